What follows belongs to an exercise in optimizing a design on an open flow for small area, a short achievable clock period and few clock cycles per item; a production flow would make more cautious choices.
Only simulation tests tie the RTL to the original design; equivalence was not proved.
Runs are listed by start time; runs that overlapped did not see each other's results, and the first one shown may already differ from the original design.
The series may have gaps, and a smaller design here may also do less where the tests do not look.
Power is estimated from default activity; no workload was simulated.

[design/flow/design.v]
module esp3_codec (
    input  wire        clk,
    input  wire        rst,
    input  wire        teach_en,
    input  wire [31:0] local_addr,
    input  wire        in_valid,
    input  wire [7:0]  in_data,
    output wire        in_ready,
    output wire        res_valid,
    input  wire        res_ready,
    output wire [1:0]  res_status,
    output wire [1:0]  res_tag,
    output wire [7:0]  res_type,
    output wire [15:0] res_dlen,
    output wire [7:0]  res_olen,
    output wire [63:0] res_head,
    output wire [31:0] res_sender,
    output wire [7:0]  res_rstatus,
    output wire [31:0] res_dest,
    output wire        res_resp,
    output wire        tx_valid,
    input  wire        tx_ready,
    output reg  [7:0]  tx_data,
    output wire        tx_last
);
    localparam [2:0] S_HUNT = 3'd0,   
                     S_HDR  = 3'd1,   
                     S_HCRC = 3'd2,   
                     S_BODY = 3'd3,   
                     S_DCRC = 3'd4,   
                     S_DONE = 3'd5;   
    localparam [1:0] ST_OK = 2'd0, ST_CRC_MISMATCH = 2'd3;
    localparam [1:0] TAG_GENERIC = 2'd0, TAG_RADIO = 2'd1,
                     TAG_UTE = 2'd2, TAG_BS4 = 2'd3;
    function [7:0] crc8;
        input [7:0] c;
        input [7:0] b;
        integer k;
        reg [7:0] x;
        begin
            x = c ^ b;
            for (k = 0; k < 8; k = k + 1)
                x = x[7] ? ((x << 1) ^ 8'h07) : (x << 1);
            crc8 = x;
        end
    endfunction
    reg [2:0]  state;
    reg [1:0]  hcnt;
    reg [15:0] dlen;
    reg [7:0]  olen;
    reg [7:0]  ptype;
    reg [7:0]  crc;
    reg        hdr_ok;
    reg [16:0] cnt;
    reg [7:0]  head [0:7];
    reg [7:0]  win  [0:4];
    reg [7:0]  dest [0:3];
    reg [1:0]  status;
    reg        resp;
    reg [31:0] la;
    reg        res_pend;
    reg        tx_busy;
    reg [4:0]  tx_idx;
    reg [7:0]  tx_crc;
    wire take = in_valid && in_ready;
    wire [16:0] body_len = {1'b0, dlen} + {9'd0, olen};
    wire is_radio = (ptype == 8'h01);
    wire is_ute   = is_radio && (dlen >= 16'd1) && (head[0] == 8'hD4);
    wire is_bs4   = is_radio && (dlen >= 16'd5) && (head[0] == 8'hA5) && !head[4][3];
    wire [1:0] tag = !is_radio ? TAG_GENERIC :
                     is_ute    ? TAG_UTE :
                     is_bs4    ? TAG_BS4 : TAG_RADIO;
    wire has_sender = (dlen >= 16'd6);
    wire want_resp = teach_en &&
                     ((is_ute && dlen == 16'd13) || (is_bs4 && dlen == 16'd10));
    assign in_ready = (state != S_DONE);
    always @(posedge clk) begin
        if (rst) begin
            state    <= S_HUNT;
            res_pend <= 1'b0;
            tx_busy  <= 1'b0;
            tx_idx   <= 5'd0;
            tx_crc   <= 8'd0;
        end else begin
            case (state)
            S_HUNT: if (take && in_data == 8'h55) begin
                state  <= S_HDR;
                hcnt   <= 2'd0;
                crc    <= 8'd0;
                head[0] <= 8'd0; head[1] <= 8'd0; head[2] <= 8'd0; head[3] <= 8'd0;
                head[4] <= 8'd0; head[5] <= 8'd0; head[6] <= 8'd0; head[7] <= 8'd0;
            end
            S_HDR: if (take) begin
                crc  <= crc8(crc, in_data);
                hcnt <= hcnt + 2'd1;
                case (hcnt)
                2'd0: dlen[15:8] <= in_data;
                2'd1: dlen[7:0]  <= in_data;
                2'd2: olen       <= in_data;
                default: ptype   <= in_data;
                endcase
                if (hcnt == 2'd3)
                    state <= S_HCRC;
            end
            S_HCRC: if (take) begin
                hdr_ok <= (in_data == crc);
                crc    <= 8'd0;
                cnt    <= 17'd0;
                state  <= (body_len == 17'd0) ? S_DCRC : S_BODY;
            end
            S_BODY: if (take) begin
                crc <= crc8(crc, in_data);
                cnt <= cnt + 17'd1;
                if (cnt < {1'b0, dlen}) begin
                    if (cnt < 17'd8)
                        head[cnt[2:0]] <= in_data;
                    win[0] <= win[1]; win[1] <= win[2]; win[2] <= win[3];
                    win[3] <= win[4]; win[4] <= in_data;
                end else begin
                    case (cnt - {1'b0, dlen})
                    17'd1: dest[0] <= in_data;
                    17'd2: dest[1] <= in_data;
                    17'd3: dest[2] <= in_data;
                    17'd4: dest[3] <= in_data;
                    default: ;
                    endcase
                end
                if (cnt == body_len - 17'd1)
                    state <= S_DCRC;
            end
            S_DCRC: if (take) begin
                state    <= S_DONE;
                res_pend <= 1'b1;
                if (hdr_ok && in_data == crc) begin
                    status  <= ST_OK;
                    resp    <= want_resp;
                    tx_busy <= want_resp;
                end else begin
                    status  <= ST_CRC_MISMATCH;
                    resp    <= 1'b0;
                    tx_busy <= 1'b0;
                end
                la     <= local_addr;
                tx_idx <= 5'd0;
                tx_crc <= 8'd0;
            end
            default: begin  
                if (res_pend && res_ready)
                    res_pend <= 1'b0;
                if (tx_busy && tx_ready) begin
                    tx_idx <= tx_idx + 5'd1;
                    if (tx_idx >= 5'd6)
                        tx_crc <= crc8(tx_crc, tx_data);
                    if (tx_last)
                        tx_busy <= 1'b0;
                end
                if ((!res_pend || res_ready) && (!tx_busy || (tx_ready && tx_last)))
                    state <= S_HUNT;
            end
            endcase
        end
    end
    assign res_valid   = (state == S_DONE) && res_pend;
    assign res_status  = status;
    assign res_tag     = tag;
    assign res_type    = ptype;
    assign res_dlen    = dlen;
    assign res_olen    = olen;
    assign res_head    = {head[0], head[1], head[2], head[3],
                          head[4], head[5], head[6], head[7]};
    assign res_sender  = has_sender ? {win[0], win[1], win[2], win[3]} : 32'd0;
    assign res_rstatus = has_sender ? win[4] : 8'd0;
    assign res_dest    = (olen >= 8'd5) ? {dest[0], dest[1], dest[2], dest[3]}
                                        : 32'hFFFF_FFFF;
    assign res_resp    = resp;
    wire       tx_ute = (head[0] == 8'hD4);
    assign tx_valid = (state == S_DONE) && tx_busy;
    assign tx_last  = tx_ute ? (tx_idx == 5'd26) : (tx_idx == 5'd23);
    always @(*) begin
        tx_data = 8'h00;
        if (tx_ute) begin
            case (tx_idx)
            5'd0:  tx_data = 8'h55;
            5'd1:  tx_data = 8'h00;
            5'd2:  tx_data = 8'h0D;
            5'd3:  tx_data = 8'h07;
            5'd4:  tx_data = 8'h01;
            5'd5:  tx_data = 8'hFD;
            5'd6:  tx_data = 8'hD4;
            5'd7:  tx_data = 8'h91;
            5'd8:  tx_data = head[2];
            5'd9:  tx_data = head[3];
            5'd10: tx_data = head[4];
            5'd11: tx_data = head[5];
            5'd12: tx_data = head[6];
            5'd13: tx_data = head[7];
            5'd14: tx_data = la[31:24];
            5'd15: tx_data = la[23:16];
            5'd16: tx_data = la[15:8];
            5'd17: tx_data = la[7:0];
            5'd18: tx_data = 8'h00;
            5'd19: tx_data = 8'h03;
            5'd20: tx_data = win[0];
            5'd21: tx_data = win[1];
            5'd22: tx_data = win[2];
            5'd23: tx_data = win[3];
            5'd24: tx_data = 8'hFF;
            5'd25: tx_data = 8'h00;
            default: tx_data = tx_crc;
            endcase
        end else begin
            case (tx_idx)
            5'd0:  tx_data = 8'h55;
            5'd1:  tx_data = 8'h00;
            5'd2:  tx_data = 8'h0A;
            5'd3:  tx_data = 8'h07;
            5'd4:  tx_data = 8'h01;
            5'd5:  tx_data = 8'hEB;
            5'd6:  tx_data = 8'hA5;
            5'd7:  tx_data = head[1];
            5'd8:  tx_data = head[2];
            5'd9:  tx_data = head[3];
            5'd10: tx_data = 8'hF0;
            5'd11: tx_data = la[31:24];
            5'd12: tx_data = la[23:16];
            5'd13: tx_data = la[15:8];
            5'd14: tx_data = la[7:0];
            5'd15: tx_data = 8'h00;
            5'd16: tx_data = 8'h03;
            5'd17: tx_data = win[0];
            5'd18: tx_data = win[1];
            5'd19: tx_data = win[2];
            5'd20: tx_data = win[3];
            5'd21: tx_data = 8'hFF;
            5'd22: tx_data = 8'h00;
            default: tx_data = tx_crc;
            endcase
        end
    end
endmodule
[design/flow/run.sh]
#!/bin/bash
# synth_recipe.tcl (not shown) runs the flow's synth.tcl, then flattens the netlist and writes it again
# the make line also repeats each setting of config.mk as NAME=value (left out here)
make -C /OpenROAD-flow-scripts/flow DESIGN_CONFIG=/design/flow/config.mk WORK_HOME=/design/flow/orfs CLKGATE_MAP_FILE= SYNTH_SCRIPT=/design/flow/synth_recipe.tcl finish
[design/flow/config.mk]
export PLATFORM = sky130hd
export DESIGN_NAME = esp3_codec
export DESIGN_NICKNAME = esp3_codec
export VERILOG_FILES = /design/flow/design.v
export SDC_FILE = /design/flow/constraint.sdc
export NUM_CORES = 4
export LEC_CHECK = 0
export CAP_MARGIN = 20
export CORE_MARGIN = 2
export CORE_UTILIZATION = 40
export SLEW_MARGIN = 20
[design/flow/constraint.sdc]
create_clock -name core_clock -period 6.5 [get_ports {clk}]
set_input_delay 1.3000 -clock core_clock [delete_from_list [all_inputs] [get_ports {clk}]]
set_output_delay 1.3000 -clock core_clock [all_outputs]
set_load 0.01 [all_outputs]
==> key figures, run 1 <==
Layout
  – Fillers: 3164
  – Area overhead of the layout relative to synthesis: 26.5%
  – Sequential cell area: 7270 µm²
  – Diode insertion count for antenna repair: 0
  – Total area of multi-input combinational cells: 6600 µm²
  – Final layout net count: 1639
  – Final non-filler cell area: 18200 µm²
  – Share of cells above drive strength 1: 0.0992

Global routing
  – Number of antenna violations at the first check in global routing: 1
  – Global-route wire length before repair: 76.3 mm
  – Overall track demand over capacity in global routing: 0.268
  – Overall overflow remaining after global route: 0
  – Via count of the first global-routing pass: 11500
  – Maximum number of pins on one net before global-route repair: 45

Critical path
  – Worst EP arrival: 4.28 ns
  – Crit path required time: 5.20 ns
  – CP Buf/Inv Count: 2
  – Cell class contributing the biggest share of worst-path delay: compound AO/OA/AOI/OAI gates
  – Cells along the critical path: inv_1 > ha_1 > nor2b_1 > a2111o_1 > a311oi_1 > and2_1 > nand2_1 > a22o_1 > o21ai_0 > clkdlybuf4s50_1
  – Maximum fanout along the worst path: 18
  – Crit-path max cell delay: 0.60 ns
  – Critical Path Slowest Stage Cell: clkdlybuf4s50_1
  – Setup Crit Path Kind: reg2out
  – Endpoint class of the critical path: output pin
  – Startpoint type of the worst setup path: flop

Placed design
  – DP HPWL: 39.3 mm
  – GPL Wtd Cong: 0.927
  – Post-detailed-placement cell area: 17100 µm²
  – Number of buffers inserted by port buffering: 230

Floorplan
  – Die boundary height: 194 µm
  – Core area: 35500 µm²
  – Number of I/O pins: 231
  – Area of the die: 37500 µm²
  – Chip Width: 194 µm
  – Cell Rows: 69
  – Initial Utilization: 0.405

Synth
  – Simple-gate area share of the yosys netlist: 0.207
  – Number of synthesis warnings: 3
  – Adder-cell area share of the yosys netlist: 0.0367
  – Number of storage elements in the synthesis netlist: 248
  – Number of distinct library cells after synthesis: 100
  – Fraction of post-synthesis cell area in the top cell type by area: 0.481
  – Post-synthesis cell count: 1333
  – Mux share of post-synthesis cell area: 0.0104
  – Fraction of the mapped netlist area in compound gates: 0.150
  – Post-Syn Area: 14400 µm²
  – Number of flops mapped to enable cells by yosys: 230
  – Post-synthesis async set-or-reset flop share: 0
  – Post-synthesis share of cell area spent on xor and xnor gates: 0.0518
  – Share of synthesized area occupied by flip-flops and latches: 0.506
  – Nets in the synthesized netlist: 1420
  – Synthesized area per cell: 10.8 µm²
  – Dominant cell by count in the synthesized netlist: edfxtp_1
  – Top flip-flop cell by instance count after synthesis: edfxtp_1
  – Combinational family with the most area after synthesis: simple AND/OR/NAND/NOR gates
  – Ranking of synthesized cells by area: edfxtp_1, and2_1, xnor2_1
  – Leading area contributor after synthesis: edfxtp_1
  – Commonest cells in the netlist: edfxtp_1, and2_1, nor2_1

CTS
  – H-tree lvl count: 1
  – Buffers from clock root to sink, at most: 3
  – Postcts setup bufs: 0
  – Clock-pin slew of the registers on the worst-case setup and hold paths: 0.06 ns
  – Inserted Clock Buffers: 29
  – CTS Hold Buffers Added: 0
  – Clk Tree Root Cell: clkbuf_16
  – CTS resizes: 0
  – Clock insertion delay at the later pin of the skew report: 0.58 ns
  – Clk sinks: 248
  – TritonCTS clock tree: done

Power
  – Fraction of power consumed by the clock network: 0.472
  – Switching power as a share of total power: 0.219
  – Max IR drop VDD: 0.000211 V
  – Standby leakage power: 0.00643 µW
  – Switching power of the nets: 825 µW
  – PD cells: 207 nW/µm²
  – Internal power summed over all cells: 2940 µW
  – Share of power burned in registers: 0.469
  – Fraction of power consumed by combinational cells: 0.058

STA
  – Number of max-slew violations in the final report: 0
  – RSZ-0062 raised after global routing: false
  – Final count of negative-setup-slack endpoints: 0
  – Minimum clock period after layout: 5.58 ns
  – Relative max-transition margin: 0.167
  – Setup TNS: 0 ns
  – Endpoints failing hold: 0
  – Setup clock skew after layout: 0.0274 ns
  – Share of the cycle needed by the critical path after routing: 0.858
  – Achievable frequency: 0.179 GHz
  – Slew @ Worst Pin: 1.23 ns

Detailed routing
  – Vias per std cell: 5.90
  – First DRT Iteration DRCs: 1308
  – Wirelength per Cell: 25.6 µm
  – Final antenna-violating net count: 0
  – Pre-Repair DR Iteration Count: 7
  – Detailed-route via count: 12000
  – # DRC: 0
  – Routed wire length: 52.1 mm

Run status
  – Outcome: timing/DRC/antenna clean

Hold path
  – Path category of the worst min-delay check: reg2reg

Run
  – Count of maximum capacitance violations: 0
## metal layers
metal / vias up / track usage / routed length, µm
met5: - / 0 / 0
met4: 0 / 0.0458 / 819
met3: 56 / 0.0791 / 5190
met2: 618 / 0.415 / 23000
li1: 5425 / - / -
met1: 5893 / 0.378 / 23100
## logic make-up (layout without fill, tap and decap cells)
family | after synthesis | in the layout
buffers and inverters | 123 | 363
xor gates and xnor gates | 85 | 85
adders and majority gates | 41 | 41
and+or+nand+nor | 519 | 519
AOI/OAI and AO/OA | 304 | 304
DFF | 248 | 248
muxes | 13 | 13
## cell type report
| cell class | instances | share of cell area |
|---|---|---|
| Multi-Input combinational cell | 962 | 0.363 |
| Tap cell | 461 | 0.0317 |
| Inverter | 56 | 0.0116 |
| Sequential cell | 248 | 0.400 |
| Clock inverter | 17 | 0.0159 |
| Timing Repair Buffer | 255 | 0.137 |
| Clock buffer | 35 | 0.0411 |
## metrics by stage
| step | utilization | hold slack [ns] | std cells | total power, µW | setup slack, ns |
|---|---|---|---|---|---|
| after floorplan | - | 0.417 | 1333 | 1930 | 0.735 |
| after global placement | 0.483 | 0.422 | 1982 | 2010 | 1.58 |
| after detailed placement | 0.483 | 0.424 | 1982 | 2020 | 1.42 |
| after CTS | 0.512 | 0.437 | 2034 | 3780 | 0.935 |
| after global routing | 0.513 | 0.448 | 2034 | 3870 | 0.734 |
| final | 0.513 | 0.438 | 2034 | 3770 | 0.921 |
## power groups by stage
| stage | combinational (µW) | clock, µW | sequential (µW) |
|---|---|---|---|
| final | 219 | 1780 | 1770 |
| after global routing | 237 | 1860 | 1770 |
| after CTS | 216 | 1800 | 1770 |
| after detailed placement | 214 | 0 | 1800 |
| after global placement | 212 | 0 | 1800 |
| after floorplan | 136 | 0 | 1790 |
## flip-flops by register name, summed over array words and instances, names as in the netlist, 2 cells and up
register and flops:
head 64, win 40, dest 32, crc 8, dlen 16, la 32, ptype 8, cnt 17
tx_idx 5, state 3, hcnt 2, tx_crc 8, olen 8
## path summary, 6_finish.rpt
check                          from              endpoint  slack (ns)  cells past startpoint
max          tx_idx[0]$_SDFFE_PP0P_            tx_data[1]        0.92                     10
min             win[4][6]$_DFFE_PP_   win[3][6]$_DFFE_PP_        0.44                      0
max reg2reg    cnt[0]$_SDFFCE_PN0P_  dest[3][7]$_DFFE_PP_        1.56                     15
min reg2reg     win[4][6]$_DFFE_PP_   win[3][6]$_DFFE_PP_        0.44                      0
## cell usage in the layout, fill, tap and decap left out, types with 19 or more instances in the layout
cell,count
a21oi_1,48
a22oi_1,45
and2_1,112
buf_4,25
clkbuf_16,29
clkdlybuf4s50_1,230
edfxtp_1,230
ha_1,39
inv_1,54
nand2_1,71
nand3_1,31
nand4_1,22
nor2_1,93
nor3_1,19
o21ai_0,46
or2_2,42
xnor2_1,56
xor2_1,29
Testbench counts, summed over its fixed seeds: cycles 75,710, bytes 55,529.
==> inputs of run 2 (changes only) <==
==> design/flow/design.v (replaced) <==
module esp3_codec (
    input  wire        clk,
    input  wire        rst,
    input  wire        teach_en,
    input  wire [31:0] local_addr,
    input  wire        in_valid,
    input  wire [7:0]  in_data,
    output wire        in_ready,
    output wire        res_valid,
    input  wire        res_ready,
    output wire [1:0]  res_status,
    output wire [1:0]  res_tag,
    output wire [7:0]  res_type,
    output wire [15:0] res_dlen,
    output wire [7:0]  res_olen,
    output wire [63:0] res_head,
    output wire [31:0] res_sender,
    output wire [7:0]  res_rstatus,
    output wire [31:0] res_dest,
    output wire        res_resp,
    output wire        tx_valid,
    input  wire        tx_ready,
    output reg  [7:0]  tx_data,
    output wire        tx_last
);
    localparam [2:0] S_HUNT = 3'd0,   
                     S_HDR  = 3'd1,   
                     S_HCRC = 3'd2,   
                     S_DATA = 3'd3,   
                     S_OPT  = 3'd4,   
                     S_DCRC = 3'd5;   
    function [7:0] crc8;
        input [7:0] c;
        input [7:0] b;
        integer k;
        reg [7:0] x;
        begin
            x = c ^ b;
            for (k = 0; k < 8; k = k + 1)
                x = x[7] ? ((x << 1) ^ 8'h07) : (x << 1);
            crc8 = x;
        end
    endfunction
    reg [2:0]  state;
    reg [1:0]  hcnt;
    reg [15:0] dlen;
    reg [7:0]  olen;
    reg [7:0]  ptype;
    reg [7:0]  crc;
    reg        hdr_ok;
    reg [15:0] rem;       
    reg [3:0]  idx;       
    reg [63:0] head;      
    reg [39:0] win;       
    reg [31:0] dest;      
    reg        bad;
    reg        resp;
    reg        res_pend;
    reg [31:0] la;
    reg [31:0] tx_snd;
    reg        tx_busy;
    reg        tx_ute;
    reg [4:0]  tx_idx;
    reg [7:0]  tx_crc;
    wire take = in_valid && in_ready;
    wire is_radio = (ptype == 8'h01);
    wire dlen_hi  = |dlen[15:3];
    wire is_ute   = is_radio && (dlen != 16'd0) && (head[63:56] == 8'hD4);
    wire is_bs4   = is_radio && (dlen_hi || dlen[2:0] >= 3'd5) &&
                    (head[63:56] == 8'hA5) && !head[27];
    wire [1:0] tag = !is_radio ? 2'd0 :
                     is_ute    ? 2'd2 :
                     is_bs4    ? 2'd3 : 2'd1;
    wire has_sender = dlen_hi || (dlen[2:0] >= 3'd6);
    wire can_resp = (is_ute && dlen == 16'd13) || (is_bs4 && dlen == 16'd10);
    wire stall_res  = res_pend && (state != S_HUNT);
    wire stall_head = tx_busy && (state == S_DATA) && !idx[3] &&
                      ({1'b0, tx_idx} <= {2'b0, idx} + 6'd6);
    wire stall_last = tx_busy && (state == S_DCRC) && can_resp;
    assign in_ready = !(stall_res || stall_head || stall_last);
    wire tx_take = tx_busy && tx_ready;
    always @(posedge clk) begin
        if (rst) begin
            state    <= S_HUNT;
            res_pend <= 1'b0;
            tx_busy  <= 1'b0;
        end else begin
            if (res_pend && res_ready)
                res_pend <= 1'b0;
            if (tx_take) begin
                tx_idx <= tx_idx + 5'd1;
                if (tx_idx >= 5'd6)
                    tx_crc <= crc8(tx_crc, tx_data);
                if (tx_last)
                    tx_busy <= 1'b0;
            end
            if (state == S_HUNT) begin
                hcnt <= 2'd0;
                crc  <= 8'd0;
            end else if (take) begin
                crc <= crc8(crc, in_data);
            end
            case (state)
            S_HUNT: if (take && in_data == 8'h55)
                state <= S_HDR;
            S_HDR: if (take) begin
                hcnt <= hcnt + 2'd1;
                case (hcnt)
                2'd0: dlen[15:8] <= in_data;
                2'd1: dlen[7:0]  <= in_data;
                2'd2: olen       <= in_data;
                default: ptype   <= in_data;
                endcase
                if (hcnt == 2'd3)
                    state <= S_HCRC;
            end
            S_HCRC: if (take) begin
                hdr_ok <= (in_data == crc);
                idx    <= 4'd0;
                if (dlen != 16'd0) begin
                    rem   <= dlen;
                    state <= S_DATA;
                end else if (olen != 8'd0) begin
                    rem   <= {8'd0, olen};
                    state <= S_OPT;
                end else
                    state <= S_DCRC;
            end
            S_DATA: if (take) begin
                win <= {win[31:0], in_data};
                case (idx)
                4'd0: head[63:56] <= in_data;
                4'd1: head[55:48] <= in_data;
                4'd2: head[47:40] <= in_data;
                4'd3: head[39:32] <= in_data;
                4'd4: head[31:24] <= in_data;
                4'd5: head[23:16] <= in_data;
                4'd6: head[15:8]  <= in_data;
                4'd7: head[7:0]   <= in_data;
                default: ;
                endcase
                if (rem == 16'd1) begin
                    idx <= 4'd0;
                    if (olen != 8'd0) begin
                        rem   <= {8'd0, olen};
                        state <= S_OPT;
                    end else
                        state <= S_DCRC;
                end else begin
                    rem <= rem - 16'd1;
                    if (!idx[3])
                        idx <= idx + 4'd1;
                end
            end
            S_OPT: if (take) begin
                case (idx)
                4'd1: dest[31:24] <= in_data;
                4'd2: dest[23:16] <= in_data;
                4'd3: dest[15:8]  <= in_data;
                4'd4: dest[7:0]   <= in_data;
                default: ;
                endcase
                if (!idx[3])
                    idx <= idx + 4'd1;
                rem <= rem - 16'd1;
                if (rem == 16'd1)
                    state <= S_DCRC;
            end
            S_DCRC: if (take) begin
                state    <= S_HUNT;
                res_pend <= 1'b1;
                bad      <= !(hdr_ok && in_data == crc);
                resp     <= hdr_ok && in_data == crc && teach_en && can_resp;
                if (!tx_busy) begin
                    tx_busy <= hdr_ok && in_data == crc && teach_en && can_resp;
                    tx_ute  <= !tag[0];
                    tx_idx  <= 5'd0;
                    tx_crc  <= 8'd0;
                    la      <= local_addr;
                    tx_snd  <= win[39:8];
                end
            end
            default: state <= S_HUNT;
            endcase
        end
    end
    function [7:0] keep;
        input       k;
        input [7:0] b;
        keep = k ? b : 8'd0;
    endfunction
    assign res_valid   = res_pend;
    assign res_status  = {bad, bad};
    assign res_tag     = tag;
    assign res_type    = ptype;
    assign res_dlen    = dlen;
    assign res_olen    = olen;
    assign res_head    = {keep(dlen != 16'd0,            head[63:56]),
                          keep(dlen_hi || dlen[2:0] > 3'd1, head[55:48]),
                          keep(dlen_hi || dlen[2:0] > 3'd2, head[47:40]),
                          keep(dlen_hi || dlen[2:0] > 3'd3, head[39:32]),
                          keep(dlen_hi || dlen[2:0] > 3'd4, head[31:24]),
                          keep(dlen_hi || dlen[2:0] > 3'd5, head[23:16]),
                          keep(dlen_hi || dlen[2:0] > 3'd6, head[15:8]),
                          keep(dlen_hi,                   head[7:0])};
    assign res_sender  = has_sender ? win[39:8] : 32'd0;
    assign res_rstatus = has_sender ? win[7:0] : 8'd0;
    assign res_dest    = (olen >= 8'd5) ? dest : 32'hFFFF_FFFF;
    assign res_resp    = resp;
    assign tx_valid = tx_busy;
    assign tx_last  = tx_ute ? (tx_idx == 5'd26) : (tx_idx == 5'd23);
    always @(*) begin
        tx_data = 8'h00;
        if (tx_ute) begin
            case (tx_idx)
            5'd0:  tx_data = 8'h55;
            5'd1:  tx_data = 8'h00;
            5'd2:  tx_data = 8'h0D;
            5'd3:  tx_data = 8'h07;
            5'd4:  tx_data = 8'h01;
            5'd5:  tx_data = 8'hFD;
            5'd6:  tx_data = 8'hD4;
            5'd7:  tx_data = 8'h91;
            5'd8:  tx_data = head[47:40];
            5'd9:  tx_data = head[39:32];
            5'd10: tx_data = head[31:24];
            5'd11: tx_data = head[23:16];
            5'd12: tx_data = head[15:8];
            5'd13: tx_data = head[7:0];
            5'd14: tx_data = la[31:24];
            5'd15: tx_data = la[23:16];
            5'd16: tx_data = la[15:8];
            5'd17: tx_data = la[7:0];
            5'd18: tx_data = 8'h00;
            5'd19: tx_data = 8'h03;
            5'd20: tx_data = tx_snd[31:24];
            5'd21: tx_data = tx_snd[23:16];
            5'd22: tx_data = tx_snd[15:8];
            5'd23: tx_data = tx_snd[7:0];
            5'd24: tx_data = 8'hFF;
            5'd25: tx_data = 8'h00;
            default: tx_data = tx_crc;
            endcase
        end else begin
            case (tx_idx)
            5'd0:  tx_data = 8'h55;
            5'd1:  tx_data = 8'h00;
            5'd2:  tx_data = 8'h0A;
            5'd3:  tx_data = 8'h07;
            5'd4:  tx_data = 8'h01;
            5'd5:  tx_data = 8'hEB;
            5'd6:  tx_data = 8'hA5;
            5'd7:  tx_data = head[55:48];
            5'd8:  tx_data = head[47:40];
            5'd9:  tx_data = head[39:32];
            5'd10: tx_data = 8'hF0;
            5'd11: tx_data = la[31:24];
            5'd12: tx_data = la[23:16];
            5'd13: tx_data = la[15:8];
            5'd14: tx_data = la[7:0];
            5'd15: tx_data = 8'h00;
            5'd16: tx_data = 8'h03;
            5'd17: tx_data = tx_snd[31:24];
            5'd18: tx_data = tx_snd[23:16];
            5'd19: tx_data = tx_snd[15:8];
            5'd20: tx_data = tx_snd[7:0];
            5'd21: tx_data = 8'hFF;
            5'd22: tx_data = 8'h00;
            default: tx_data = tx_crc;
            endcase
        end
    end
endmodule
==> key figures, run 2 <==
Run status
  – Outcome: timing/DRC/antenna clean (unchanged)

STA
  – Setup TNS: 0 ns (unchanged)
  – Achievable frequency: 0.178 GHz (was 0.179 GHz)
  – Slew @ Worst Pin: 1.00 ns (was 1.23 ns)
  – Minimum clock period after layout: 5.62 ns (was 5.58 ns)
  – RSZ-0062 raised after global routing: false (unchanged)
  – Share of the cycle needed by the critical path after routing: 0.865 (was 0.858)
  – Endpoints failing hold: 0 (unchanged)
  – Number of max-slew violations in the final report: 0 (unchanged)
  – Setup clock skew after layout: 0.0164 ns (was 0.0274 ns)
  – Relative max-transition margin: 0.333 (was 0.167)
  – Final count of negative-setup-slack endpoints: 0 (unchanged)
  – Hold WS: 0.437 ns (was 0.438 ns)

Critical path
  – Endpoint class of the critical path: output pin (unchanged)
  – Maximum fanout along the worst path: 32 (was 18)
  – Setup Crit Path Kind: reg2out (unchanged)
  – Crit-path max cell delay: 1.00 ns (was 0.60 ns)
  – Worst EP arrival: 4.32 ns (was 4.28 ns)
  – Crit path required time: 5.20 ns (about the same)
  – Startpoint type of the worst setup path: flop (unchanged)
  – Cells along the critical path: buf_4 > and4bb_2 > a22oi_1 > o211ai_1 > nor4_1 > o21ai_0 > and3_1 > clkdlybuf4s50_1 (was inv_1 > ha_1 > nor2b_1 > a2111o_1 > a311oi_1 > and2_1 > nand2_1 > a22o_1 > o21ai_0 > clkdlybuf4s50_1)
  – Critical Path Slowest Stage Cell: edfxtp_1 (was clkdlybuf4s50_1)

Layout
  – Biggest registers after layout: head x64, win x40 (unchanged)
  – Final layout net count: 1438 (was 1639)
  – Share of cells above drive strength 1: 0.0935 (was 0.0992)
  – Largest reg by FF count: head (unchanged)
  – Highest-count cells in the layout ignoring fill and taps: edfxtp_1, clkdlybuf4s50_1, and2_1, nor2_1, nand2_1 (unchanged)
  – Max reg flops: 64 (unchanged)
  – Commonest non-fill, non-tap cell in the layout: edfxtp_1
  – Area overhead of the layout relative to synthesis: 26.5% (about the same)
  – Diode insertion count for antenna repair: 0 (unchanged)

Floorplan
  – Number of I/O pins: 231 (unchanged)
  – Die boundary height: 192 µm (was 194 µm)
  – Core area: 35300 µm² (was 35500 µm²)
  – Initial Utilization: 0.402 (was 0.405)
  – Area of the die: 37000 µm² (was 37500 µm²)
  – Cell Rows: 69 (unchanged)
  – Chip Width: 192 µm (was 194 µm)

Synth
  – Adder-cell area share of the yosys netlist: 0.0229 (was 0.0367)
  – Number of synthesis warnings: 1 (was 3)
  – Post-synthesis share of cell area spent on xor and xnor gates: 0.0280 (was 0.0518)
  – Post-synthesis cell count: 1144 (was 1333)
  – Mux share of post-synthesis cell area: 0.00775 (was 0.0104)
  – Post-synthesis async set-or-reset flop share: 0 (unchanged)
  – Dominant cell by count in the synthesized netlist: edfxtp_1 (unchanged)
  – Share of synthesized area occupied by flip-flops and latches: 0.597 (was 0.506)
  – Synthesized area per cell: 12.4 µm² (was 10.8 µm²)
  – Combinational family with the most area after synthesis: simple AND/OR/NAND/NOR gates (unchanged)
  – Top flip-flop cell by instance count after synthesis: edfxtp_1 (unchanged)
  – Commonest cells in the netlist: edfxtp_1, and2_1, nor2_1 (unchanged)
  – Fraction of post-synthesis cell area in the top cell type by area: 0.590 (was 0.481)
  – Fraction of the mapped netlist area in compound gates: 0.117 (was 0.150)
  – Number of storage elements in the synthesis netlist: 284 (was 248)
  – Ranking of synthesized cells by area: edfxtp_1, and2_1, a22oi_1 (was edfxtp_1, and2_1, xnor2_1)
  – Post-Syn Area: 14200 µm² (was 14400 µm²)
  – Nets in the synthesized netlist: 1216 (was 1420)
  – Number of distinct library cells after synthesis: 93 (was 100)
  – Simple-gate area share of the yosys netlist: 0.193 (was 0.207)
  – Number of flops mapped to enable cells by yosys: 279 (was 230)
  – Leading area contributor after synthesis: edfxtp_1 (unchanged)

CTS
  – Clock insertion delay at the later pin of the skew report: 0.60 ns (was 0.58 ns)
  – Postcts setup bufs: 0 (unchanged)
  – Clk sinks: 284 (was 248)
  – TritonCTS clock tree: done (unchanged)
  – Clk Tree Root Cell: clkbuf_16 (unchanged)
  – Buffers from clock root to sink, at most: 3 (unchanged)
  – H-tree lvl count: 1 (unchanged)
  – CTS Hold Buffers Added: 0 (unchanged)
  – Inserted Clock Buffers: 31 (was 29)
  – Clock-pin slew of the registers on the worst-case setup and hold paths: 0.06 ns (about the same)
  – CTS resizes: 0 (unchanged)

Power
  – Standby leakage power: 0.00613 µW (was 0.00643 µW)
  – PD cells: 232 nW/µm² (was 207 nW/µm²)
  – Max IR drop VDD: 0.000227 V (was 0.000211 V)

Global routing
  – Maximum number of pins on one net before global-route repair: 66 (was 45)
  – Overall track demand over capacity in global routing: 0.260 (was 0.268)
  – Number of antenna violations at the first check in global routing: 0 (was 1)
  – Overall overflow remaining after global route: 0 (unchanged)
  – Global-route wire length before repair: 70.2 mm (was 76.3 mm)
  – Via count of the first global-routing pass: 10500 (was 11500)

Detailed routing
  – # DRC: 0 (unchanged)
  – Detailed-route via count: 10500 (was 12000)
  – Final antenna-violating net count: 0 (unchanged)
  – Wirelength per Cell: 26.2 µm (was 25.6 µm)
  – Vias per std cell: 5.69 (was 5.90)
  – Routed wire length: 48.5 mm (was 52.1 mm)
  – First DRT Iteration DRCs: 1059 (was 1308)
  – Pre-Repair DR Iteration Count: 7 (unchanged)

Placed design
  – GPL Wtd Cong: 0.928 (was 0.927)
  – DP HPWL: 34.6 mm (was 39.3 mm)
  – Number of buffers inserted by port buffering: 230 (unchanged)

Run
  – Count of maximum capacitance violations: 0 (unchanged)

Hold path
  – Path category of the worst min-delay check: reg2reg (unchanged)
run 2: layer usage:
metal	wire length (µm)	part of all wire	global-route usage
met4	1510	0.031	0.0787
met5	0	0	0
met2	22100	0.46	0.404
met1	20600	0.42	0.355
met3	4270	0.088	0.0720
run 2: worst paths after layout:
check,slack [ns],depth (start not counted),from,endpoint
worst max register to register,2.11,12,dlen[9]$_DFFE_PP_,win[16]$_DFFE_PP_
worst max-delay path,0.88,8,tx_idx[3]$_DFFE_PN_,tx_data[1]
worst min register to register,0.44,0,win[0]$_DFFE_PP_,win[8]$_DFFE_PP_
worst min-delay path,0.44,0,win[0]$_DFFE_PP_,win[8]$_DFFE_PP_
run 2: logic make-up after synthesis:
logic type                 count (synthesis)
AOI/OAI and AO/OA                        221
xor gates and xnor gates                  42
adders and majority gates                 26
buffers and inverters                     94
DFF                                      284
muxes                                     10
and+or+nand+nor                          467
run 2: power breakdown:
group / switching, µW / leakage (µW) / internal (µW) / total (µW)
Sequential: 11.1 / 0.00258 / 2010 / 2020
Combinational: 177 / 0.00305 / 139 / 316
Clock: 755 / 0.000505 / 1070 / 1830
Total: 943 / 0.00613 / 3220 / 4160
run 2: worst max-delay path, delay by kind of cell (launching register included):
kind | cells | cell delay [ns]
simple gates | 3 | 1.28
flops | 1 | 1.00
buf+inv | 2 | 0.82
compound gates | 3 | 0.62
run 2: cell type report:
cell class / instances / area [µm²]
clock inverters: 21 / 246
fillers: 3087 / 17300
multi-input cells: 766 / 5270
clock buffers: 37 / 798
repair buffers: 253 / 2490
flip-flops and latches: 284 / 8480
well taps: 461 / 577
inverters: 30 / 113
run 2: stage by stage:
step / worst slack, ns / std cells / cell area, µm² / total power (µW) / util
floorplan: 1.24 / 1144 / 14200 / 2250 / -
global placement: 1.68 / 1793 / 16900 / 2370 / 0.479
detailed placement: 1.59 / 1794 / 16900 / 2370 / 0.479
CTS: 0.925 / 1852 / 18000 / 4200 / 0.509
global route: 0.741 / 1852 / 18000 / 4280 / 0.509
finish: 0.877 / 1852 / 18000 / 4160 / 0.509
Testbench counts for the RTL of run 2, summed over its fixed seeds: cycles 56,705, bytes 55,529.
==> inputs of run 3 (changes only) <==
==> design/flow/design.v (replaced) <==
module esp3_codec (
    input  wire        clk,
    input  wire        rst,
    input  wire        teach_en,
    input  wire [31:0] local_addr,
    input  wire        in_valid,
    input  wire [7:0]  in_data,
    output reg         in_ready,
    output reg         res_valid,
    input  wire        res_ready,
    output wire [1:0]  res_status,
    output reg  [1:0]  res_tag,
    output wire [7:0]  res_type,
    output wire [15:0] res_dlen,
    output wire [7:0]  res_olen,
    output wire [63:0] res_head,
    output wire [31:0] res_sender,
    output wire [7:0]  res_rstatus,
    output wire [31:0] res_dest,
    output reg         res_resp,
    output reg         tx_valid,
    input  wire        tx_ready,
    output reg  [7:0]  tx_data,
    output reg         tx_last
);
    localparam [2:0] S_HUNT = 3'd0,   
                     S_HDR  = 3'd1,   
                     S_HCRC = 3'd2,   
                     S_DATA = 3'd3,   
                     S_OPT  = 3'd4,   
                     S_DCRC = 3'd5;   
    function [7:0] crc8;
        input [7:0] c;
        input [7:0] b;
        integer k;
        reg [7:0] x;
        begin
            x = c ^ b;
            for (k = 0; k < 8; k = k + 1)
                x = x[7] ? ((x << 1) ^ 8'h07) : (x << 1);
            crc8 = x;
        end
    endfunction
    reg [2:0]  state;
    reg [1:0]  hcnt;
    reg [15:0] dlen;
    reg [7:0]  olen;
    reg [7:0]  ptype;
    reg [7:0]  crc;
    reg        hdr_ok;
    reg [15:0] rem;       
    reg [3:0]  idx;       
    reg [63:0] head;      
    reg [7:0]  hmask;     
    reg [39:0] win;       
    reg        has_snd;   
    reg [31:0] dest;      
    reg        has_dest;  
    reg        bad;
    reg [31:0] la;
    reg [31:0] tx_snd;
    reg        tx_ute;
    reg [4:0]  tx_idx;    
    reg [7:0]  tx_crc;
    wire take    = in_valid && in_ready;
    wire tx_take = tx_valid && tx_ready;
    wire is_radio = (ptype == 8'h01);
    wire is_ute   = is_radio && hmask[7] && (head[63:56] == 8'hD4);
    wire is_bs4   = is_radio && hmask[3] && (head[63:56] == 8'hA5) && !head[27];
    wire [1:0] tag = !is_radio ? 2'd0 :
                     is_ute    ? 2'd2 :
                     is_bs4    ? 2'd3 : 2'd1;
    wire can_resp = (is_ute && dlen == 16'd13) || (is_bs4 && dlen == 16'd10);
    wire data_ok  = hdr_ok && (in_data == crc);
    wire want     = data_ok && teach_en && can_resp;
    reg [2:0] state_n;
    reg       res_pend_n, tx_busy_n;
    reg [4:0] tx_idx_n;
    reg [3:0] idx_n;
    always @(*) begin
        state_n    = state;
        idx_n      = idx;
        res_pend_n = res_valid && !res_ready;
        tx_busy_n  = tx_valid && !(tx_ready && tx_last);
        tx_idx_n   = tx_take ? tx_idx + 5'd1 : tx_idx;
        if (take) begin
            case (state)
            S_HUNT: if (in_data == 8'h55) state_n = S_HDR;
            S_HDR:  if (hcnt == 2'd3) state_n = S_HCRC;
            S_HCRC: begin
                idx_n = 4'd0;
                state_n = (dlen != 16'd0) ? S_DATA :
                          (olen != 8'd0)  ? S_OPT  : S_DCRC;
            end
            S_DATA: if (rem == 16'd1) begin
                idx_n   = 4'd0;
                state_n = (olen != 8'd0) ? S_OPT : S_DCRC;
            end else if (!idx[3])
                idx_n = idx + 4'd1;
            S_OPT: begin
                if (!idx[3]) idx_n = idx + 4'd1;
                if (rem == 16'd1) state_n = S_DCRC;
            end
            default: begin
                state_n    = S_HUNT;
                res_pend_n = 1'b1;
                if (want) begin
                    tx_busy_n = 1'b1;
                    tx_idx_n  = 5'd0;
                end
            end
            endcase
        end
    end
    wire stall_res_n  = res_pend_n && (state_n != S_HUNT);
    wire stall_head_n = tx_busy_n && (state_n == S_DATA) && !idx_n[3] &&
                        ({1'b0, tx_idx_n} < {2'b0, idx_n} + 6'd6);
    wire stall_last_n = tx_busy_n && (state_n == S_DCRC) && can_resp;
    wire [7:0] tx_crc_n = crc8(tx_crc, tx_data);
    reg  [7:0] tx_next;
    always @(*) begin
        tx_next = 8'h00;
        if (tx_ute) begin
            case (tx_idx)
            5'd0:  tx_next = 8'h00;
            5'd1:  tx_next = 8'h0D;
            5'd2:  tx_next = 8'h07;
            5'd3:  tx_next = 8'h01;
            5'd4:  tx_next = 8'hFD;
            5'd5:  tx_next = 8'hD4;
            5'd6:  tx_next = 8'h91;
            5'd7:  tx_next = head[47:40];
            5'd8:  tx_next = head[39:32];
            5'd9:  tx_next = head[31:24];
            5'd10: tx_next = head[23:16];
            5'd11: tx_next = head[15:8];
            5'd12: tx_next = head[7:0];
            5'd13: tx_next = la[31:24];
            5'd14: tx_next = la[23:16];
            5'd15: tx_next = la[15:8];
            5'd16: tx_next = la[7:0];
            5'd17: tx_next = 8'h00;
            5'd18: tx_next = 8'h03;
            5'd19: tx_next = tx_snd[31:24];
            5'd20: tx_next = tx_snd[23:16];
            5'd21: tx_next = tx_snd[15:8];
            5'd22: tx_next = tx_snd[7:0];
            5'd23: tx_next = 8'hFF;
            5'd24: tx_next = 8'h00;
            default: tx_next = tx_crc_n;
            endcase
        end else begin
            case (tx_idx)
            5'd0:  tx_next = 8'h00;
            5'd1:  tx_next = 8'h0A;
            5'd2:  tx_next = 8'h07;
            5'd3:  tx_next = 8'h01;
            5'd4:  tx_next = 8'hEB;
            5'd5:  tx_next = 8'hA5;
            5'd6:  tx_next = head[55:48];
            5'd7:  tx_next = head[47:40];
            5'd8:  tx_next = head[39:32];
            5'd9:  tx_next = 8'hF0;
            5'd10: tx_next = la[31:24];
            5'd11: tx_next = la[23:16];
            5'd12: tx_next = la[15:8];
            5'd13: tx_next = la[7:0];
            5'd14: tx_next = 8'h00;
            5'd15: tx_next = 8'h03;
            5'd16: tx_next = tx_snd[31:24];
            5'd17: tx_next = tx_snd[23:16];
            5'd18: tx_next = tx_snd[15:8];
            5'd19: tx_next = tx_snd[7:0];
            5'd20: tx_next = 8'hFF;
            5'd21: tx_next = 8'h00;
            default: tx_next = tx_crc_n;
            endcase
        end
    end
    always @(posedge clk) begin
        if (rst) begin
            state     <= S_HUNT;
            in_ready  <= 1'b1;
            res_valid <= 1'b0;
            tx_valid  <= 1'b0;
        end else begin
            state     <= state_n;
            idx       <= idx_n;
            res_valid <= res_pend_n;
            tx_valid  <= tx_busy_n;
            tx_idx    <= tx_idx_n;
            in_ready  <= !(stall_res_n || stall_head_n || stall_last_n);
            if (tx_take) begin
                tx_data <= tx_next;
                tx_last <= tx_ute ? (tx_idx == 5'd25) : (tx_idx == 5'd22);
                if (tx_idx >= 5'd6)
                    tx_crc <= tx_crc_n;
            end
            if (state == S_HUNT) begin
                hcnt <= 2'd0;
                crc  <= 8'd0;
            end else if (take) begin
                crc <= crc8(crc, in_data);
            end
            if (take) begin
                case (state)
                S_HUNT: ;
                S_HDR: begin
                    hcnt <= hcnt + 2'd1;
                    case (hcnt)
                    2'd0: dlen[15:8] <= in_data;
                    2'd1: dlen[7:0]  <= in_data;
                    2'd2: olen       <= in_data;
                    default: ptype   <= in_data;
                    endcase
                end
                S_HCRC: begin
                    hdr_ok   <= (in_data == crc);
                    rem      <= (dlen != 16'd0) ? dlen : {8'd0, olen};
                    hmask[7] <= (dlen != 16'd0);
                    hmask[6] <= (dlen > 16'd1);
                    hmask[5] <= (dlen > 16'd2);
                    hmask[4] <= (dlen > 16'd3);
                    hmask[3] <= (dlen > 16'd4);
                    hmask[2] <= (dlen > 16'd5);
                    hmask[1] <= (dlen > 16'd6);
                    hmask[0] <= (dlen > 16'd7);
                    has_snd  <= (dlen > 16'd5);
                    has_dest <= (olen > 8'd4);
                end
                S_DATA: begin
                    win <= {win[31:0], in_data};
                    case (idx)
                    4'd0: head[63:56] <= in_data;
                    4'd1: head[55:48] <= in_data;
                    4'd2: head[47:40] <= in_data;
                    4'd3: head[39:32] <= in_data;
                    4'd4: head[31:24] <= in_data;
                    4'd5: head[23:16] <= in_data;
                    4'd6: head[15:8]  <= in_data;
                    4'd7: head[7:0]   <= in_data;
                    default: ;
                    endcase
                    rem <= (rem == 16'd1) ? {8'd0, olen} : rem - 16'd1;
                end
                S_OPT: begin
                    case (idx)
                    4'd1: dest[31:24] <= in_data;
                    4'd2: dest[23:16] <= in_data;
                    4'd3: dest[15:8]  <= in_data;
                    4'd4: dest[7:0]   <= in_data;
                    default: ;
                    endcase
                    rem <= rem - 16'd1;
                end
                default: begin  
                    bad      <= !data_ok;
                    res_resp <= want;
                    res_tag  <= tag;
                    if (want) begin
                        tx_data <= 8'h55;
                        tx_last <= 1'b0;
                        tx_ute  <= !tag[0];
                        tx_crc  <= 8'd0;
                        la      <= local_addr;
                        tx_snd  <= win[39:8];
                    end
                end
                endcase
            end
        end
    end
    assign res_status  = {bad, bad};
    assign res_type    = ptype;
    assign res_dlen    = dlen;
    assign res_olen    = olen;
    assign res_head    = head & {{8{hmask[7]}}, {8{hmask[6]}}, {8{hmask[5]}}, {8{hmask[4]}},
                                 {8{hmask[3]}}, {8{hmask[2]}}, {8{hmask[1]}}, {8{hmask[0]}}};
    assign res_sender  = has_snd ? win[39:8] : 32'd0;
    assign res_rstatus = has_snd ? win[7:0] : 8'd0;
    assign res_dest    = has_dest ? dest : 32'hFFFF_FFFF;
endmodule
==> key figures, run 3 <==
Placed design
  – Number of buffers inserted by port buffering: 230 (unchanged)
  – GPL Wtd Cong: 0.928 (about the same)
  – DP HPWL: 34.5 mm (was 34.6 mm)
  – # placed instances: 1775 (was 1794)
  – Post-detailed-placement cell area: 17300 µm² (was 16900 µm²)

Synth
  – Post-synthesis cell count: 1125 (was 1144)
  – Commonest cells in the netlist: edfxtp_1, and2_1, nand2_1 (was edfxtp_1, and2_1, nor2_1)
  – Number of flops mapped to enable cells by yosys: 299 (was 279)
  – Nets in the synthesized netlist: 1195 (was 1216)
  – Number of storage elements in the synthesis netlist: 305 (was 284)
  – Top flip-flop cell by instance count after synthesis: edfxtp_1 (unchanged)
  – Number of distinct library cells after synthesis: 81 (was 93)
  – Dominant cell by count in the synthesized netlist: edfxtp_1 (unchanged)
  – Leading area contributor after synthesis: edfxtp_1 (unchanged)
  – Ranking of synthesized cells by area: edfxtp_1, and2_1, a22oi_1 (unchanged)
  – Number of synthesis warnings: 1 (unchanged)
  – Share of synthesized area occupied by flip-flops and latches: 0.628 (was 0.597)
  – Post-synthesis async set-or-reset flop share: 0 (unchanged)
  – Post-Syn Area: 14500 µm² (was 14200 µm²)
  – Synthesized area per cell: 12.9 µm² (was 12.4 µm²)
  – Fraction of post-synthesis cell area in the top cell type by area: 0.620 (was 0.590)

Global routing
  – Number of antenna violations at the first check in global routing: 1 (was 0)
  – Maximum number of pins on one net before global-route repair: 66 (unchanged)
  – Via count of the first global-routing pass: 10700 (was 10500)
  – Overall track demand over capacity in global routing: 0.250 (was 0.260)
  – Met1 Track Usage GR: 0.338 (was 0.355)
  – Global-route wire length before repair: 70.1 mm (was 70.2 mm)
  – Highest-utilization routing layer at the global route stage: met2 (unchanged)
  – Overall overflow remaining after global route: 0 (unchanged)
  – Met3 Track Usage GR: 0.0725 (was 0.0720)
  – Met2 capacity usage during global routing: 0.388 (was 0.404)

STA
  – Setup TNS: 0 ns (unchanged)
  – Achievable frequency: 0.213 GHz (was 0.178 GHz)
  – Share of the cycle needed by the critical path after routing: 0.723 (was 0.865)
  – Setup clock skew after layout: 0.0128 ns (was 0.0164 ns)
  – Number of max-slew violations in the final report: 0 (unchanged)
  – Final count of negative-setup-slack endpoints: 0 (unchanged)
  – Endpoints failing hold: 0 (unchanged)
  – Relative max-transition margin: 0.261 (was 0.333)
  – RSZ-0062 raised after global routing: false (unchanged)
  – Minimum clock period after layout: 4.70 ns (was 5.62 ns)
  – Slew @ Worst Pin: 1.09 ns (was 1.00 ns)

Layout
  – Area overhead of the layout relative to synthesis: 27.1% (was 26.5%)
  – Commonest non-fill, non-tap cell in the layout: edfxtp_1 (unchanged)
  – Final layout net count: 1423 (was 1438)
  – Final non-filler cell area: 18400 µm² (was 18000 µm²)
  – Highest-count cells in the layout ignoring fill and taps: edfxtp_1, clkdlybuf4s50_1, and2_1, nand2_1, nor2_1 (was edfxtp_1, clkdlybuf4s50_1, and2_1, nor2_1, nand2_1)
  – Diode insertion count for antenna repair: 0 (unchanged)
  – Core occupancy in the finished layout: 0.518 (was 0.509)
  – Largest reg by FF count: head (unchanged)
  – Post-Layout Cell Count: 1841 (was 1852)
  – Fillers: 3132 (was 3087)
  – Share of cells above drive strength 1: 0.0754 (was 0.0935)
  – Max reg flops: 64 (unchanged)
  – Biggest registers after layout: head x64, win x40 (unchanged)

Floorplan
  – Die boundary height: 194 µm (was 192 µm)
  – Chip Width: 194 µm (was 192 µm)
  – Core area: 35600 µm² (was 35300 µm²)
  – Number of I/O pins: 231 (unchanged)
  – Area of the die: 37700 µm² (was 37000 µm²)
  – Cell Rows: 69 (unchanged)
  – Initial Utilization: 0.407 (was 0.402)

Critical path
  – Maximum fanout along the worst path: 8 (was 32)
  – Cell class contributing the biggest share of worst-path delay: simple AND/OR/NAND/NOR gates (unchanged)
  – CP Buf/Inv Count: 1 (was 2)
  – Crit-path max cell delay: 0.60 ns (was 1.00 ns)
  – R2r startpoint: crc[3]$_SDFFCE_PP0P_ (was dlen[9]$_DFFE_PP_)
  – Startpoint type of the worst setup path: primary input (was flop)
  – Worst flop-to-flop path endpoint: in_ready$_SDFF_PP1_ (was win[16]$_DFFE_PP_)
  – Crit path required time: 6.88 ns (was 5.20 ns)
  – Logic depth of the worst register-to-register path: 14 (was 12)
  – Cells along the critical path: clkdlybuf4s50_1 > xnor2_1 > ha_1 > nand3_1 > nor3_1 > nand4_1 > nor2_1 > nor2_1 > ha_1 > a21o_1 > a21o_1 > a21oi_1 > nand3_1 > nor4_1 > o211ai_1 (was buf_4 > and4bb_2 > a22oi_1 > o211ai_1 > nor4_1 > o21ai_0 > and3_1 > clkdlybuf4s50_1)
  – Critical Path Slowest Stage Cell: nor3_1 (was edfxtp_1)
  – R2R setup slack: 2.60 ns (was 2.11 ns)
  – Setup Crit Path Kind: in2reg (was reg2out)
  – Endpoint class of the critical path: flop (was output pin)
  – Worst EP arrival: 5.08 ns (was 4.32 ns)

Run status
  – Outcome: timing/DRC/antenna clean (unchanged)

Detailed routing
  – Detailed-route via count: 10600 (was 10500)
  – Pre-Repair DR Iteration Count: 6 (was 7)
  – Final antenna-violating net count: 0 (unchanged)
  – First DRT Iteration DRCs: 1276 (was 1059)
  – # DRC: 0 (unchanged)
  – Vias per std cell: 5.78 (was 5.69)
  – Wirelength per Cell: 25.9 µm (was 26.2 µm)
  – Routed wire length: 47.8 mm (was 48.5 mm)

CTS
  – CTS resizes: 0 (unchanged)
  – Postcts setup bufs: 0 (unchanged)
  – Buffers from clock root to sink, at most: 3 (unchanged)
  – Inserted Clock Buffers: 36 (was 31)
  – H-tree lvl count: 2 (was 1)
  – Clk Tree Root Cell: clkbuf_16 (unchanged)
  – CTS Hold Buffers Added: 0 (unchanged)
  – TritonCTS clock tree: done (unchanged)
  – Clk sinks: 305 (was 284)
  – Clock-pin slew of the registers on the worst-case setup and hold paths: 0.06 ns (about the same)
  – Clock insertion delay at the later pin of the skew report: 0.52 ns (was 0.60 ns)

Hold path
  – Path category of the worst min-delay check: reg2reg (unchanged)
  – Hold Crit Start: win[35]$_DFFE_PP_ (was win[0]$_DFFE_PP_)
  – Worst hold path stage count: 0 (unchanged)
  – Terminating pin of the worst hold path: tx_snd[27]$_DFFE_PP_ (was win[8]$_DFFE_PP_)

Run
  – Count of maximum capacitance violations: 0 (unchanged)

Power
  – PD cells: 238 nW/µm² (was 232 nW/µm²)
  – Standby leakage power: 0.00618 µW (was 0.00613 µW)
  – Max IR drop VDD: 0.000212 V (was 0.000227 V)
==> run 3: power breakdown <==
group / switching (µW) / internal (µW) / leakage (µW)
Combinational: 166 / 117 / 0.00289
Clock: 796 / 1140 / 0.000549
Sequential: 12.6 / 2160 / 0.00274
Total: 974 / 3420 / 0.00618
==> run 3: kinds of logic after synthesis <==
family,after synthesis,synth area share
compound gates,206,0.105
xor+xnor,61,0.0369
fa+ha+maj,24,0.0207
buf+inv,88,0.0289
flops,305,0.628
mux,7,0.00501
simple gates,434,0.175
==> run 3: how the worst max path moves through the flow <==
stage | from | end | slack [ns] | depth (start not counted)
final | in_data[7] | in_ready$_SDFF_PP1_ | 1.80 | 15
after floorplan | in_data[7] | la[0]$_DFFE_PP_ | 0.04 | 6
after global routing | in_data[6] | in_ready$_SDFF_PP1_ | 1.26 | 15
after global placement | in_data[4] | in_ready$_SDFF_PP1_ | 1.31 | 15
after CTS | in_data[7] | in_ready$_SDFF_PP1_ | 1.84 | 15
after detailed placement | in_data[4] | in_ready$_SDFF_PP1_ | 1.30 | 15
==> run 3: final cells by class <==
type / count / area [µm²] / area share
clock inverters: 20 / 163 / 0.00884
multi-input cells: 732 / 5030 / 0.273
well taps: 461 / 577 / 0.0313
repair buffers: 254 / 2490 / 0.135
flip-flops and latches: 305 / 9100 / 0.494
inverters: 24 / 90.1 / 0.00489
clock buffers: 45 / 966 / 0.0525
==> run 3: metal layers <==
layer,part of all wire,wire (µm)
met5,0.00038,18
met3,0.097,4620
met1,0.42,19900
met4,0.030,1430
met2,0.46,21800
==> run 3: per-stage QoR <==
| stage | power, µW | hold WS [ns] | worst slack, ns |
|---|---|---|---|
| 2_1_floorplan | 2380 | 0.418 | 0.0406 |
| 3_3_place_gp | 2490 | 0.426 | 1.31 |
| 3_5_place_dp | 2490 | 0.427 | 1.30 |
| 4_1_cts | 4420 | 0.440 | 1.84 |
| 5_1_grt | 4530 | 0.458 | 1.26 |
| 6_report | 4390 | 0.441 | 1.80 |
Testbench counts for the RTL of run 3, summed over its fixed seeds: cycles 56,340, bytes 55,529.
==> inputs of run 4 (changes only) <==
==> design/flow/design.v (replaced) <==
module esp3_codec (
    input  wire        clk,
    input  wire        rst,
    input  wire        teach_en,
    input  wire [31:0] local_addr,
    input  wire        in_valid,
    input  wire [7:0]  in_data,
    output reg         in_ready,
    output reg         res_valid,
    input  wire        res_ready,
    output wire [1:0]  res_status,
    output reg  [1:0]  res_tag,
    output wire [7:0]  res_type,
    output wire [15:0] res_dlen,
    output wire [7:0]  res_olen,
    output wire [63:0] res_head,
    output wire [31:0] res_sender,
    output wire [7:0]  res_rstatus,
    output wire [31:0] res_dest,
    output reg         res_resp,
    output reg         tx_valid,
    input  wire        tx_ready,
    output reg  [7:0]  tx_data,
    output reg         tx_last
);
    localparam [2:0] S_HUNT = 3'd0,   
                     S_HDR  = 3'd1,   
                     S_HCRC = 3'd2,   
                     S_DATA = 3'd3,   
                     S_OPT  = 3'd4,   
                     S_DCRC = 3'd5;   
    function [7:0] crc8;
        input [7:0] c;
        input [7:0] b;
        integer k;
        reg [7:0] x;
        begin
            x = c ^ b;
            for (k = 0; k < 8; k = k + 1)
                x = x[7] ? ((x << 1) ^ 8'h07) : (x << 1);
            crc8 = x;
        end
    endfunction
    reg [2:0]  state;
    reg [1:0]  hcnt;
    reg [15:0] dlen;
    reg [7:0]  olen;
    reg [7:0]  ptype;
    reg [7:0]  crc;
    reg        hdr_ok;
    reg [15:0] rem;       
    reg [3:0]  idx;       
    reg [63:0] head;      
    reg [39:0] win;       
    reg [31:0] dest;      
    reg        bad;
    reg [31:0] la;
    reg [31:0] tx_snd;
    reg        tx_ute;
    reg [4:0]  tx_idx;    
    reg [7:0]  tx_crc;
    wire take    = in_valid && in_ready;
    wire tx_take = tx_valid && tx_ready;
    wire dlen_hi  = |dlen[15:3];                  
    wire [7:0] dgt;                               
    assign dgt[0] = dlen_hi || (dlen[2:0] != 3'd0);
    assign dgt[1] = dlen_hi || (dlen[2:0] > 3'd1);
    assign dgt[2] = dlen_hi || (dlen[2:0] > 3'd2);
    assign dgt[3] = dlen_hi || (dlen[2:0] > 3'd3);
    assign dgt[4] = dlen_hi || (dlen[2:0] > 3'd4);
    assign dgt[5] = dlen_hi || (dlen[2:0] > 3'd5);
    assign dgt[6] = dlen_hi || (dlen[2:0] > 3'd6);
    assign dgt[7] = dlen_hi;
    wire rem_last = (rem == 16'd1);
    wire rem_lo   = (rem[15:3] == 13'd0);         
    wire is_radio = (ptype == 8'h01);
    wire is_ute   = is_radio && dgt[0] && (head[63:56] == 8'hD4);
    wire is_bs4   = is_radio && dgt[4] && (head[63:56] == 8'hA5) && !head[27];
    wire [1:0] tag = !is_radio ? 2'd0 :
                     is_ute    ? 2'd2 :
                     is_bs4    ? 2'd3 : 2'd1;
    wire can_resp = (is_ute && dlen == 16'd13) || (is_bs4 && dlen == 16'd10);
    wire data_ok  = hdr_ok && (in_data == crc);
    wire want     = data_ok && teach_en && can_resp;
    reg [2:0] state_t;
    reg [3:0] idx_t;
    always @(*) begin
        state_t = state;
        idx_t   = idx;
        case (state)
        S_HUNT: if (in_data == 8'h55) state_t = S_HDR;
        S_HDR:  if (hcnt == 2'd3) state_t = S_HCRC;
        S_HCRC: begin
            idx_t = 4'd0;
            state_t = (dlen != 16'd0) ? S_DATA :
                      (olen != 8'd0)  ? S_OPT  : S_DCRC;
        end
        S_DATA: if (rem_last) begin
            idx_t   = 4'd0;
            state_t = (olen != 8'd0) ? S_OPT : S_DCRC;
        end else if (!idx[3])
            idx_t = idx + 4'd1;
        S_OPT: begin
            if (!idx[3]) idx_t = idx + 4'd1;
            if (rem_last) state_t = S_DCRC;
        end
        default: state_t = S_HUNT;
        endcase
    end
    wire [2:0] state_n    = take ? state_t : state;
    wire [3:0] idx_n      = take ? idx_t : idx;
    wire       start      = take && (state == S_DCRC) && want;
    wire       res_pend_n = (res_valid && !res_ready) || (take && state == S_DCRC);
    wire       tx_busy_c  = tx_valid && !(tx_ready && tx_last);
    wire sr_hold = (state != S_HUNT);
    wire sr_take = (state == S_HUNT) ? (in_data == 8'h55) : (state != S_DCRC);
    wire stall_res_n = (res_valid && !res_ready) && (take ? sr_take : sr_hold);
    wire to_dcrc = ((state == S_HCRC) && dlen == 16'd0 && olen == 8'd0) ||
                   ((state == S_DATA) && rem_last && olen == 8'd0) ||
                   ((state == S_OPT) && rem_last);
    wire sl_cond = can_resp ||
                   (!dlen_hi && (tx_ute ? (tx_take ? (tx_idx < 5'd12) : (tx_idx < 5'd13))
                                        : (!dgt[3] && (tx_take ? (tx_idx < 5'd8) : (tx_idx < 5'd9)))));
    wire stall_last_n = tx_busy_c && sl_cond &&
                        (take ? to_dcrc : (state == S_DCRC));
    wire [5:0] lead = {1'b0, tx_idx} + 6'd16 - {2'b0, idx};    
    wire lt5 = lead < 6'd21;
    wire lt6 = lead < 6'd22;
    wire lt7 = lead < 6'd23;
    wire sh_hcrc = (state == S_HCRC) && (dlen != 16'd0) &&
                   (tx_take ? (tx_idx < 5'd5) : (tx_idx < 5'd6));
    wire sh_data = (state == S_DATA) && !rem_last && (idx < 4'd7) &&
                   (tx_take ? lt6 : lt7);
    wire sh_hold = (state == S_DATA) && !idx[3] && (tx_take ? lt5 : lt6);
    wire stall_head_n = tx_busy_c && (take ? (sh_hcrc || sh_data) : sh_hold);
    wire in_ready_n = !(stall_res_n || stall_head_n || stall_last_n);
    wire [7:0] tx_crc_n = crc8(tx_crc, tx_data);
    reg  [7:0] tx_next;
    always @(*) begin
        tx_next = 8'h00;
        if (tx_ute) begin
            case (tx_idx)
            5'd0:  tx_next = 8'h00;
            5'd1:  tx_next = 8'h0D;
            5'd2:  tx_next = 8'h07;
            5'd3:  tx_next = 8'h01;
            5'd4:  tx_next = 8'hFD;
            5'd5:  tx_next = 8'hD4;
            5'd6:  tx_next = 8'h91;
            5'd7:  tx_next = head[47:40];
            5'd8:  tx_next = head[39:32];
            5'd9:  tx_next = head[31:24];
            5'd10: tx_next = head[23:16];
            5'd11: tx_next = head[15:8];
            5'd12: tx_next = head[7:0];
            5'd13: tx_next = la[31:24];
            5'd14: tx_next = la[23:16];
            5'd15: tx_next = la[15:8];
            5'd16: tx_next = la[7:0];
            5'd17: tx_next = 8'h00;
            5'd18: tx_next = 8'h03;
            5'd19: tx_next = tx_snd[31:24];
            5'd20: tx_next = tx_snd[23:16];
            5'd21: tx_next = tx_snd[15:8];
            5'd22: tx_next = tx_snd[7:0];
            5'd23: tx_next = 8'hFF;
            5'd24: tx_next = 8'h00;
            default: tx_next = tx_crc_n;
            endcase
        end else begin
            case (tx_idx)
            5'd0:  tx_next = 8'h00;
            5'd1:  tx_next = 8'h0A;
            5'd2:  tx_next = 8'h07;
            5'd3:  tx_next = 8'h01;
            5'd4:  tx_next = 8'hEB;
            5'd5:  tx_next = 8'hA5;
            5'd6:  tx_next = head[55:48];
            5'd7:  tx_next = head[47:40];
            5'd8:  tx_next = head[39:32];
            5'd9:  tx_next = 8'hF0;
            5'd10: tx_next = la[31:24];
            5'd11: tx_next = la[23:16];
            5'd12: tx_next = la[15:8];
            5'd13: tx_next = la[7:0];
            5'd14: tx_next = 8'h00;
            5'd15: tx_next = 8'h03;
            5'd16: tx_next = tx_snd[31:24];
            5'd17: tx_next = tx_snd[23:16];
            5'd18: tx_next = tx_snd[15:8];
            5'd19: tx_next = tx_snd[7:0];
            5'd20: tx_next = 8'hFF;
            5'd21: tx_next = 8'h00;
            default: tx_next = tx_crc_n;
            endcase
        end
    end
    wire [7:0] dbyte = (state == S_DATA) ? in_data : 8'h00;
    wire [7:0] obyte = (state == S_OPT)  ? in_data : 8'hFF;
    wire dcrc_take = take && (state == S_DCRC);
    wire data_take = take && (state == S_DATA);
    wire opt_take  = take && (state == S_OPT);
    integer i;
    always @(posedge clk) begin
        if (rst) begin
            state     <= S_HUNT;
            in_ready  <= 1'b1;
            res_valid <= 1'b0;
            tx_valid  <= 1'b0;
        end else begin
            state     <= state_n;
            idx       <= idx_n;
            res_valid <= res_pend_n;
            tx_valid  <= tx_busy_c || start;
            in_ready  <= in_ready_n;
            if (!tx_valid) begin
                tx_idx  <= 5'd0;
                tx_data <= 8'h55;
                tx_last <= 1'b0;
                tx_crc  <= 8'd0;
            end else if (tx_take) begin
                tx_idx  <= tx_idx + 5'd1;
                tx_data <= tx_next;
                tx_last <= tx_ute ? (tx_idx == 5'd25) : (tx_idx == 5'd22);
                if (tx_idx >= 5'd6)
                    tx_crc <= tx_crc_n;
            end
            if (state == S_DCRC && !tx_valid) begin
                tx_ute <= !tag[0];
                la     <= local_addr;
                tx_snd <= win[39:8];
            end
            if (state == S_DCRC)
                res_tag <= tag;
            if (state == S_HUNT) begin
                hcnt <= 2'd0;
                crc  <= 8'd0;
            end else if (take) begin
                crc <= crc8(crc, in_data);
            end
            if (take && state == S_HDR) begin
                hcnt <= hcnt + 2'd1;
                case (hcnt)
                2'd0: dlen[15:8] <= in_data;
                2'd1: dlen[7:0]  <= in_data;
                2'd2: olen       <= in_data;
                default: ptype   <= in_data;
                endcase
            end
            if (take && state == S_HCRC) begin
                hdr_ok <= (in_data == crc);
                rem    <= (dlen != 16'd0) ? dlen : {8'd0, olen};
            end
            if (data_take)
                rem <= rem_last ? {8'd0, olen} : rem - 16'd1;
            if (opt_take)
                rem <= rem - 16'd1;
            if (dcrc_take) begin
                bad      <= !data_ok;
                res_resp <= want;
            end
            for (i = 0; i < 8; i = i + 1)
                if ((data_take && idx == i) || (dcrc_take && !dgt[i]))
                    head[63-8*i -: 8] <= dbyte;
            for (i = 0; i < 5; i = i + 1)
                if ((data_take && rem_lo && rem[2:0] == 3'd5 - i) ||
                    (dcrc_take && !dgt[5]))
                    win[39-8*i -: 8] <= dbyte;
            for (i = 0; i < 4; i = i + 1)
                if ((opt_take && idx == i + 1) || (dcrc_take && olen < 8'd5))
                    dest[31-8*i -: 8] <= obyte;
        end
    end
    assign res_status  = {bad, bad};
    assign res_type    = ptype;
    assign res_dlen    = dlen;
    assign res_olen    = olen;
    assign res_head    = head;
    assign res_sender  = win[39:8];
    assign res_rstatus = win[7:0];
    assign res_dest    = dest;
endmodule
==> design/flow/flow/run.sh (new file) <==
#!/bin/bash
# The standard layout (standard.sh, standard synthesis included)
# with two changes to how the layout is made:
#  - each port gets a sky130_fd_sc_hd__buf_1 buffer; the standard flow's
#    buffer_ports picks the clkdlybuf4s50_1 delay cell, which is larger and
#    slower;
#  - clock tree synthesis adds no dummy load cells.
# make's full output goes to standard.log; ORFS keeps each step's own log
# under orfs/logs/.
set -euo pipefail
cat >> config.mk <<'EOT'
export BUFFER_PORTS_ARGS = -buffer_cell sky130_fd_sc_hd__buf_1
export CTS_ARGS = -sink_clustering_enable -repair_clock_nets -dont_use_dummy_load
EOT
bash standard.sh > standard.log 2>&1
==> design/flow/standard.sh (new file) <==
#!/bin/bash
# synth_recipe.tcl (not shown) runs the flow's synth.tcl, then flattens the netlist and writes it again
# the make line also repeats each setting of config.mk as NAME=value (left out here)
make -C /OpenROAD-flow-scripts/flow DESIGN_CONFIG=/design/flow/config.mk WORK_HOME=/design/flow/orfs CLKGATE_MAP_FILE= SYNTH_SCRIPT=/design/flow/synth_recipe.tcl "${@:-finish}"
--- a/design/flow/config.mk
+++ b/design/flow/config.mk
@@ -8,4 +8,7 @@
 export CAP_MARGIN = 20
 export CORE_MARGIN = 2
 export CORE_UTILIZATION = 40
+export SETUP_SLACK_MARGIN = 3.7
 export SLEW_MARGIN = 20
+export BUFFER_PORTS_ARGS = -buffer_cell sky130_fd_sc_hd__buf_1
+export CTS_ARGS = -sink_clustering_enable -repair_clock_nets -dont_use_dummy_load
removed: design/flow/run.sh
==> key figures, run 4 <==
Detailed routing
  – Final antenna-violating net count: 0 (unchanged)
  – # DRC: 0 (unchanged)
  – Vias per std cell: 6.10 (was 5.78)
  – First DRT Iteration DRCs: 1478 (was 1276)
  – Detailed-route via count: 10700 (was 10600)
  – Routed wire length: 46.9 mm (was 47.8 mm)
  – Pre-Repair DR Iteration Count: 6 (unchanged)
  – Wirelength per Cell: 26.8 µm (was 25.9 µm)

Synth
  – Synthesized area per cell: 13.1 µm² (was 12.9 µm²)
  – Post-synthesis async set-or-reset flop share: 0 (unchanged)
  – Post-synthesis cell count: 1046 (was 1125)
  – Nets in the synthesized netlist: 1123 (was 1195)
  – Number of flops mapped to enable cells by yosys: 290 (was 299)
  – Number of synthesis warnings: 1 (unchanged)
  – Commonest cells in the netlist: edfxtp_1, nand2_1, nor2_1 (was edfxtp_1, and2_1, nand2_1)
  – Top flip-flop cell by instance count after synthesis: edfxtp_1 (unchanged)
  – Fraction of post-synthesis cell area in the top cell type by area: 0.637 (was 0.620)
  – Share of synthesized area occupied by flip-flops and latches: 0.646 (was 0.628)
  – Post-Syn Area: 13700 µm² (was 14500 µm²)
  – Number of storage elements in the synthesis netlist: 296 (was 305)
  – Dominant cell by count in the synthesized netlist: edfxtp_1 (unchanged)
  – Number of distinct library cells after synthesis: 74 (was 81)
  – Ranking of synthesized cells by area: edfxtp_1, ha_1, xnor2_1 (was edfxtp_1, and2_1, a22oi_1)
  – Leading area contributor after synthesis: edfxtp_1 (unchanged)

Global routing
  – Overall track demand over capacity in global routing: 0.253 (was 0.250)
  – Via count of the first global-routing pass: 9979 (was 10700)
  – Number of antenna violations at the first check in global routing: 0 (was 1)
  – Overall overflow remaining after global route: 0 (unchanged)
  – Global-route wire length before repair: 66.6 mm (was 70.1 mm)
  – Maximum number of pins on one net before global-route repair: 66 (unchanged)

STA
  – Slew @ Worst Pin: 1.02 ns (was 1.09 ns)
  – Endpoints failing hold: 0 (unchanged)
  – Relative max-transition margin: 0.315 (was 0.261)
  – Share of the cycle needed by the critical path after routing: 0.433 (was 0.723)
  – Setup clock skew after layout: 0.0250 ns (was 0.0128 ns)
  – Number of max-slew violations in the final report: 0 (unchanged)
  – Minimum clock period after layout: 2.81 ns (was 4.70 ns)
  – RSZ-0062 raised after global routing: true (was false)
  – Final count of negative-setup-slack endpoints: 0 (unchanged)
  – Achievable frequency: 0.355 GHz (was 0.213 GHz)
  – Setup TNS: 0 ns (unchanged)
  – Post-route worst setup slack: 3.69 ns (was 1.80 ns)

Critical path
  – Endpoint class of the critical path: flop (unchanged)
  – Crit-path max cell delay: 0.70 ns (was 0.60 ns)
  – Setup Crit Path Kind: reg2reg (was in2reg)
  – Startpoint type of the worst setup path: flop (was primary input)
  – Cells along the critical path: buf_4 > ha_4 > nor4bb_2 > buf_4 > a22o_1 > a2111oi_1 > o2111ai_1 > o311a_1 (was clkdlybuf4s50_1 > xnor2_1 > ha_1 > nand3_1 > nor3_1 > nand4_1 > nor2_1 > nor2_1 > ha_1 > a21o_1 > a21o_1 > a21oi_1 > nand3_1 > nor4_1 > o211ai_1)
  – Critical Path Slowest Stage Cell: a2111oi_1 (was nor3_1)
  – Maximum fanout along the worst path: 17 (was 8)
  – Worst EP arrival: 3.12 ns (was 5.08 ns)
  – Crit path required time: 6.81 ns (was 6.88 ns)
  – Most used cell, CP: buf_4

Layout
  – Fillers: 3000 (was 3132)
  – Area overhead of the layout relative to synthesis: 21.5% (was 27.1%)
  – Final layout net count: 1380 (was 1423)
  – Diode insertion count for antenna repair: 0 (unchanged)
  – Largest reg by FF count: head (unchanged)
  – Share of cells above drive strength 1: 0.140 (was 0.0754)
  – Max reg flops: 64 (unchanged)
  – Commonest non-fill, non-tap cell in the layout: edfxtp_1 (unchanged)
  – Total area of multi-input combinational cells: 5050 µm² (was 5030 µm²)
  – Biggest registers after layout: head x64, win x40 (unchanged)
  – Highest-count cells in the layout ignoring fill and taps: edfxtp_1, buf_1, nand2_1, nor2_1, buf_4 (was edfxtp_1, clkdlybuf4s50_1, and2_1, nand2_1, nor2_1)
  – Sequential cell area: 8830 µm² (was 9100 µm²)

Floorplan
  – Chip Width: 189 µm (was 194 µm)
  – Area of the die: 35700 µm² (was 37700 µm²)
  – Cell Rows: 67 (was 69)
  – Die boundary height: 189 µm (was 194 µm)
  – Core area: 33600 µm² (was 35600 µm²)
  – Initial Utilization: 0.407 (about the same)
  – Number of I/O pins: 231 (unchanged)

Power
  – Internal power summed over all cells: 3060 µW (was 3420 µW)
  – Switching power as a share of total power: 0.221 (was 0.222)
  – PD cells: 237 nW/µm² (was 238 nW/µm²)
  – Max IR drop VDD: 0.000184 V (was 0.000212 V)
  – Share of power burned in registers: 0.543 (was 0.495)
  – Fraction of power consumed by the clock network: 0.377 (was 0.441)
  – Switching power of the nets: 870 µW (was 974 µW)
  – Standby leakage power: 0.00555 µW (was 0.00618 µW)
  – Fraction of power consumed by combinational cells: 0.080 (was 0.064)

Run status
  – Outcome: timing/DRC/antenna clean (unchanged)

Placed design
  – GPL Wtd Cong: 1.02 (was 0.928)
  – Number of buffers inserted by port buffering: 230 (unchanged)
  – Post-Place Setup Slack: 2.92 ns (was 1.30 ns)
  – DP HPWL: 33.5 mm (was 34.5 mm)

Hold path
  – Path category of the worst min-delay check: reg2reg (unchanged)

CTS
  – Clock-pin slew of the registers on the worst-case setup and hold paths: 0.06 ns (about the same)
  – Clk sinks: 296 (was 305)
  – CTS Hold Buffers Added: 0 (unchanged)
  – TritonCTS clock tree: done (unchanged)
  – H-tree lvl count: 1 (was 2)
  – Inserted Clock Buffers: 31 (was 36)
  – Buffers from clock root to sink, at most: 3 (unchanged)
  – Clk Tree Root Cell: clkbuf_16 (unchanged)
  – Clock insertion delay at the later pin of the skew report: 0.56 ns (was 0.52 ns)

Run
  – Count of maximum capacitance violations: 0 (unchanged)
[run 4: changes by cell type in the layout (fill, tap and decap cells not counted), sizes merged, moves of 12 or more]
cell           delta
nand2b           -20
a22oi            -22
clkinv           -13
nand2            +12
and2            -111
clkdlybuf4s50   -230
buf             +253
a21oi            +12
nor2             +13
[run 4: timing repair]
item,in CTS,in global routing
resized for setup,40,40
pin swaps,5,10
setup buffers,17,20
setup endpoints to repair,105,147
gates cloned,0,0
[run 4: final timing paths]
path,end,slack (ns),startpoint,cells after the start
setup / recovery,tx_data[5]$_SDFFCE_PN0P_,3.69,tx_idx[0]$_SDFFCE_PN0P_,8
hold / removal,tx_snd[31]$_DFFE_PP_,0.46,win[39]$_DFFE_PP_,0
setup reg to reg,tx_data[5]$_SDFFCE_PN0P_,3.69,tx_idx[0]$_SDFFCE_PN0P_,8
hold reg to reg,tx_snd[31]$_DFFE_PP_,0.46,win[39]$_DFFE_PP_,0
[run 4: metrics by stage]
step	power, µW	area [µm²]	hold slack, ns	util	std cells
after CTS	3920	16200	0.462	0.482	1729
after global placement	2440	15100	0.437	0.450	1681
after floorplan	2370	13800	0.499	-	1046
after detailed placement	2450	15100	0.448	0.450	1681
after global routing	4050	16600	0.470	0.494	1749
final	3930	16600	0.459	0.494	1749
[run 4: routing by layer]
metal / wire, µm / GRT usage / up-vias / part of all wire
li1: - / - / 4564 / -
met1: 20200 / 0.375 / 5254 / 0.43
met2: 20200 / 0.371 / 751 / 0.43
met3: 5040 / 0.0575 / 106 / 0.11
met4: 1540 / 0.0745 / 0 / 0.033
met5: 0 / 0 / - / 0
[run 4: final cells by class]
| class | count | share of cell area |
|---|---|---|
| inverter | 24 | 0.00542 |
| sequential | 296 | 0.531 |
| tap | 448 | 0.0337 |
| multi-input combinational | 668 | 0.304 |
| timing repair buffer | 282 | 0.0786 |
| clock buffer | 31 | 0.0467 |
[run 4: cells by family (layout without fill, tap and decap cells)]
logic type | after synthesis | count (layout) | share of synthesized area
flops | 296 | 296 | 0.646
compound gates | 236 | 236 | 0.124
fa+ha+maj | 32 | 32 | 0.0296
xor+xnor | 58 | 58 | 0.0371
mux | 10 | 10 | 0.00796
simple gates | 332 | 332 | 0.132
buf+inv | 82 | 337 | 0.0238
[run 4: power by group through the flow]
stage | logic, µW | registers, µW | clock network [µW]
final | 316 | 2130 | 1480
after global routing | 343 | 2130 | 1570
after CTS | 294 | 2130 | 1500
after detailed placement | 275 | 2170 | 0
after global placement | 273 | 2170 | 0
after floorplan | 205 | 2160 | 0
[run 4: critical path, delay by kind of cell, from the launching register on]
| kind | cells | cell delay [ns] |
|---|---|---|
| compound gates | 4 | 1.28 |
| fa+ha+maj | 1 | 0.22 |
| buf+inv | 2 | 0.40 |
| flops | 1 | 0.46 |
| simple gates | 1 | 0.19 |
Testbench counts for the RTL of run 4, summed over its fixed seeds: cycles 56,415, bytes 55,529.
==> inputs of run 5 (changes only) <==
--- a/design/flow/design.v
+++ b/design/flow/design.v
@@ -57,8 +57,9 @@
     reg [31:0] la;
     reg [31:0] tx_snd;
     reg        tx_ute;
-    reg [4:0]  tx_idx;    
+    reg [4:0]  nx;        
     reg [7:0]  tx_crc;
+    reg        tx_lag;    
     wire take    = in_valid && in_ready;
     wire tx_take = tx_valid && tx_ready;
     wire dlen_hi  = |dlen[15:3];                  
@@ -118,83 +119,76 @@
     wire to_dcrc = ((state == S_HCRC) && dlen == 16'd0 && olen == 8'd0) ||
                    ((state == S_DATA) && rem_last && olen == 8'd0) ||
                    ((state == S_OPT) && rem_last);
-    wire sl_cond = can_resp ||
-                   (!dlen_hi && (tx_ute ? (tx_take ? (tx_idx < 5'd12) : (tx_idx < 5'd13))
-                                        : (!dgt[3] && (tx_take ? (tx_idx < 5'd8) : (tx_idx < 5'd9)))));
+    wire hd_n = tx_ute ? (tx_take ? (nx < 5'd13) : (nx < 5'd14))
+                       : (tx_take ? (nx < 5'd12) : (nx < 5'd13));
+    wire sl_cond = can_resp || (!dlen_hi && hd_n && (tx_ute || !dgt[3]));
     wire stall_last_n = tx_busy_c && sl_cond &&
                         (take ? to_dcrc : (state == S_DCRC));
-    wire [5:0] lead = {1'b0, tx_idx} + 6'd16 - {2'b0, idx};    
-    wire lt5 = lead < 6'd21;
-    wire lt6 = lead < 6'd22;
-    wire lt7 = lead < 6'd23;
-    wire sh_hcrc = (state == S_HCRC) && (dlen != 16'd0) &&
-                   (tx_take ? (tx_idx < 5'd5) : (tx_idx < 5'd6));
-    wire sh_data = (state == S_DATA) && !rem_last && (idx < 4'd7) &&
-                   (tx_take ? lt6 : lt7);
-    wire sh_hold = (state == S_DATA) && !idx[3] && (tx_take ? lt5 : lt6);
-    wire stall_head_n = tx_busy_c && (take ? (sh_hcrc || sh_data) : sh_hold);
+    wire lag_n = tx_lag || !tx_ready;
+    wire sh_take = ((state == S_HCRC) && (dlen != 16'd0)) ||
+                   ((state == S_DATA) && !rem_last && (idx < 4'd7));
+    wire sh_hold = (state == S_DATA) && !idx[3];
+    wire stall_head_n = tx_busy_c && lag_n && hd_n && (take ? sh_take : sh_hold);
     wire in_ready_n = !(stall_res_n || stall_head_n || stall_last_n);
     wire [7:0] tx_crc_n = crc8(tx_crc, tx_data);
-    reg  [7:0] tx_next;
+    wire tail   = (nx >= 5'd14);
+    wire sel_h1 = !tx_ute && nx == 5'd10;
+    wire sel_h2 = tx_ute ? nx == 5'd8 : nx == 5'd11;
+    wire sel_h3 = tx_ute ? nx == 5'd9 : nx == 5'd12;
+    wire sel_h4 = tx_ute && nx == 5'd10;
+    wire sel_h5 = tx_ute && nx == 5'd11;
+    wire sel_h6 = tx_ute && nx == 5'd12;
+    wire sel_h7 = tx_ute && nx == 5'd13;
+    wire sel_l0 = nx == 5'd14;
+    wire sel_l1 = nx == 5'd15;
+    wire sel_l2 = nx == 5'd16;
+    wire sel_l3 = nx == 5'd17;
+    wire sel_s0 = nx == 5'd20;
+    wire sel_s1 = nx == 5'd21;
+    wire sel_s2 = nx == 5'd22;
+    wire sel_s3 = nx == 5'd23;
+    wire sel_c  = nx == 5'd26;
+    reg  [7:0] tx_const;
     always @(*) begin
-        tx_next = 8'h00;
-        if (tx_ute) begin
-            case (tx_idx)
-            5'd0:  tx_next = 8'h00;
-            5'd1:  tx_next = 8'h0D;
-            5'd2:  tx_next = 8'h07;
-            5'd3:  tx_next = 8'h01;
-            5'd4:  tx_next = 8'hFD;
-            5'd5:  tx_next = 8'hD4;
-            5'd6:  tx_next = 8'h91;
-            5'd7:  tx_next = head[47:40];
-            5'd8:  tx_next = head[39:32];
-            5'd9:  tx_next = head[31:24];
-            5'd10: tx_next = head[23:16];
-            5'd11: tx_next = head[15:8];
-            5'd12: tx_next = head[7:0];
-            5'd13: tx_next = la[31:24];
-            5'd14: tx_next = la[23:16];
-            5'd15: tx_next = la[15:8];
-            5'd16: tx_next = la[7:0];
-            5'd17: tx_next = 8'h00;
-            5'd18: tx_next = 8'h03;
-            5'd19: tx_next = tx_snd[31:24];
-            5'd20: tx_next = tx_snd[23:16];
-            5'd21: tx_next = tx_snd[15:8];
-            5'd22: tx_next = tx_snd[7:0];
-            5'd23: tx_next = 8'hFF;
-            5'd24: tx_next = 8'h00;
-            default: tx_next = tx_crc_n;
+        tx_const = 8'h00;
+        if (tail) begin
+            case (nx)
+            5'd19: tx_const = 8'h03;
+            5'd24: tx_const = 8'hFF;
+            default: ;
+            endcase
+        end else if (tx_ute) begin
+            case (nx)
+            5'd2:  tx_const = 8'h0D;
+            5'd3:  tx_const = 8'h07;
+            5'd4:  tx_const = 8'h01;
+            5'd5:  tx_const = 8'hFD;
+            5'd6:  tx_const = 8'hD4;
+            5'd7:  tx_const = 8'h91;
+            default: ;
             endcase
         end else begin
-            case (tx_idx)
-            5'd0:  tx_next = 8'h00;
-            5'd1:  tx_next = 8'h0A;
-            5'd2:  tx_next = 8'h07;
-            5'd3:  tx_next = 8'h01;
-            5'd4:  tx_next = 8'hEB;
-            5'd5:  tx_next = 8'hA5;
-            5'd6:  tx_next = head[55:48];
-            5'd7:  tx_next = head[47:40];
-            5'd8:  tx_next = head[39:32];
-            5'd9:  tx_next = 8'hF0;
-            5'd10: tx_next = la[31:24];
-            5'd11: tx_next = la[23:16];
-            5'd12: tx_next = la[15:8];
-            5'd13: tx_next = la[7:0];
-            5'd14: tx_next = 8'h00;
-            5'd15: tx_next = 8'h03;
-            5'd16: tx_next = tx_snd[31:24];
-            5'd17: tx_next = tx_snd[23:16];
-            5'd18: tx_next = tx_snd[15:8];
-            5'd19: tx_next = tx_snd[7:0];
-            5'd20: tx_next = 8'hFF;
-            5'd21: tx_next = 8'h00;
-            default: tx_next = tx_crc_n;
+            case (nx)
+            5'd5:  tx_const = 8'h0A;
+            5'd6:  tx_const = 8'h07;
+            5'd7:  tx_const = 8'h01;
+            5'd8:  tx_const = 8'hEB;
+            5'd9:  tx_const = 8'hA5;
+            5'd13: tx_const = 8'hF0;
+            default: ;
             endcase
         end
     end
+    wire [7:0] tx_next = tx_const |
+        ({8{sel_h1}} & head[55:48]) | ({8{sel_h2}} & head[47:40]) |
+        ({8{sel_h3}} & head[39:32]) | ({8{sel_h4}} & head[31:24]) |
+        ({8{sel_h5}} & head[23:16]) | ({8{sel_h6}} & head[15:8]) |
+        ({8{sel_h7}} & head[7:0]) |
+        ({8{sel_l0}} & la[31:24]) | ({8{sel_l1}} & la[23:16]) |
+        ({8{sel_l2}} & la[15:8])  | ({8{sel_l3}} & la[7:0]) |
+        ({8{sel_s0}} & tx_snd[31:24]) | ({8{sel_s1}} & tx_snd[23:16]) |
+        ({8{sel_s2}} & tx_snd[15:8])  | ({8{sel_s3}} & tx_snd[7:0]) |
+        ({8{sel_c}} & tx_crc_n);
     wire [7:0] dbyte = (state == S_DATA) ? in_data : 8'h00;
     wire [7:0] obyte = (state == S_OPT)  ? in_data : 8'hFF;
     wire dcrc_take = take && (state == S_DCRC);
@@ -214,15 +208,18 @@
             tx_valid  <= tx_busy_c || start;
             in_ready  <= in_ready_n;
             if (!tx_valid) begin
-                tx_idx  <= 5'd0;
+                nx      <= tag[0] ? 5'd4 : 5'd1;
                 tx_data <= 8'h55;
                 tx_last <= 1'b0;
-                tx_crc  <= 8'd0;
-            end else if (tx_take) begin
-                tx_idx  <= tx_idx + 5'd1;
+                tx_crc  <= tag[0] ? 8'h36 : 8'h00;
+                tx_lag  <= 1'b0;
+            end else if (!tx_ready)
+                tx_lag  <= 1'b1;
+            if (tx_take) begin
+                nx      <= nx + 5'd1;
                 tx_data <= tx_next;
-                tx_last <= tx_ute ? (tx_idx == 5'd25) : (tx_idx == 5'd22);
-                if (tx_idx >= 5'd6)
+                tx_last <= (nx == 5'd26);
+                if (nx >= 5'd7)
                     tx_crc <= tx_crc_n;
             end
             if (state == S_DCRC && !tx_valid) begin
==> design/flow/flow/run.sh (replaced) <==
#!/bin/bash
# The standard layout (standard.sh, standard synthesis included)
# with two changes to how the layout is made:
#  - each port gets a sky130_fd_sc_hd__buf_1 buffer; the standard flow's
#    buffer_ports picks the clkdlybuf4s50_1 delay cell, which is larger and
#    slower;
#  - clock tree synthesis adds no dummy load cells and builds the tree
#    from clkbuf_8 cells, in clusters of at most 16 sinks.
# make's full output goes to standard.log; ORFS keeps each step's own log
# under orfs/logs/.
set -euo pipefail
cat >> config.mk <<'EOT'
export BUFFER_PORTS_ARGS = -buffer_cell sky130_fd_sc_hd__buf_1
export CTS_ARGS = -sink_clustering_enable -repair_clock_nets -dont_use_dummy_load -buf_list sky130_fd_sc_hd__clkbuf_8 -sink_clustering_size 16 -sink_clustering_max_diameter 50
EOT
bash standard.sh > standard.log 2>&1
--- a/design/flow/config.mk
+++ b/design/flow/config.mk
@@ -8,7 +8,7 @@
 export CAP_MARGIN = 20
 export CORE_MARGIN = 2
 export CORE_UTILIZATION = 40
-export SETUP_SLACK_MARGIN = 3.7
+export SETUP_SLACK_MARGIN = 3.8
 export SLEW_MARGIN = 20
 export BUFFER_PORTS_ARGS = -buffer_cell sky130_fd_sc_hd__buf_1
-export CTS_ARGS = -sink_clustering_enable -repair_clock_nets -dont_use_dummy_load
+export CTS_ARGS = -sink_clustering_enable -repair_clock_nets -dont_use_dummy_load -buf_list sky130_fd_sc_hd__clkbuf_8 -sink_clustering_size 16 -sink_clustering_max_diameter 50
==> key figures, run 5 <==
Run status
  – Outcome: timing/DRC/antenna clean (unchanged)

Detailed routing
  – Routed wire length: 39.1 mm (was 46.9 mm)
  – Met3 routed wirelength: 3.32 mm (was 5.04 mm)
  – First DRT Iteration DRCs: 994 (was 1478)
  – Highest Signal Layer: met4 (unchanged)
  – Routed metal-1 wirelength: 15.7 mm (was 20.2 mm)
  – Final antenna-violating net count: 0 (unchanged)
  – Detailed-route via count: 9024 (was 10700)
  – Pre-Repair DR Iteration Count: 5 (was 6)
  – Wirelength per Cell: 24.8 µm (was 26.8 µm)
  – # DRC: 0 (unchanged)
  – Vias per std cell: 5.73 (was 6.10)
  – Amount of wire on met2 after detailed routing: 19.1 mm (was 20.2 mm)

Placed design
  – DP HPWL: 28.3 mm (was 33.5 mm)
  – Post-Place Setup Slack: 2.92 ns (about the same)
  – GPL Wtd Cong: 0.962 (was 1.02)
  – # placed instances: 1518 (was 1681)
  – Number of buffers inserted by port buffering: 230 (unchanged)
  – Post-detailed-placement cell area: 14200 µm² (was 15100 µm²)

Power
  – Max IR drop VDD: 0.000129 V (was 0.000184 V)
  – Total power: 3480 µW (was 3930 µW)
  – PD cells: 232 nW/µm² (was 237 nW/µm²)
  – Standby leakage power: 0.00492 µW (was 0.00555 µW)

Synth
  – Leading area contributor after synthesis: edfxtp_1 (unchanged)
  – Simple-gate area share of the yosys netlist: 0.117 (was 0.132)
  – Dominant cell by count in the synthesized netlist: edfxtp_1 (unchanged)
  – Synthesized area per cell: 13.9 µm² (was 13.1 µm²)
  – Top flip-flop cell by instance count after synthesis: edfxtp_1 (unchanged)
  – Number of synthesis warnings: 1 (unchanged)
  – Post-synthesis cell count: 922 (was 1046)
  – Commonest cells in the netlist: edfxtp_1, nand2_1, nor2_1 (unchanged)
  – Fraction of post-synthesis cell area in the top cell type by area: 0.683 (was 0.637)
  – Number of flops mapped to enable cells by yosys: 291 (was 290)
  – Mux share of post-synthesis cell area: 0.00782 (was 0.00796)
  – Share of synthesized area occupied by flip-flops and latches: 0.692 (was 0.646)
  – Fraction of the mapped netlist area in compound gates: 0.0990 (was 0.124)
  – Number of distinct library cells after synthesis: 72 (was 74)
  – Post-synthesis share of cell area spent on xor and xnor gates: 0.0404 (was 0.0371)
  – Combinational family with the most area after synthesis: simple AND/OR/NAND/NOR gates (unchanged)
  – Post-synthesis async set-or-reset flop share: 0 (unchanged)
  – Nets in the synthesized netlist: 990 (was 1123)
  – Post-Syn Area: 12800 µm² (was 13700 µm²)
  – Number of storage elements in the synthesis netlist: 297 (was 296)
  – Ranking of synthesized cells by area: edfxtp_1, xnor2_1, nand2_1 (was edfxtp_1, ha_1, xnor2_1)
  – Adder-cell area share of the yosys netlist: 0.0215 (was 0.0296)

Critical path
  – Maximum fanout along the worst path: 12 (was 17)
  – Startpoint type of the worst setup path: primary input (was flop)
  – Setup Crit Path Kind: in2reg (was reg2reg)
  – Crit path required time: 6.77 ns (was 6.81 ns)
  – Worst EP arrival: 2.94 ns (was 3.12 ns)
  – Endpoint class of the critical path: flop (unchanged)

Global routing
  – Via count of the first global-routing pass: 8687 (was 9979)
  – Maximum number of pins on one net before global-route repair: 66 (unchanged)
  – Number of antenna violations at the first check in global routing: 0 (unchanged)
  – Global-route wire length before repair: 56.0 mm (was 66.6 mm)
  – Overall overflow remaining after global route: 0 (unchanged)
  – Overall track demand over capacity in global routing: 0.229 (was 0.253)

STA
  – Number of max-slew violations in the final report: 0 (unchanged)
  – RSZ-0062 raised after global routing: true (unchanged)
  – Achievable frequency: 0.374 GHz (was 0.355 GHz)
  – Setup TNS: 0 ns (unchanged)
  – Post-route worst setup slack: 3.83 ns (was 3.69 ns)
  – Relative max-transition margin: 0.416 (was 0.315)
  – Share of the cycle needed by the critical path after routing: 0.411 (was 0.433)
  – Setup clock skew after layout: 0.0715 ns (was 0.0250 ns)
  – Slew @ Worst Pin: 0.876 ns (was 1.02 ns)
  – Minimum clock period after layout: 2.67 ns (was 2.81 ns)
  – Final count of negative-setup-slack endpoints: 0 (unchanged)
  – Endpoints failing hold: 0 (unchanged)

Floorplan
  – Cell Rows: 65 (was 67)
  – Die boundary height: 183 µm (was 189 µm)
  – Area of the die: 33400 µm² (was 35700 µm²)
  – Core area: 31600 µm² (was 33600 µm²)
  – Chip Width: 183 µm (was 189 µm)
  – Initial Utilization: 0.406 (was 0.407)
  – Number of I/O pins: 231 (unchanged)

Layout
  – Commonest non-fill, non-tap cell in the layout: edfxtp_1 (unchanged)
  – Final layout net count: 1243 (was 1380)
  – Biggest registers after layout: head x64, win x40 (unchanged)
  – Share of cells above drive strength 1: 0.107 (was 0.140)
  – Area overhead of the layout relative to synthesis: 17.5% (was 21.5%)
  – Post-Layout Cell Count: 1576 (was 1749)
  – Fillers: 2810 (was 3000)
  – Largest reg by FF count: head (unchanged)
  – Max reg flops: 64 (unchanged)
  – Highest-count cells in the layout ignoring fill and taps: edfxtp_1, buf_1, nand2_1, nor2_1, xnor2_1 (was edfxtp_1, buf_1, nand2_1, nor2_1, buf_4)
  – Final non-filler cell area: 15000 µm² (was 16600 µm²)

CTS
  – Inserted Clock Buffers: 35 (was 31)
  – Clk Tree Root Cell: clkbuf_8 (was clkbuf_16)
  – TritonCTS clock tree: done (unchanged)
  – CTS Hold Buffers Added: 0 (unchanged)
  – Clk sinks: 297 (was 296)
  – Clock insertion delay at the later pin of the skew report: 0.57 ns (was 0.56 ns)
  – Buffers from clock root to sink, at most: 3 (unchanged)
  – Clock-pin slew of the registers on the worst-case setup and hold paths: 0.08 ns (was 0.06 ns)
  – H-tree lvl count: 2 (was 1)

Hold path
  – Path category of the worst min-delay check: reg2reg (unchanged)

Run
  – Count of maximum capacitance violations: 0 (unchanged)
==> run 5: metal layers <==
layer  up-vias  track usage
met5         -            0
met4         0       0.0646
met3        61       0.0463
met2       460        0.385
met1      4488        0.303
li1       4015            -
==> run 5: area by class of cell <==
cell class / count / area [µm²] / area share
sequential: 297 / 8860 / 0.589
multi-input combinational: 557 / 3940 / 0.262
timing repair buffer: 260 / 1170 / 0.0775
tap: 402 / 503 / 0.0334
clock buffer: 35 / 482 / 0.0320
inverter: 24 / 93.8 / 0.00624
antenna: 1 / 2.50 / 0.000166
==> run 5: cell families after synthesis <==
logic type / count (synthesis)
AND/OR/NAND/NOR: 284
XOR/XNOR: 59
flip-flops: 297
adder cells (fa/ha/maj): 22
AO/OA/AOI/OAI: 182
multiplexers: 10
buffers and inverters: 68
==> run 5: worst paths after layout <==
kind / from / cells past startpoint / endpoint / slack (ns)
setup / recovery: tx_ready / 6 / tx_data[6]$_SDFFCE_PN1P_ / 3.83
hold / removal: win[18]$_DFFE_PP_ / 0 / tx_snd[10]$_DFFE_PP_ / 0.46
setup reg to reg: nx[0]$_DFFE_PP_ / 8 / tx_data[2]$_SDFFCE_PN1P_ / 3.86
hold reg to reg: win[18]$_DFFE_PP_ / 0 / tx_snd[10]$_DFFE_PP_ / 0.46
==> run 5: what timing repair did <==
item                                    CTS  global route
setup buffers                             6            16
pin swaps                                 1             9
resized for setup                        15            17
endpoints found under the setup margin  102           133
==> run 5: per-stage QoR <==
stage | util | hold WS [ns]
2_1_floorplan | - | 0.498
6_report | 0.477 | 0.464
5_1_grt | 0.477 | 0.474
3_3_place_gp | 0.450 | 0.443
3_5_place_dp | 0.450 | 0.441
4_1_cts | 0.468 | 0.461
==> run 5: critical path, stage by stage <==
cell,delay (ns)
buf_1,0.37
nand2_2,0.31
a31oi_2,0.33
nand4_1,0.24
a221oi_1,0.27
nand3_1,0.11
==> run 5: report_power, final <==
group / internal, µW / switching (µW)
logic: 101 / 155
clock network: 479 / 609
registers: 2110 / 28.1
total: 2690 / 792
Testbench counts for the RTL of run 5, summed over its fixed seeds: cycles 56,415, bytes 55,529.
==> inputs of run 6 (changes only) <==
--- a/design/flow/design.v
+++ b/design/flow/design.v
@@ -42,12 +42,10 @@
         end
     endfunction
     reg [2:0]  state;
-    reg [1:0]  hcnt;
     reg [15:0] dlen;
     reg [7:0]  olen;
     reg [7:0]  ptype;
     reg [7:0]  crc;
-    reg        hdr_ok;
     reg [15:0] rem;       
     reg [3:0]  idx;       
     reg [63:0] head;      
@@ -81,7 +79,7 @@
                      is_ute    ? 2'd2 :
                      is_bs4    ? 2'd3 : 2'd1;
     wire can_resp = (is_ute && dlen == 16'd13) || (is_bs4 && dlen == 16'd10);
-    wire data_ok  = hdr_ok && (in_data == crc);
+    wire data_ok  = !bad && (in_data == crc);
     wire want     = data_ok && teach_en && can_resp;
     reg [2:0] state_t;
     reg [3:0] idx_t;
@@ -90,7 +88,10 @@
         idx_t   = idx;
         case (state)
         S_HUNT: if (in_data == 8'h55) state_t = S_HDR;
-        S_HDR:  if (hcnt == 2'd3) state_t = S_HCRC;
+        S_HDR:  begin
+            idx_t = idx + 4'd1;
+            if (idx[1:0] == 2'd3) state_t = S_HCRC;
+        end
         S_HCRC: begin
             idx_t = 4'd0;
             state_t = (dlen != 16'd0) ? S_DATA :
@@ -230,14 +231,13 @@
             if (state == S_DCRC)
                 res_tag <= tag;
             if (state == S_HUNT) begin
-                hcnt <= 2'd0;
-                crc  <= 8'd0;
+                idx <= 4'd0;
+                crc <= 8'd0;
             end else if (take) begin
                 crc <= crc8(crc, in_data);
             end
             if (take && state == S_HDR) begin
-                hcnt <= hcnt + 2'd1;
-                case (hcnt)
+                case (idx[1:0])
                 2'd0: dlen[15:8] <= in_data;
                 2'd1: dlen[7:0]  <= in_data;
                 2'd2: olen       <= in_data;
@@ -245,7 +245,7 @@
                 endcase
             end
             if (take && state == S_HCRC) begin
-                hdr_ok <= (in_data == crc);
+                bad    <= (in_data != crc);
                 rem    <= (dlen != 16'd0) ? dlen : {8'd0, olen};
             end
             if (data_take)
--- a/design/flow/config.mk
+++ b/design/flow/config.mk
@@ -8,7 +8,7 @@
 export CAP_MARGIN = 20
 export CORE_MARGIN = 2
 export CORE_UTILIZATION = 40
-export SETUP_SLACK_MARGIN = 3.8
+export SETUP_SLACK_MARGIN = 4.0
 export SLEW_MARGIN = 20
 export BUFFER_PORTS_ARGS = -buffer_cell sky130_fd_sc_hd__buf_1
 export CTS_ARGS = -sink_clustering_enable -repair_clock_nets -dont_use_dummy_load -buf_list sky130_fd_sc_hd__clkbuf_8 -sink_clustering_size 16 -sink_clustering_max_diameter 50
==> key figures, run 6 <==
Synth
  – Post-synthesis async set-or-reset flop share: 0 (unchanged)
  – Fraction of post-synthesis cell area in the top cell type by area: 0.671 (was 0.683)
  – Ranking of synthesized cells by area: edfxtp_1, xnor2_1, ha_1 (was edfxtp_1, xnor2_1, nand2_1)
  – Number of synthesis warnings: 1 (unchanged)
  – Post-Syn Area: 12900 µm² (was 12800 µm²)
  – Leading area contributor after synthesis: edfxtp_1 (unchanged)
  – Number of distinct library cells after synthesis: 70 (was 72)
  – Number of flops mapped to enable cells by yosys: 288 (was 291)
  – Top flip-flop cell by instance count after synthesis: edfxtp_1 (unchanged)
  – Nets in the synthesized netlist: 987 (was 990)
  – Dominant cell by count in the synthesized netlist: edfxtp_1 (unchanged)
  – Share of synthesized area occupied by flip-flops and latches: 0.681 (was 0.692)
  – Commonest cells in the netlist: edfxtp_1, nand2_1, nor2_1 (unchanged)
  – Post-synthesis cell count: 922 (unchanged)
  – Number of storage elements in the synthesis netlist: 294 (was 297)
  – Synthesized area per cell: 14.0 µm² (was 13.9 µm²)

STA
  – Relative max-transition margin: 0.377 (was 0.416)
  – Slew @ Worst Pin: 0.922 ns (was 0.876 ns)
  – Setup TNS: 0 ns (unchanged)
  – Endpoints failing hold: 0 (unchanged)
  – Share of the cycle needed by the critical path after routing: 0.404 (was 0.411)
  – Number of max-slew violations in the final report: 0 (unchanged)
  – Setup clock skew after layout: 0.0882 ns (was 0.0715 ns)
  – Achievable frequency: 0.381 GHz (was 0.374 GHz)
  – Minimum clock period after layout: 2.63 ns (was 2.67 ns)
  – Final count of negative-setup-slack endpoints: 0 (unchanged)
  – RSZ-0062 raised after global routing: true (unchanged)

CTS
  – Clock insertion delay at the later pin of the skew report: 0.65 ns (was 0.57 ns)
  – Buffers from clock root to sink, at most: 3 (unchanged)
  – Clk sinks: 294 (was 297)
  – TritonCTS clock tree: done (unchanged)
  – Clock-pin slew of the registers on the worst-case setup and hold paths: 0.10 ns (was 0.08 ns)
  – CTS Hold Buffers Added: 0 (unchanged)
  – Clk Tree Root Cell: clkbuf_8 (unchanged)
  – H-tree lvl count: 1 (was 2)
  – Inserted Clock Buffers: 31 (was 35)

Placed design
  – Number of buffers inserted by port buffering: 230 (unchanged)
  – Post-detailed-placement cell area: 14300 µm² (was 14200 µm²)
  – DP HPWL: 28.9 mm (was 28.3 mm)
  – GPL Wtd Cong: 0.973 (was 0.962)

Detailed routing
  – Pre-Repair DR Iteration Count: 12 (was 5)
  – Vias per std cell: 5.78 (was 5.73)
  – Detailed-route via count: 9758 (was 9024)
  – Final antenna-violating net count: 0 (unchanged)
  – # DRC: 0 (unchanged)
  – First DRT Iteration DRCs: 999 (was 994)
  – Routed wire length: 41.5 mm (was 39.1 mm)
  – Wirelength per Cell: 24.6 µm (was 24.8 µm)

Global routing
  – Overall track demand over capacity in global routing: 0.238 (was 0.229)
  – Number of antenna violations at the first check in global routing: 0 (unchanged)
  – Maximum number of pins on one net before global-route repair: 66 (unchanged)
  – Overall overflow remaining after global route: 0 (unchanged)
  – Global-route wire length before repair: 59.6 mm (was 56.0 mm)
  – Via count of the first global-routing pass: 9340 (was 8687)

Critical path
  – Maximum fanout along the worst path: 2 (was 12)
  – CP Buf/Inv Count: 1 (unchanged)
  – Critical Path Slowest Stage Cell: edfxtp_1 (was buf_1)
  – Crit-path max cell delay: 0.51 ns (was 0.37 ns)
  – Startpoint type of the worst setup path: flop (was primary input)
  – Cells along the critical path: clkbuf_2 (was buf_1 > nand2_2 > a31oi_2 > nand4_1 > a221oi_1 > nand3_1)
  – Worst EP arrival: 1.33 ns (was 2.94 ns)
  – Endpoint class of the critical path: output pin (was flop)
  – Crit path required time: 5.20 ns (was 6.77 ns)
  – Cell class contributing the biggest share of worst-path delay: flip-flops (was simple AND/OR/NAND/NOR gates)
  – Setup Crit Path Kind: reg2out (was in2reg)

Layout
  – Total area of multi-input combinational cells: 4490 µm² (was 3940 µm²)
  – Biggest registers after layout: head x64, win x40 (unchanged)
  – Sequential cell area: 8770 µm² (was 8860 µm²)
  – Diode insertion count for antenna repair: 0 (was 1)
  – Final non-filler cell area: 16500 µm² (was 15000 µm²)
  – Largest reg by FF count: head (unchanged)
  – Area overhead of the layout relative to synthesis: 28.4% (was 17.5%)
  – Fillers: 2721 (was 2810)
  – Final layout net count: 1354 (was 1243)
  – Max reg flops: 64 (unchanged)
  – Core occupancy in the finished layout: 0.523 (was 0.477)
  – Commonest non-fill, non-tap cell in the layout: edfxtp_1 (unchanged)
  – Share of cells above drive strength 1: 0.306 (was 0.107)
  – Highest-count cells in the layout ignoring fill and taps: edfxtp_1, buf_4, buf_1, clkbuf_2, nand2_1 (was edfxtp_1, buf_1, nand2_1, nor2_1, xnor2_1)

Power
  – Switching power of the nets: 681 µW (was 792 µW)
  – Standby leakage power: 0.00560 µW (was 0.00492 µW)
  – Fraction of power consumed by combinational cells: 0.047 (was 0.073)
  – Switching power as a share of total power: 0.211 (was 0.227)
  – Internal power summed over all cells: 2550 µW (was 2690 µW)
  – Max IR drop VDD: 0.000165 V (was 0.000129 V)
  – Share of power burned in registers: 0.642 (was 0.614)
  – PD cells: 195 nW/µm² (was 232 nW/µm²)
  – Fraction of power consumed by the clock network: 0.312 (about the same)

Run
  – Count of maximum capacitance violations: 0 (unchanged)

Floorplan
  – Die boundary height: 183 µm (about the same)
  – Number of I/O pins: 231 (unchanged)
  – Cell Rows: 65 (unchanged)
  – Core area: 31600 µm² (about the same)
  – Chip Width: 183 µm (about the same)
  – Initial Utilization: 0.407 (was 0.406)
  – Area of the die: 33700 µm² (was 33400 µm²)

Hold path
  – Path category of the worst min-delay check: reg2reg (unchanged)

Run status
  – Outcome: timing/DRC/antenna clean (unchanged)
[run 6: cell count changes after synthesis, sizes merged, moves of 9 or more]
cell / before / now
a21oi: 45 / 31
a22oi: 34 / 25
and2: 21 / 11
nand2: 78 / 59
nand3: 19 / 28
nor2: 49 / 58
nor3: 26 / 15
o21ai: 34 / 25
[run 6: metal layers]
layer  global-route usage  vias to the layer above  share of wire
met1                0.313                     4824           0.40
met2                0.399                      553           0.49
met3               0.0475                       95          0.082
met4               0.0765                        0          0.034
met5                    0                        -              0
li1                     -                     4286              -
[run 6: path summary, 6_finish.rpt]
check                     start                       end  slack, ns  cells after the start
max          head[38]$_DFFE_PP_              res_head[38]       3.87                      1
min reg2reg   win[26]$_DFFE_PP_      tx_snd[18]$_DFFE_PP_       0.44                      0
min           win[26]$_DFFE_PP_      tx_snd[18]$_DFFE_PP_       0.44                      0
max reg2reg     nx[0]$_DFFE_PP_  tx_data[0]$_SDFFCE_PN1P_       3.92                      9
[run 6: cell type report]
type                       count  share of cell area
tap                          402              0.0304
timing repair buffer         383               0.136
clock buffer                  31              0.0258
inverter                      26             0.00613
sequential                   294               0.530
multi-input combinational    553               0.272
[run 6: what timing repair did]
| action | in CTS | in global routing |
|---|---|---|
| gates resized for setup | 91 | 139 |
| setup buffers | 104 | 42 |
| endpoints found under the setup margin | 377 | 299 |
| pin swaps | 20 | 22 |
[run 6: logic make-up (layout without fill, tap and decap cells)]
kind of cell / after synthesis / after routing / share of synthesized area
xor gates and xnor gates: 61 / 61 / 0.0444
AOI/OAI and AO/OA: 173 / 173 / 0.0994
and+or+nand+nor: 290 / 290 / 0.124
muxes: 10 / 10 / 0.00796
buffers and inverters: 75 / 440 / 0.0251
DFF: 294 / 294 / 0.681
adders and majority gates: 19 / 19 / 0.0185
[run 6: through the flow]
step	hold WS, ns	power, µW	worst slack [ns]	instances
6_report	0.436	3230	3.87	1689
5_1_grt	0.455	3330	3.84	1689
4_1_cts	0.442	3250	3.84	1647
3_5_place_dp	0.443	2240	2.97	1512
3_3_place_gp	0.448	2240	3.03	1512
2_1_floorplan	0.494	2200	2.94	922
[run 6: power by group through the flow]
stage                     Clock, µW  Sequential (µW)  Combinational [µW]
final                          1010             2070                 150
after global routing           1090             2070                 161
after CTS                      1030             2070                 144
after detailed placement          0             2110                 128
after global placement            0             2110                 129
after floorplan                   0             2110                91.2
Testbench counts for the RTL of run 6, summed over its fixed seeds: cycles 56,415, bytes 55,529.
==> inputs of run 7 (changes only) <==
--- a/design/flow/config.mk
+++ b/design/flow/config.mk
@@ -8,7 +8,8 @@
 export CAP_MARGIN = 20
 export CORE_MARGIN = 2
 export CORE_UTILIZATION = 40
-export SETUP_SLACK_MARGIN = 4.0
+export SETUP_SLACK_MARGIN = 4.2
 export SLEW_MARGIN = 20
+export TNS_END_PERCENT = 5
 export BUFFER_PORTS_ARGS = -buffer_cell sky130_fd_sc_hd__buf_1
 export CTS_ARGS = -sink_clustering_enable -repair_clock_nets -dont_use_dummy_load -buf_list sky130_fd_sc_hd__clkbuf_8 -sink_clustering_size 16 -sink_clustering_max_diameter 50
==> key figures, run 7 <==
Synth
  – Synthesized area per cell: 14.0 µm² (unchanged)
  – Dominant cell by count in the synthesized netlist: edfxtp_1 (unchanged)
  – Ranking of synthesized cells by area: edfxtp_1, xnor2_1, ha_1 (unchanged)
  – Number of distinct library cells after synthesis: 70 (unchanged)
  – Nets in the synthesized netlist: 987 (unchanged)
  – Fraction of post-synthesis cell area in the top cell type by area: 0.671 (unchanged)
  – Leading area contributor after synthesis: edfxtp_1 (unchanged)
  – Number of flops mapped to enable cells by yosys: 288 (unchanged)
  – Post-Syn Area: 12900 µm² (unchanged)
  – Number of storage elements in the synthesis netlist: 294 (unchanged)
  – Top flip-flop cell by instance count after synthesis: edfxtp_1 (unchanged)
  – Post-synthesis cell count: 922 (unchanged)
  – Post-synthesis async set-or-reset flop share: 0 (unchanged)
  – Commonest cells in the netlist: edfxtp_1, nand2_1, nor2_1 (unchanged)
  – Number of synthesis warnings: 1 (unchanged)
  – Share of synthesized area occupied by flip-flops and latches: 0.681 (unchanged)

Critical path
  – Path length in cells of the critical path: 1 (unchanged)
  – Crit-path max cell delay: 0.51 ns (about the same)
  – Endpoint class of the critical path: output pin (unchanged)
  – Worst EP arrival: 1.30 ns (was 1.33 ns)
  – Crit path required time: 5.20 ns (about the same)
  – Cells along the critical path: buf_1 (was clkbuf_2)
  – Critical Path Slowest Stage Cell: edfxtp_1 (unchanged)
  – Maximum fanout along the worst path: 5 (was 2)
  – Logic depth of the worst register-to-register path: 7 (was 9)
  – Cell class contributing the biggest share of worst-path delay: flip-flops (unchanged)
  – Startpoint type of the worst setup path: flop (unchanged)
  – Setup Crit Path Kind: reg2out (unchanged)
  – CP Buf/Inv Count: 1 (unchanged)

CTS
  – Inserted Clock Buffers: 30 (was 31)
  – Clock insertion delay at the later pin of the skew report: 0.62 ns (was 0.65 ns)
  – H-tree lvl count: 1 (unchanged)
  – TritonCTS clock tree: done (unchanged)
  – Buffers from clock root to sink, at most: 3 (unchanged)
  – Clk Tree Root Cell: clkbuf_8 (unchanged)
  – Clock-pin slew of the registers on the worst-case setup and hold paths: 0.09 ns (was 0.10 ns)
  – Clk sinks: 294 (unchanged)
  – CTS Hold Buffers Added: 0 (unchanged)

Layout
  – Post-Layout Cell Count: 1588 (was 1689)
  – Biggest registers after layout: head x64, win x40 (unchanged)
  – Max reg flops: 64 (unchanged)
  – Diode insertion count for antenna repair: 0 (unchanged)
  – Core occupancy in the finished layout: 0.493 (was 0.523)
  – Highest-count cells in the layout ignoring fill and taps: edfxtp_1, buf_1, nand2_1, nor2_1, buf_4 (was edfxtp_1, buf_4, buf_1, clkbuf_2, nand2_1)
  – Final layout net count: 1253 (was 1354)
  – Share of cells above drive strength 1: 0.163 (was 0.306)
  – Commonest non-fill, non-tap cell in the layout: edfxtp_1 (unchanged)
  – Final non-filler cell area: 15600 µm² (was 16500 µm²)
  – Area overhead of the layout relative to synthesis: 21.1% (was 28.4%)
  – Largest reg by FF count: head (unchanged)

STA
  – Relative max-transition margin: 0.449 (was 0.377)
  – Endpoints failing hold: 0 (unchanged)
  – Post-route worst setup slack: 3.90 ns (was 3.87 ns)
  – RSZ-0062 raised after global routing: true (unchanged)
  – Setup TNS: 0 ns (unchanged)
  – Number of max-slew violations in the final report: 0 (unchanged)
  – Minimum clock period after layout: 2.60 ns (was 2.63 ns)
  – Final count of negative-setup-slack endpoints: 0 (unchanged)
  – Achievable frequency: 0.384 GHz (was 0.381 GHz)
  – Slew @ Worst Pin: 0.814 ns (was 0.922 ns)
  – Share of the cycle needed by the critical path after routing: 0.401 (was 0.404)
  – Setup clock skew after layout: 0.0898 ns (was 0.0882 ns)

Hold path
  – Path category of the worst min-delay check: reg2reg (unchanged)
  – Worst hold path stage count: 0 (unchanged)

Detailed routing
  – Routed wire length: 40.0 mm (was 41.5 mm)
  – Detailed-route via count: 9287 (was 9758)
  – Final antenna-violating net count: 0 (unchanged)
  – First DRT Iteration DRCs: 1080 (was 999)
  – # DRC: 0 (unchanged)
  – Wirelength per Cell: 25.2 µm (was 24.6 µm)
  – Pre-Repair DR Iteration Count: 6 (was 12)
  – Vias per std cell: 5.85 (was 5.78)

Run
  – Count of maximum capacitance violations: 0 (unchanged)

Global routing
  – Overall overflow remaining after global route: 0 (unchanged)
  – Via count of the first global-routing pass: 8929 (was 9340)
  – Overall track demand over capacity in global routing: 0.230 (was 0.238)
  – Maximum number of pins on one net before global-route repair: 53 (was 66)
  – Global-route wire length before repair: 57.5 mm (was 59.6 mm)
  – Number of antenna violations at the first check in global routing: 0 (unchanged)

Placed design
  – Post-detailed-placement cell area: 14100 µm² (was 14300 µm²)
  – DP HPWL: 28.6 mm (was 28.9 mm)
  – Post-Place Setup Slack: 2.81 ns (was 2.97 ns)
  – # placed instances: 1513 (was 1512)
  – Number of buffers inserted by port buffering: 230 (unchanged)
  – GPL Wtd Cong: 0.957 (was 0.973)

Power
  – Standby leakage power: 0.00488 µW (was 0.00560 µW)
  – Max IR drop VDD: 0.000154 V (was 0.000165 V)
  – PD cells: 206 nW/µm² (was 195 nW/µm²)

Floorplan
  – Die boundary height: 183 µm (unchanged)
  – Chip Width: 183 µm (unchanged)
  – Cell Rows: 65 (unchanged)
  – Core area: 31600 µm² (unchanged)
  – Area of the die: 33700 µm² (unchanged)
  – Initial Utilization: 0.407 (unchanged)
  – Number of I/O pins: 231 (unchanged)

Run status
  – Outcome: timing/DRC/antenna clean (unchanged)
## run 7: cell counts after synthesis
Identical to the previous run, type by type.
## run 7: worst paths after layout
path,start,to,slack (ns)
setup / recovery,tx_last$_SDFFCE_PN0P_,tx_last,3.90
hold / removal,win[26]$_DFFE_PP_,tx_snd[18]$_DFFE_PP_,0.44
setup reg to reg,nx[0]$_DFFE_PP_,tx_data[0]$_SDFFCE_PN1P_,3.93
hold reg to reg,win[26]$_DFFE_PP_,tx_snd[18]$_DFFE_PP_,0.44
## run 7: through the flow
step | hold WS [ns] | power, µW
CTS | 0.450 | 3220
global route | 0.457 | 3320
global placement | 0.456 | 2240
floorplan | 0.494 | 2200
finish | 0.438 | 3220
detailed placement | 0.454 | 2240
## run 7: metal layers
| layer | wire length (µm) | track usage |
|---|---|---|
| met1 | 15900 | 0.306 |
| met2 | 19500 | 0.390 |
| met3 | 3450 | 0.0452 |
| met4 | 1150 | 0.0579 |
| met5 | 0 | 0 |
## run 7: cells by family after synthesis
family          count (synthesis)  share of synthesized area
simple gates                  290                      0.124
compound gates                173                     0.0994
buf+inv                        75                     0.0251
fa+ha+maj                      19                     0.0185
flops                         294                      0.681
mux                            10                    0.00796
xor+xnor                       61                     0.0444
## run 7: power by group
part | switching, µW | internal [µW] | total (µW)
logic | 88.4 | 68.5 | 157
registers | 8.98 | 2060 | 2070
clock network | 583 | 406 | 990
total | 681 | 2540 | 3220
## run 7: repair_timing
| action | CTS | global route |
|---|---|---|
| resized for setup | 86 | 75 |
| gates cloned | 0 | 0 |
| endpoints found under the setup margin | 480 | 465 |
| pin swaps | 11 | 19 |
| setup buffers | 28 | 17 |
## run 7: cell type report
class / instances / area (µm²)
fill: 2748 / 16000
sequential: 294 / 8780
multi-input combinational: 553 / 4440
timing repair buffer: 283 / 1370
tap: 402 / 503
clock buffer: 30 / 413
inverter: 26 / 101
==> inputs of run 8 (changes only) <==
==> design/flow/flow/run.sh (replaced) <==
#!/bin/bash
# The standard layout (standard.sh, standard synthesis included)
# with two changes to how the layout is made:
#  - each port gets a sky130_fd_sc_hd__buf_1 buffer; the standard flow's
#    buffer_ports picks the clkdlybuf4s50_1 delay cell, which is larger and
#    slower;
#  - clock tree synthesis adds no dummy load cells and builds the tree
#    from clkbuf_16 cells at the root and branches and clkbuf_8 cells at the
#    leaves, in clusters of at most 16 sinks.
# make's full output goes to standard.log; ORFS keeps each step's own log
# under orfs/logs/.
set -euo pipefail
cat >> config.mk <<'EOT'
export BUFFER_PORTS_ARGS = -buffer_cell sky130_fd_sc_hd__buf_1
export CTS_ARGS = -sink_clustering_enable -repair_clock_nets -dont_use_dummy_load -buf_list sky130_fd_sc_hd__clkbuf_8 -root_buf sky130_fd_sc_hd__clkbuf_16 -tree_buf sky130_fd_sc_hd__clkbuf_16 -sink_clustering_size 16 -sink_clustering_max_diameter 50
EOT
bash standard.sh > standard.log 2>&1
--- a/design/flow/config.mk
+++ b/design/flow/config.mk
@@ -12,4 +12,4 @@
 export SLEW_MARGIN = 20
 export TNS_END_PERCENT = 5
 export BUFFER_PORTS_ARGS = -buffer_cell sky130_fd_sc_hd__buf_1
-export CTS_ARGS = -sink_clustering_enable -repair_clock_nets -dont_use_dummy_load -buf_list sky130_fd_sc_hd__clkbuf_8 -sink_clustering_size 16 -sink_clustering_max_diameter 50
+export CTS_ARGS = -sink_clustering_enable -repair_clock_nets -dont_use_dummy_load -buf_list sky130_fd_sc_hd__clkbuf_8 -root_buf sky130_fd_sc_hd__clkbuf_16 -tree_buf sky130_fd_sc_hd__clkbuf_16 -sink_clustering_size 16 -sink_clustering_max_diameter 50
==> key figures, run 8 <==
Run status
  – Outcome: timing/DRC/antenna clean (unchanged)

Power
  – Switching power as a share of total power: 0.209 (was 0.211)
  – PD cells: 208 nW/µm² (was 206 nW/µm²)
  – Fraction of power consumed by the clock network: 0.318 (was 0.307)
  – Max IR drop VDD: 0.000157 V (was 0.000154 V)
  – Standby leakage power: 0.00490 µW (was 0.00488 µW)
  – Share of power burned in registers: 0.636 (was 0.644)
  – Internal power summed over all cells: 2580 µW (was 2540 µW)
  – Switching power of the nets: 679 µW (was 681 µW)
  – Fraction of power consumed by combinational cells: 0.046 (was 0.049)

Detailed routing
  – Pre-Repair DR Iteration Count: 6 (unchanged)
  – First DRT Iteration DRCs: 1063 (was 1080)
  – Detailed-route via count: 9266 (was 9287)
  – # DRC: 0 (unchanged)
  – Routed wire length: 40.4 mm (was 40.0 mm)
  – Vias per std cell: 5.82 (was 5.85)
  – Final antenna-violating net count: 0 (unchanged)
  – Wirelength per Cell: 25.3 µm (was 25.2 µm)

Floorplan
  – Cell Rows: 65 (unchanged)
  – Area of the die: 33700 µm² (unchanged)
  – Die boundary height: 183 µm (unchanged)
  – Chip Width: 183 µm (unchanged)
  – Core area: 31600 µm² (unchanged)
  – Initial Utilization: 0.407 (unchanged)
  – Number of I/O pins: 231 (unchanged)

STA
  – Post-route worst setup slack: 3.94 ns (was 3.90 ns)
  – Share of the cycle needed by the critical path after routing: 0.394 (was 0.401)
  – Minimum clock period after layout: 2.56 ns (was 2.60 ns)
  – Setup clock skew after layout: 0.0631 ns (was 0.0898 ns)
  – Endpoints failing hold: 0 (unchanged)
  – Achievable frequency: 0.391 GHz (was 0.384 GHz)
  – Setup TNS: 0 ns (unchanged)
  – Number of max-slew violations in the final report: 0 (unchanged)
  – Slew @ Worst Pin: 0.825 ns (was 0.814 ns)
  – Relative max-transition margin: 0.442 (was 0.449)
  – RSZ-0062 raised after global routing: true (unchanged)
  – Final count of negative-setup-slack endpoints: 0 (unchanged)

Synth
  – Leading area contributor after synthesis: edfxtp_1 (unchanged)
  – Number of synthesis warnings: 1 (unchanged)
  – Post-synthesis cell count: 922 (unchanged)
  – Post-synthesis async set-or-reset flop share: 0 (unchanged)
  – Fraction of post-synthesis cell area in the top cell type by area: 0.671 (unchanged)
  – Number of distinct library cells after synthesis: 70 (unchanged)
  – Share of synthesized area occupied by flip-flops and latches: 0.681 (unchanged)
  – Dominant cell by count in the synthesized netlist: edfxtp_1 (unchanged)
  – Post-Syn Area: 12900 µm² (unchanged)
  – Number of storage elements in the synthesis netlist: 294 (unchanged)
  – Commonest cells in the netlist: edfxtp_1, nand2_1, nor2_1 (unchanged)
  – Ranking of synthesized cells by area: edfxtp_1, xnor2_1, ha_1 (unchanged)
  – Nets in the synthesized netlist: 987 (unchanged)
  – Number of flops mapped to enable cells by yosys: 288 (unchanged)
  – Synthesized area per cell: 14.0 µm² (unchanged)
  – Top flip-flop cell by instance count after synthesis: edfxtp_1 (unchanged)

Hold path
  – Path category of the worst min-delay check: reg2reg (unchanged)

Global routing
  – Maximum number of pins on one net before global-route repair: 53 (unchanged)
  – Overall overflow remaining after global route: 0 (unchanged)
  – Global-route wire length before repair: 57.7 mm (was 57.5 mm)
  – Via count of the first global-routing pass: 8996 (was 8929)
  – Overall track demand over capacity in global routing: 0.231 (was 0.230)
  – Number of antenna violations at the first check in global routing: 0 (unchanged)

Layout
  – Share of cells above drive strength 1: 0.164 (was 0.163)
  – Max reg flops: 64 (unchanged)
  – Final layout net count: 1258 (was 1253)
  – Diode insertion count for antenna repair: 0 (unchanged)
  – Highest-count cells in the layout ignoring fill and taps: edfxtp_1, buf_1, nand2_1, nor2_1, buf_4 (unchanged)
  – Area overhead of the layout relative to synthesis: 21.7% (was 21.1%)
  – Largest reg by FF count: head (unchanged)
  – Commonest non-fill, non-tap cell in the layout: edfxtp_1 (unchanged)
  – Biggest registers after layout: head x64, win x40 (unchanged)

CTS
  – Clock-pin slew of the registers on the worst-case setup and hold paths: 0.09 ns (about the same)
  – Clock insertion delay at the later pin of the skew report: 0.53 ns (was 0.62 ns)
  – Clk Tree Root Cell: clkbuf_16 (was clkbuf_8)
  – Inserted Clock Buffers: 30 (unchanged)
  – CTS Hold Buffers Added: 0 (unchanged)
  – Buffers from clock root to sink, at most: 3 (unchanged)
  – Clk sinks: 294 (unchanged)
  – H-tree lvl count: 1 (unchanged)
  – TritonCTS clock tree: done (unchanged)

Critical path
  – Endpoint class of the critical path: flop (was output pin)
  – Maximum fanout along the worst path: 7 (was 5)
  – Crit path required time: 6.78 ns (was 5.20 ns)
  – Startpoint type of the worst setup path: flop (unchanged)
  – Worst EP arrival: 2.84 ns (was 1.30 ns)
  – Setup Crit Path Kind: reg2reg (was reg2out)

Run
  – Count of maximum capacitance violations: 0 (unchanged)

Placed design
  – Post-Place Setup Slack: 2.81 ns (unchanged)
  – Number of buffers inserted by port buffering: 230 (unchanged)
  – DP HPWL: 28.6 mm (unchanged)
  – GPL Wtd Cong: 0.957 (unchanged)
## run 8: stage by stage
step                hold WS [ns]  cell area, µm²  power [µW]  utilization  instances
floorplan                  0.494           12900        2200            -        922
CTS                        0.462           15300        3270        0.485       1575
global placement           0.456           14100        2240        0.446       1513
detailed placement         0.454           14100        2240        0.446       1513
finish                     0.463           15700        3260        0.496       1593
global route               0.476           15700        3360        0.496       1593
## run 8: cells by family after synthesis
logic type	after synthesis	synth area share
AO/OA/AOI/OAI	173	0.0994
XOR/XNOR	61	0.0444
adder cells (fa/ha/maj)	19	0.0185
buffers and inverters	75	0.0251
flip-flops	294	0.681
multiplexers	10	0.00796
AND/OR/NAND/NOR	290	0.124
## run 8: layout make-up
cell class | instances | area (µm²)
fillers | 2757 | 16000
well taps | 402 | 503
multi-input cells | 554 | 4440
flip-flops and latches | 294 | 8780
clock buffers | 30 | 447
repair buffers | 287 | 1410
inverters | 26 | 101
## run 8: worst paths after layout
path	start	to	slack, ns	cells after the start
setup / recovery	nx[1]$_SDFFCE_PN0P_	tx_data[5]$_SDFFCE_PN0P_	3.94	8
hold / removal	win[26]$_DFFE_PP_	tx_snd[18]$_DFFE_PP_	0.46	0
setup reg to reg	nx[1]$_SDFFCE_PN0P_	tx_data[5]$_SDFFCE_PN0P_	3.94	8
hold reg to reg	win[26]$_DFFE_PP_	tx_snd[18]$_DFFE_PP_	0.46	0
## run 8: critical path, stage by stage, from the launching register on
cell and delay (ns):
edfxtp_1 0.52, ha_4 0.22, buf_4 0.16, and4b_2 0.27, buf_4 0.14, buf_4 0.12, a221oi_2 0.34, nand4_1 0.20
o311a_1 0.33
## run 8: power groups by stage
stage | Combinational (µW) | Clock [µW] | Sequential (µW)
after floorplan | 86.3 | 0 | 2110
after global placement | 126 | 0 | 2110
after detailed placement | 126 | 0 | 2110
after CTS | 142 | 1060 | 2070
after global routing | 161 | 1130 | 2070
final | 149 | 1040 | 2070
## run 8: routing by layer
| layer | vias up | share of wire | track usage |
|---|---|---|---|
| met5 | - | 0 | 0 |
| met4 | 0 | 0.032 | 0.0614 |
| met3 | 77 | 0.083 | 0.0454 |
| met2 | 512 | 0.49 | 0.390 |
| met1 | 4585 | 0.40 | 0.306 |
| li1 | 4092 | - | - |
## run 8: what timing repair did
action,4_1_cts,5_1_grt
gates cloned,0,1
setup buffers,32,17
gates resized for setup,119,42
pin swaps,19,28
endpoints found under the setup margin,496,492
==> inputs of run 9 (changes only) <==
--- a/design/flow/config.mk
+++ b/design/flow/config.mk
@@ -7,7 +7,7 @@
 export LEC_CHECK = 0
 export CAP_MARGIN = 20
 export CORE_MARGIN = 2
-export CORE_UTILIZATION = 40
+export CORE_UTILIZATION = 50
 export SETUP_SLACK_MARGIN = 4.2
 export SLEW_MARGIN = 20
 export TNS_END_PERCENT = 5
==> key figures, run 9 <==
Run status
  – Outcome: timing/DRC/antenna clean (unchanged)

Hold path
  – Hold Crit Start: win[31]$_DFFE_PP_ (was win[26]$_DFFE_PP_)
  – Terminating pin of the worst hold path: tx_snd[23]$_DFFE_PP_ (was tx_snd[18]$_DFFE_PP_)
  – Worst hold path stage count: 0 (unchanged)
  – Path category of the worst min-delay check: reg2reg (unchanged)

Layout
  – Share of cells above drive strength 1: 0.170 (was 0.164)
  – Commonest non-fill, non-tap cell in the layout: edfxtp_1 (unchanged)
  – Highest-count cells in the layout ignoring fill and taps: edfxtp_1, buf_1, buf_4, nand2_1, nor2_1 (was edfxtp_1, buf_1, nand2_1, nor2_1, buf_4)
  – Final non-filler cell area: 15700 µm² (about the same)
  – Diode insertion count for antenna repair: 0 (unchanged)
  – Biggest registers after layout: head x64, win x40 (unchanged)
  – Core occupancy in the finished layout: 0.623 (was 0.496)
  – Post-Layout Cell Count: 1536 (was 1593)
  – Area overhead of the layout relative to synthesis: 22.0% (was 21.7%)
  – Largest reg by FF count: head (unchanged)
  – Final layout net count: 1273 (was 1258)
  – Fillers: 2055 (was 2757)
  – Max reg flops: 64 (unchanged)

STA
  – Relative max-transition margin: 0.475 (was 0.442)
  – Final count of negative-setup-slack endpoints: 0 (unchanged)
  – Minimum clock period after layout: 2.59 ns (was 2.56 ns)
  – Setup clock skew after layout: 0.0586 ns (was 0.0631 ns)
  – Achievable frequency: 0.387 GHz (was 0.391 GHz)
  – Share of the cycle needed by the critical path after routing: 0.398 (was 0.394)
  – Endpoints failing hold: 0 (unchanged)
  – Number of max-slew violations in the final report: 0 (unchanged)
  – Slew @ Worst Pin: 0.784 ns (was 0.825 ns)
  – RSZ-0062 raised after global routing: true (unchanged)
  – Setup TNS: 0 ns (unchanged)

Synth
  – Synthesized area per cell: 14.0 µm² (unchanged)
  – Top flip-flop cell by instance count after synthesis: edfxtp_1 (unchanged)
  – Number of flops mapped to enable cells by yosys: 288 (unchanged)
  – Number of storage elements in the synthesis netlist: 294 (unchanged)
  – Fraction of post-synthesis cell area in the top cell type by area: 0.671 (unchanged)
  – Nets in the synthesized netlist: 987 (unchanged)
  – Share of synthesized area occupied by flip-flops and latches: 0.681 (unchanged)
  – Post-synthesis async set-or-reset flop share: 0 (unchanged)
  – Dominant cell by count in the synthesized netlist: edfxtp_1 (unchanged)
  – Number of distinct library cells after synthesis: 70 (unchanged)
  – Commonest cells in the netlist: edfxtp_1, nand2_1, nor2_1 (unchanged)
  – Number of synthesis warnings: 1 (unchanged)
  – Leading area contributor after synthesis: edfxtp_1 (unchanged)
  – Post-synthesis cell count: 922 (unchanged)
  – Post-Syn Area: 12900 µm² (unchanged)
  – Ranking of synthesized cells by area: edfxtp_1, xnor2_1, ha_1 (unchanged)

Detailed routing
  – Routed wire length: 39.0 mm (was 40.4 mm)
  – First DRT Iteration DRCs: 991 (was 1063)
  – Vias per std cell: 6.09 (was 5.82)
  – Detailed-route via count: 9351 (was 9266)
  – Pre-Repair DR Iteration Count: 7 (was 6)
  – Final antenna-violating net count: 0 (unchanged)
  – Highest Signal Layer: met4 (unchanged)
  – # DRC: 0 (unchanged)
  – Met3 routed wirelength: 2.97 mm (was 3.35 mm)
  – Wirelength per Cell: 25.4 µm (was 25.3 µm)
  – Routed metal-1 wirelength: 15.4 mm (was 16.1 mm)
  – Amount of wire on met2 after detailed routing: 19.4 mm (was 19.6 mm)

CTS
  – Clock insertion delay at the later pin of the skew report: 0.50 ns (was 0.53 ns)
  – Clock-pin slew of the registers on the worst-case setup and hold paths: 0.09 ns (about the same)
  – Inserted Clock Buffers: 34 (was 30)
  – Clk Tree Root Cell: clkbuf_16 (unchanged)
  – Buffers from clock root to sink, at most: 3 (unchanged)
  – H-tree lvl count: 2 (was 1)
  – Clk sinks: 294 (unchanged)
  – TritonCTS clock tree: done (unchanged)

Critical path
  – Maximum fanout along the worst path: 8 (was 7)
  – Crit-path max cell delay: 0.54 ns (was 0.52 ns)
  – R2R setup slack: 3.91 ns (was 3.94 ns)
  – Cell class contributing the biggest share of worst-path delay: simple AND/OR/NAND/NOR gates (was compound AO/OA/AOI/OAI gates)
  – Startpoint type of the worst setup path: flop (unchanged)
  – Worst EP arrival: 2.77 ns (was 2.84 ns)
  – Critical Path Slowest Stage Cell: a222oi_1 (was edfxtp_1)
  – Crit path required time: 6.68 ns (was 6.78 ns)
  – Worst flop-to-flop path endpoint: tx_data[0]$_SDFFCE_PN1P_ (was tx_data[5]$_SDFFCE_PN0P_)
  – Setup Crit Path Kind: reg2reg (unchanged)
  – Cells along the critical path: inv_2 > ha_4 > and4b_2 > a222oi_1 > nand3_1 > or4_1 (was ha_4 > buf_4 > and4b_2 > buf_4 > buf_4 > a221oi_2 > nand4_1 > o311a_1)
  – CP Buf/Inv Count: 1 (was 3)
  – R2r startpoint: nx[0]$_DFFE_PP_ (was nx[1]$_SDFFCE_PN0P_)
  – Logic depth of the worst register-to-register path: 6 (was 8)
  – Endpoint class of the critical path: flop (unchanged)

Floorplan
  – Chip Width: 165 µm (was 183 µm)
  – Initial Utilization: 0.510 (was 0.407)
  – Number of I/O pins: 231 (unchanged)
  – Die boundary height: 165 µm (was 183 µm)
  – Area of the die: 27100 µm² (was 33700 µm²)
  – Core area: 25300 µm² (was 31600 µm²)
  – Cell Rows: 58 (was 65)

Power
  – Fraction of power consumed by combinational cells: 0.043 (was 0.046)
  – Switching power as a share of total power: 0.204 (was 0.209)
  – PD cells: 213 nW/µm² (was 208 nW/µm²)
  – Fraction of power consumed by the clock network: 0.337 (was 0.318)
  – Standby leakage power: 0.00501 µW (was 0.00490 µW)
  – Switching power of the nets: 684 µW (was 679 µW)
  – Share of power burned in registers: 0.620 (was 0.636)
  – Internal power summed over all cells: 2660 µW (was 2580 µW)
  – Total power: 3340 µW (was 3260 µW)
  – Max IR drop VDD: 0.000151 V (was 0.000157 V)

Global routing
  – Maximum number of pins on one net before global-route repair: 59 (was 53)
  – Via count of the first global-routing pass: 9093 (was 8996)
  – Global-route wire length before repair: 56.1 mm (was 57.7 mm)
  – Overall track demand over capacity in global routing: 0.283 (was 0.231)
  – Overall overflow remaining after global route: 0 (unchanged)
  – Number of antenna violations at the first check in global routing: 0 (unchanged)

Placed design
  – DP HPWL: 27.5 mm (was 28.6 mm)
  – GPL Wtd Cong: 0.982 (was 0.957)
  – Number of buffers inserted by port buffering: 230 (unchanged)
  – # placed instances: 1441 (was 1513)
  – Post-detailed-placement cell area: 14000 µm² (was 14100 µm²)

Run
  – Count of maximum capacitance violations: 0 (unchanged)
## run 9: metrics by stage
stage          hold WS [ns]  setup WS (ns)
2_1_floorplan         0.494           2.94
3_3_place_gp          0.454           2.86
3_5_place_dp          0.454           2.71
4_1_cts               0.489           4.03
5_1_grt               0.505           3.92
6_report              0.482           3.91
## run 9: timing repair
item                                    CTS  global route
setup buffers                            48            13
endpoints found under the setup margin  477           489
pin swaps                                22            11
hold buffers                              0             0
resized for setup                       126            22
endpoints found under the hold margin     0             0
## run 9: power groups by stage
| stage | sequential (µW) | clock, µW | combinational, µW |
|---|---|---|---|
| finish | 2070 | 1130 | 145 |
| global route | 2070 | 1220 | 157 |
| CTS | 2070 | 1150 | 142 |
| detailed placement | 2110 | 0 | 125 |
| global placement | 2110 | 0 | 125 |
| floorplan | 2110 | 0 | 86.3 |
## run 9: layout make-up
cell class / count / area [µm²] / area share
Inverter: 26 / 101 / 0.00645
Multi-Input combinational cell: 553 / 4380 / 0.279
Sequential cell: 294 / 8780 / 0.558
Tap cell: 330 / 413 / 0.0263
Clock buffer: 34 / 524 / 0.0333
Timing Repair Buffer: 299 / 1530 / 0.0972
## run 9: cell families (layout without fill, tap and decap cells)
family,count (synthesis),after routing,synth area share
flops,294,294,0.681
simple gates,290,290,0.124
compound gates,173,173,0.0994
buf+inv,75,359,0.0251
xor+xnor,61,61,0.0444
fa+ha+maj,19,19,0.0185
mux,10,10,0.00796
## run 9: worst reg2reg max path: cells and delay by family (launching register included)
kind / cells / cell delay (ns)
and+or+nand+nor: 3 / 0.92
DFF: 1 / 0.50
buffers and inverters: 1 / 0.13
adders and majority gates: 1 / 0.21
AOI/OAI and AO/OA: 1 / 0.54
## run 9: how the worst max path moves through the flow
stage	from	end	slack (ns)	depth (start not counted)
2_1_floorplan	rst	la[0]$_DFFE_PP_	2.94	3
5_1_grt	nx[1]$_SDFFCE_PN0P_	tx_data[1]$_SDFFCE_PN0P_	3.92	8
4_1_cts	in_valid	head[8]$_DFFE_PP_	4.03	8
3_5_place_dp	tx_ready	tx_data[0]$_SDFFCE_PN1P_	2.71	6
3_3_place_gp	tx_ready	tx_data[0]$_SDFFCE_PN1P_	2.86	6
6_report	nx[0]$_DFFE_PP_	tx_data[0]$_SDFFCE_PN1P_	3.91	6
## run 9: metal layers
metal  up-vias  track usage
li1       4141            -
met1      4630        0.371
met2       490        0.477
met3        90       0.0475
met4         0        0.103
met5         -            0
==> inputs of run 10 (changes only) <==
--- a/design/flow/config.mk
+++ b/design/flow/config.mk
@@ -7,9 +7,9 @@
 export LEC_CHECK = 0
 export CAP_MARGIN = 20
 export CORE_MARGIN = 2
-export CORE_UTILIZATION = 50
-export SETUP_SLACK_MARGIN = 4.2
+export CORE_UTILIZATION = 40
+export SETUP_SLACK_MARGIN = 4.35
 export SLEW_MARGIN = 20
-export TNS_END_PERCENT = 5
+export TNS_END_PERCENT = 3
 export BUFFER_PORTS_ARGS = -buffer_cell sky130_fd_sc_hd__buf_1
 export CTS_ARGS = -sink_clustering_enable -repair_clock_nets -dont_use_dummy_load -buf_list sky130_fd_sc_hd__clkbuf_8 -root_buf sky130_fd_sc_hd__clkbuf_16 -tree_buf sky130_fd_sc_hd__clkbuf_16 -sink_clustering_size 16 -sink_clustering_max_diameter 50
==> key figures, run 10 <==
Layout
  – Max reg flops: 64 (unchanged)
  – Highest-count cells in the layout ignoring fill and taps: edfxtp_1, buf_1, nand2_1, buf_4, nor2_1 (was edfxtp_1, buf_1, buf_4, nand2_1, nor2_1)
  – Share of cells above drive strength 1: 0.176 (was 0.170)
  – Largest reg by FF count: head (unchanged)
  – Fillers: 2747 (was 2055)
  – Final layout net count: 1266 (was 1273)
  – Diode insertion count for antenna repair: 0 (unchanged)
  – Commonest non-fill, non-tap cell in the layout: edfxtp_1 (unchanged)
  – Final non-filler cell area: 15800 µm² (was 15700 µm²)
  – Area overhead of the layout relative to synthesis: 22.6% (was 22.0%)
  – Biggest registers after layout: head x64, win x40 (unchanged)

CTS
  – H-tree lvl count: 1 (was 2)
  – Clk Tree Root Cell: clkbuf_16 (unchanged)
  – Inserted Clock Buffers: 30 (was 34)
  – Clk sinks: 294 (unchanged)
  – Clock insertion delay at the later pin of the skew report: 0.53 ns (was 0.50 ns)
  – Buffers from clock root to sink, at most: 3 (unchanged)
  – TritonCTS clock tree: done (unchanged)
  – Clock-pin slew of the registers on the worst-case setup and hold paths: 0.09 ns (about the same)

STA
  – Achievable frequency: 0.391 GHz (was 0.387 GHz)
  – Minimum clock period after layout: 2.56 ns (was 2.59 ns)
  – Share of the cycle needed by the critical path after routing: 0.393 (was 0.398)
  – Number of max-slew violations in the final report: 0 (unchanged)
  – RSZ-0062 raised after global routing: true (unchanged)
  – Setup TNS: 0 ns (unchanged)
  – Relative max-transition margin: 0.443 (was 0.475)
  – Hold WS: 0.465 ns (was 0.482 ns)
  – Endpoints failing hold: 0 (unchanged)
  – Slew @ Worst Pin: 0.824 ns (was 0.784 ns)
  – Final count of negative-setup-slack endpoints: 0 (unchanged)
  – Setup clock skew after layout: 0.0624 ns (was 0.0586 ns)

Critical path
  – Most used cell, CP: buf_4
  – Maximum fanout along the worst path: 7 (was 8)
  – R2r startpoint: nx[1]$_SDFFCE_PN0P_ (was nx[0]$_DFFE_PP_)
  – Startpoint type of the worst setup path: flop (unchanged)
  – R2R setup slack: 3.94 ns (was 3.91 ns)
  – Logic depth of the worst register-to-register path: 8 (was 6)
  – Cells along the critical path: ha_4 > buf_4 > and4b_2 > buf_4 > buf_4 > a221oi_2 > nand4_1 > o311a_1 (was inv_2 > ha_4 > and4b_2 > a222oi_1 > nand3_1 > or4_1)
  – Worst EP arrival: 2.83 ns (was 2.77 ns)
  – Setup Crit Path Kind: reg2reg (unchanged)
  – Worst flop-to-flop path endpoint: tx_data[5]$_SDFFCE_PN0P_ (was tx_data[0]$_SDFFCE_PN1P_)
  – Endpoint class of the critical path: flop (unchanged)
  – First element of the critical path: nx[1]$_SDFFCE_PN0P_ (was nx[0]$_DFFE_PP_)
  – Crit path required time: 6.78 ns (was 6.68 ns)
  – Critical Path Slowest Stage Cell: edfxtp_1 (was a222oi_1)
  – Crit-path max cell delay: 0.51 ns (was 0.54 ns)

Synth
  – Number of storage elements in the synthesis netlist: 294 (unchanged)
  – Commonest cells in the netlist: edfxtp_1, nand2_1, nor2_1 (unchanged)
  – Synthesized area per cell: 14.0 µm² (unchanged)
  – Number of synthesis warnings: 1 (unchanged)
  – Dominant cell by count in the synthesized netlist: edfxtp_1 (unchanged)
  – Fraction of post-synthesis cell area in the top cell type by area: 0.671 (unchanged)
  – Post-Syn Area: 12900 µm² (unchanged)
  – Share of synthesized area occupied by flip-flops and latches: 0.681 (unchanged)
  – Ranking of synthesized cells by area: edfxtp_1, xnor2_1, ha_1 (unchanged)
  – Number of distinct library cells after synthesis: 70 (unchanged)
  – Leading area contributor after synthesis: edfxtp_1 (unchanged)
  – Nets in the synthesized netlist: 987 (unchanged)
  – Post-synthesis cell count: 922 (unchanged)
  – Number of flops mapped to enable cells by yosys: 288 (unchanged)
  – Post-synthesis async set-or-reset flop share: 0 (unchanged)
  – Top flip-flop cell by instance count after synthesis: edfxtp_1 (unchanged)

Floorplan
  – Area of the die: 33700 µm² (was 27100 µm²)
  – Number of I/O pins: 231 (unchanged)
  – Cell Rows: 65 (was 58)
  – Die boundary height: 183 µm (was 165 µm)
  – Core area: 31600 µm² (was 25300 µm²)
  – Initial Utilization: 0.407 (was 0.510)
  – Chip Width: 183 µm (was 165 µm)

Global routing
  – Global-route wire length before repair: 57.7 mm (was 56.1 mm)
  – Overall track demand over capacity in global routing: 0.231 (was 0.283)
  – Maximum number of pins on one net before global-route repair: 53 (was 59)
  – Number of antenna violations at the first check in global routing: 0 (unchanged)
  – Via count of the first global-routing pass: 8996 (was 9093)
  – Overall overflow remaining after global route: 0 (unchanged)

Detailed routing
  – Routed wire length: 40.7 mm (was 39.0 mm)
  – Vias per std cell: 5.82 (was 6.09)
  – # DRC: 0 (unchanged)
  – Pre-Repair DR Iteration Count: 6 (was 7)
  – First DRT Iteration DRCs: 1097 (was 991)
  – Wirelength per Cell: 25.4 µm (about the same)
  – Detailed-route via count: 9313 (was 9351)
  – Final antenna-violating net count: 0 (unchanged)

Placed design
  – DP HPWL: 28.6 mm (was 27.5 mm)
  – Post-detailed-placement cell area: 14100 µm² (was 14000 µm²)
  – Number of buffers inserted by port buffering: 230 (unchanged)
  – GPL Wtd Cong: 0.957 (was 0.982)

Hold path
  – Terminating pin of the worst hold path: tx_snd[20]$_DFFE_PP_ (was tx_snd[23]$_DFFE_PP_)
  – Path category of the worst min-delay check: reg2reg (unchanged)
  – Hold Crit Start: win[28]$_DFFE_PP_ (was win[31]$_DFFE_PP_)
  – Worst hold path stage count: 0 (unchanged)

Power
  – Standby leakage power: 0.00494 µW (was 0.00501 µW)
  – Max IR drop VDD: 0.000157 V (was 0.000151 V)
  – PD cells: 206 nW/µm² (was 213 nW/µm²)

Run status
  – Outcome: timing/DRC/antenna clean (unchanged)

Run
  – Count of maximum capacitance violations: 0 (unchanged)
## run 10: cell types whose count changed in the layout (fill, tap and decap cells not counted), sizes merged
cell / before / now
buf: 299 / 292
and4: 2 / 3
and2: 11 / 12
clkbuf: 34 / 31
o21a: 2 / 3
## run 10: metal layers
metal	track usage	part of all wire
met5	0	0
met4	0.0614	0.033
met3	0.0454	0.085
met2	0.390	0.49
met1	0.306	0.39
## run 10: cells by family (layout without fill, tap and decap cells)
group | Yosys count | in the layout | share of synthesized area
AOI/OAI and AO/OA | 173 | 174 | 0.0994
xor gates and xnor gates | 61 | 61 | 0.0444
and+or+nand+nor | 290 | 292 | 0.124
adders and majority gates | 19 | 19 | 0.0185
buffers and inverters | 75 | 349 | 0.0251
muxes | 10 | 10 | 0.00796
DFF | 294 | 294 | 0.681
## run 10: worst max path at each step
stage	endpoint	slack, ns
after floorplan	la[0]$_DFFE_PP_	2.94
after CTS	res_head[0]	3.98
after global placement	tx_data[0]$_SDFFCE_PN1P_	2.91
final	tx_data[5]$_SDFFCE_PN0P_	3.94
after global routing	tx_valid$_SDFF_PP0_	3.93
after detailed placement	tx_data[0]$_SDFFCE_PN1P_	2.81
## run 10: area by class of cell
type,count,area [µm²],share of cell area
tap,402,503,0.0318
clock buffer,30,447,0.0283
inverter,26,101,0.00641
multi-input combinational,556,4520,0.286
timing repair buffer,293,1450,0.0919
sequential,294,8780,0.555
## run 10: metrics by stage
stage	worst slack (ns)	total power, µW	instances	util
6_report	3.94	3260	1601	0.499
5_1_grt	3.93	3360	1601	0.499
4_1_cts	3.98	3270	1575	0.485
3_5_place_dp	2.81	2240	1513	0.446
3_3_place_gp	2.91	2240	1513	0.446
2_1_floorplan	2.94	2200	922	-
## run 10: critical path: cells and delay by family, from the launching register on
kind / cells / cell delay (ns)
DFF: 1 / 0.51
adders and majority gates: 1 / 0.22
AOI/OAI and AO/OA: 2 / 0.67
buffers and inverters: 3 / 0.42
and+or+nand+nor: 2 / 0.47
## run 10: what timing repair did
action,4_1_cts,5_1_grt
setup buffers,32,23
gates resized for setup,119,55
gates cloned,0,3
endpoints found under the setup margin,577,597
hold buffers,0,0
pin swaps,19,30
hold endpoints to repair,0,0
## run 10: power breakdown
group	internal [µW]	total (µW)	switching, µW
clock network	452	1040	586
logic	62.1	149	87.4
registers	2060	2070	8.18
total	2580	3260	682
==> inputs of run 11 (changes only) <==
==> design/flow/flow/run.sh (replaced) <==
#!/bin/bash
# The standard layout (standard.sh, standard synthesis included)
# with two changes to how the layout is made:
#  - each port gets a sky130_fd_sc_hd__buf_1 buffer; the standard flow's
#    buffer_ports picks the clkdlybuf4s50_1 delay cell, which is larger and
#    slower;
#  - clock tree synthesis adds no dummy load cells and builds the tree
#    from clkbuf_16 cells at the root and branches and clkbuf_8 cells at the
#    leaves, in clusters of at most 12 sinks.
# make's full output goes to standard.log; ORFS keeps each step's own log
# under orfs/logs/.
set -euo pipefail
cat >> config.mk <<'EOT'
export BUFFER_PORTS_ARGS = -buffer_cell sky130_fd_sc_hd__buf_1
export CTS_ARGS = -sink_clustering_enable -repair_clock_nets -dont_use_dummy_load -buf_list sky130_fd_sc_hd__clkbuf_8 -root_buf sky130_fd_sc_hd__clkbuf_16 -tree_buf sky130_fd_sc_hd__clkbuf_16 -sink_clustering_size 12 -sink_clustering_max_diameter 40
EOT
bash standard.sh > standard.log 2>&1
==> design/flow/config.mk (replaced) <==
export PLATFORM = sky130hd
export DESIGN_NAME = esp3_codec
export DESIGN_NICKNAME = esp3_codec
export VERILOG_FILES = /design/flow/design.v
export SDC_FILE = /design/flow/constraint.sdc
export NUM_CORES = 4
export LEC_CHECK = 0
export CAP_MARGIN = 20
export CORE_MARGIN = 2
export CORE_UTILIZATION = 40
export SETUP_SLACK_MARGIN = 4.2
export SLEW_MARGIN = 20
export TNS_END_PERCENT = 5
export BUFFER_PORTS_ARGS = -buffer_cell sky130_fd_sc_hd__buf_1
export CTS_ARGS = -sink_clustering_enable -repair_clock_nets -dont_use_dummy_load -buf_list sky130_fd_sc_hd__clkbuf_8 -root_buf sky130_fd_sc_hd__clkbuf_16 -tree_buf sky130_fd_sc_hd__clkbuf_16 -sink_clustering_size 12 -sink_clustering_max_diameter 40
==> key figures, run 11 <==
Critical path
  – Setup Crit Path Kind: reg2reg (unchanged)
  – Endpoint class of the critical path: flop (unchanged)
  – Maximum fanout along the worst path: 7 (unchanged)
  – Path length in cells of the critical path: 8 (unchanged)
  – Worst EP arrival: 2.82 ns (was 2.83 ns)
  – Cells along the critical path: ha_4 > buf_4 > and4b_2 > buf_4 > buf_4 > a221oi_2 > nand4_1 > o311a_1 (unchanged)
  – Most used cell, CP: buf_4 (unchanged)
  – Cell class contributing the biggest share of worst-path delay: compound AO/OA/AOI/OAI gates (unchanged)
  – CP Buf/Inv Count: 3 (unchanged)
  – Crit-path max cell delay: 0.51 ns (about the same)
  – Startpoint type of the worst setup path: flop (unchanged)
  – Logic depth of the worst register-to-register path: 8 (unchanged)
  – Critical Path Slowest Stage Cell: edfxtp_1 (unchanged)
  – Crit path required time: 6.75 ns (was 6.78 ns)

Power
  – Max IR drop VDD: 0.000147 V (was 0.000157 V)
  – Standby leakage power: 0.00506 µW (was 0.00494 µW)
  – Switching power as a share of total power: 0.210 (was 0.209)
  – Fraction of power consumed by combinational cells: 0.043 (was 0.046)
  – Fraction of power consumed by the clock network: 0.368 (was 0.319)
  – Internal power summed over all cells: 2780 µW (was 2580 µW)
  – Share of power burned in registers: 0.589 (was 0.636)
  – PD cells: 220 nW/µm² (was 206 nW/µm²)
  – Switching power of the nets: 741 µW (was 682 µW)
  – Total power: 3520 µW (was 3260 µW)

Floorplan
  – Chip Width: 183 µm (unchanged)
  – Initial Utilization: 0.407 (unchanged)
  – Cell Rows: 65 (unchanged)
  – Core area: 31600 µm² (unchanged)
  – Die boundary height: 183 µm (unchanged)
  – Number of I/O pins: 231 (unchanged)
  – Area of the die: 33700 µm² (unchanged)

CTS
  – Clock-pin slew of the registers on the worst-case setup and hold paths: 0.08 ns (was 0.09 ns)
  – CTS Hold Buffers Added: 0 (unchanged)
  – Clk Tree Root Cell: clkbuf_16 (unchanged)
  – Buffers from clock root to sink, at most: 3 (unchanged)
  – H-tree lvl count: 2 (was 1)
  – Clk sinks: 294 (unchanged)
  – Inserted Clock Buffers: 43 (was 30)
  – Clock insertion delay at the later pin of the skew report: 0.52 ns (was 0.53 ns)
  – TritonCTS clock tree: done (unchanged)

Synth
  – Fraction of post-synthesis cell area in the top cell type by area: 0.671 (unchanged)
  – Number of synthesis warnings: 1 (unchanged)
  – Ranking of synthesized cells by area: edfxtp_1, xnor2_1, ha_1 (unchanged)
  – Number of flops mapped to enable cells by yosys: 288 (unchanged)
  – Top flip-flop cell by instance count after synthesis: edfxtp_1 (unchanged)
  – Number of storage elements in the synthesis netlist: 294 (unchanged)
  – Post-Syn Area: 12900 µm² (unchanged)
  – Post-synthesis cell count: 922 (unchanged)
  – Synthesized area per cell: 14.0 µm² (unchanged)
  – Leading area contributor after synthesis: edfxtp_1 (unchanged)
  – Post-synthesis async set-or-reset flop share: 0 (unchanged)
  – Number of distinct library cells after synthesis: 70 (unchanged)
  – Commonest cells in the netlist: edfxtp_1, nand2_1, nor2_1 (unchanged)
  – Share of synthesized area occupied by flip-flops and latches: 0.681 (unchanged)
  – Nets in the synthesized netlist: 987 (unchanged)
  – Dominant cell by count in the synthesized netlist: edfxtp_1 (unchanged)

STA
  – RSZ-0062 raised after global routing: true (unchanged)
  – Slew @ Worst Pin: 0.824 ns (about the same)
  – Setup clock skew after layout: 0.0484 ns (was 0.0624 ns)
  – Final count of negative-setup-slack endpoints: 0 (unchanged)
  – Hold WS: 0.477 ns (was 0.465 ns)
  – Share of the cycle needed by the critical path after routing: 0.396 (was 0.393)
  – Achievable frequency: 0.389 GHz (was 0.391 GHz)
  – Number of max-slew violations in the final report: 0 (unchanged)
  – Setup TNS: 0 ns (unchanged)
  – Endpoints failing hold: 0 (unchanged)
  – Minimum clock period after layout: 2.57 ns (was 2.56 ns)
  – Relative max-transition margin: 0.443 (about the same)

Detailed routing
  – Detailed-route via count: 9536 (was 9313)
  – Wirelength per Cell: 25.4 µm (about the same)
  – Final antenna-violating net count: 0 (unchanged)
  – First DRT Iteration DRCs: 1076 (was 1097)
  – # DRC: 0 (unchanged)
  – Routed wire length: 41.0 mm (was 40.7 mm)
  – Vias per std cell: 5.92 (was 5.82)
  – Pre-Repair DR Iteration Count: 6 (unchanged)

Layout
  – Diode insertion count for antenna repair: 0 (unchanged)
  – Final layout net count: 1277 (was 1266)
  – Highest-count cells in the layout ignoring fill and taps: edfxtp_1, buf_1, nand2_1, buf_4, nor2_1 (unchanged)
  – Biggest registers after layout: head x64, win x40 (unchanged)
  – Core occupancy in the finished layout: 0.506 (was 0.499)
  – Final non-filler cell area: 16000 µm² (was 15800 µm²)
  – Share of cells above drive strength 1: 0.183 (was 0.176)
  – Area overhead of the layout relative to synthesis: 24.2% (was 22.6%)
  – Largest reg by FF count: head (unchanged)
  – Max reg flops: 64 (unchanged)
  – Commonest non-fill, non-tap cell in the layout: edfxtp_1 (unchanged)

Global routing
  – Overall overflow remaining after global route: 0 (unchanged)
  – Number of antenna violations at the first check in global routing: 0 (unchanged)
  – Via count of the first global-routing pass: 9176 (was 8996)
  – Maximum number of pins on one net before global-route repair: 53 (unchanged)
  – Global-route wire length before repair: 58.5 mm (was 57.7 mm)
  – Overall track demand over capacity in global routing: 0.236 (was 0.231)

Run
  – Count of maximum capacitance violations: 0 (unchanged)

Placed design
  – GPL Wtd Cong: 0.957 (unchanged)
  – Number of buffers inserted by port buffering: 230 (unchanged)
  – DP HPWL: 28.6 mm (unchanged)
  – Post-detailed-placement cell area: 14100 µm² (unchanged)

Hold path
  – Path category of the worst min-delay check: reg2reg (unchanged)
  – Worst hold path stage count: 0 (unchanged)

Run status
  – Outcome: timing/DRC/antenna clean (unchanged)
run 11: cell counts after synthesis:
Identical to the previous run, type by type.
run 11: logic make-up after synthesis:
logic type | after synthesis | share of synthesized area
DFF | 294 | 0.681
and+or+nand+nor | 290 | 0.124
AOI/OAI and AO/OA | 173 | 0.0994
buffers and inverters | 75 | 0.0251
xor gates and xnor gates | 61 | 0.0444
adders and majority gates | 19 | 0.0185
muxes | 10 | 0.00796
run 11: power by group through the flow:
stage | clock network (µW) | logic (µW) | registers (µW)
after floorplan | 0 | 86.3 | 2110
final | 1300 | 151 | 2070
after global placement | 0 | 126 | 2110
after detailed placement | 0 | 126 | 2110
after global routing | 1390 | 163 | 2070
after CTS | 1320 | 143 | 2070
run 11: layer usage:
layer,GRT usage,vias up,wire length (µm)
met5,0,-,0
met4,0.0854,0,1750
met3,0.0485,120,3630
met2,0.391,594,19600
met1,0.308,4685,16000
li1,-,4137,-
run 11: worst paths after layout:
kind	from	end	slack, ns
setup / recovery	nx[0]$_DFFE_PP_	tx_data[5]$_SDFFCE_PN0P_	3.93
hold / removal	win[26]$_DFFE_PP_	tx_snd[18]$_DFFE_PP_	0.48
setup reg to reg	nx[0]$_DFFE_PP_	tx_data[5]$_SDFFCE_PN0P_	3.93
hold reg to reg	win[26]$_DFFE_PP_	tx_snd[18]$_DFFE_PP_	0.48
run 11: timing repair:
item	in CTS	in global routing
pin swaps	16	25
setup endpoints to repair	495	510
resized for setup	116	58
setup buffers	40	16
run 11: final cells by class:
type	instances	area [µm²]
fill	2716	15600
sequential	294	8780
multi-input combinational	553	4530
timing repair buffer	294	1440
clock buffer	43	648
tap	402	503
inverter	26	101
run 11: through the flow:
step	std cells	worst slack (ns)
5_1_grt	1612	3.92
3_3_place_gp	1513	2.91
2_1_floorplan	922	2.94
6_report	1612	3.93
4_1_cts	1596	3.99
3_5_place_dp	1513	2.81

[afterwards: timing with drivers on the ports]
How much do the figures lean on ideal ports? The routed layouts below were timed once more, with nothing changed but the port constraints.
Step 1 sets driving cells, clkbuf_16 on the clock port and buf_2 on the other inputs (assumed; they add their load-dependent delay and slew).
Step 2 times the ports against the registers' clock, not the clock port: input delays grow and output delays shrink by t, the midpoint of the rising clock arrivals with the driver on.
a / b / c = ideal ports / drivers / drivers and shift; a / b = the first two.
run	t, ns	setup WS [ns]	worst hold slack (ns)	worst setup path at the end	worst register clock-pin slew, ns
run 1	0.618	0.921 / 0.867 / 1.405	0.438 / 0.438 / 0.438	input to register	0.06 / 0.06
run 2	0.643	0.877 / 0.826 / 1.470	0.437 / 0.437 / 0.437	register to output	0.07 / 0.07
run 3	0.571	1.800 / 1.831 / 1.260	0.441 / 0.441 / 0.441	input to register	0.06 / 0.06
run 4	0.601	3.686 / 3.686 / 3.178	0.459 / 0.459 / 0.459	input to register	0.06 / 0.06
run 5	0.584	3.829 / 3.808 / 3.263	0.464 / 0.464 / 0.464	input to register	0.10 / 0.10
run 6	0.644	3.873 / 3.830 / 3.312	0.436 / 0.436 / 0.436	input to register	0.10 / 0.10
run 7	0.621	3.896 / 3.851 / 3.336	0.438 / 0.438 / 0.438	input to register	0.10 / 0.10
run 8	0.550	3.940 / 3.933 / 3.441	0.463 / 0.463 / 0.463	input to register	0.09 / 0.09
run 9	0.518	3.914 / 3.900 / 3.381	0.482 / 0.482 / 0.482	input to register	0.09 / 0.09
run 10	0.550	3.945 / 3.931 / 3.434	0.465 / 0.465 / 0.465	input to register	0.09 / 0.09
run 11	0.540	3.929 / 3.929 / 3.444	0.477 / 0.477 / 0.477	input to register	0.08 / 0.08
After both steps every run listed still meets setup and hold. The setup slack of run 5, which loses most, moves by -0.021 ns with the drivers and by -0.566 ns with both steps.
